Source: an optimization exercise on an open RTL-to-GDS flow (aim: small area and a short achievable clock period). Production flows keep margins and buffers that such runs may drop.
At most, simulation tests tie the RTL to the original design; equivalence was not proved.
The runs stand in the order in which they began. Some may have run side by side, so a run need not build on the results above it, and the first need not be the original design.
Some runs may be left out. An edit can pass the tests and still lose a function that they never use.
No functional check of the RTL was part of runs 1 to 10 and 17. The clock port is modelled as an ideal driver; clocking choices that lean on that would not hold on a real chip.

<file path="flow/design.v">
module kstc_crc32c_step #(
    parameter [31:0] POLY = 32'h82F63B78
) (
    input  wire [31:0] crc_in,
    input  wire [7:0]  data,
    output reg  [31:0] crc_out
);
    integer i;
    always @* begin
        crc_out = crc_in ^ {24'd0, data};
        for (i = 0; i < 8; i = i + 1)
            crc_out = crc_out[0] ? ((crc_out >> 1) ^ POLY) : (crc_out >> 1);
    end
endmodule
module kstc_tx #(
    parameter MAX_PAYLOAD = 64
) (
    input  wire                     clk,
    input  wire                     rst,
    input  wire                     start,
    output wire                     ready,
    input  wire [7:0]               pri,
    input  wire [15:0]              src,
    input  wire [15:0]              dst,
    input  wire [15:0]              dspec,
    input  wire [63:0]              tid,
    input  wire [6:0]               len,
    input  wire [8*MAX_PAYLOAD-1:0] payload,
    output wire                     tx_valid,
    output wire [7:0]               tx_byte,
    input  wire                     tx_accept,
    output reg                      done,
    output reg                      ok
);
    localparam [7:0]  DELIM    = 8'h9E;
    localparam [7:0]  ESC      = 8'h8E;
    localparam [31:0] CRC_INIT = 32'hFFFFFFFF;
    localparam [2:0] PH_OPEN  = 3'd0,
                     PH_HDR   = 3'd1,
                     PH_HCRC  = 3'd2,
                     PH_PAY   = 3'd3,
                     PH_PCRC  = 3'd4,
                     PH_CLOSE = 3'd5;
    reg [7:0]               r_pri;
    reg [15:0]              r_src;
    reg [15:0]              r_dst;
    reg [15:0]              r_dspec;
    reg [63:0]              r_tid;
    reg [6:0]               r_len;
    reg [8*MAX_PAYLOAD-1:0] r_payload;
    reg        busy;
    reg [2:0]  phase;
    reg [6:0]  k;         
    reg        esc2;      
    reg [31:0] crc;
    wire [8*28-1:0] hdr = {8'h80, 8'h00, 8'h00, 8'h00, r_tid, 64'd0,
                           r_dspec, r_dst, r_src, r_pri, 8'h00};
    reg [7:0] cur;
    always @* begin
        case (phase)
            PH_HDR:  cur = hdr[8*k[4:0] +: 8];
            PH_HCRC,
            PH_PCRC: cur = ~crc[8*k[1:0] +: 8];
            PH_PAY:  cur = r_payload[8*k[5:0] +: 8];
            default: cur = DELIM;
        endcase
    end
    wire raw      = (phase == PH_OPEN) || (phase == PH_CLOSE);
    wire need_esc = !raw && (cur == DELIM || cur == ESC);
    wire [31:0] crc_next;
    kstc_crc32c_step u_crc (
        .crc_in  (crc),
        .data    (cur),
        .crc_out (crc_next)
    );
    assign ready    = !busy;
    assign tx_valid = busy;
    assign tx_byte  = raw ? DELIM : (esc2 ? ~cur : (need_esc ? ESC : cur));
    wire byte_done = busy && tx_accept && (!need_esc || esc2);
    always @(posedge clk) begin
        if (rst) begin
            busy  <= 1'b0;
            done  <= 1'b0;
            ok    <= 1'b0;
            phase <= PH_OPEN;
            k     <= 7'd0;
            esc2  <= 1'b0;
            crc   <= CRC_INIT;
        end else begin
            done <= 1'b0;
            if (!busy) begin
                if (start) begin
                    busy      <= 1'b1;
                    phase     <= PH_OPEN;
                    k         <= 7'd0;
                    esc2      <= 1'b0;
                    crc       <= CRC_INIT;
                    r_pri     <= pri;
                    r_src     <= src;
                    r_dst     <= dst;
                    r_dspec   <= dspec;
                    r_tid     <= tid;
                    r_len     <= len;
                    r_payload <= payload;
                end
            end else if (!tx_accept) begin
                busy <= 1'b0;
                done <= 1'b1;
                ok   <= 1'b0;
            end else if (!byte_done) begin
                esc2 <= 1'b1;            
            end else begin
                esc2 <= 1'b0;
                case (phase)
                    PH_OPEN: begin
                        phase <= PH_HDR;
                        k     <= 7'd0;
                    end
                    PH_HDR: begin
                        crc <= crc_next;
                        if (k == 7'd27) begin
                            phase <= PH_HCRC;
                            k     <= 7'd0;
                        end else
                            k <= k + 1'b1;
                    end
                    PH_HCRC: begin
                        if (k == 7'd3) begin
                            crc <= CRC_INIT;
                            k   <= 7'd0;
                            phase <= (r_len == 7'd0) ? PH_PCRC : PH_PAY;
                        end else
                            k <= k + 1'b1;
                    end
                    PH_PAY: begin
                        crc <= crc_next;
                        if (k == r_len - 1'b1) begin
                            phase <= PH_PCRC;
                            k     <= 7'd0;
                        end else
                            k <= k + 1'b1;
                    end
                    PH_PCRC: begin
                        if (k == 7'd3)
                            phase <= PH_CLOSE;
                        else
                            k <= k + 1'b1;
                    end
                    default: begin       
                        busy <= 1'b0;
                        done <= 1'b1;
                        ok   <= 1'b1;
                    end
                endcase
            end
        end
    end
endmodule
</file>
<file path="flow/run.sh">
#!/bin/bash
# synth_recipe.tcl (not shown) runs the flow's synth.tcl, then flattens the netlist and writes it again
# the make line also repeats each setting of config.mk as NAME=value (left out here)
make -C /OpenROAD-flow-scripts/flow DESIGN_CONFIG=/design/flow/config.mk WORK_HOME=/design/flow/orfs CLKGATE_MAP_FILE= SYNTH_SCRIPT=/design/flow/synth_recipe.tcl finish
</file>
<file path="flow/config.mk">
export PLATFORM = sky130hd
export DESIGN_NAME = kstc_tx
export DESIGN_NICKNAME = kstc_tx
export VERILOG_FILES = /design/flow/design.v
export SDC_FILE = /design/flow/constraint.sdc
export NUM_CORES = 4
export LEC_CHECK = 0
export CAP_MARGIN = 20
export CORE_MARGIN = 2
export CORE_UTILIZATION = 40
export SLEW_MARGIN = 20
</file>
<file path="flow/constraint.sdc">
create_clock -name core_clock -period 6.5 [get_ports {clk}]
set_input_delay 1.3000 -clock core_clock [delete_from_list [all_inputs] [get_ports {clk}]]
set_output_delay 1.3000 -clock core_clock [all_outputs]
set_load 0.01 [all_outputs]
</file>
==> run summary, run 1 <==
run status no timing/DRC/antenna violations; Chip Height 269 um; full die area 72,400 sq um; sum of net half-perimeters after detailed placement 66.8 mm; slew of the pin with the lowest slew margin 1.01 ns; post-synthesis cell count 1,530; clk sinks 685; cell chain of the critical path mux4_2 -> mux4_2 -> a22oi_1 -> nand3_1 -> a211o_1 -> a2111oi_4 -> o2111ai_2 -> nand2b_1 -> nand2b_1 -> clkdlybuf4s50_1; number of nets produced by synthesis 2,177; number of H-tree levels 3; cell types with the largest area share after synthesis sky130_fd_sc_hd__edfxtp_1, sky130_fd_sc_hd__mux4_2, sky130_fd_sc_hd__mux2i_1, sky130_fd_sc_hd__dfxtp_1, sky130_fd_sc_hd__xnor2_1; final setup violating endpoints 0; die span in x 269 um; global placement routability congestion 0.869; number of global-route vias before repair 18,000; cell with the largest stage delay on the worst path sky130_fd_sc_hd__dfxtp_4; share of final-layout standard cells stronger than drive strength 1 14.2%; top-level I/O count 655; highest net fanout along the worst path 16; portion of the post-synthesis area used by sequential elements 71.5%; final hold violation count 0; Max-Cap Viols 0; Fmax achieved 0.161 GHz; Min-Delay Startpoint crc[4]; number of max-slew violations in the final report 0; number of different library cells in the post-synthesis netlist 70; global-route wire length before repair 126 mm; Area Growth Syn to Fin 36.6%; end of the critical path tx_byte[3]; count of synthesis-stage warnings from yosys 2; Async SR Flop Fraction 0%; area of the core 69,800 sq um; clk latency of the worst-skew pair 0.64 ns; biggest area consumer among synthesized cells sky130_fd_sc_hd__edfxtp_1; r2r worst-path depth 10; number of enable flip-flop cells after synthesis 639; starting utilization of the core area 40.3%; number of stages on the worst setup path 10; Post-Syn Area 28,100 sq um; endpoint arrival time on the critical path 4.92 ns; CTS clock-pin slew for the worst setup and hold paths 0.06 ns; endpoint required time on the critical path 5.20 ns; buffers from clock root to sink, at most 3; clk root buf sky130_fd_sc_hd__clkbuf_16; number of port buffers 654; Layout fillers 5,500; DR iter-0 viols 1,591; leading cell types by count after synthesis sky130_fd_sc_hd__edfxtp_1, sky130_fd_sc_hd__mux4_2, sky130_fd_sc_hd__mux2i_1; area fraction of the dominant cell type after synthesis 68.2%; reg-to-reg critical path startpoint k[0]; Reg2Reg Capture Point crc[3]; Final Net Count 2,870; fin crit share 95.7%; Avg Synthesized Cell Area 18.4 sq um; type of the setup path with the least slack reg -> out; Initial DRT Pass Iterations 5; number of clock buffers inserted by TritonCTS 75; count leader, synth sky130_fd_sc_hd__edfxtp_1; GR Util All Layers 24.3%; first element of the critical path k[0]; Critical Path Max Stage Delay 0.60 ns; RSZ-0062 raised after global routing false; buffer and inverter count on the worst path 1; mean routed wirelength per cell 27.3 um; FF-to-FF setup slack 1.58 ns; CTS tree built; final routed wirelength across all metal layers 88.6 mm; CP delay by family, top compound AO/OA/AOI/OAI gates; number of nets still failing antenna checks after routing 0; total of hold buffers inserted after clock tree synthesis 0; total of flip-flops plus latches after synthesis 685; via count of the routed design 17,000; pin count of the biggest net entering global routing 99; remaining design rule violation count 0; top_reg_cell synth sky130_fd_sc_hd__edfxtp_1; number of antenna violations at the first check in global routing 38; DR vias/cell 5.23; Sum Neg Setup Slack 0 ns; final global-route overflow total 0; final clock skew 0.0359 ns; Tightest Hold Check Type reg -> reg; minimum clock period after layout 6.22 ns; total number of placement rows 97; endpoint kind of the worst setup timing path output port; Worst slew margin 32.1%; kind of launch point of the worst setup path flop
stage by stage:
stage	setup WS [ns]	instance area [sq um]	util, %	hold slack (ns)	instances
6_report	0.282	38400	55.1	0.517	3253
3_5_place_dp	0.746	35800	51.3	0.511	3084
4_1_cts	0.0662	38300	54.9	0.519	3223
3_3_place_gp	0.772	35800	51.3	0.495	3084
2_1_floorplan	0.0132	28100	-	0.476	1530
5_1_grt	0.00509	38400	55.1	0.543	3252
flip-flops by register name, summed over array words and instances (netlist names), 3 cells and up:
register,flops
r_payload,512
r_tid,64
crc,32
r_dspec,16
r_dst,16
r_src,16
r_pri,8
k,7
r_len,7
phase,3
routing by layer:
| layer | part of all wire (%) | GRT usage, % | up-vias |
|---|---|---|---|
| met3 | 7.2 | 5.84 | 128 |
| met2 | 52 | 41.4 | 717 |
| met5 | 0.13 | 0 | - |
| met4 | 2.5 | 9.22 | 18 |
| li1 | - | - | 7574 |
| met1 | 38 | 30.0 | 8564 |
worst min-delay path by stage:
stage	end	depth (start not counted)
floorplan	crc[25]	2
detailed placement	crc[4]	2
CTS	crc[4]	2
global route	crc[9]	2
finish	crc[4]	2
global placement	crc[25]	2
worst min-delay path, cell delays in order, from the launching register on:
cell and delay (ns):
sky130_fd_sc_hd__dfxtp_1 0.32, sky130_fd_sc_hd__nor2_1 0.10, sky130_fd_sc_hd__a21oi_1 0.05
what timing repair did:
action,CTS,global route
resized for setup,0,1
endpoints found under the setup margin,0,3
setup buffers,0,2
layout by cell type (no fill, tap or decap), types with 9 or more instances in the layout:
master                            count
sky130_fd_sc_hd__a21oi_1             43
sky130_fd_sc_hd__a22oi_1             38
sky130_fd_sc_hd__a31oi_1             13
sky130_fd_sc_hd__buf_12              10
sky130_fd_sc_hd__buf_4               31
sky130_fd_sc_hd__bufinv_16            9
sky130_fd_sc_hd__clkbuf_1            13
sky130_fd_sc_hd__clkbuf_16           76
sky130_fd_sc_hd__clkdlybuf4s50_1    654
sky130_fd_sc_hd__clkinv_1            13
sky130_fd_sc_hd__clkinv_2            15
sky130_fd_sc_hd__dfxtp_1             41
sky130_fd_sc_hd__diode_2             28
sky130_fd_sc_hd__edfxtp_1           639
sky130_fd_sc_hd__mux2_2              10
sky130_fd_sc_hd__mux2i_1            102
sky130_fd_sc_hd__mux4_2             126
sky130_fd_sc_hd__nand2_1             51
sky130_fd_sc_hd__nand2b_1            11
sky130_fd_sc_hd__nand3_1             30
sky130_fd_sc_hd__nor2_1              66
sky130_fd_sc_hd__nor2b_1             12
sky130_fd_sc_hd__nor3_1              20
sky130_fd_sc_hd__o21ai_0             20
sky130_fd_sc_hd__o22ai_1             12
sky130_fd_sc_hd__xnor2_1             58
sky130_fd_sc_hd__xor2_1              26
final cells by class:
| type | instances | area (sq um) | share of cell area (%) |
|---|---|---|---|
| Sequential cell | 685 | 20100 | 52.4 |
| Multi-Input combinational cell | 754 | 7460 | 19.4 |
| Timing Repair Buffer | 698 | 7050 | 18.3 |
| Clock buffer | 89 | 1950 | 5.08 |
| Tap cell | 940 | 1180 | 3.06 |
| Clock inverter | 50 | 562 | 1.46 |
| Antenna cell | 28 | 70.1 | 0.182 |
| Inverter | 9 | 33.8 | 0.0879 |
cells by family after synthesis:
logic type,after synthesis,synth area share (%)
flops,685,71.5
mux,239,14.2
simple gates,232,4.03
compound gates,180,4.49
xor+xnor,99,3.67
buf+inv,91,1.96
fa+ha+maj,4,0.178
Power of run 1 is not shown: the default activity estimate is doubtful for this run.
==> run 2: changes to the inputs <==
==> flow/design.v (replaced) <==
module kstc_crc32c_step #(
    parameter [31:0] POLY = 32'h82F63B78
) (
    input  wire [31:0] crc_in,
    input  wire [7:0]  data,
    output reg  [31:0] crc_out
);
    integer i;
    always @* begin
        crc_out = crc_in ^ {24'd0, data};
        for (i = 0; i < 8; i = i + 1)
            crc_out = crc_out[0] ? ((crc_out >> 1) ^ POLY) : (crc_out >> 1);
    end
endmodule
module kstc_tx #(
    parameter MAX_PAYLOAD = 64
) (
    input  wire                     clk,
    input  wire                     rst,
    input  wire                     start,
    output wire                     ready,
    input  wire [7:0]               pri,
    input  wire [15:0]              src,
    input  wire [15:0]              dst,
    input  wire [15:0]              dspec,
    input  wire [63:0]              tid,
    input  wire [6:0]               len,
    input  wire [8*MAX_PAYLOAD-1:0] payload,
    output wire                     tx_valid,
    output wire [7:0]               tx_byte,
    input  wire                     tx_accept,
    output reg                      done,
    output reg                      ok
);
    localparam [7:0]  DELIM    = 8'h9E;
    localparam [7:0]  ESC      = 8'h8E;
    localparam [2:0] PH_HDR   = 3'd0,
                     PH_HCRC  = 3'd1,
                     PH_PAY   = 3'd2,
                     PH_PCRC  = 3'd3,
                     PH_CLOSE = 3'd4,
                     PH_END   = 3'd5;
    reg [7:0]               r_pri;
    reg [15:0]              r_src;
    reg [15:0]              r_dst;
    reg [15:0]              r_dspec;
    reg [63:0]              r_tid;
    reg [6:0]               r_len;
    reg [8*MAX_PAYLOAD-1:0] r_payload;
    reg        busy;
    reg [7:0]  ob;         
    reg        ob_close;   
    reg        pend;       
    reg        pend_b4;    
    reg [7:0]  nb;         
    reg        nb_crc;     
    reg        nb_close;   
    reg [2:0]  phase;
    reg [5:0]  k;
    reg [31:0] crc;
    wire [8*28-1:0] hdr = {8'h80, 8'h00, 8'h00, 8'h00, r_tid, 64'd0,
                           r_dspec, r_dst, r_src, r_pri, 8'h00};
    wire [7:0] hdr_byte = hdr[8*k[4:0] +: 8];
    wire [7:0] pay_byte = r_payload[8*k +: 8];
    wire take   = busy && !pend;
    wire nb_esc = !nb_close && (nb == DELIM || nb == ESC);
    wire [7:0]  crc_din = nb_crc ? crc[7:0] : nb;
    wire [31:0] crc_step;
    kstc_crc32c_step u_crc (
        .crc_in  (crc),
        .data    (crc_din),
        .crc_out (crc_step)
    );
    wire [31:0] crc_next = crc_step | {{8{nb_crc}}, 24'd0};
    wire [7:0]  crc_out  = ~crc_next[7:0];
    wire last_pay = ({1'b0, k} + 7'd1 == r_len);
    assign ready    = !busy;
    assign tx_valid = busy;
    assign tx_byte  = ob;
    always @(posedge clk) begin
        if (rst) begin
            busy <= 1'b0;
            done <= 1'b0;
        end else if (!busy) begin
            busy <= start;
            done <= 1'b0;
        end else begin
            busy <= tx_accept && !ob_close;
            done <= !tx_accept || ob_close;
        end
        ok <= tx_accept;
        if (!busy) begin
            r_pri     <= pri;
            r_src     <= src;
            r_dst     <= dst;
            r_dspec   <= dspec;
            r_tid     <= tid;
            r_len     <= len;
            r_payload <= payload;
        end
        if (!busy) begin
            ob       <= DELIM;
            ob_close <= 1'b0;
            pend     <= 1'b0;
            nb       <= 8'h00;       
            nb_crc   <= 1'b0;
            nb_close <= 1'b0;
            phase    <= PH_HDR;
            k        <= 6'd1;
            crc      <= 32'hFFFFFFFF;
        end else if (pend) begin
            ob   <= pend_b4 ? ~DELIM : ~ESC;
            pend <= 1'b0;
        end else begin
            ob       <= nb_esc ? ESC : nb;
            pend     <= nb_esc;
            pend_b4  <= nb[4];
            ob_close <= nb_close;
            crc      <= crc_next;
            nb_crc   <= 1'b0;
            nb_close <= 1'b0;
            case (phase)
                PH_HDR: begin
                    nb <= hdr_byte;
                    if (k == 6'd27) begin
                        phase <= PH_HCRC;
                        k     <= 6'd0;
                    end else
                        k <= k + 1'b1;
                end
                PH_HCRC: begin
                    nb     <= crc_out;
                    nb_crc <= 1'b1;
                    if (k == 6'd3) begin
                        phase <= (r_len == 7'd0) ? PH_PCRC : PH_PAY;
                        k     <= 6'd0;
                    end else
                        k <= k + 1'b1;
                end
                PH_PAY: begin
                    nb <= pay_byte;
                    if (last_pay) begin
                        phase <= PH_PCRC;
                        k     <= 6'd0;
                    end else
                        k <= k + 1'b1;
                end
                PH_PCRC: begin
                    nb     <= crc_out;
                    nb_crc <= 1'b1;
                    if (k == 6'd3)
                        phase <= PH_CLOSE;
                    else
                        k <= k + 1'b1;
                end
                PH_CLOSE: begin
                    nb       <= DELIM;
                    nb_close <= 1'b1;
                    phase    <= PH_END;
                end
                default: ;
            endcase
        end
    end
endmodule
==> run 2 against run 1 <==
Net effect:
- still clean on timing, DRC and antenna
- register-to-register slack gained 1.4 ns
- via count rose by 0.53%
- synthesized cell count increased by 1.9%
- global-route usage up 0.85 points
- sequential share of layout area up 1.3 points
- cell count decreased by 0.55%
- routed wire length increased by 4.5%
- cell area decreased by 0.43%
- flip-flop and latch count up 19
- non-clock buffer count decreased by 26
- critical path type unchanged
- critical endpoint is now ready
==> run summary, run 2 <==
Async SR Flop Fraction 0% (unchanged); share of the synthesized area in compound gates (AO/OA/AOI/OAI) 4.97% (+0.48 points); number of enable flip-flop cells after synthesis 640 (+0.16%); clk sinks 704 (+2.8%); most used cells in the layout excluding fill and tap cells sky130_fd_sc_hd__clkdlybuf4s50_1, sky130_fd_sc_hd__edfxtp_1, sky130_fd_sc_hd__mux4_2; final hold violation count 0 (unchanged); Area Growth Syn to Fin 35.7%; post-synthesis share of cell area spent on full adders, half adders and majority gates 0.0888% (-0.089 points); GR Util All Layers 25.1% (+0.85 points); post-synthesis cell count 1,559 (+1.9%); XOR/XNOR share of the synthesized area 3.59% (-0.076 points); Avg Synthesized Cell Area 18.1 sq um (-1.6%); number of nets still failing antenna checks after routing 0 (unchanged); final setup violating endpoints 0 (unchanged); total of hold buffers inserted after clock tree synthesis 0 (unchanged); largest registers r_payload x512, r_tid x64, crc x32; RSZ-0062 raised after global routing false; Tightest Hold Check Type reg -> reg; simple-gate share of the synthesized area 3.93% (-0.094 points); Worst slew margin 27.9% (-4.2 points); die span in x 269 um (+0.12%); number of clock buffers inserted by TritonCTS 77 (+2.7%); cell types with the largest area share after synthesis sky130_fd_sc_hd__edfxtp_1, sky130_fd_sc_hd__mux4_2, sky130_fd_sc_hd__dfxtp_1, sky130_fd_sc_hd__mux2i_1, sky130_fd_sc_hd__xnor2_1; register with the highest flop count r_payload; final routed wirelength across all metal layers 92.6 mm (+4.5%); starting utilization of the core area 40.3% (about the same); Gates resized, CTS repair 0 (unchanged); endpoint kind of the worst setup timing path output port; share of final-layout standard cells stronger than drive strength 1 12.8% (-1.5 points); most common cell after layout, fill and taps aside sky130_fd_sc_hd__clkdlybuf4s50_1; setup repair bufs after CTS 0 (unchanged); remaining design rule violation count 0 (unchanged); pin count of the biggest net entering global routing 191 (+93%); leading cell types by count after synthesis sky130_fd_sc_hd__edfxtp_1, sky130_fd_sc_hd__mux4_2, sky130_fd_sc_hd__mux2i_1; cell with the largest stage delay on the worst path sky130_fd_sc_hd__clkdlybuf4s50_1; Chip Height 269 um (+0.12%); kind of launch point of the worst setup path flop; number of global-route vias before repair 17,900 (-0.62%); highest net fanout along the worst path 100 (+84); number of nets produced by synthesis 2,204 (+1.2%); share of synthesized area spent on multiplexers 13.0% (-1.2 points); run status no timing/DRC/antenna violations; clk root buf sky130_fd_sc_hd__clkbuf_16; total of flip-flops plus latches after synthesis 704 (+2.8%); number of different library cells in the post-synthesis netlist 66 (-5.7%); count leader, synth sky130_fd_sc_hd__edfxtp_1; biggest area consumer among synthesized cells sky130_fd_sc_hd__edfxtp_1; Initial DRT Pass Iterations 5 (unchanged); CTS clock-pin slew for the worst setup and hold paths 0.06 ns (about the same); final worst setup slack 2.57 ns (+2.28 ns); total number of placement rows 97 (unchanged); via count of the routed design 17,100 (+0.53%); buffers from clock root to sink, at most 3 (unchanged); number of max-slew violations in the final report 0 (unchanged); Post-Syn Area 28,200 sq um (+0.24%); global placement routability congestion 0.883 (+1.6%); number of antenna violations at the first check in global routing 24 (-37%); final global-route overflow total 0 (unchanged); Sum Neg Setup Slack 0 ns (unchanged); area fraction of the dominant cell type after synthesis 68.2% (about the same); sum of net half-perimeters after detailed placement 69.0 mm (+3.3%); number of H-tree levels 3 (unchanged); max FFs per register 512 (unchanged); Critical Path Max Stage Delay 0.68 ns (+0.08 ns); final clock skew 0.0196 ns (-0.0163 ns); DR vias/cell 5.28 (+1.1%); top-level I/O count 655 (unchanged); CTS tree built; endpoint arrival time on the critical path 2.63 ns (-2.29 ns); full die area 72,600 sq um (+0.24%); Fmax achieved 0.254 GHz (+58%); fin crit share 60.5% (-35 points); minimum clock period after layout 3.93 ns (-2.28 ns); clk latency of the worst-skew pair 0.63 ns (about the same); portion of the post-synthesis area used by sequential elements 72.7% (+1.2 points); slew of the pin with the lowest slew margin 1.08 ns (+0.0694 ns); count of synthesis-stage warnings from yosys 2 (unchanged); Max-Cap Viols 0 (unchanged); area of the core 69,900 sq um (+0.17%); global-route wire length before repair 129 mm (+2.7%); cell chain of the critical path buf_4 -> inv_8 -> clkdlybuf4s50_1; mean routed wirelength per cell 28.6 um (+5.1%); DR iter-0 viols 1,842 (+16%); top_reg_cell synth sky130_fd_sc_hd__edfxtp_1; setup slack at placement 2.89 ns (+2.14 ns); Final Net Count 2,866 (-0.14%); type of the setup path with the least slack reg -> out; combinational family with the most area after synthesis multiplexers; endpoint required time on the critical path 5.20 ns (about the same); number of port buffers 654 (unchanged)
-- run 2: worst paths after layout --
path / depth (start not counted) / to / slack, ns / startpoint
worst max-delay path: 3 / ready / 2.57 / busy
worst min-delay path: 2 / crc[5] / 0.50 / crc[5]
worst max register to register: 8 / nb[5] / 2.94 / k[0]
worst min register to register: 2 / crc[5] / 0.50 / crc[5]
-- run 2: per-stage QoR --
stage / std cells / cell area [sq um] / hold WS (ns) / util (%)
after detailed placement: 3082 / 35700 / 0.484 / 51.0
after global routing: 3233 / 38300 / 0.523 / 54.7
after CTS: 3219 / 38200 / 0.501 / 54.7
final: 3235 / 38300 / 0.497 / 54.7
after floorplan: 1559 / 28200 / 0.457 / -
after global placement: 3082 / 35700 / 0.479 / 51.0
-- run 2: critical path: cells and delay by family (launching register included) --
| kind | cells | cell delay, ns |
|---|---|---|
| buffers and inverters | 3 | 1.57 |
| flip-flops | 1 | 0.33 |
-- run 2: layout make-up --
cell class,count,area [sq um]
inverter,12,52.6
sequential,704,20500
fill,5584,31600
multi-input combinational,754,7200
tap,940,1180
clock buffer,92,2000
timing repair buffer,672,6720
antenna,16,40.0
clock inverter,45,546
-- run 2: cells by family (layout without fill, tap and decap cells) --
logic type               Yosys count  after routing
AO/OA/AOI/OAI                    203            203
XOR/XNOR                          92             92
adder cells (fa/ha/maj)            2              2
buffers and inverters            101            821
flip-flops                       704            704
multiplexers                     216            216
other                              0             16
AND/OR/NAND/NOR                  241            241
-- run 2: routing by layer --
layer | global-route usage [%] | wire (um) | up-vias
li1 | - | - | 7586
met1 | 30.3 | 35200 | 8724
met2 | 45.3 | 49500 | 630
met3 | 5.27 | 5650 | 135
met4 | 7.49 | 2150 | 16
met5 | 0 | 110 | -
Power of run 2 is not shown: the default activity estimate is doubtful for this run.
==> run 3: changes to the inputs <==
--- a/flow/design.v
+++ b/flow/design.v
@@ -47,7 +47,9 @@
     reg [63:0]              r_tid;
     reg [6:0]               r_len;
     reg [8*MAX_PAYLOAD-1:0] r_payload;
-    reg        busy;
+    reg        busy;       
+    reg        idle;       
+    reg        lden;       
     reg [7:0]  ob;         
     reg        ob_close;   
     reg        pend;       
@@ -74,22 +76,28 @@
     wire [31:0] crc_next = crc_step | {{8{nb_crc}}, 24'd0};
     wire [7:0]  crc_out  = ~crc_next[7:0];
     wire last_pay = ({1'b0, k} + 7'd1 == r_len);
-    assign ready    = !busy;
+    assign ready    = idle;
     assign tx_valid = busy;
     assign tx_byte  = ob;
     always @(posedge clk) begin
         if (rst) begin
             busy <= 1'b0;
+            idle <= 1'b1;
+            lden <= 1'b1;
             done <= 1'b0;
         end else if (!busy) begin
             busy <= start;
+            idle <= !start;
+            lden <= !start;
             done <= 1'b0;
         end else begin
             busy <= tx_accept && !ob_close;
+            idle <= !tx_accept || ob_close;
+            lden <= !tx_accept || ob_close || (!pend && nb_close);
             done <= !tx_accept || ob_close;
         end
         ok <= tx_accept;
-        if (!busy) begin
+        if (lden) begin
             r_pri     <= pri;
             r_src     <= src;
             r_dst     <= dst;
==> flow/flow/run.sh (new file) <==
#!/bin/bash
# Standard ORFS layout, except that the port buffers are buf_1 cells rather
# than the delay cells buffer_ports picks by default.
set -euo pipefail
export BUFFER_PORTS_ARGS="-buffer_cell sky130_fd_sc_hd__buf_1"
bash standard.sh > standard_flow.log 2>&1
==> flow/standard.sh (new file) <==
#!/bin/bash
# synth_recipe.tcl (not shown) runs the flow's synth.tcl, then flattens the netlist and writes it again
# the make line also repeats each setting of config.mk as NAME=value (left out here)
make -C /OpenROAD-flow-scripts/flow DESIGN_CONFIG=/design/flow/config.mk WORK_HOME=/design/flow/orfs CLKGATE_MAP_FILE= SYNTH_SCRIPT=/design/flow/synth_recipe.tcl "${@:-finish}"
removed: flow/run.sh
==> run 3 against run 2 <==
Net effect:
- register-to-register slack worse by 0.02 ns
- critical endpoint is now k[0]
- area after synthesis up 0.87%
- utilization down 5.7 points
==> run summary, run 3 <==
run status no timing/DRC/antenna violations; top_reg_cell synth sky130_fd_sc_hd__edfxtp_1; fin crit share 55.0% (-5.5 points); GR Util All Layers 23.6% (-1.5 points); clk sinks 706 (+0.28%); most prevalent standard cell on the critical path sky130_fd_sc_hd__ha_1; Sum Neg Setup Slack 0 ns (unchanged); Layout Cells excl Fill 3,193 (-1.3%); Gates resized, CTS repair 0 (unchanged); via count of the routed design 17,000 (-0.31%); total of hold buffers inserted after clock tree synthesis 0 (unchanged); worst hold slack across all endpoints 0.494 ns (-0.00368 ns); number of enable flip-flop cells after synthesis 640 (unchanged); highest net fanout along the worst path 86 (-14%); CTS tree built; clk root buf sky130_fd_sc_hd__clkbuf_16; slew of the pin with the lowest slew margin 0.997 ns (-0.0838 ns); share of synthesized area spent on multiplexers 14.0% (+0.98 points); starting utilization of the core area 40.5% (+0.21 points); leading cell types by count after synthesis sky130_fd_sc_hd__edfxtp_1, sky130_fd_sc_hd__mux4_2, sky130_fd_sc_hd__nand2_1; area fraction of the dominant cell type after synthesis 67.6% (-0.59 points); share of the synthesized area in compound gates (AO/OA/AOI/OAI) 4.40% (-0.57 points); final setup violating endpoints 0 (unchanged); simple-gate share of the synthesized area 4.02% (+0.085 points); endpoint required time on the critical path 6.99 ns (+1.79 ns); largest registers r_payload x512, r_tid x64, crc x32; Area Growth Syn to Fin 21.1%; total number of placement rows 97 (unchanged); cell types with the largest area share after synthesis sky130_fd_sc_hd__edfxtp_1, sky130_fd_sc_hd__mux4_2, sky130_fd_sc_hd__dfxtp_1, sky130_fd_sc_hd__xnor3_1, sky130_fd_sc_hd__xnor2_1; post-synthesis cell count 1,492 (-4.3%); count of synthesis-stage warnings from yosys 2 (unchanged); Avg Synthesized Cell Area 19.1 sq um (+5.4%); count leader, synth sky130_fd_sc_hd__edfxtp_1; minimum clock period after layout 3.58 ns (-0.355 ns); die span in x 271 um (+0.42%); global placement routability congestion 0.904 (+2.4%); number of clock buffers inserted by TritonCTS 78 (+1.3%); biggest area consumer among synthesized cells sky130_fd_sc_hd__edfxtp_1; buffer and inverter count on the worst path 1 (-2); Critical Path Max Stage Delay 0.81 ns (+0.13 ns); number of global-route vias before repair 17,800 (-0.48%); combinational family with the most area after synthesis multiplexers; setup repair bufs after CTS 0 (unchanged); cell chain of the critical path buf_12 -> ha_1 -> ha_1 -> xnor2_1 -> nor3_1 -> nand2_1 -> a21oi_2 -> a211oi_1 -> or3_1; pin count of the biggest net entering global routing 207 (+8.4%); buffers from clock root to sink, at most 3 (unchanged); Fmax achieved 0.279 GHz (+9.9%); RSZ-0062 raised after global routing false; Final Net Count 2,814 (-1.8%); DP Cell Count 3,028 (-1.8%); area of the core 70,100 sq um (+0.35%); kind of launch point of the worst setup path flop; total of flip-flops plus latches after synthesis 706 (+0.28%); most common cell after layout, fill and taps aside sky130_fd_sc_hd__buf_1; DR vias/cell 5.34 (+1.0%); share of final-layout standard cells stronger than drive strength 1 14.7% (+1.9 points); top-level I/O count 655 (unchanged); global-route wire length before repair 124 mm (-3.8%); Max-Cap Viols 0 (unchanged); clk latency of the worst-skew pair 0.63 ns (about the same); post-synthesis share of cell area spent on full adders, half adders and majority gates 0.0880% (-0.00076 points); CP delay by family, top flip-flops; number of H-tree levels 3 (unchanged); final routed wirelength across all metal layers 87.4 mm (-5.6%); number of nets produced by synthesis 2,137 (-3.0%); Tightest Hold Check Type reg -> reg; Initial DRT Pass Iterations 5 (unchanged); number of antenna violations at the first check in global routing 28 (+17%); max FFs per register 512 (unchanged); Chip Height 271 um (+0.42%); XOR/XNOR share of the synthesized area 3.64% (+0.048 points); post-layout utilization of the core 49.1% (-5.7 points); final hold violation count 0 (unchanged); number of nets still failing antenna checks after routing 0 (unchanged); register with the highest flop count r_payload; final clock skew 0.0286 ns (+0.00899 ns); full die area 73,200 sq um (+0.85%); cell with the largest stage delay on the worst path sky130_fd_sc_hd__dfxtp_4; endpoint kind of the worst setup timing path flop; type of the setup path with the least slack reg -> reg; number of max-slew violations in the final report 0 (unchanged); DR iter-0 viols 1,628 (-12%); number of port buffers 654 (unchanged); sum of net half-perimeters after detailed placement 64.2 mm (-7.0%); remaining design rule violation count 0 (unchanged); Post-Syn Area 28,400 sq um (+0.87%); endpoint arrival time on the critical path 4.07 ns (+1.44 ns); most used cells in the layout excluding fill and tap cells sky130_fd_sc_hd__buf_1, sky130_fd_sc_hd__edfxtp_1, sky130_fd_sc_hd__mux4_2; portion of the post-synthesis area used by sequential elements 72.2% (-0.48 points); number of different library cells in the post-synthesis netlist 79 (+20%); CTS clock-pin slew for the worst setup and hold paths 0.06 ns (about the same); Async SR Flop Fraction 0% (unchanged); mean routed wirelength per cell 27.4 um (-4.3%); Worst slew margin 33.4% (+5.6 points); final global-route overflow total 0 (unchanged)
[run 3: cell count changes after synthesis, sizes merged, moves of 6 or more]
cell	delta
xnor3	+12
a21oi	-10
nor3	-7
nor2	-6
xor2	-7
mux2i	-59
buf	-10
a221oi	-8
mux4	+42
xnor2	-22
a22oi	-22
[run 3: path summary, 6_finish.rpt]
| check | startpoint | endpoint | slack, ns | cells after the start |
|---|---|---|---|---|
| worst max-delay path | k[0] | k[0] | 2.92 | 9 |
| worst min-delay path | crc[26] | crc[26] | 0.49 | 2 |
| worst max register to register | k[0] | k[0] | 2.92 | 9 |
| worst min register to register | crc[26] | crc[26] | 0.49 | 2 |
[run 3: worst reg2reg max path: stages (launching register included)]
cell and delay [ns]:
sky130_fd_sc_hd__dfxtp_4 0.81, sky130_fd_sc_hd__buf_12 0.54, sky130_fd_sc_hd__ha_1 0.58, sky130_fd_sc_hd__ha_1 0.30, sky130_fd_sc_hd__xnor2_1 0.14, sky130_fd_sc_hd__nor3_1 0.22, sky130_fd_sc_hd__nand2_1 0.10, sky130_fd_sc_hd__a21oi_2 0.27
sky130_fd_sc_hd__a211oi_1 0.11, sky130_fd_sc_hd__or3_1 0.37
[run 3: layout make-up]
type                       instances  area (sq um)
fill                            6083         35700
sequential                       706         20600
multi-input combinational        692          7420
timing repair buffer             677          2700
clock buffer                     101          2060
tap                              940          1180
clock inverter                    39           407
antenna                           24          60.1
inverter                          14          52.6
[run 3: metal layers]
layer | routed length (um) | GRT usage [%] | vias to the layer above
met3 | 5280 | 4.79 | 137
met1 | 33800 | 29.5 | 8726
met5 | 73 | 0 | -
li1 | - | - | 7460
met4 | 2270 | 8.61 | 12
met2 | 46000 | 40.7 | 703
[run 3: per-stage QoR]
stage               setup slack (ns)  cell area (sq um)
global placement                2.94              31900
finish                          2.92              34400
CTS                             2.90              34300
global route                    2.59              34400
floorplan                       1.42              28400
detailed placement              2.92              31900
[run 3: cell families after synthesis]
family	after synthesis
DFF	706
and+or+nand+nor	240
muxes	195
xor gates and xnor gates	76
adders and majority gates	2
buffers and inverters	94
AOI/OAI and AO/OA	179
Power of run 3 is not shown: the default activity estimate is doubtful for this run.
==> run 4: changes to the inputs <==
--- a/flow/config.mk
+++ b/flow/config.mk
@@ -8,4 +8,5 @@
 export CAP_MARGIN = 20
 export CORE_MARGIN = 2
 export CORE_UTILIZATION = 40
+export SETUP_SLACK_MARGIN = 3.8
 export SLEW_MARGIN = 20
==> run 4 against run 3 <==
Net effect:
- still clean on timing, DRC and antenna
- sequential share of layout area fell by 0.61 points
- synthesized cell count did not move
- critical path depth did not move
- critical path type unchanged
==> run summary, run 4 <==
endpoint required time on the critical path 6.99 ns (about the same); full die area 73,200 sq um (unchanged); Final Net Count 2,829 (+0.53%); most common cell after layout, fill and taps aside sky130_fd_sc_hd__buf_1; Async SR Flop Fraction 0% (unchanged); Area Growth Syn to Fin 22.4%; leading cell types by count after synthesis sky130_fd_sc_hd__edfxtp_1, sky130_fd_sc_hd__mux4_2, sky130_fd_sc_hd__nand2_1; Post-Syn Area 28,400 sq um (unchanged); biggest area consumer among synthesized cells sky130_fd_sc_hd__edfxtp_1; largest registers r_payload x512, r_tid x64, crc x32; Worst slew margin 40.1% (+6.7 points); number of antenna violations at the first check in global routing 24 (-14%); Fmax achieved 0.373 GHz (+33%); Chip Height 271 um (unchanged); highest net fanout along the worst path 17 (-80%); run status no timing/DRC/antenna violations; RSZ-0062 raised after global routing true; total number of placement rows 97 (unchanged); endpoint kind of the worst setup timing path flop; number of clock buffers inserted by TritonCTS 78 (unchanged); max FFs per register 512 (unchanged); final routed wirelength across all metal layers 89.5 mm (+2.4%); portion of the post-synthesis area used by sequential elements 72.2% (unchanged); DR iter-0 viols 1,621 (-0.43%); setup slack at placement 2.92 ns (unchanged); post-layout utilization of the core 49.6% (+0.52 points); cell with the largest stage delay on the worst path sky130_fd_sc_hd__dfxtp_4; Sum Neg Setup Slack 0 ns (unchanged); pin count of the biggest net entering global routing 207 (unchanged); endpoint arrival time on the critical path 3.17 ns (-0.90 ns); CP delay by family, top simple AND/OR/NAND/NOR gates; die span in x 271 um (unchanged); GR Util All Layers 24.0% (+0.44 points); starting utilization of the core area 40.5% (unchanged); cell chain of the critical path clkinv_4 -> buf_4 -> ha_1 -> xnor2_1 -> nor3_1 -> nand2_1 -> a21oi_2 -> a211oi_1 -> or3_1; final hold violation count 0 (unchanged); final setup violating endpoints 0 (unchanged); CTS clock-pin slew for the worst setup and hold paths 0.06 ns (about the same); number of different library cells in the post-synthesis netlist 79 (unchanged); post-synthesis cell count 1,492 (unchanged); total of flip-flops plus latches after synthesis 706 (unchanged); clk sinks 706 (unchanged); Tightest Hold Check Type reg -> reg; final global-route overflow total 0 (unchanged); remaining design rule violation count 0 (unchanged); kind of launch point of the worst setup path flop; global placement routability congestion 0.904 (unchanged); most used cells in the layout excluding fill and tap cells sky130_fd_sc_hd__buf_1, sky130_fd_sc_hd__edfxtp_1, sky130_fd_sc_hd__mux4_2; storage element area 20,600 sq um (about the same); mean routed wirelength per cell 27.9 um (+2.0%); number of H-tree levels 3 (unchanged); area of the core 70,100 sq um (unchanged); slew of the pin with the lowest slew margin 0.898 ns (-0.0986 ns); fin crit share 41.2% (-14 points); number of nets produced by synthesis 2,137 (unchanged); minimum clock period after layout 2.68 ns (-0.898 ns); number of port buffers 654 (unchanged); final clock skew 0.0295 ns (+0.000982 ns); Max-Cap Viols 0 (unchanged); number of max-slew violations in the final report 0 (unchanged); register with the highest flop count r_payload; top_reg_cell synth sky130_fd_sc_hd__edfxtp_1; DR vias/cell 5.40 (+1.2%); clk root buf sky130_fd_sc_hd__clkbuf_16; number of nets still failing antenna checks after routing 0 (unchanged); buffers from clock root to sink, at most 3 (unchanged); share of final-layout standard cells stronger than drive strength 1 15.9% (+1.2 points); via count of the routed design 17,300 (+1.6%); global-route wire length before repair 126 mm (+1.5%); CTS tree built; area fraction of the dominant cell type after synthesis 67.6% (unchanged); buffer and inverter count on the worst path 2 (+1); multi-input logic area 7470 sq um (+0.66%); Layout fillers 6,055 (-0.46%); Initial DRT Pass Iterations 7 (+2); cell types with the largest area share after synthesis sky130_fd_sc_hd__edfxtp_1, sky130_fd_sc_hd__mux4_2, sky130_fd_sc_hd__dfxtp_1, sky130_fd_sc_hd__xnor3_1, sky130_fd_sc_hd__xnor2_1; Avg Synthesized Cell Area 19.1 sq um (unchanged); top-level I/O count 655 (unchanged); clk latency of the worst-skew pair 0.63 ns (about the same); number of enable flip-flop cells after synthesis 640 (unchanged); count of synthesis-stage warnings from yosys 2 (unchanged); final worst setup slack 3.82 ns (+0.898 ns); Critical Path Max Stage Delay 0.53 ns (-0.28 ns); number of global-route vias before repair 17,900 (+0.36%); count leader, synth sky130_fd_sc_hd__edfxtp_1; type of the setup path with the least slack reg -> reg; sum of net half-perimeters after detailed placement 64.2 mm (unchanged)
run 4: cell type report:
| type | instances | area share, % |
|---|---|---|
| sequential | 706 | 59.1 |
| multi-input combinational | 692 | 21.5 |
| timing repair buffer | 692 | 8.64 |
| clock buffer | 101 | 5.92 |
| tap | 940 | 3.38 |
| clock inverter | 39 | 1.17 |
| inverter | 14 | 0.183 |
| antenna | 21 | 0.151 |
run 4: layer usage:
metal	part of all wire, %	vias to the layer above	track usage, %
met5	0.075	-	0
met3	6.3	162	4.58
met4	2.8	10	8.48
li1	-	7492	-
met2	52	808	41.5
met1	39	8836	30.3
run 4: logic make-up (layout without fill, tap and decap cells):
family	count (synthesis)	after routing	synth area share [%]
and+or+nand+nor	240	240	4.02
adders and majority gates	2	2	0.0880
AOI/OAI and AO/OA	179	179	4.40
other	0	21	0
xor gates and xnor gates	76	76	3.64
buffers and inverters	94	846	1.66
DFF	706	706	72.2
muxes	195	195	14.0
run 4: worst register-to-register path: stages (launching register included):
cell	delay [ns]
sky130_fd_sc_hd__dfxtp_4	0.53
sky130_fd_sc_hd__clkinv_4	0.22
sky130_fd_sc_hd__buf_4	0.26
sky130_fd_sc_hd__ha_1	0.35
sky130_fd_sc_hd__xnor2_1	0.14
sky130_fd_sc_hd__nor3_1	0.22
sky130_fd_sc_hd__nand2_1	0.11
sky130_fd_sc_hd__a21oi_2	0.27
sky130_fd_sc_hd__a211oi_1	0.12
sky130_fd_sc_hd__or3_1	0.35
run 4: final timing paths:
path                start      end  slack [ns]  cells past startpoint
hold reg to reg   crc[20]  crc[20]        0.49                      2
hold / removal    crc[20]  crc[20]        0.49                      2
setup / recovery     k[2]     k[0]        3.82                      9
setup reg to reg     k[2]     k[0]        3.82                      9
run 4: per-stage QoR:
step / instances / area, sq um / hold WS [ns]
finish: 3205 / 34800 / 0.492
global route: 3202 / 34800 / 0.507
floorplan: 1492 / 28400 / 0.438
detailed placement: 3028 / 31900 / 0.478
CTS: 3177 / 34600 / 0.491
global placement: 3028 / 31900 / 0.476
run 4: timing repair:
action                                  4_1_cts  5_1_grt
endpoints found under the setup margin       17       20
gates cloned                                  2        1
resized for setup                            21       13
hold buffers                                  0        0
setup buffers                                 7        5
Power of run 4 is not shown: the default activity estimate is doubtful for this run.
==> run 5: changes to the inputs <==
--- a/flow/design.v
+++ b/flow/design.v
@@ -45,7 +45,6 @@
     reg [15:0]              r_dst;
     reg [15:0]              r_dspec;
     reg [63:0]              r_tid;
-    reg [6:0]               r_len;
     reg [8*MAX_PAYLOAD-1:0] r_payload;
     reg        busy;       
     reg        idle;       
@@ -58,24 +57,30 @@
     reg        nb_crc;     
     reg        nb_close;   
     reg [2:0]  phase;
-    reg [5:0]  k;
+    reg [5:0]  k;          
+    reg [6:0]  rem;        
+    reg        zlen;       
     reg [31:0] crc;
     wire [8*28-1:0] hdr = {8'h80, 8'h00, 8'h00, 8'h00, r_tid, 64'd0,
                            r_dspec, r_dst, r_src, r_pri, 8'h00};
-    wire [7:0] hdr_byte = hdr[8*k[4:0] +: 8];
-    wire [7:0] pay_byte = r_payload[8*k +: 8];
-    wire take   = busy && !pend;
-    wire nb_esc = !nb_close && (nb == DELIM || nb == ESC);
-    wire [7:0]  crc_din = nb_crc ? crc[7:0] : nb;
+    reg [7:0] hdr_byte, pay_byte;
+    integer j;
+    always @* begin
+        hdr_byte = 8'h00;
+        pay_byte = 8'h00;
+        for (j = 0; j < 28; j = j + 1)
+            hdr_byte = hdr_byte | (hdr[8*j +: 8] & {8{k[4:0] == j}});
+        for (j = 0; j < MAX_PAYLOAD; j = j + 1)
+            pay_byte = pay_byte | (r_payload[8*j +: 8] & {8{k == j}});
+    end
+    wire [7:0] lb     = nb_crc ? ~crc[7:0] : nb;
+    wire       lb_esc = !nb_close && (lb == DELIM || lb == ESC);
     wire [31:0] crc_step;
     kstc_crc32c_step u_crc (
         .crc_in  (crc),
-        .data    (crc_din),
+        .data    (nb),
         .crc_out (crc_step)
     );
-    wire [31:0] crc_next = crc_step | {{8{nb_crc}}, 24'd0};
-    wire [7:0]  crc_out  = ~crc_next[7:0];
-    wire last_pay = ({1'b0, k} + 7'd1 == r_len);
     assign ready    = idle;
     assign tx_valid = busy;
     assign tx_byte  = ob;
@@ -103,7 +108,6 @@
             r_dst     <= dst;
             r_dspec   <= dspec;
             r_tid     <= tid;
-            r_len     <= len;
             r_payload <= payload;
         end
         if (!busy) begin
@@ -115,48 +119,49 @@
             nb_close <= 1'b0;
             phase    <= PH_HDR;
             k        <= 6'd1;
+            rem      <= len;
+            zlen     <= (len == 7'd0);
             crc      <= 32'hFFFFFFFF;
         end else if (pend) begin
             ob   <= pend_b4 ? ~DELIM : ~ESC;
             pend <= 1'b0;
         end else begin
-            ob       <= nb_esc ? ESC : nb;
-            pend     <= nb_esc;
-            pend_b4  <= nb[4];
+            ob       <= lb_esc ? ESC : lb;
+            pend     <= lb_esc;
+            pend_b4  <= lb[4];
             ob_close <= nb_close;
-            crc      <= crc_next;
+            crc      <= nb_crc ? {8'hFF, crc[31:8]} : crc_step;
             nb_crc   <= 1'b0;
             nb_close <= 1'b0;
             case (phase)
                 PH_HDR: begin
                     nb <= hdr_byte;
-                    if (k == 6'd27) begin
+                    if (k[4:0] == 5'd27) begin
                         phase <= PH_HCRC;
                         k     <= 6'd0;
                     end else
                         k <= k + 1'b1;
                 end
                 PH_HCRC: begin
-                    nb     <= crc_out;
                     nb_crc <= 1'b1;
-                    if (k == 6'd3) begin
-                        phase <= (r_len == 7'd0) ? PH_PCRC : PH_PAY;
+                    if (k[1:0] == 2'd3) begin
+                        phase <= zlen ? PH_PCRC : PH_PAY;
                         k     <= 6'd0;
                     end else
                         k <= k + 1'b1;
                 end
                 PH_PAY: begin
-                    nb <= pay_byte;
-                    if (last_pay) begin
+                    nb  <= pay_byte;
+                    rem <= rem - 1'b1;
+                    if (rem == 7'd1) begin
                         phase <= PH_PCRC;
                         k     <= 6'd0;
                     end else
                         k <= k + 1'b1;
                 end
                 PH_PCRC: begin
-                    nb     <= crc_out;
                     nb_crc <= 1'b1;
-                    if (k == 6'd3)
+                    if (k[1:0] == 2'd3)
                         phase <= PH_CLOSE;
                     else
                         k <= k + 1'b1;
--- a/flow/config.mk
+++ b/flow/config.mk
@@ -8,5 +8,5 @@
 export CAP_MARGIN = 20
 export CORE_MARGIN = 2
 export CORE_UTILIZATION = 40
-export SETUP_SLACK_MARGIN = 3.8
+export SETUP_SLACK_MARGIN = 3.9
 export SLEW_MARGIN = 20
==> run 5 against run 4 <==
Net effect:
- critical path depth is 1 higher
- area after synthesis shrank 4.2%
- die area fell by 4.2%
- sequential share of layout area rose by 0.31 points
- register-to-register slack gained 0.02 ns
- flip-flop and latch count is 1 higher
- setup slack better by 0.024 ns
- global-route usage rose by 9.6 points
- clock-buffer cell count decreased by 7
- non-clock buffer count grew 51
==> run summary, run 5 <==
Critical Path Max Stage Delay 0.39 ns (-0.14 ns); setup slack at placement 2.55 ns (-0.372 ns); CTS clock-pin slew for the worst setup and hold paths 0.06 ns (about the same); final routed wirelength across all metal layers 120 mm (+34%); most common cell after layout, fill and taps aside sky130_fd_sc_hd__buf_1; Area Growth Syn to Fin 27.4%; wire length on met2 59.3 mm (+27%); number of clock buffers inserted by TritonCTS 78 (unchanged); buffers from clock root to sink, at most 3 (unchanged); detailed route wirelength on metal3 10.7 mm (+90%); top_reg_cell synth sky130_fd_sc_hd__edfxtp_1; number of enable flip-flop cells after synthesis 641 (+0.16%); portion of the post-synthesis area used by sequential elements 75.5% (+3.3 points); number of max-slew violations in the final report 0 (unchanged); final setup violating endpoints 0 (unchanged); Async SR Flop Fraction 0% (unchanged); max FFs per register 512 (unchanged); CTS tree built; leading cell types by count after synthesis sky130_fd_sc_hd__edfxtp_1, sky130_fd_sc_hd__a22oi_1, sky130_fd_sc_hd__nor2_1; worst hold slack across all endpoints 0.462 ns (-0.0298 ns); slew of the pin with the lowest slew margin 1.32 ns (+0.421 ns); Tightest Hold Check Type reg -> reg; largest registers r_payload x512, r_tid x64, crc x32; endpoint kind of the worst setup timing path flop; endpoint required time on the critical path 6.98 ns (about the same); GR Util All Layers 33.6% (+9.6 points); highest metal used met5; clk root buf sky130_fd_sc_hd__clkbuf_16; number of different library cells in the post-synthesis netlist 69 (-13%); area fraction of the dominant cell type after synthesis 70.7% (+3.1 points); number of stages on the worst setup path 10 (+1); kind of launch point of the worst setup path flop; clk sinks 707 (+0.14%); Avg Synthesized Cell Area 15.8 sq um (-17%); pin count of the biggest net entering global routing 200 (-3.4%); Final Net Count 3,138 (+11%); final clock skew 0.0432 ns (+0.0136 ns); number of nets still failing antenna checks after routing 0 (unchanged); r2r worst-path depth 10 (+1); remaining design rule violation count 0 (unchanged); number of antenna violations at the first check in global routing 9 (-63%); number of global-route vias before repair 20,500 (+15%); global placement routability congestion 1.05 (+17%); top-level I/O count 655 (unchanged); CP delay by family, top simple AND/OR/NAND/NOR gates; sum of net half-perimeters after detailed placement 91.7 mm (+43%); Max-Cap Viols 0 (unchanged); post-layout utilization of the core 51.6% (+2.0 points); Worst slew margin 12.1% (-28 points); highest net fanout along the worst path 6 (-11); global-route wire length before repair 161 mm (+28%); fin crit share 40.9% (-0.37 points); Layout fillers 5,833 (-3.7%); die span in x 265 um (-2.1%); reg-to-reg critical path startpoint k[0]; most used cells in the layout excluding fill and tap cells sky130_fd_sc_hd__buf_1, sky130_fd_sc_hd__edfxtp_1, sky130_fd_sc_hd__a22oi_1; endpoint arrival time on the critical path 3.14 ns (-0.03 ns); first element of the critical path k[0]; clk latency of the worst-skew pair 0.65 ns (+0.02 ns); mean routed wirelength per cell 34.9 um (+25%); number of H-tree levels 3 (unchanged); RSZ-0062 raised after global routing true; area of the core 67,300 sq um (-4.1%); DR iter-0 viols 2,769 (+71%); buffer and inverter count on the worst path 2 (unchanged); minimum clock period after layout 2.66 ns (-0.0243 ns); post-synthesis cell count 1,725 (+16%); count of synthesis-stage warnings from yosys 2 (unchanged); Chip Height 265 um (-2.1%); share of final-layout standard cells stronger than drive strength 1 14.1% (-1.8 points); cell types with the largest area share after synthesis sky130_fd_sc_hd__edfxtp_1, sky130_fd_sc_hd__a22oi_1, sky130_fd_sc_hd__dfxtp_1, sky130_fd_sc_hd__xnor2_1, sky130_fd_sc_hd__nor2_1; via count of the routed design 20,600 (+19%); final hold violation count 0 (unchanged); total number of placement rows 95 (-2.1%); cell chain of the critical path inv_2 -> ha_4 -> nand3b_1 -> nor2_2 -> buf_6 -> a221o_1 -> nor4_4 -> nand4_1 -> o31ai_4 -> a31oi_1; Post-Route M1 WL 43.2 mm (+25%); Min-Delay Startpoint ob_close; number of nets produced by synthesis 2,375 (+11%); biggest area consumer among synthesized cells sky130_fd_sc_hd__edfxtp_1; count leader, synth sky130_fd_sc_hd__edfxtp_1; total of flip-flops plus latches after synthesis 707 (+0.14%); type of the setup path with the least slack reg -> reg; starting utilization of the core area 40.5% (-0.062 points); Sum Neg Setup Slack 0 ns (unchanged); full die area 70,200 sq um (-4.2%); cell with the largest stage delay on the worst path sky130_fd_sc_hd__dfxtp_4; number of port buffers 654 (unchanged); final worst setup slack 3.84 ns (+0.0243 ns); hold-critical path depth 2 (unchanged); register with the highest flop count r_payload; final global-route overflow total 0 (unchanged); Fmax achieved 0.376 GHz (+0.92%); DR vias/cell 6.01 (+11%); run status no timing/DRC/antenna violations; Initial DRT Pass Iterations 7 (unchanged); Post-Syn Area 27,200 sq um (-4.2%)
## run 5: cell count changes after synthesis, sizes merged, moves of 15 or more
cell	delta
a221oi	+18
a22oi	+200
buf	-22
mux4	-160
nand4	+40
nor2	+50
nor3	+17
nor4	+15
xnor2	+25
## run 5: repair_timing
action                                  CTS  global route
gates cloned                              4             0
resized for setup                       116            48
pin swaps                                16            17
hold buffers                              0             0
setup buffers                            44            10
endpoints found under the setup margin   13             9
## run 5: final cells by class
class / instances / area [sq um] / area share, %
Timing Repair Buffer: 743 / 3340 / 9.64
Sequential cell: 707 / 20600 / 59.4
Clock buffer: 94 / 2020 / 5.83
Multi-Input combinational cell: 938 / 6980 / 20.1
Clock inverter: 50 / 557 / 1.60
Inverter: 20 / 75.1 / 0.216
Tap cell: 873 / 1090 / 3.15
Antenna cell: 6 / 15.0 / 0.0433
## run 5: routing by layer
| layer | track usage [%] | vias to the layer above |
|---|---|---|
| met2 | 56.9 | 1386 |
| met1 | 41.1 | 10400 |
| li1 | - | 8532 |
| met4 | 15.8 | 6 |
| met3 | 7.23 | 302 |
| met5 | 0 | - |
## run 5: cell families after synthesis
group / share of synthesized area, %
DFF: 75.5
AOI/OAI and AO/OA: 11.5
xor gates and xnor gates: 3.34
adders and majority gates: 0.322
muxes: 0.809
buffers and inverters: 1.18
and+or+nand+nor: 7.32
## run 5: worst min-delay path: stages, from the launching register on
cell and delay, ns:
sky130_fd_sc_hd__dfxtp_1 0.31, sky130_fd_sc_hd__nand2_1 0.05, sky130_fd_sc_hd__a21oi_1 0.05
## run 5: per-stage QoR
step                      cells  area, sq um
after global placement     3223        30800
after floorplan            1725        27200
final                      3431        34700
after global routing       3430        34700
after detailed placement   3223        30900
after CTS                  3415        34400
## run 5: final timing paths
path	endpoint	slack [ns]
max	nb[5]	3.84
min	ob_close	0.46
max reg2reg	nb[5]	3.84
min reg2reg	ob_close	0.46
Power of run 5 is not shown: the default activity estimate is doubtful for this run.
==> run 6: changes to the inputs <==
--- a/flow/config.mk
+++ b/flow/config.mk
@@ -8,5 +8,5 @@
 export CAP_MARGIN = 20
 export CORE_MARGIN = 2
 export CORE_UTILIZATION = 40
-export SETUP_SLACK_MARGIN = 3.9
+export SETUP_SLACK_MARGIN = 4.3
 export SLEW_MARGIN = 20
==> run 6 against run 5 <==
Net effect:
- still clean on timing, DRC and antenna
- register-to-register slack better by 0.06 ns
- first-iteration DRC count is 12% higher
- clock skew is 0.014 ns lower
- flip-flop and latch count stayed put
- sequential share of layout area is 1.1 points lower
- area after synthesis stayed put
- setup slack better by 0.056 ns
- maximum frequency is 2.2% higher
- critical endpoint is now nb[3]
- highest routed layer unchanged
==> run summary, run 6 <==
run status no timing/DRC/antenna violations; die span in x 265 um (unchanged); total of hold buffers inserted after clock tree synthesis 0 (unchanged); CTS clock-pin slew for the worst setup and hold paths 0.06 ns (about the same); area fraction of the dominant cell type after synthesis 70.7% (unchanged); Initial DRT Pass Iterations 6 (-1); share of final-layout standard cells stronger than drive strength 1 18.0% (+3.9 points); full die area 70,200 sq um (unchanged); total of flip-flops plus latches after synthesis 707 (unchanged); Fmax achieved 0.385 GHz (+2.2%); endpoint required time on the critical path 7.00 ns (+0.02 ns); Area Growth Syn to Fin 30.0%; register with the highest flop count r_payload; minimum clock period after layout 2.60 ns (-0.0563 ns); final global-route overflow total 0 (unchanged); top_reg_cell synth sky130_fd_sc_hd__edfxtp_1; final clock skew 0.0289 ns (-0.0143 ns); final routed wirelength across all metal layers 123 mm (+2.6%); clk latency of the worst-skew pair 0.64 ns (about the same); number of clock buffers inserted by TritonCTS 76 (-2.6%); number of max-slew violations in the final report 0 (unchanged); type of the setup path with the least slack reg -> reg; placed standard-cell area 30,900 sq um (+0.19%); number of different library cells in the post-synthesis netlist 69 (unchanged); portion of the post-synthesis area used by sequential elements 75.5% (unchanged); biggest area consumer among synthesized cells sky130_fd_sc_hd__edfxtp_1; CTS tree built; largest registers r_payload x512, r_tid x64, crc x32; final instance area 35,400 sq um (+2.0%); buffers from clock root to sink, at most 3 (unchanged); number of nets produced by synthesis 2,375 (unchanged); DR vias/cell 6.06 (+0.73%); via count of the routed design 21,000 (+1.8%); global placement routability congestion 1.03 (-1.8%); starting utilization of the core area 40.5% (unchanged); total number of placement rows 95 (unchanged); Sum Neg Setup Slack 0 ns (unchanged); mean routed wirelength per cell 35.5 um (+1.5%); number of port buffers 654 (unchanged); top-level I/O count 655 (unchanged); area of the core 67,300 sq um (unchanged); pin count of the biggest net entering global routing 211 (+5.5%); Tightest Hold Check Type reg -> reg; Final Net Count 3,180 (+1.3%); endpoint kind of the worst setup timing path flop; number of antenna violations at the first check in global routing 14 (+5); number of nets still failing antenna checks after routing 0 (unchanged); clk root buf sky130_fd_sc_hd__clkbuf_16; final setup violating endpoints 0 (unchanged); most used cells in the layout excluding fill and tap cells sky130_fd_sc_hd__buf_1, sky130_fd_sc_hd__edfxtp_1, sky130_fd_sc_hd__a22oi_1; clk sinks 707 (unchanged); leading cell types by count after synthesis sky130_fd_sc_hd__edfxtp_1, sky130_fd_sc_hd__a22oi_1, sky130_fd_sc_hd__nor2_1; slew of the pin with the lowest slew margin 1.09 ns (-0.227 ns); highest net fanout along the worst path 8 (+2); number of global-route vias before repair 21,100 (+2.5%); Max-Cap Viols 0 (unchanged); number of enable flip-flop cells after synthesis 641 (unchanged); sum of net half-perimeters after detailed placement 93.5 mm (+2.0%); GR Util All Layers 34.5% (+0.84 points); number of H-tree levels 3 (unchanged); post-synthesis cell count 1,725 (unchanged); remaining design rule violation count 0 (unchanged); count leader, synth sky130_fd_sc_hd__edfxtp_1; Avg Synthesized Cell Area 15.8 sq um (unchanged); RSZ-0062 raised after global routing true; Worst slew margin 27.2% (+15 points); Post-Syn Area 27,200 sq um (unchanged); kind of launch point of the worst setup path flop; most common cell after layout, fill and taps aside sky130_fd_sc_hd__buf_1; DR iter-0 viols 3,104 (+12%); count of synthesis-stage warnings from yosys 2 (unchanged); Async SR Flop Fraction 0% (unchanged); endpoint arrival time on the critical path 3.10 ns (-0.04 ns); max FFs per register 512 (unchanged); fin crit share 40.0% (-0.87 points); global-route wire length before repair 166 mm (+2.7%); final hold violation count 0 (unchanged); Chip Height 265 um (unchanged); cell types with the largest area share after synthesis sky130_fd_sc_hd__edfxtp_1, sky130_fd_sc_hd__a22oi_1, sky130_fd_sc_hd__dfxtp_1, sky130_fd_sc_hd__xnor2_1, sky130_fd_sc_hd__nor2_1
[run 6: cell counts after synthesis]
No cell type changed its count.
[run 6: repair_timing]
| item | CTS | global route |
|---|---|---|
| gates cloned | 5 | 0 |
| setup buffers | 75 | 16 |
| gates resized for setup | 211 | 44 |
| setup endpoints to repair | 54 | 35 |
| pin swaps | 45 | 22 |
[run 6: cells by family (layout without fill, tap and decap cells)]
| family | count (synthesis) | count (layout) | share of synthesized area [%] |
|---|---|---|---|
| multiplexers | 21 | 21 | 0.809 |
| buffers and inverters | 81 | 940 | 1.18 |
| AND/OR/NAND/NOR | 401 | 404 | 7.32 |
| flip-flops | 707 | 707 | 75.5 |
| XOR/XNOR | 86 | 86 | 3.34 |
| AO/OA/AOI/OAI | 422 | 422 | 11.5 |
| other | 0 | 9 | 0 |
| adder cells (fa/ha/maj) | 7 | 7 | 0.322 |
[run 6: worst max-delay path, stage by stage (launching register included)]
cell,delay [ns]
sky130_fd_sc_hd__dfxtp_4,0.40
sky130_fd_sc_hd__inv_4,0.06
sky130_fd_sc_hd__ha_4,0.20
sky130_fd_sc_hd__nand3_2,0.17
sky130_fd_sc_hd__nor2_1,0.13
sky130_fd_sc_hd__buf_4,0.20
sky130_fd_sc_hd__a22oi_1,0.20
sky130_fd_sc_hd__nand2_1,0.07
sky130_fd_sc_hd__or4_4,0.52
sky130_fd_sc_hd__nor4_4,0.37
sky130_fd_sc_hd__a211oi_1,0.13
[run 6: per-stage QoR]
step | cells | worst slack [ns] | hold WS [ns] | util, %
3_3_place_gp | 3228 | 2.75 | 0.443 | 45.9
4_1_cts | 3443 | 3.99 | 0.469 | 52.0
5_1_grt | 3465 | 3.90 | 0.502 | 52.6
6_report | 3469 | 3.90 | 0.466 | 52.6
3_5_place_dp | 3228 | 2.78 | 0.461 | 46.0
2_1_floorplan | 1725 | 1.47 | 0.437 | -
[run 6: final cells by class]
cell class	count	area, sq um
inverters	20	83.8
repair buffers	785	3760
well taps	873	1090
fillers	5696	31900
multi-input cells	940	7370
diodes	9	22.5
flip-flops and latches	707	20600
clock inverters	49	477
clock buffers	86	1960
[run 6: worst paths after layout]
check	start	endpoint	cells past startpoint	slack (ns)
hold reg to reg	ob_close	ob_close	2	0.47
setup / recovery	k[0]	nb[3]	10	3.90
hold / removal	ob_close	ob_close	2	0.47
setup reg to reg	k[0]	nb[3]	10	3.90
[run 6: metal layers]
layer	up-vias	global-route usage [%]	part of all wire, %
li1	8600	-	-
met2	1395	57.3	49
met4	4	17.5	5.7
met1	10700	42.3	36
met5	-	0	0.020
met3	332	7.81	9.1
Power of run 6 is not shown: the default activity estimate is doubtful for this run.
==> run 7: changes to the inputs <==
==> flow/design.v (replaced) <==
module kstc_crc32c_step #(
    parameter [31:0] POLY = 32'h82F63B78
) (
    input  wire [31:0] crc_in,
    input  wire [7:0]  data,
    output reg  [31:0] crc_out
);
    integer i;
    always @* begin
        crc_out = crc_in ^ {24'd0, data};
        for (i = 0; i < 8; i = i + 1)
            crc_out = crc_out[0] ? ((crc_out >> 1) ^ POLY) : (crc_out >> 1);
    end
endmodule
module kstc_tx #(
    parameter MAX_PAYLOAD = 64
) (
    input  wire                     clk,
    input  wire                     rst,
    input  wire                     start,
    output wire                     ready,
    input  wire [7:0]               pri,
    input  wire [15:0]              src,
    input  wire [15:0]              dst,
    input  wire [15:0]              dspec,
    input  wire [63:0]              tid,
    input  wire [6:0]               len,
    input  wire [8*MAX_PAYLOAD-1:0] payload,
    output wire                     tx_valid,
    output wire [7:0]               tx_byte,
    input  wire                     tx_accept,
    output reg                      done,
    output reg                      ok
);
    localparam [7:0]  DELIM    = 8'h9E;
    localparam [7:0]  ESC      = 8'h8E;
    reg [7:0]               r_pri;
    reg [15:0]              r_src;
    reg [15:0]              r_dst;
    reg [15:0]              r_dspec;
    reg [63:0]              r_tid;
    reg [8*MAX_PAYLOAD-1:0] r_payload;
    reg        busy;       
    reg        idle;       
    reg        lden;       
    reg [7:0]  ob;         
    reg        ob_close;   
    reg        pend;       
    reg        pend_b4;    
    reg [7:0]  nb;         
    reg        nb_crc;     
    reg        nb_close;   
    reg        ph_hdr, ph_hcrc, ph_pay, ph_pcrc, ph_close;
    reg [7:0]  klo;
    reg [3:0]  hhi;
    reg [7:0]  phi;
    reg [6:0]  rem;        
    reg        zlen;       
    reg [31:0] crc;
    wire [8*28-1:0] hdr = {8'h80, 8'h00, 8'h00, 8'h00, r_tid, 64'd0,
                           r_dspec, r_dst, r_src, r_pri, 8'h00};
    reg [7:0] fetch, grp;
    integer g, l;
    always @* begin
        fetch = 8'h00;
        for (g = 0; g < 4; g = g + 1) begin
            grp = 8'h00;
            for (l = 0; l < 8; l = l + 1)
                grp = grp | (hdr[64*g + 8*l +: 8] & {8{klo[l]}});
            fetch = fetch | (grp & {8{hhi[g]}});
        end
        for (g = 0; g < MAX_PAYLOAD / 8; g = g + 1) begin
            grp = 8'h00;
            for (l = 0; l < 8; l = l + 1)
                grp = grp | (r_payload[64*g + 8*l +: 8] & {8{klo[l]}});
            fetch = fetch | (grp & {8{phi[g]}});
        end
    end
    wire [7:0] lb     = nb_crc ? ~crc[7:0] : nb;
    wire       lb_esc = !nb_close && (lb == DELIM || lb == ESC);
    wire [31:0] crc_step;
    kstc_crc32c_step u_crc (
        .crc_in  (crc),
        .data    (nb),
        .crc_out (crc_step)
    );
    wire [7:0] klo_rot = {klo[6:0], klo[7]};
    assign ready    = idle;
    assign tx_valid = busy;
    assign tx_byte  = ob;
    always @(posedge clk) begin
        if (rst) begin
            busy <= 1'b0;
            idle <= 1'b1;
            lden <= 1'b1;
            done <= 1'b0;
        end else if (!busy) begin
            busy <= start;
            idle <= !start;
            lden <= !start;
            done <= 1'b0;
        end else begin
            busy <= tx_accept && !ob_close;
            idle <= !tx_accept || ob_close;
            lden <= !tx_accept || ob_close || (!pend && nb_close);
            done <= !tx_accept || ob_close;
        end
        ok <= tx_accept;
        if (lden) begin
            r_pri     <= pri;
            r_src     <= src;
            r_dst     <= dst;
            r_dspec   <= dspec;
            r_tid     <= tid;
            r_payload <= payload;
        end
        if (lden) begin
            ob       <= DELIM;
            ob_close <= 1'b0;
            pend     <= 1'b0;
            nb       <= 8'h00;       
            nb_crc   <= 1'b0;
            nb_close <= 1'b0;
            ph_hdr   <= 1'b1;
            ph_hcrc  <= 1'b0;
            ph_pay   <= 1'b0;
            ph_pcrc  <= 1'b0;
            ph_close <= 1'b0;
            klo      <= 8'b0000_0010;    
            hhi      <= 4'b0001;
            phi      <= 8'b0000_0000;
            rem      <= len;
            zlen     <= (len == 7'd0);
            crc      <= 32'hFFFFFFFF;
        end else if (pend) begin
            ob   <= pend_b4 ? ~DELIM : ~ESC;
            pend <= 1'b0;
        end else begin
            ob       <= nb_close ? DELIM : (lb_esc ? ESC : lb);
            pend     <= lb_esc;
            pend_b4  <= lb[4];
            ob_close <= nb_close;
            crc      <= nb_crc ? {8'hFF, crc[31:8]} : crc_step;
            nb       <= fetch;
            nb_crc   <= ph_hcrc || ph_pcrc;
            nb_close <= ph_close;
            klo      <= klo_rot;
            if (ph_hdr) begin
                if (klo[7])
                    hhi <= {hhi[2:0], 1'b0};
                if (hhi[3] && klo[3]) begin      
                    ph_hdr  <= 1'b0;
                    ph_hcrc <= 1'b1;
                    hhi     <= 4'b0000;
                    klo     <= 8'b0000_0001;
                end
            end
            if (ph_hcrc && klo[3]) begin
                ph_hcrc <= 1'b0;
                ph_pay  <= !zlen;
                ph_pcrc <= zlen;
                phi     <= {7'd0, !zlen};
                klo     <= 8'b0000_0001;
            end
            if (ph_pay) begin
                rem <= rem - 1'b1;
                if (klo[7])
                    phi <= {phi[6:0], 1'b0};
                if (rem == 7'd1) begin
                    ph_pay  <= 1'b0;
                    ph_pcrc <= 1'b1;
                    phi     <= 8'b0000_0000;
                    klo     <= 8'b0000_0001;
                end
            end
            if (ph_pcrc && klo[3]) begin
                ph_pcrc  <= 1'b0;
                ph_close <= 1'b1;
            end
            if (ph_close)
                ph_close <= 1'b0;
        end
    end
endmodule
--- a/flow/config.mk
+++ b/flow/config.mk
@@ -8,5 +8,5 @@
 export CAP_MARGIN = 20
 export CORE_MARGIN = 2
 export CORE_UTILIZATION = 40
-export SETUP_SLACK_MARGIN = 4.3
+export SETUP_SLACK_MARGIN = 3.9
 export SLEW_MARGIN = 20
==> run 7 against run 6 <==
Net effect:
- flip-flop and latch count grew 16
- utilization shrank 3.0 points
- clock-buffer cell count grew 15
- register-to-register slack gained 0.08 ns
- synthesized cell count shrank 4.9%
- global-route usage shrank 8.9 points
- cell count shrank 6.1%
- maximum frequency grew 3.3%
- setup slack gained 0.082 ns
- critical path type unchanged
- highest routed layer unchanged
==> run summary, run 7 <==
run status no timing/DRC/antenna violations; DR vias/cell 5.65 (-6.7%); total of hold buffers inserted after clock tree synthesis 0 (unchanged); reg-to-reg critical path startpoint nb[4]; final routed wirelength across all metal layers 91.1 mm (-26%); remaining design rule violation count 0 (unchanged); number of different library cells in the post-synthesis netlist 50 (-28%); slew of the pin with the lowest slew margin 1.28 ns (+0.187 ns); count leader, synth sky130_fd_sc_hd__edfxtp_1; number of max-slew violations in the final report 0 (unchanged); placed standard-cell area 30,500 sq um (-1.4%); CTS clock-pin slew for the worst setup and hold paths 0.06 ns (about the same); endpoint kind of the worst setup timing path flop; DP Cell Count 3,075 (-4.7%); Worst slew margin 14.7% (-12 points); Avg Synthesized Cell Area 16.5 sq um (+4.4%); global placement routability congestion 0.923 (-11%); r2r worst-path depth 6 (-4); number of enable flip-flop cells after synthesis 641 (unchanged); starting utilization of the core area 40.4% (-0.12 points); Sum Neg Setup Slack 0 ns (unchanged); Tightest Hold Check Type reg -> reg; largest registers r_payload x512, r_tid x64, crc x32; cell with the largest stage delay on the worst path sky130_fd_sc_hd__xnor2_2; Area Growth Syn to Fin 23.1%; type of the setup path with the least slack reg -> reg; Layout fillers 5,810 (+2.0%); number of global-route vias before repair 18,800 (-11%); number of H-tree levels 3 (unchanged); endpoint required time on the critical path 7.01 ns (about the same); FF-to-FF setup slack 3.98 ns (+0.08 ns); biggest area consumer among synthesized cells sky130_fd_sc_hd__edfxtp_1; mean routed wirelength per cell 28.0 um (-21%); number of port buffers 654 (unchanged); max FFs per register 512 (unchanged); area of the core 67,000 sq um (-0.35%); count of synthesis-stage warnings from yosys 6 (+4); total of flip-flops plus latches after synthesis 723 (+2.3%); Critical Path Max Stage Delay 0.48 ns (-0.04 ns); total number of placement rows 95 (unchanged); via count of the routed design 18,400 (-12%); CP delay by family, top XOR/XNOR gates; clk sinks 723 (+2.3%); buffer and inverter count on the worst path 0 (-2); buffers from clock root to sink, at most 3 (unchanged); Post-Syn Area 27,100 sq um (-0.65%); most prevalent standard cell on the critical path sky130_fd_sc_hd__xnor2_1; leading cell types by count after synthesis sky130_fd_sc_hd__edfxtp_1, sky130_fd_sc_hd__a22oi_1, sky130_fd_sc_hd__dfxtp_1; clk latency of the worst-skew pair 0.64 ns (about the same); full die area 69,700 sq um (-0.64%); cell chain of the critical path xnor2_2 -> xnor2_1 -> xnor3_4 -> xnor2_1 -> or4_1 -> o311a_1; fin crit share 38.7% (-1.3 points); share of final-layout standard cells stronger than drive strength 1 8.20% (-9.8 points); Initial DRT Pass Iterations 6 (unchanged); number of nets still failing antenna checks after routing 0 (unchanged); minimum clock period after layout 2.52 ns (-0.0824 ns); portion of the post-synthesis area used by sequential elements 77.2% (+1.7 points); top-level I/O count 655 (unchanged); pin count of the biggest net entering global routing 186 (-12%); area fraction of the dominant cell type after synthesis 71.2% (+0.46 points); top_reg_cell synth sky130_fd_sc_hd__edfxtp_1; number of antenna violations at the first check in global routing 37 (+23); number of clock buffers inserted by TritonCTS 78 (+2.6%); final global-route overflow total 0 (unchanged); CTS tree built; most common cell after layout, fill and taps aside sky130_fd_sc_hd__buf_1; GR Util All Layers 25.5% (-8.9 points); RSZ-0062 raised after global routing false; final hold violation count 0 (unchanged); clk root buf sky130_fd_sc_hd__clkbuf_16; endpoint arrival time on the critical path 3.03 ns (-0.07 ns); final clock skew 0.0567 ns (+0.0278 ns); final setup violating endpoints 0 (unchanged); number of nets produced by synthesis 2,286 (-3.7%); Layout Cells excl Fill 3,256 (-6.1%); Min-Delay Startpoint ph_hdr; Async SR Flop Fraction 0% (unchanged); sum of net half-perimeters after detailed placement 62.8 mm (-33%); Final Net Count 2,938 (-7.6%); Hold EP ph_hdr; kind of launch point of the worst setup path flop; Max-Cap Viols 0 (unchanged); Fmax achieved 0.397 GHz (+3.3%); worst hold slack across all endpoints 0.496 ns (+0.0296 ns); Reg2Reg Capture Point crc[3]; hold-critical path depth 2 (unchanged); global-route wire length before repair 129 mm (-22%); register with the highest flop count r_payload; most used cells in the layout excluding fill and tap cells sky130_fd_sc_hd__buf_1, sky130_fd_sc_hd__edfxtp_1, sky130_fd_sc_hd__a22oi_1; cell types with the largest area share after synthesis sky130_fd_sc_hd__edfxtp_1, sky130_fd_sc_hd__a22oi_1, sky130_fd_sc_hd__dfxtp_1, sky130_fd_sc_hd__nand4_1, sky130_fd_sc_hd__xnor2_1; post-synthesis cell count 1,641 (-4.9%); number of stages on the worst setup path 6 (-4); final instance area 33,300 sq um (-5.9%); DR iter-0 viols 1,978 (-36%); highest net fanout along the worst path 5 (-3); die span in x 264 um (-0.32%); Chip Height 264 um (-0.32%)
[run 7: kinds of logic after synthesis]
logic type / Yosys count / synth area share [%]
xor gates and xnor gates: 66 / 3.30
buffers and inverters: 125 / 1.73
muxes: 4 / 0.148
DFF: 723 / 77.2
AOI/OAI and AO/OA: 470 / 12.7
and+or+nand+nor: 251 / 4.83
adders and majority gates: 2 / 0.0925
[run 7: what timing repair did]
action,in CTS,in global routing
setup buffers,6,5
pin swaps,2,0
resized for setup,10,8
endpoints found under the setup margin,18,9
[run 7: cell type report]
type,count,area [sq um],area share (%)
Multi-Input combinational cell,793,5840,17.5
Antenna cell,28,70.1,0.210
Timing Repair Buffer,686,2800,8.40
Tap cell,873,1090,3.28
Clock inverter,41,388,1.17
Clock buffer,101,2130,6.41
Sequential cell,723,20900,62.9
Inverter,11,41.3,0.124
[run 7: worst min-delay path, cell delays in order, from the launching register on]
cell                      delay (ns)
sky130_fd_sc_hd__dfxtp_1        0.33
sky130_fd_sc_hd__inv_1          0.05
sky130_fd_sc_hd__o21ai_0        0.07
[run 7: how the worst max path moves through the flow]
stage / start / endpoint / slack (ns)
floorplan: lden / phi[2] / 0.80
global placement: klo[3] / nb[2] / 3.70
detailed placement: klo[3] / nb[2] / 3.69
CTS: crc[1] / crc[2] / 3.93
global route: nb_crc / ob[4] / 3.90
finish: nb[4] / crc[3] / 3.98
[run 7: through the flow]
| stage | setup slack (ns) | utilization [%] |
|---|---|---|
| detailed placement | 3.69 | 45.5 |
| floorplan | 0.795 | - |
| finish | 3.98 | 49.7 |
| CTS | 3.93 | 49.4 |
| global route | 3.90 | 49.6 |
| global placement | 3.70 | 45.5 |
[run 7: metal layers]
metal	wire length [um]	global-route usage, %
met5	100	0
met1	34000	31.3
met2	46900	44.0
met4	2790	9.84
met3	7240	5.69
Power of run 7 is not shown: the default activity estimate is doubtful for this run.
==> run 8: changes to the inputs <==
--- a/flow/config.mk
+++ b/flow/config.mk
@@ -8,5 +8,6 @@
 export CAP_MARGIN = 20
 export CORE_MARGIN = 2
 export CORE_UTILIZATION = 40
+export CTS_BUF_LIST = sky130_fd_sc_hd__clkbuf_4 sky130_fd_sc_hd__clkbuf_8
 export SETUP_SLACK_MARGIN = 3.9
 export SLEW_MARGIN = 20
==> run 8 against run 7 <==
Net effect:
- non-clock buffer count is 5 higher
- cell count is 2.1% higher
- worst hold slack hardly changed
- highest routed layer unchanged
- clock-buffer cell count is 70 higher
- utilization is 0.24 points lower
- synthesized cell count stayed put
- flip-flop and latch count stayed put
- die area stayed put
- largest cell class unchanged
- global-route usage is 0.11 points higher
==> run summary, run 8 <==
run status no timing/DRC/antenna violations; Layout fillers 5,881 (+1.2%); share of the synthesized area in compound gates (AO/OA/AOI/OAI) 12.7% (unchanged); number of H-tree levels 3 (unchanged); die span in x 264 um (unchanged); final global-route overflow total 0 (unchanged); CTS tree built; RSZ-0062 raised after global routing true; Avg Synthesized Cell Area 16.5 sq um (unchanged); largest registers r_payload x512, r_tid x64, crc x32; leading cell types by count after synthesis sky130_fd_sc_hd__edfxtp_1, sky130_fd_sc_hd__a22oi_1, sky130_fd_sc_hd__dfxtp_1; endpoint required time on the critical path 7.08 ns (+0.07 ns); mean routed wirelength per cell 27.6 um (-1.2%); number of nets still failing antenna checks after routing 0 (unchanged); Post-Syn Area 27,100 sq um (unchanged); max FFs per register 512 (unchanged); number of enable flip-flop cells after synthesis 641 (unchanged); endpoint arrival time on the critical path 3.15 ns (+0.12 ns); top_reg_cell synth sky130_fd_sc_hd__edfxtp_1; top-level I/O count 655 (unchanged); final clock skew 0.0637 ns (+0.00703 ns); DR iter-0 viols 1,913 (-3.3%); share of synthesized area spent on multiplexers 0.148% (unchanged); total number of placement rows 95 (unchanged); most used cells in the layout excluding fill and tap cells sky130_fd_sc_hd__buf_1, sky130_fd_sc_hd__edfxtp_1, sky130_fd_sc_hd__a22oi_1; number of port buffers 654 (unchanged); pin count of the biggest net entering global routing 186 (unchanged); combinational family with the most area after synthesis compound AO/OA/AOI/OAI gates; clk latency of the worst-skew pair 0.75 ns (+0.11 ns); Max-Cap Viols 0 (unchanged); post-synthesis cell count 1,641 (unchanged); global placement routability congestion 0.923 (unchanged); highest metal used met5; area fraction of the dominant cell type after synthesis 71.2% (unchanged); share of final-layout standard cells stronger than drive strength 1 11.5% (+3.3 points); final hold violation count 0 (unchanged); detailed route wirelength on metal3 7.33 mm (+1.4%); buffers from clock root to sink, at most 3 (unchanged); global-route wire length before repair 130 mm (+0.64%); Worst slew margin 23.7% (+8.9 points); Chip Height 264 um (unchanged); CTS clock-pin slew for the worst setup and hold paths 0.06 ns (about the same); Area Growth Syn to Fin 22.5%; final setup violating endpoints 0 (unchanged); minimum clock period after layout 2.57 ns (+0.0535 ns); number of antenna violations at the first check in global routing 40 (+8.1%); simple-gate share of the synthesized area 4.83% (unchanged); highest net fanout along the worst path 35 (+30); Async SR Flop Fraction 0% (unchanged); wire length on met2 47.0 mm (+0.26%); register with the highest flop count r_payload; count leader, synth sky130_fd_sc_hd__edfxtp_1; DR vias/cell 5.64 (-0.21%); number of global-route vias before repair 19,200 (+2.3%); number of max-slew violations in the final report 0 (unchanged); r2r worst-path depth 6 (unchanged); endpoint kind of the worst setup timing path flop; number of clock buffers inserted by TritonCTS 117 (+50%); most common cell after layout, fill and taps aside sky130_fd_sc_hd__buf_1; number of different library cells in the post-synthesis netlist 50 (unchanged); full die area 69,700 sq um (unchanged); Post-Route M1 WL 34.2 mm (+0.56%); total of flip-flops plus latches after synthesis 723 (unchanged); number of nets produced by synthesis 2,286 (unchanged); biggest area consumer among synthesized cells sky130_fd_sc_hd__edfxtp_1; fin crit share 39.6% (+0.82 points); post-synthesis share of cell area spent on full adders, half adders and majority gates 0.0925% (unchanged); multi-input logic area 5820 sq um (-0.41%); final routed wirelength across all metal layers 91.9 mm (+0.89%); portion of the post-synthesis area used by sequential elements 77.2% (unchanged); via count of the routed design 18,700 (+1.9%); sum of net half-perimeters after detailed placement 62.8 mm (unchanged); Initial DRT Pass Iterations 9 (+3); XOR/XNOR share of the synthesized area 3.30% (unchanged); Final Net Count 2,982 (+1.5%); starting utilization of the core area 40.4% (unchanged); Tightest Hold Check Type reg -> reg; remaining design rule violation count 0 (unchanged); GR Util All Layers 25.6% (+0.11 points); cell types with the largest area share after synthesis sky130_fd_sc_hd__edfxtp_1, sky130_fd_sc_hd__a22oi_1, sky130_fd_sc_hd__dfxtp_1, sky130_fd_sc_hd__nand4_1, sky130_fd_sc_hd__xnor2_1; type of the setup path with the least slack reg -> reg; kind of launch point of the worst setup path flop; clk root buf sky130_fd_sc_hd__clkbuf_8; Fmax achieved 0.389 GHz (-2.1%); total of hold buffers inserted after clock tree synthesis 0 (unchanged); storage element area 20,900 sq um (unchanged); area of the core 67,000 sq um (unchanged); count of synthesis-stage warnings from yosys 6 (unchanged); clk sinks 723 (unchanged); hold-critical path depth 2 (unchanged); Sum Neg Setup Slack 0 ns (unchanged); slew of the pin with the lowest slew margin 1.14 ns (-0.134 ns)
==> run 8: cell count changes in the layout (fill, tap and decap cells not counted), sizes merged <==
cell,delta
buf,+5
bufinv,-2
clkbuf,+70
clkinv,-6
clkinvlp,-1
diode,-1
inv,+3
==> run 8: cell families after synthesis <==
logic type                 Yosys count
and+or+nand+nor                    251
adders and majority gates            2
buffers and inverters              125
muxes                                4
DFF                                723
xor gates and xnor gates            66
AOI/OAI and AO/OA                  470
==> run 8: per-layer routing <==
layer / global-route usage [%] / vias to the layer above
met5: 0 / -
met4: 10.4 / 20
met3: 6.43 / 210
met2: 43.9 / 1063
met1: 31.0 / 9308
li1: - / 8144
==> run 8: path summary, 6_finish.rpt <==
path / from / endpoint / slack (ns)
min: ph_hdr / ph_hdr / 0.50
max: klo[2] / nb[6] / 3.93
max reg2reg: klo[2] / nb[6] / 3.93
min reg2reg: ph_hdr / ph_hdr / 0.50
==> run 8: worst max-delay path: stages (launching register included) <==
cell and delay [ns]:
sky130_fd_sc_hd__dfxtp_4 0.48, sky130_fd_sc_hd__buf_4 0.36, sky130_fd_sc_hd__a222oi_1 0.47, sky130_fd_sc_hd__nand3_1 0.18
sky130_fd_sc_hd__a22oi_1 0.46, sky130_fd_sc_hd__and4_1 0.35, sky130_fd_sc_hd__a21oi_1 0.09
==> run 8: area by class of cell <==
| cell class | instances | share of cell area (%) |
|---|---|---|
| Antenna cell | 27 | 0.204 |
| Clock buffer | 171 | 6.20 |
| Clock inverter | 35 | 0.805 |
| Inverter | 11 | 0.125 |
| Multi-Input combinational cell | 793 | 17.6 |
| Sequential cell | 723 | 63.2 |
| Tap cell | 873 | 3.30 |
| Timing Repair Buffer | 691 | 8.63 |
==> run 8: what timing repair did <==
action	CTS	global route
setup endpoints to repair	25	12
setup buffers	6	10
endpoints found under the hold margin	0	0
gates resized for setup	17	7
pin swaps	3	3
==> run 8: per-stage QoR <==
| stage | util, % | hold slack, ns | instance area, sq um | setup slack [ns] | std cells |
|---|---|---|---|---|---|
| global placement | 45.5 | 0.474 | 30500 | 3.70 | 3075 |
| floorplan | - | 0.448 | 27200 | 0.795 | 1641 |
| detailed placement | 45.5 | 0.487 | 30500 | 3.69 | 3075 |
| finish | 49.4 | 0.496 | 33100 | 3.93 | 3324 |
| CTS | 49.1 | 0.499 | 32900 | 3.90 | 3287 |
| global route | 49.4 | 0.524 | 33100 | 3.88 | 3322 |
Power of run 8 is not shown: the default activity estimate is doubtful for this run.
==> run 9: changes to the inputs <==
==> flow/flow/run.sh (replaced) <==
#!/bin/bash
# Standard ORFS layout, except: the port buffers are buf_1 cells rather than
# the delay cells buffer_ports picks by default, and clock tree synthesis
# adds no dummy loads and clusters up to 30 sinks per leaf buffer.
set -euo pipefail
export BUFFER_PORTS_ARGS="-buffer_cell sky130_fd_sc_hd__buf_1"
export CTS_ARGS="-sink_clustering_enable -repair_clock_nets -dont_use_dummy_load -sink_clustering_size 30 -sink_clustering_max_diameter 150"
bash standard.sh > standard_flow.log 2>&1
--- a/flow/config.mk
+++ b/flow/config.mk
@@ -8,6 +8,5 @@
 export CAP_MARGIN = 20
 export CORE_MARGIN = 2
 export CORE_UTILIZATION = 40
-export CTS_BUF_LIST = sky130_fd_sc_hd__clkbuf_4 sky130_fd_sc_hd__clkbuf_8
 export SETUP_SLACK_MARGIN = 3.9
 export SLEW_MARGIN = 20
==> run 9 against run 8 <==
Net effect:
- clock-buffer cell count is 143 lower
- die area stayed put
- via count fell by 3.4%
- setup slack worse by 0.0067 ns
- non-clock buffer count is 5 lower
- critical path type unchanged
- largest cell class unchanged
==> run summary, run 9 <==
buffer and inverter count on the worst path 1 (unchanged); GR Util All Layers 24.9% (-0.73 points); fin crit share 39.7% (+0.10 points); final global-route overflow total 0 (unchanged); total of hold buffers inserted after clock tree synthesis 0 (unchanged); run status no timing/DRC/antenna violations; max FFs per register 512 (unchanged); starting utilization of the core area 40.4% (unchanged); number of max-slew violations in the final report 0 (unchanged); die span in x 264 um (unchanged); final setup violating endpoints 0 (unchanged); largest registers r_payload x512, r_tid x64, crc x32; Reg2Reg Capture Point nb[6]; top_reg_cell synth sky130_fd_sc_hd__edfxtp_1; Critical Path Max Stage Delay 0.51 ns (+0.03 ns); register with the highest flop count r_payload; wire length on met2 46.5 mm (-1.0%); number of global-route vias before repair 18,300 (-5.0%); final clock skew 0.0496 ns (-0.0141 ns); count of synthesis-stage warnings from yosys 6 (unchanged); cell with the largest stage delay on the worst path sky130_fd_sc_hd__dfxtp_4; DR iter-0 viols 2,116 (+11%); number of antenna violations at the first check in global routing 39 (-2.5%); clk latency of the worst-skew pair 0.62 ns (-0.13 ns); r2r worst-path depth 6 (unchanged); highest net fanout along the worst path 35 (unchanged); endpoint required time on the critical path 7.02 ns (-0.06 ns); kind of launch point of the worst setup path flop; Layout fillers 5,973 (+1.6%); Post-Route M1 WL 34.2 mm (-0.24%); clk root buf sky130_fd_sc_hd__clkbuf_16; total of flip-flops plus latches after synthesis 723 (unchanged); clk sinks 723 (unchanged); Post-Syn Area 27,100 sq um (unchanged); Worst slew margin 25.3% (+1.7 points); area of the core 67,000 sq um (unchanged); Min-Delay Startpoint ph_hdr; global-route wire length before repair 126 mm (-2.5%); post-layout utilization of the core 46.9% (-2.5 points); Tightest Hold Check Type reg -> reg; Chip Height 264 um (unchanged); number of nets produced by synthesis 2,286 (unchanged); number of enable flip-flop cells after synthesis 641 (unchanged); DP Cell Count 3,075 (unchanged); top-level I/O count 655 (unchanged); DR vias/cell 5.76 (+2.1%); leading cell types by count after synthesis sky130_fd_sc_hd__edfxtp_1, sky130_fd_sc_hd__a22oi_1, sky130_fd_sc_hd__dfxtp_1; number of H-tree levels 1 (-2); final hold violation count 0 (unchanged); area fraction of the dominant cell type after synthesis 71.2% (unchanged); number of nets still failing antenna checks after routing 0 (unchanged); number of clock buffers inserted by TritonCTS 28 (-76%); final routed wirelength across all metal layers 89.8 mm (-2.3%); buffers from clock root to sink, at most 3 (unchanged); FF-to-FF setup slack 3.92 ns (about the same); Initial DRT Pass Iterations 6 (-3); cell chain of the critical path buf_4 -> a222oi_1 -> nand3_1 -> a22oi_1 -> and4_1 -> a21oi_1; type of the setup path with the least slack reg -> reg; Area Growth Syn to Fin 16.4%; Async SR Flop Fraction 0% (unchanged); slew of the pin with the lowest slew margin 1.12 ns (-0.0250 ns); Hold EP ph_hdr; sum of net half-perimeters after detailed placement 62.8 mm (unchanged); total number of placement rows 95 (unchanged); detailed route wirelength on metal3 6.70 mm (-8.6%); Fmax achieved 0.388 GHz (-0.26%); pin count of the biggest net entering global routing 186 (unchanged); cell types with the largest area share after synthesis sky130_fd_sc_hd__edfxtp_1, sky130_fd_sc_hd__a22oi_1, sky130_fd_sc_hd__dfxtp_1, sky130_fd_sc_hd__nand4_1, sky130_fd_sc_hd__xnor2_1; biggest area consumer among synthesized cells sky130_fd_sc_hd__edfxtp_1; Max-Cap Viols 0 (unchanged); endpoint kind of the worst setup timing path flop; CTS clock-pin slew for the worst setup and hold paths 0.12 ns (+0.06 ns); portion of the post-synthesis area used by sequential elements 77.2% (unchanged); reg-to-reg critical path startpoint klo[2]; share of final-layout standard cells stronger than drive strength 1 4.82% (-6.6 points); post-synthesis cell count 1,641 (unchanged); most common cell after layout, fill and taps aside sky130_fd_sc_hd__buf_1; hold-critical path depth 2 (unchanged); global placement routability congestion 0.923 (unchanged); RSZ-0062 raised after global routing false; Layout Cells excl Fill 3,146 (-5.4%); highest metal used met5; most used cells in the layout excluding fill and tap cells sky130_fd_sc_hd__buf_1, sky130_fd_sc_hd__edfxtp_1, sky130_fd_sc_hd__a22oi_1; remaining design rule violation count 0 (unchanged); via count of the routed design 18,100 (-3.4%); CP delay by family, top compound AO/OA/AOI/OAI gates; count leader, synth sky130_fd_sc_hd__edfxtp_1; number of port buffers 654 (unchanged); number of different library cells in the post-synthesis netlist 50 (unchanged); mean routed wirelength per cell 28.5 um (+3.2%); Final Net Count 2,888 (-3.2%); Avg Synthesized Cell Area 16.5 sq um (unchanged); minimum clock period after layout 2.58 ns (+0.00669 ns); full die area 69,700 sq um (unchanged); Sum Neg Setup Slack 0 ns (unchanged); CTS tree built; endpoint arrival time on the critical path 3.10 ns (-0.05 ns)
run 9: area by class of cell:
type                            count  area, sq um  area share, %
Antenna cell                       32         80.1          0.254
Multi-Input combinational cell    793         5840           18.5
Sequential cell                   723        20900           66.5
Clock buffer                       28          701           2.23
Timing Repair Buffer              686         2800           8.88
Tap cell                          873         1090           3.47
Inverter                           11         41.3          0.131
run 9: how the worst max path moves through the flow:
stage,startpoint,to,slack (ns),cells past startpoint
floorplan,lden,phi[2],0.80,4
global route,crc[1],crc[2],3.90,6
global placement,klo[3],nb[2],3.70,6
detailed placement,klo[3],nb[2],3.69,6
CTS,crc[1],crc[2],3.90,6
finish,klo[2],nb[6],3.92,6
run 9: routing by layer:
| layer | up-vias | global-route usage, % |
|---|---|---|
| li1 | 7874 | - |
| met1 | 9195 | 31.5 |
| met2 | 903 | 43.3 |
| met3 | 121 | 4.47 |
| met4 | 18 | 8.03 |
| met5 | - | 0 |
run 9: what timing repair did:
item / CTS / global route
resized for setup: 10 / 7
setup buffers: 6 / 5
pin swaps: 1 / 0
endpoints found under the setup margin: 17 / 11
run 9: kinds of logic after synthesis:
group | after synthesis | synth area share, %
multiplexers | 4 | 0.148
flip-flops | 723 | 77.2
AO/OA/AOI/OAI | 470 | 12.7
XOR/XNOR | 66 | 3.30
adder cells (fa/ha/maj) | 2 | 0.0925
AND/OR/NAND/NOR | 251 | 4.83
buffers and inverters | 125 | 1.73
run 9: metrics by stage:
stage / worst slack [ns] / hold slack (ns) / instance area [sq um]
CTS: 3.90 / 0.508 / 31300
global placement: 3.70 / 0.474 / 30500
floorplan: 0.795 / 0.448 / 27200
global route: 3.90 / 0.534 / 31500
finish: 3.92 / 0.506 / 31500
detailed placement: 3.69 / 0.487 / 30500
run 9: worst register-to-register path: stages, from the launching register on:
cell and delay, ns:
sky130_fd_sc_hd__dfxtp_4 0.51, sky130_fd_sc_hd__buf_4 0.37, sky130_fd_sc_hd__a222oi_1 0.51, sky130_fd_sc_hd__nand3_1 0.18, sky130_fd_sc_hd__a22oi_1 0.46, sky130_fd_sc_hd__and4_1 0.36, sky130_fd_sc_hd__a21oi_1 0.09
Power of run 9 is not shown: the default activity estimate is doubtful for this run.
==> run 10: changes to the inputs <==
==> flow/flow/run.sh (replaced) <==
#!/bin/bash
# Standard ORFS layout, except: the port buffers are buf_1 cells rather than
# the delay cells buffer_ports picks by default, and clock tree synthesis
# adds no dummy loads and non-critical gates are downsized after global routing.
set -euo pipefail
export BUFFER_PORTS_ARGS="-buffer_cell sky130_fd_sc_hd__buf_1"
export CTS_ARGS="-sink_clustering_enable -repair_clock_nets -dont_use_dummy_load "
export RECOVER_POWER=100
bash standard.sh > standard_flow.log 2>&1
==> run 10 against run 9 <==
Net effect:
- now fails the layout checks on capacitance limit, slew limit
- die area unchanged
- utilization increased by 1.8 points
- routed wire length rose by 1.5%
- critical endpoint is now ob[4]
- largest cell class unchanged
==> run summary, run 10 <==
run status complete, but fails checks; checks that blocked a clean result capacitance limit, slew limit; most common cell after layout, fill and taps aside sky130_fd_sc_hd__buf_1; full die area 69,700 sq um (unchanged); type of the setup path with the least slack reg -> reg; number of port buffers 654 (unchanged); global-route wire length before repair 128 mm (+0.91%); Worst slew margin -53.6% (-79 points); via count of the routed design 18,400 (+1.4%); highest net fanout along the worst path 56 (+60%); Final Net Count 2,943 (+1.9%); Area Growth Syn to Fin 20.8%; leading cell types by count after synthesis sky130_fd_sc_hd__edfxtp_1, sky130_fd_sc_hd__a22oi_1, sky130_fd_sc_hd__dfxtp_1; CTS tree built; die span in x 264 um (unchanged); buffers from clock root to sink, at most 3 (unchanged); number of H-tree levels 3 (+2); DR iter-0 viols 2,067 (-2.3%); Layout Cells excl Fill 3,198 (+1.7%); max FFs per register 512 (unchanged); final worst setup slack 2.48 ns (-1.45 ns); area fraction of the dominant cell type after synthesis 71.2% (unchanged); first element of the critical path nb_crc; Sum Neg Setup Slack 0 ns (unchanged); number of enable flip-flop cells after synthesis 641 (unchanged); number of clock buffers inserted by TritonCTS 78 (+180%); portion of the post-synthesis area used by sequential elements 77.2% (unchanged); total of flip-flops plus latches after synthesis 723 (unchanged); Fmax achieved 0.249 GHz (-36%); endpoint arrival time on the critical path 4.47 ns (+1.37 ns); RSZ-0062 raised after global routing true; top_reg_cell synth sky130_fd_sc_hd__edfxtp_1; Chip Height 264 um (unchanged); clk latency of the worst-skew pair 0.64 ns (+0.02 ns); pin count of the biggest net entering global routing 186 (unchanged); area of the core 67,000 sq um (unchanged); fin crit share 61.9% (+22 points); clk sinks 723 (unchanged); final global-route overflow total 0 (unchanged); number of global-route vias before repair 18,700 (+2.4%); post-synthesis cell count 1,641 (unchanged); minimum clock period after layout 4.02 ns (+1.45 ns); starting utilization of the core area 40.4% (unchanged); final clock skew 0.107 ns (+0.0574 ns); slew of the pin with the lowest slew margin 2.30 ns (+1.18 ns); Tightest Hold Check Type reg -> reg; count of synthesis-stage warnings from yosys 6 (unchanged); biggest area consumer among synthesized cells sky130_fd_sc_hd__edfxtp_1; largest registers r_payload x512, r_tid x64, crc x32; final hold violation count 0 (unchanged); number of antenna violations at the first check in global routing 39 (unchanged); CTS clock-pin slew for the worst setup and hold paths 0.06 ns (-0.06 ns); remaining design rule violation count 0 (unchanged); Min-Delay Startpoint ph_close; number of different library cells in the post-synthesis netlist 50 (unchanged); number of max-slew violations in the final report 370 (+370); Initial DRT Pass Iterations 6 (unchanged); total number of placement rows 95 (unchanged); endpoint kind of the worst setup timing path flop; count leader, synth sky130_fd_sc_hd__edfxtp_1; GR Util All Layers 25.3% (+0.39 points); kind of launch point of the worst setup path flop; setup slack at placement 3.69 ns (unchanged); endpoint required time on the critical path 6.95 ns (-0.07 ns); number of nets still failing antenna checks after routing 0 (unchanged); reg-to-reg critical path startpoint nb_crc; clk root buf sky130_fd_sc_hd__clkbuf_16; DR vias/cell 5.74 (-0.21%); number of nets produced by synthesis 2,286 (unchanged); Layout fillers 5,866 (-1.8%); top-level I/O count 655 (unchanged); mean routed wirelength per cell 28.5 um (-0.11%); Post-Syn Area 27,100 sq um (unchanged); most used cells in the layout excluding fill and tap cells sky130_fd_sc_hd__buf_1, sky130_fd_sc_hd__edfxtp_1, sky130_fd_sc_hd__a22oi_1; Async SR Flop Fraction 0% (unchanged); cell types with the largest area share after synthesis sky130_fd_sc_hd__edfxtp_1, sky130_fd_sc_hd__a22oi_1, sky130_fd_sc_hd__dfxtp_1, sky130_fd_sc_hd__nand4_1, sky130_fd_sc_hd__xnor2_1; final routed wirelength across all metal layers 91.1 mm (+1.5%); share of final-layout standard cells stronger than drive strength 1 6.45% (+1.6 points); Max-Cap Viols 7 (+7); post-layout utilization of the core 48.7% (+1.8 points); global placement routability congestion 0.923 (unchanged); DP Cell Count 3,075 (unchanged); sum of net half-perimeters after detailed placement 62.8 mm (unchanged); final setup violating endpoints 0 (unchanged); register with the highest flop count r_payload; Avg Synthesized Cell Area 16.5 sq um (unchanged)
==> run 10: cell counts after synthesis <==
No cell type changed its count.
==> run 10: final cells by class <==
class                   count  area [sq um]  share of cell area, %
inverters                  11          41.3                  0.126
repair buffers            691          2810                   8.58
diodes                     29          72.6                  0.222
clock buffers              78          1950                   5.97
well taps                 873          1090                   3.34
multi-input cells         793          5790                   17.7
flip-flops and latches    723         20900                   64.0
==> run 10: kinds of logic (layout without fill, tap and decap cells) <==
| logic type | Yosys count | count (layout) | synth area share (%) |
|---|---|---|---|
| AOI/OAI and AO/OA | 470 | 470 | 12.7 |
| xor gates and xnor gates | 66 | 66 | 3.30 |
| adders and majority gates | 2 | 2 | 0.0925 |
| buffers and inverters | 125 | 780 | 1.73 |
| DFF | 723 | 723 | 77.2 |
| muxes | 4 | 4 | 0.148 |
| other | 0 | 29 | 0 |
| and+or+nand+nor | 251 | 251 | 4.83 |
==> run 10: worst paths after layout <==
check / cells after the start / endpoint / slack (ns)
worst max-delay path: 7 / ob[4] / 2.48
worst min-delay path: 2 / ph_close / 0.49
worst max register to register: 7 / ob[4] / 2.48
worst min register to register: 2 / ph_close / 0.49
==> run 10: metrics by stage <==
stage	hold slack, ns	area, sq um
final	0.488	32700
after global placement	0.474	30500
after CTS	0.499	32500
after detailed placement	0.487	30500
after global routing	0.525	32700
after floorplan	0.448	27200
==> run 10: per-layer routing <==
layer	vias up	routed length [um]	part of all wire (%)	GRT usage [%]
met5	-	113	0.12	0
met2	991	46600	51	43.3
li1	8003	-	-	-
met3	203	7000	7.7	5.61
met4	18	3310	3.6	10.1
met1	9157	34200	37	31.1
==> run 10: worst max-delay path, stage by stage, from the launching register on <==
cell	delay, ns
sky130_fd_sc_hd__dfxtp_1	0.30
sky130_fd_sc_hd__clkbuf_1	1.64
sky130_fd_sc_hd__inv_1	0.62
sky130_fd_sc_hd__nor4_1	0.42
sky130_fd_sc_hd__a21oi_1	0.09
sky130_fd_sc_hd__or4_1	0.60
sky130_fd_sc_hd__o21ai_0	0.11
sky130_fd_sc_hd__o21ai_0	0.11
==> run 10: what timing repair did <==
item / 4_1_cts / 5_1_grt
pin swaps: 2 / 7
endpoints found under the setup margin: 18 / 132
gates cloned: 0 / 0
resized for setup: 10 / 8
setup buffers: 2 / 14
hold buffers: 0 / 0
Power of run 10 is not shown: the default activity estimate is doubtful for this run.
==> run 11: changes to the inputs <==
--- a/flow/design.v
+++ b/flow/design.v
@@ -51,9 +51,11 @@
     reg        nb_crc;     
     reg        nb_close;   
     reg        ph_hdr, ph_hcrc, ph_pay, ph_pcrc, ph_close;
-    reg [7:0]  klo;
+    reg [7:0]  hlo;
     reg [3:0]  hhi;
+    reg [7:0]  plo;
     reg [7:0]  phi;
+    reg        crc_sh;     
     reg [6:0]  rem;        
     reg        zlen;       
     reg [31:0] crc;
@@ -66,13 +68,13 @@
         for (g = 0; g < 4; g = g + 1) begin
             grp = 8'h00;
             for (l = 0; l < 8; l = l + 1)
-                grp = grp | (hdr[64*g + 8*l +: 8] & {8{klo[l]}});
+                grp = grp | (hdr[64*g + 8*l +: 8] & {8{hlo[l]}});
             fetch = fetch | (grp & {8{hhi[g]}});
         end
         for (g = 0; g < MAX_PAYLOAD / 8; g = g + 1) begin
             grp = 8'h00;
             for (l = 0; l < 8; l = l + 1)
-                grp = grp | (r_payload[64*g + 8*l +: 8] & {8{klo[l]}});
+                grp = grp | (r_payload[64*g + 8*l +: 8] & {8{plo[l]}});
             fetch = fetch | (grp & {8{phi[g]}});
         end
     end
@@ -84,7 +86,6 @@
         .data    (nb),
         .crc_out (crc_step)
     );
-    wire [7:0] klo_rot = {klo[6:0], klo[7]};
     assign ready    = idle;
     assign tx_valid = busy;
     assign tx_byte  = ob;
@@ -126,9 +127,11 @@
             ph_pay   <= 1'b0;
             ph_pcrc  <= 1'b0;
             ph_close <= 1'b0;
-            klo      <= 8'b0000_0010;    
+            hlo      <= 8'b0000_0010;    
             hhi      <= 4'b0001;
+            plo      <= 8'b0000_0000;
             phi      <= 8'b0000_0000;
+            crc_sh   <= 1'b0;
             rem      <= len;
             zlen     <= (len == 7'd0);
             crc      <= 32'hFFFFFFFF;
@@ -140,40 +143,44 @@
             pend     <= lb_esc;
             pend_b4  <= lb[4];
             ob_close <= nb_close;
-            crc      <= nb_crc ? {8'hFF, crc[31:8]} : crc_step;
+            crc      <= crc_sh ? {8'hFF, crc[31:8]} : crc_step;
             nb       <= fetch;
             nb_crc   <= ph_hcrc || ph_pcrc;
+            crc_sh   <= ph_hcrc || ph_pcrc || ph_close;
             nb_close <= ph_close;
-            klo      <= klo_rot;
+            hlo      <= {hlo[6:0], hlo[7]};
+            plo      <= {plo[6:0], plo[7]};
             if (ph_hdr) begin
-                if (klo[7])
+                if (hlo[7])
                     hhi <= {hhi[2:0], 1'b0};
-                if (hhi[3] && klo[3]) begin      
+                if (hhi[3] && hlo[3]) begin      
                     ph_hdr  <= 1'b0;
                     ph_hcrc <= 1'b1;
                     hhi     <= 4'b0000;
-                    klo     <= 8'b0000_0001;
+                    hlo     <= 8'b0000_0001;
                 end
             end
-            if (ph_hcrc && klo[3]) begin
+            if (ph_hcrc && hlo[3]) begin
                 ph_hcrc <= 1'b0;
                 ph_pay  <= !zlen;
                 ph_pcrc <= zlen;
+                hlo     <= {7'd0, zlen};
+                plo     <= {7'd0, !zlen};
                 phi     <= {7'd0, !zlen};
-                klo     <= 8'b0000_0001;
             end
             if (ph_pay) begin
                 rem <= rem - 1'b1;
-                if (klo[7])
+                if (plo[7])
                     phi <= {phi[6:0], 1'b0};
                 if (rem == 7'd1) begin
                     ph_pay  <= 1'b0;
                     ph_pcrc <= 1'b1;
+                    plo     <= 8'b0000_0000;
                     phi     <= 8'b0000_0000;
-                    klo     <= 8'b0000_0001;
+                    hlo     <= 8'b0000_0001;
                 end
             end
-            if (ph_pcrc && klo[3]) begin
+            if (ph_pcrc && hlo[3]) begin
                 ph_pcrc  <= 1'b0;
                 ph_close <= 1'b1;
             end
==> flow/flow/run.sh (replaced) <==
#!/bin/bash
# Standard ORFS layout, except: the port buffers are buf_1 cells rather than
# the delay cells buffer_ports picks by default, and clock tree synthesis
# adds no dummy loads and clusters up to 24 sinks per leaf buffer.
set -euo pipefail
export BUFFER_PORTS_ARGS="-buffer_cell sky130_fd_sc_hd__buf_1"
export CTS_ARGS="-sink_clustering_enable -repair_clock_nets -dont_use_dummy_load -sink_clustering_size 24 -sink_clustering_max_diameter 120"
bash standard.sh > standard_flow.log 2>&1
==> run 11 against run 10 <==
Net effect:
- now clean on timing, DRC and antenna
- sequential share of layout area increased by 2.6 points
- first-iteration DRC count fell by 10%
- maximum frequency rose by 58%
- die area up 0.99%
- worst hold slack better by 0.016 ns
- setup slack improved by 1.5 ns
- utilization fell by 1.7 points
- via count fell by 1.9%
- cell count shrank 1.2%
- routed wire length shrank 3.4%
- clock skew decreased by 0.031 ns
- critical path type unchanged
- largest cell class unchanged
==> run summary, run 11 <==
run status no timing/DRC/antenna violations; setup slack at placement 3.62 ns (-0.0624 ns); final setup violating endpoints 0 (unchanged); CTS tree built; die span in x 265 um (+0.49%); r2r worst-path depth 6 (-1); number of port buffers 654 (unchanged); top-level I/O count 655 (unchanged); reg-to-reg critical path startpoint plo[0]; total number of placement rows 95 (unchanged); area fraction of the dominant cell type after synthesis 70.4% (-0.71 points); leading cell types by count after synthesis sky130_fd_sc_hd__edfxtp_1, sky130_fd_sc_hd__a22oi_1, sky130_fd_sc_hd__clkbuf_1; number of H-tree levels 2 (-1); sum of net half-perimeters after detailed placement 63.1 mm (+0.38%); total of flip-flops plus latches after synthesis 732 (+1.2%); slew of the pin with the lowest slew margin 1.10 ns (-1.20 ns); most common cell after layout, fill and taps aside sky130_fd_sc_hd__buf_1; max FFs per register 512 (unchanged); top_reg_cell synth sky130_fd_sc_hd__edfxtp_1; Post-Route M1 WL 34.0 mm (-0.51%); largest registers r_payload x512, r_tid x64, crc x32; type of the setup path with the least slack reg -> reg; Chip Height 265 um (+0.49%); Tightest Hold Check Type reg -> reg; number of different library cells in the post-synthesis netlist 58 (+16%); pin count of the biggest net entering global routing 190 (+2.2%); Reg2Reg Capture Point nb[7]; biggest area consumer among synthesized cells sky130_fd_sc_hd__edfxtp_1; area of the core 67,400 sq um (+0.53%); starting utilization of the core area 40.5% (+0.19 points); count of synthesis-stage warnings from yosys 6 (unchanged); kind of launch point of the worst setup path flop; Area Growth Syn to Fin 16.0%; storage element area 21,100 sq um (+0.88%); highest net fanout along the worst path 44 (-21%); final hold violation count 0 (unchanged); mean routed wirelength per cell 27.8 um (-2.3%); clk latency of the worst-skew pair 0.60 ns (-0.04 ns); Layout fillers 5,975 (+1.9%); CTS clock-pin slew for the worst setup and hold paths 0.11 ns (+0.05 ns); GR Util All Layers 24.4% (-0.91 points); Min-Delay Startpoint ob_close; final global-route overflow total 0 (unchanged); number of nets still failing antenna checks after routing 0 (unchanged); endpoint arrival time on the critical path 2.99 ns (-1.48 ns); number of max-slew violations in the final report 0 (-100%); number of clock buffers inserted by TritonCTS 37 (-53%); endpoint required time on the critical path 6.95 ns (about the same); fin crit share 39.1% (-23 points); FF-to-FF setup slack 3.96 ns (+1.48 ns); RSZ-0062 raised after global routing false; clk root buf sky130_fd_sc_hd__clkbuf_16; minimum clock period after layout 2.54 ns (-1.48 ns); via count of the routed design 18,000 (-1.9%); share of final-layout standard cells stronger than drive strength 1 4.07% (-2.4 points); multi-input logic area 5810 sq um (+0.24%); Hold EP ob_close; global-route wire length before repair 124 mm (-2.6%); cell types with the largest area share after synthesis sky130_fd_sc_hd__edfxtp_1, sky130_fd_sc_hd__a22oi_1, sky130_fd_sc_hd__dfxtp_1, sky130_fd_sc_hd__nand4_1, sky130_fd_sc_hd__clkbuf_1; setup repair bufs after CTS 0 (-2); Fmax achieved 0.393 GHz (+58%); Sum Neg Setup Slack 0 ns (unchanged); portion of the post-synthesis area used by sequential elements 77.1% (-0.11 points); DR vias/cell 5.70 (-0.72%); final routed wirelength across all metal layers 88.0 mm (-3.4%); full die area 70,400 sq um (+0.99%); number of antenna violations at the first check in global routing 40 (+2.6%); DR iter-0 viols 1,855 (-10%); Max-Cap Viols 0 (-7); post-synthesis cell count 1,665 (+1.5%); number of enable flip-flop cells after synthesis 641 (unchanged); count leader, synth sky130_fd_sc_hd__edfxtp_1; Async SR Flop Fraction 0% (unchanged); Worst slew margin 26.7% (+80 points); number of global-route vias before repair 18,300 (-2.3%); Final Net Count 2,909 (-1.2%); endpoint kind of the worst setup timing path flop; final worst setup slack 3.96 ns (+1.48 ns); buffers from clock root to sink, at most 3 (unchanged); Initial DRT Pass Iterations 8 (+2); Post-Syn Area 27,300 sq um (+1.0%); remaining design rule violation count 0 (unchanged); global placement routability congestion 0.869 (-5.8%); Avg Synthesized Cell Area 16.4 sq um (-0.45%); detailed route wirelength on metal3 7.95 mm (+14%); hold-critical path depth 2 (unchanged); number of nets produced by synthesis 2,310 (+1.0%); final clock skew 0.0764 ns (-0.0306 ns); wire length on met2 43.9 mm (-5.8%); register with the highest flop count r_payload; highest metal used met5; most used cells in the layout excluding fill and tap cells sky130_fd_sc_hd__buf_1, sky130_fd_sc_hd__edfxtp_1, sky130_fd_sc_hd__a22oi_1; clk sinks 732 (+1.2%)
## run 11: cell types whose count changed after synthesis, moves of 6 or more
cell and change:
sky130_fd_sc_hd__a21oi_1 +11, sky130_fd_sc_hd__nor2_1 +15, sky130_fd_sc_hd__clkbuf_1 +23, sky130_fd_sc_hd__xnor2_1 +6
sky130_fd_sc_hd__o21ai_0 -14, sky130_fd_sc_hd__or4_1 -6, sky130_fd_sc_hd__nor3_1 -7, sky130_fd_sc_hd__nand2_1 -9
sky130_fd_sc_hd__a22oi_1 +7, sky130_fd_sc_hd__dfxtp_1 +9, sky130_fd_sc_hd__buf_1 -21
## run 11: cells by family (layout without fill, tap and decap cells)
| group | count (synthesis) | after routing | synth area share [%] |
|---|---|---|---|
| fa+ha+maj | 2 | 2 | 0.0916 |
| simple gates | 254 | 254 | 4.86 |
| mux | 2 | 2 | 0.0733 |
| other cells | 0 | 26 | 0 |
| flops | 732 | 732 | 77.1 |
| buf+inv | 127 | 724 | 1.74 |
| compound gates | 474 | 474 | 12.6 |
| xor+xnor | 74 | 74 | 3.48 |
## run 11: layer usage
metal,vias to the layer above,global-route usage (%)
met5,-,0
met4,32,6.78
met3,138,6.01
met2,882,41.3
met1,9034,31.2
li1,7943,-
## run 11: worst max-delay path, cell delays in order, from the launching register on
cell,delay (ns)
sky130_fd_sc_hd__dfxtp_4,0.45
sky130_fd_sc_hd__buf_4,0.38
sky130_fd_sc_hd__a22oi_1,0.29
sky130_fd_sc_hd__nand4_1,0.26
sky130_fd_sc_hd__a221oi_2,0.54
sky130_fd_sc_hd__and4_1,0.32
sky130_fd_sc_hd__a21oi_1,0.08
## run 11: worst max path at each step
| stage | depth (start not counted) | endpoint | startpoint |
|---|---|---|---|
| floorplan | 4 | rem[0] | lden |
| global placement | 6 | crc[18] | lden |
| detailed placement | 2 | r_payload[405] | lden |
| CTS | 6 | nb[7] | plo[0] |
| global route | 6 | nb[4] | plo[0] |
| finish | 6 | nb[7] | plo[0] |
## run 11: layout make-up
cell class / count / area share [%]
tap: 873 / 3.45
timing repair buffer: 676 / 8.38
multi-input combinational: 806 / 18.3
clock buffer: 37 / 2.92
inverter: 11 / 0.130
sequential: 732 / 66.6
antenna: 26 / 0.205
## run 11: metrics by stage
stage	instances	utilization [%]	instance area [sq um]	hold slack, ns
floorplan	1665	-	27400	0.434
global placement	3098	45.5	30700	0.475
detailed placement	3098	45.5	30700	0.490
CTS	3135	46.9	31600	0.507
global route	3152	47.0	31700	0.520
finish	3161	47.0	31700	0.503
## run 11: timing repair
item	CTS	global route
hold buffers	0	0
endpoints found under the setup margin	188	95
gates resized for setup	5	5
Power of run 11 is not shown: the default activity estimate is doubtful for this run.
==> run 12: changes to the inputs <==
--- a/flow/config.mk
+++ b/flow/config.mk
@@ -8,5 +8,5 @@
 export CAP_MARGIN = 20
 export CORE_MARGIN = 2
 export CORE_UTILIZATION = 40
-export SETUP_SLACK_MARGIN = 3.9
+export SETUP_SLACK_MARGIN = 4.1
 export SLEW_MARGIN = 20
==> run 12 against run 11 <==
Net effect:
- first-iteration DRC count increased by 7.3%
- cell count is 0.22% higher
- worst hold slack improved by 0.0014 ns
- critical path depth fell by 2
- largest cell class unchanged
- non-clock buffer count increased by 9
- clock-buffer cell count did not move
- synthesized cell count stayed put
- cell area grew 0.71%
- area after synthesis stayed put
==> run summary, run 12 <==
CTS tree built; slew of the pin with the lowest slew margin 1.09 ns (-0.00752 ns); Area Growth Syn to Fin 16.8%; largest registers r_payload x512, r_tid x64, crc x32; register with the highest flop count r_payload; total number of placement rows 95 (unchanged); number of antenna violations at the first check in global routing 40 (unchanged); max FFs per register 512 (unchanged); via count of the routed design 18,100 (+0.26%); remaining design rule violation count 0 (unchanged); Final Net Count 2,918 (+0.31%); cell types with the largest area share after synthesis sky130_fd_sc_hd__edfxtp_1, sky130_fd_sc_hd__a22oi_1, sky130_fd_sc_hd__dfxtp_1, sky130_fd_sc_hd__nand4_1, sky130_fd_sc_hd__clkbuf_1; minimum clock period after layout 2.36 ns (-0.178 ns); Max-Cap Viols 0 (unchanged); type of the setup path with the least slack reg -> reg; starting utilization of the core area 40.5% (unchanged); final routed wirelength across all metal layers 88.2 mm (+0.23%); DR iter-0 viols 1,991 (+7.3%); highest net fanout along the worst path 45 (+2.3%); die span in x 265 um (unchanged); Avg Synthesized Cell Area 16.4 sq um (unchanged); number of nets produced by synthesis 2,310 (unchanged); top_reg_cell synth sky130_fd_sc_hd__edfxtp_1; most common cell after layout, fill and taps aside sky130_fd_sc_hd__buf_1; Fmax achieved 0.423 GHz (+7.6%); pin count of the biggest net entering global routing 190 (unchanged); clk root buf sky130_fd_sc_hd__clkbuf_16; share of final-layout standard cells stronger than drive strength 1 5.06% (+1.0 points); endpoint arrival time on the critical path 2.81 ns (-0.18 ns); area fraction of the dominant cell type after synthesis 70.4% (unchanged); kind of launch point of the worst setup path flop; DR vias/cell 5.71 (about the same); fin crit share 36.4% (-2.7 points); Worst slew margin 27.2% (+0.50 points); final clock skew 0.0731 ns (-0.00323 ns); Initial DRT Pass Iterations 7 (-1); number of enable flip-flop cells after synthesis 641 (unchanged); endpoint kind of the worst setup timing path flop; portion of the post-synthesis area used by sequential elements 77.1% (unchanged); final global-route overflow total 0 (unchanged); leading cell types by count after synthesis sky130_fd_sc_hd__edfxtp_1, sky130_fd_sc_hd__a22oi_1, sky130_fd_sc_hd__clkbuf_1; buffers from clock root to sink, at most 3 (unchanged); run status no timing/DRC/antenna violations; number of different library cells in the post-synthesis netlist 58 (unchanged); number of global-route vias before repair 18,300 (+0.099%); number of port buffers 654 (unchanged); number of H-tree levels 2 (unchanged); sum of net half-perimeters after detailed placement 63.1 mm (unchanged); most used cells in the layout excluding fill and tap cells sky130_fd_sc_hd__buf_1, sky130_fd_sc_hd__edfxtp_1, sky130_fd_sc_hd__a22oi_1; full die area 70,400 sq um (unchanged); global-route wire length before repair 124 mm (about the same); count of synthesis-stage warnings from yosys 6 (unchanged); Sum Neg Setup Slack 0 ns (unchanged); count leader, synth sky130_fd_sc_hd__edfxtp_1; clk sinks 732 (unchanged); global placement routability congestion 0.869 (unchanged); number of max-slew violations in the final report 0 (unchanged); clk latency of the worst-skew pair 0.59 ns (about the same); mean routed wirelength per cell 27.8 um (about the same); top-level I/O count 655 (unchanged); GR Util All Layers 24.4% (about the same); Layout fillers 5,949 (-0.44%); total of flip-flops plus latches after synthesis 732 (unchanged); final hold violation count 0 (unchanged); number of nets still failing antenna checks after routing 0 (unchanged); Tightest Hold Check Type reg -> reg; area of the core 67,400 sq um (unchanged); number of clock buffers inserted by TritonCTS 37 (unchanged); endpoint required time on the critical path 6.95 ns (about the same); CTS clock-pin slew for the worst setup and hold paths 0.11 ns (about the same); final setup violating endpoints 0 (unchanged); post-synthesis cell count 1,665 (unchanged); RSZ-0062 raised after global routing true; Chip Height 265 um (unchanged); biggest area consumer among synthesized cells sky130_fd_sc_hd__edfxtp_1; Post-Syn Area 27,300 sq um (unchanged); Async SR Flop Fraction 0% (unchanged)
-- run 12: cell counts after synthesis --
Identical to the previous run, type by type.
-- run 12: final cells by class --
class	instances	area (sq um)	share of cell area (%)
Antenna cell	24	60.1	0.188
Clock buffer	37	926	2.90
Inverter	11	45.0	0.141
Multi-Input combinational cell	806	5890	18.4
Sequential cell	732	21100	66.1
Tap cell	873	1090	3.42
Timing Repair Buffer	685	2790	8.75
-- run 12: routing by layer --
metal | GRT usage [%] | up-vias | part of all wire (%)
met5 | 0 | - | 0.20
met4 | 6.73 | 32 | 2.3
met3 | 6.05 | 139 | 9.8
met2 | 41.4 | 951 | 50
met1 | 31.1 | 8997 | 38
li1 | - | 7957 | -
-- run 12: repair_timing --
item                                    CTS  global route
resized for setup                        23            22
gates cloned                              0             0
hold buffers                              0             0
endpoints found under the setup margin  293           109
setup buffers                             0             9
pin swaps                                 0             4
-- run 12: path summary, 6_finish.rpt --
| path | cells after the start | start | slack, ns | end |
|---|---|---|---|---|
| setup / recovery | 4 | pend | 4.14 | hlo[1] |
| hold / removal | 2 | ob_close | 0.50 | ob_close |
| setup reg to reg | 4 | pend | 4.14 | hlo[1] |
| hold reg to reg | 2 | ob_close | 0.50 | ob_close |
-- run 12: kinds of logic (layout without fill, tap and decap cells) --
kind of cell             Yosys count  in the layout  share of synthesized area [%]
AO/OA/AOI/OAI                    474            474                           12.6
XOR/XNOR                          74             74                           3.48
adder cells (fa/ha/maj)            2              2                         0.0916
buffers and inverters            127            733                           1.74
flip-flops                       732            732                           77.1
multiplexers                       2              2                         0.0733
other                              0             24                              0
AND/OR/NAND/NOR                  254            254                           4.86
-- run 12: worst max-delay path: stages, from the launching register on --
cell and delay (ns):
sky130_fd_sc_hd__dfxtp_2 0.81, sky130_fd_sc_hd__buf_4 0.61, sky130_fd_sc_hd__a221oi_2 0.20, sky130_fd_sc_hd__and2_0 0.29, sky130_fd_sc_hd__a221o_1 0.32
-- run 12: metrics by stage --
stage               utilization, %  hold slack (ns)  std cells  worst slack (ns)  cell area, sq um
CTS                           47.0            0.507       3135              4.04             31700
floorplan                        -            0.434       1665             0.922             27400
detailed placement            45.5            0.490       3098              3.62             30700
global route                  47.3            0.520       3161              4.03             31900
finish                        47.4            0.505       3168              4.14             31900
global placement              45.5            0.475       3098              3.68             30700
Power of run 12 is not shown: the default activity estimate is doubtful for this run.
==> run 13: changes to the inputs <==
--- a/flow/config.mk
+++ b/flow/config.mk
@@ -8,5 +8,5 @@
 export CAP_MARGIN = 20
 export CORE_MARGIN = 2
 export CORE_UTILIZATION = 40
-export SETUP_SLACK_MARGIN = 4.1
+export SETUP_SLACK_MARGIN = 4.3
 export SLEW_MARGIN = 20
==> run 13 against run 12 <==
Net effect:
- first-iteration DRC count shrank 1.7%
- clock-buffer cell count is the same
- flip-flop and latch count is the same
- critical endpoint is now tx_byte[4]
==> run summary, run 13 <==
post-synthesis share of cell area spent on full adders, half adders and majority gates 0.0916% (unchanged); number of stages on the worst setup path 1 (-3); Final Net Count 2,938 (+0.69%); final hold violation count 0 (unchanged); final global-route overflow total 0 (unchanged); final setup violating endpoints 0 (unchanged); clk latency of the worst-skew pair 0.59 ns (about the same); die span in x 265 um (unchanged); Reg2Reg Capture Point nb[7]; biggest area consumer among synthesized cells sky130_fd_sc_hd__edfxtp_1; CTS clock-pin slew for the worst setup and hold paths 0.11 ns (about the same); Layout fillers 5,895 (-0.91%); cell with the largest stage delay on the worst path sky130_fd_sc_hd__dfxtp_2; number of nets produced by synthesis 2,310 (unchanged); post-layout utilization of the core 48.1% (+0.79 points); top_reg_cell synth sky130_fd_sc_hd__edfxtp_1; cell chain of the critical path buf_6; total of hold buffers inserted after clock tree synthesis 0 (unchanged); starting utilization of the core area 40.5% (unchanged); RSZ-0062 raised after global routing true; simple-gate share of the synthesized area 4.86% (unchanged); share of the synthesized area in compound gates (AO/OA/AOI/OAI) 12.6% (unchanged); number of enable flip-flop cells after synthesis 641 (unchanged); most used cells in the layout excluding fill and tap cells sky130_fd_sc_hd__buf_1, sky130_fd_sc_hd__edfxtp_1, sky130_fd_sc_hd__a22oi_1; number of antenna violations at the first check in global routing 38 (-5.0%); sum of net half-perimeters after detailed placement 63.1 mm (unchanged); register with the highest flop count r_payload; count of synthesis-stage warnings from yosys 6 (unchanged); top-level I/O count 655 (unchanged); endpoint arrival time on the critical path 1.02 ns (-1.79 ns); portion of the post-synthesis area used by sequential elements 77.1% (unchanged); number of global-route vias before repair 18,400 (+0.73%); most common cell after layout, fill and taps aside sky130_fd_sc_hd__buf_1; final instance area 32,400 sq um (+1.7%); reg-to-reg critical path startpoint plo[6]; leading cell types by count after synthesis sky130_fd_sc_hd__edfxtp_1, sky130_fd_sc_hd__a22oi_1, sky130_fd_sc_hd__clkbuf_1; area fraction of the dominant cell type after synthesis 70.4% (unchanged); slew of the pin with the lowest slew margin 1.09 ns (-0.00627 ns); Max-Cap Viols 0 (unchanged); type of the setup path with the least slack reg -> out; run status no timing/DRC/antenna violations; CP delay by family, top flip-flops; number of nets still failing antenna checks after routing 0 (unchanged); endpoint kind of the worst setup timing path output port; Initial DRT Pass Iterations 5 (-2); DR iter-0 viols 1,958 (-1.7%); number of port buffers 654 (unchanged); Area Growth Syn to Fin 18.8%; share of synthesized area spent on multiplexers 0.0733% (unchanged); combinational family with the most area after synthesis compound AO/OA/AOI/OAI gates; FF-to-FF setup slack 4.35 ns (+0.21 ns); minimum clock period after layout 2.32 ns (-0.0407 ns); number of different library cells in the post-synthesis netlist 58 (unchanged); Hold EP ob_close; GR Util All Layers 24.6% (+0.21 points); XOR/XNOR share of the synthesized area 3.48% (unchanged); clk root buf sky130_fd_sc_hd__clkbuf_16; Sum Neg Setup Slack 0 ns (unchanged); pin count of the biggest net entering global routing 96 (-49%); r2r worst-path depth 6 (+2); post-synthesis cell count 1,665 (unchanged); highest net fanout along the worst path 1 (-98%); placed standard-cell area 30,700 sq um (unchanged); final routed wirelength across all metal layers 89.7 mm (+1.7%); mean routed wirelength per cell 28.1 um (+1.1%); via count of the routed design 18,200 (+0.76%); full die area 70,400 sq um (unchanged); buffers from clock root to sink, at most 3 (unchanged); Tightest Hold Check Type reg -> reg; Chip Height 265 um (unchanged); number of clock buffers inserted by TritonCTS 37 (unchanged); kind of launch point of the worst setup path flop; Async SR Flop Fraction 0% (unchanged); Fmax achieved 0.431 GHz (+1.8%); Critical Path Max Stage Delay 0.36 ns (-0.45 ns); area of the core 67,400 sq um (unchanged); Worst slew margin 27.6% (+0.42 points); total of flip-flops plus latches after synthesis 732 (unchanged); cell types with the largest area share after synthesis sky130_fd_sc_hd__edfxtp_1, sky130_fd_sc_hd__a22oi_1, sky130_fd_sc_hd__dfxtp_1, sky130_fd_sc_hd__nand4_1, sky130_fd_sc_hd__clkbuf_1; buffer and inverter count on the worst path 1 (unchanged); DR vias/cell 5.71 (+0.16%); count leader, synth sky130_fd_sc_hd__edfxtp_1; final clock skew 0.0755 ns (+0.00235 ns); Post-Syn Area 27,300 sq um (unchanged); global placement routability congestion 0.869 (unchanged); number of H-tree levels 2 (unchanged); max FFs per register 512 (unchanged); clk sinks 732 (unchanged); hold-critical path depth 2 (unchanged); Avg Synthesized Cell Area 16.4 sq um (unchanged); remaining design rule violation count 0 (unchanged); global-route wire length before repair 125 mm (+0.78%); fin crit share 35.7% (-0.63 points); total number of placement rows 95 (unchanged); endpoint required time on the critical path 5.20 ns (-1.75 ns); CTS tree built; share of final-layout standard cells stronger than drive strength 1 7.73% (+2.7 points); Min-Delay Startpoint ob_close; largest registers r_payload x512, r_tid x64, crc x32; number of max-slew violations in the final report 0 (unchanged)
==> run 13: cell counts after synthesis <==
No cell type changed its count.
==> run 13: cells by family (layout without fill, tap and decap cells) <==
logic type      count (synthesis)  after routing
mux                             2              2
compound gates                474            474
xor+xnor                       74             74
flops                         732            732
fa+ha+maj                       2              2
simple gates                  254            254
other cells                     0             23
buf+inv                       127            753
==> run 13: worst max-delay path by stage <==
| stage | to | slack, ns | start |
|---|---|---|---|
| after floorplan | rem[0] | 0.92 | lden |
| after global placement | crc[18] | 3.68 | lden |
| after detailed placement | r_payload[405] | 3.62 | lden |
| after CTS | tx_byte[4] | 4.12 | ob[4] |
| after global routing | tx_byte[4] | 4.13 | ob[4] |
| final | tx_byte[4] | 4.18 | ob[4] |
==> run 13: through the flow <==
stage | hold WS [ns] | std cells | worst slack [ns]
5_1_grt | 0.520 | 3180 | 4.13
3_5_place_dp | 0.490 | 3098 | 3.62
4_1_cts | 0.507 | 3152 | 4.12
6_report | 0.502 | 3187 | 4.18
2_1_floorplan | 0.434 | 1665 | 0.922
3_3_place_gp | 0.475 | 3098 | 3.68
==> run 13: repair_timing <==
item | CTS | global route
setup endpoints to repair | 319 | 131
gates cloned | 1 | 1
pin swaps | 11 | 16
setup buffers | 16 | 11
gates resized for setup | 91 | 35
==> run 13: metal layers <==
| layer | track usage, % | part of all wire, % | vias to the layer above |
|---|---|---|---|
| li1 | - | - | 8003 |
| met2 | 41.8 | 50 | 936 |
| met1 | 31.1 | 38 | 9075 |
| met3 | 6.43 | 9.6 | 163 |
| met4 | 6.83 | 2.6 | 36 |
| met5 | 0 | 0.24 | - |
==> run 13: final cells by class <==
type / instances / area, sq um / area share (%)
Tap cell: 873 / 1090 / 3.37
Timing Repair Buffer: 705 / 3160 / 9.73
Clock buffer: 37 / 926 / 2.85
Multi-Input combinational cell: 806 / 6020 / 18.6
Inverter: 11 / 45.0 / 0.139
Sequential cell: 732 / 21200 / 65.2
Antenna cell: 23 / 57.6 / 0.177
Power of run 13 is not shown: the default activity estimate is doubtful for this run.
==> run 14: changes to the inputs <==
--- a/flow/config.mk
+++ b/flow/config.mk
@@ -8,5 +8,5 @@
 export CAP_MARGIN = 20
 export CORE_MARGIN = 2
 export CORE_UTILIZATION = 40
-export SETUP_SLACK_MARGIN = 4.3
+export SETUP_SLACK_MARGIN = 4.7
 export SLEW_MARGIN = 20
==> run 14 against run 13 <==
Net effect:
- sequential share of layout area fell by 4.5 points
- clock skew increased by 0.0099 ns
- register-to-register slack got worse by 0.17 ns
- routed wire length is 13% higher
- global-route usage up 3.1 points
- utilization is 3.7 points higher
- area after synthesis did not move
- synthesized cell count stayed put
- worst hold slack improved by 0.0056 ns
==> run summary, run 14 <==
top-level I/O count 655 (unchanged); r2r worst-path depth 8 (+2); Top Usage Layer GRT met2; number of different library cells in the post-synthesis netlist 58 (unchanged); cell types with the largest area share after synthesis sky130_fd_sc_hd__edfxtp_1, sky130_fd_sc_hd__a22oi_1, sky130_fd_sc_hd__dfxtp_1, sky130_fd_sc_hd__nand4_1, sky130_fd_sc_hd__clkbuf_1; largest registers r_payload x512, r_tid x64, crc x32; slew of the pin with the lowest slew margin 0.999 ns (-0.0869 ns); remaining design rule violation count 0 (unchanged); final clock skew 0.0854 ns (+0.00987 ns); Final Net Count 3,071 (+4.5%); Min-Delay Startpoint crc[14]; placed standard-cell area 30,700 sq um (about the same); via count of the routed design 19,500 (+7.1%); Fmax achieved 0.425 GHz (-1.3%); fraction of met2 tracks used by global routing 46.8% (+5.0 points); Hold EP crc[6]; cell with the largest stage delay on the worst path sky130_fd_sc_hd__dfxtp_2; Sum Neg Setup Slack 0 ns (unchanged); starting utilization of the core area 40.5% (unchanged); routing usage on met1 34.6% (+3.5 points); Chip Height 265 um (unchanged); Area Growth Syn to Fin 27.8%; final hold violation count 0 (unchanged); full die area 70,400 sq um (unchanged); final instance area 34,900 sq um (+7.6%); number of max-slew violations in the final report 0 (unchanged); Critical Path Max Stage Delay 0.33 ns (-0.03 ns); leading cell types by count after synthesis sky130_fd_sc_hd__edfxtp_1, sky130_fd_sc_hd__a22oi_1, sky130_fd_sc_hd__clkbuf_1; most used cells in the layout excluding fill and tap cells sky130_fd_sc_hd__buf_1, sky130_fd_sc_hd__edfxtp_1, sky130_fd_sc_hd__a22oi_1; global-route wire length before repair 139 mm (+11%); die span in x 265 um (unchanged); pin count of the biggest net entering global routing 98 (+2.1%); FF-to-FF setup slack 4.18 ns (-0.17 ns); reg-to-reg critical path startpoint nb[1]; DR vias/cell 5.89 (+3.0%); number of nets produced by synthesis 2,310 (unchanged); Tightest Hold Check Type reg -> reg; Worst slew margin 33.3% (+5.7 points); type of the setup path with the least slack reg -> out; number of enable flip-flop cells after synthesis 641 (unchanged); top_reg_cell synth sky130_fd_sc_hd__edfxtp_1; Max-Cap Viols 0 (unchanged); max FFs per register 512 (unchanged); total of flip-flops plus latches after synthesis 732 (unchanged); register with the highest flop count r_payload; clk sinks 732 (unchanged); kind of launch point of the worst setup path flop; CP delay by family, top flip-flops; cell chain of the critical path buf_6; buffers from clock root to sink, at most 3 (unchanged); mean routed wirelength per cell 30.7 um (+9.0%); Async SR Flop Fraction 0% (unchanged); CTS clock-pin slew for the worst setup and hold paths 0.11 ns (about the same); endpoint arrival time on the critical path 1.05 ns (+0.03 ns); number of H-tree levels 2 (unchanged); Reg2Reg Capture Point crc[19]; global placement routability congestion 0.880 (+1.3%); total number of placement rows 95 (unchanged); area of the core 67,400 sq um (unchanged); DR iter-0 viols 2,332 (+19%); Post-Syn Area 27,300 sq um (unchanged); final routed wirelength across all metal layers 102 mm (+13%); portion of the post-synthesis area used by sequential elements 77.1% (unchanged); GR Util All Layers 27.7% (+3.1 points); most common cell after layout, fill and taps aside sky130_fd_sc_hd__buf_1; clk latency of the worst-skew pair 0.61 ns (+0.02 ns); count leader, synth sky130_fd_sc_hd__edfxtp_1; number of antenna violations at the first check in global routing 24 (-37%); RSZ-0062 raised after global routing true; endpoint kind of the worst setup timing path output port; run status no timing/DRC/antenna violations; area fraction of the dominant cell type after synthesis 70.4% (unchanged); Initial DRT Pass Iterations 7 (+2); highest net fanout along the worst path 1 (unchanged); final setup violating endpoints 0 (unchanged); count of synthesis-stage warnings from yosys 6 (unchanged); clk root buf sky130_fd_sc_hd__clkbuf_16; fin crit share 36.2% (+0.48 points); number of global-route vias before repair 19,700 (+7.1%); Avg Synthesized Cell Area 16.4 sq um (unchanged); final global-route overflow total 0 (unchanged); number of port buffers 654 (unchanged); Layout fillers 5,628 (-4.5%); post-synthesis cell count 1,665 (unchanged); CTS tree built; endpoint required time on the critical path 5.20 ns (about the same); buffer and inverter count on the worst path 1 (unchanged); number of clock buffers inserted by TritonCTS 36 (-2.7%); minimum clock period after layout 2.35 ns (+0.0309 ns); biggest area consumer among synthesized cells sky130_fd_sc_hd__edfxtp_1; sum of net half-perimeters after detailed placement 62.8 mm (-0.38%); hold-critical path depth 2 (unchanged); total of hold buffers inserted after clock tree synthesis 0 (unchanged); share of final-layout standard cells stronger than drive strength 1 17.8% (+10 points); number of nets still failing antenna checks after routing 0 (unchanged); met3 GRT Util 6.91% (+0.47 points)
==> run 14: stage by stage <==
step / util (%) / cells / hold slack, ns / worst slack [ns]
finish: 51.8 / 3312 / 0.508 / 4.15
global route: 51.8 / 3309 / 0.532 / 4.11
CTS: 50.8 / 3267 / 0.509 / 4.12
detailed placement: 45.5 / 3099 / 0.487 / 3.74
global placement: 45.5 / 3099 / 0.480 / 3.79
floorplan: - / 1665 / 0.466 / 0.922
==> run 14: worst max-delay path by stage <==
stage,slack [ns],cells past startpoint,start,to
after global placement,3.79,6,plo[7],nb[7]
final,4.15,1,ob[7],tx_byte[7]
after CTS,4.12,1,ob[7],tx_byte[7]
after detailed placement,3.74,2,lden,r_payload[501]
after global routing,4.11,1,ob[7],tx_byte[7]
after floorplan,0.92,4,lden,rem[0]
==> run 14: what timing repair did <==
item / 4_1_cts / 5_1_grt
endpoints found under the hold margin: 0 / 0
setup buffers: 116 / 28
endpoints found under the setup margin: 700 / 317
resized for setup: 281 / 89
cloned: 16 / 2
pin swaps: 106 / 73
==> run 14: cells by family (layout without fill, tap and decap cells) <==
kind of cell             after synthesis  in the layout  share of synthesized area (%)
adder cells (fa/ha/maj)                2              2                         0.0916
flip-flops                           732            732                           77.1
AO/OA/AOI/OAI                        474            474                           12.6
other                                  0             15                              0
AND/OR/NAND/NOR                      254            254                           4.86
buffers and inverters                127            886                           1.74
multiplexers                           2              2                         0.0733
XOR/XNOR                              74             74                           3.48
==> run 14: area by class of cell <==
cell class	count	area, sq um	share of cell area, %
repair buffers	839	5000	14.3
flip-flops and latches	732	21200	60.7
clock buffers	36	901	2.58
inverters	11	46.3	0.133
diodes	15	37.5	0.107
multi-input cells	806	6640	19.0
well taps	873	1090	3.13
==> run 14: routing by layer <==
| metal | share of wire, % | up-vias |
|---|---|---|
| met1 | 37 | 9785 |
| met3 | 10 | 207 |
| met4 | 3.7 | 20 |
| met5 | 0.12 | - |
| met2 | 49 | 1217 |
| li1 | - | 8270 |
Power of run 14 is not shown: the default activity estimate is doubtful for this run.
==> run 15: changes to the inputs <==
--- a/flow/config.mk
+++ b/flow/config.mk
@@ -7,6 +7,6 @@
 export LEC_CHECK = 0
 export CAP_MARGIN = 20
 export CORE_MARGIN = 2
-export CORE_UTILIZATION = 40
-export SETUP_SLACK_MARGIN = 4.7
+export CORE_UTILIZATION = 60
+export SETUP_SLACK_MARGIN = 4.3
 export SLEW_MARGIN = 20
==> run 15 against run 14 <==
Net effect:
- utilization is 19 points higher
- critical path depth stayed put
- flip-flop and latch count stayed put
- first-iteration DRC count is 0.90% higher
- maximum frequency is 0.17% higher
- largest cell class unchanged
- non-clock buffer count is 129 lower
- register-to-register slack better by 0.05 ns
- clock skew is 0.050 ns lower
==> run summary, run 15 <==
run status no timing/DRC/antenna violations; Min-Delay Startpoint ob_close; cell with the largest stage delay on the worst path sky130_fd_sc_hd__dfxtp_2; r2r worst-path depth 8 (unchanged); CTS clock-pin slew for the worst setup and hold paths 0.09 ns (-0.02 ns); post-layout utilization of the core 70.9% (+19 points); count leader, synth sky130_fd_sc_hd__edfxtp_1; full die area 47,300 sq um (-33%); endpoint arrival time on the critical path 1.05 ns (about the same); GR Util All Layers 35.4% (+7.7 points); DR vias/cell 6.29 (+6.8%); register with the highest flop count r_payload; portion of the post-synthesis area used by sequential elements 77.1% (unchanged); number of stages on the worst setup path 1 (unchanged); area of the core 45,200 sq um (-33%); fin crit share 36.1% (-0.063 points); buffer and inverter count on the worst path 1 (unchanged); Area Growth Syn to Fin 17.3%; clk latency of the worst-skew pair 0.58 ns (-0.03 ns); number of nets still failing antenna checks after routing 0 (unchanged); final setup violating endpoints 0 (unchanged); endpoint required time on the critical path 5.20 ns (about the same); top-level I/O count 655 (unchanged); max FFs per register 512 (unchanged); setup slack at placement 3.44 ns (-0.303 ns); Sum Neg Setup Slack 0 ns (unchanged); Avg Synthesized Cell Area 16.4 sq um (unchanged); count of synthesis-stage warnings from yosys 6 (unchanged); die span in x 217 um (-18%); number of port buffers 654 (unchanged); starting utilization of the core area 60.5% (+20 points); global placement routability congestion 0.899 (+2.2%); most used cells in the layout excluding fill and tap cells sky130_fd_sc_hd__buf_1, sky130_fd_sc_hd__edfxtp_1, sky130_fd_sc_hd__a22oi_1; via count of the routed design 18,400 (-5.4%); Max-Cap Viols 0 (unchanged); post-synthesis cell count 1,665 (unchanged); Final Net Count 2,942 (-4.2%); total of hold buffers inserted after clock tree synthesis 0 (unchanged); minimum clock period after layout 2.35 ns (-0.00408 ns); Async SR Flop Fraction 0% (unchanged); CP delay by family, top flip-flops; number of global-route vias before repair 17,700 (-10%); global-route wire length before repair 119 mm (-15%); total of flip-flops plus latches after synthesis 732 (unchanged); kind of launch point of the worst setup path flop; biggest area consumer among synthesized cells sky130_fd_sc_hd__edfxtp_1; clk sinks 732 (unchanged); top_reg_cell synth sky130_fd_sc_hd__edfxtp_1; number of clock buffers inserted by TritonCTS 36 (unchanged); RSZ-0062 raised after global routing true; Tightest Hold Check Type reg -> reg; buffers from clock root to sink, at most 3 (unchanged); Initial DRT Pass Iterations 7 (unchanged); clk root buf sky130_fd_sc_hd__clkbuf_16; number of H-tree levels 2 (unchanged); largest registers r_payload x512, r_tid x64, crc x32; type of the setup path with the least slack reg -> out; final routed wirelength across all metal layers 85.6 mm (-16%); remaining design rule violation count 0 (unchanged); number of max-slew violations in the final report 0 (unchanged); Chip Height 217 um (-18%); endpoint kind of the worst setup timing path output port; number of nets produced by synthesis 2,310 (unchanged); final hold violation count 0 (unchanged); CTS tree built; sum of net half-perimeters after detailed placement 60.0 mm (-4.5%); mean routed wirelength per cell 29.2 um (-4.8%); Critical Path Max Stage Delay 0.37 ns (+0.04 ns); final worst setup slack 4.15 ns (+0.00408 ns); hold-critical path depth 2 (unchanged); cell types with the largest area share after synthesis sky130_fd_sc_hd__edfxtp_1, sky130_fd_sc_hd__a22oi_1, sky130_fd_sc_hd__dfxtp_1, sky130_fd_sc_hd__nand4_1, sky130_fd_sc_hd__clkbuf_1; reg-to-reg critical path startpoint nb[2]; pin count of the biggest net entering global routing 104 (+6.1%); area fraction of the dominant cell type after synthesis 70.4% (unchanged); final clock skew 0.0350 ns (-0.0503 ns); highest net fanout along the worst path 4 (+3); most common cell after layout, fill and taps aside sky130_fd_sc_hd__buf_1; Fmax achieved 0.426 GHz (+0.17%); number of antenna violations at the first check in global routing 44 (+83%); DR iter-0 viols 2,353 (+0.90%); leading cell types by count after synthesis sky130_fd_sc_hd__edfxtp_1, sky130_fd_sc_hd__a22oi_1, sky130_fd_sc_hd__clkbuf_1; first element of the critical path busy; Post-Syn Area 27,300 sq um (unchanged); Layout Cells excl Fill 2,933 (-11%); cell chain of the critical path buf_6; final global-route overflow total 0 (unchanged); slew of the pin with the lowest slew margin 0.963 ns (-0.0365 ns); total number of placement rows 78 (-18%); number of different library cells in the post-synthesis netlist 58 (unchanged); number of enable flip-flop cells after synthesis 641 (unchanged); DP Cell Count 2,824 (-8.9%); share of final-layout standard cells stronger than drive strength 1 7.23% (-11 points); Worst slew margin 35.8% (+2.5 points)
[run 15: cell types whose count changed in the layout (fill, tap and decap cells not counted), moves of 13 or more]
cell	delta
sky130_fd_sc_hd__buf_6	-38
sky130_fd_sc_hd__dfxtp_1	+13
sky130_fd_sc_hd__buf_4	-54
sky130_fd_sc_hd__buf_16	-20
sky130_fd_sc_hd__a22oi_2	-71
sky130_fd_sc_hd__dfxtp_4	-18
sky130_fd_sc_hd__a22oi_1	+71
sky130_fd_sc_hd__diode_2	+23
[run 15: through the flow]
step	hold slack (ns)	cell area [sq um]
floorplan	0.434	27400
global placement	0.450	30300
detailed placement	0.457	30300
CTS	0.470	31600
global route	0.504	32000
finish	0.463	32000
[run 15: layout make-up]
cell class	count	area [sq um]
repair buffers	710	3150
fillers	3072	13100
well taps	600	751
multi-input cells	806	5960
flip-flops and latches	732	21100
diodes	38	95.1
inverters	11	41.3
clock buffers	36	901
[run 15: metal layers]
layer  vias up  global-route usage (%)  routed length (um)
met4        22                    14.0                3040
met5         -                       0                 149
met3       169                    8.62                8230
met2      1005                    58.8               43200
li1       8037                       -                   -
met1      9205                    45.4               31000
[run 15: final timing paths]
check	slack, ns	end
worst max-delay path	4.15	tx_valid
worst min-delay path	0.46	ob_close
worst max register to register	4.23	crc[20]
worst min register to register	0.46	ob_close
[run 15: timing repair]
action | in CTS | in global routing
pin swaps | 8 | 20
resized for setup | 63 | 36
setup buffers | 15 | 19
setup endpoints to repair | 642 | 174
gates cloned | 1 | 0
[run 15: logic make-up (layout without fill, tap and decap cells)]
logic type	count (synthesis)	in the layout	synth area share, %
multiplexers	2	2	0.0733
flip-flops	732	732	77.1
XOR/XNOR	74	74	3.48
AND/OR/NAND/NOR	254	254	4.86
adder cells (fa/ha/maj)	2	2	0.0916
other	0	38	0
AO/OA/AOI/OAI	474	474	12.6
buffers and inverters	127	757	1.74
Power of run 15 is not shown: the default activity estimate is doubtful for this run.
==> run 16: changes to the inputs <==
--- a/flow/config.mk
+++ b/flow/config.mk
@@ -7,6 +7,7 @@
 export LEC_CHECK = 0
 export CAP_MARGIN = 20
 export CORE_MARGIN = 2
-export CORE_UTILIZATION = 60
+export CORE_UTILIZATION = 40
 export SETUP_SLACK_MARGIN = 4.3
 export SLEW_MARGIN = 20
+export TNS_END_PERCENT = 10
==> run 16 against run 15 <==
Net effect:
- non-clock buffer count shrank 6
- cell count grew 8.8%
- maximum frequency shrank 0.42%
- flip-flop and latch count is the same
- global-route usage shrank 11 points
- setup slack lost 0.0099 ns
- largest cell class unchanged
==> run summary, run 16 <==
global-route wire length before repair 126 mm (+5.6%); routing usage on met1 31.4% (-14 points); clk root buf sky130_fd_sc_hd__clkbuf_16; count of synthesis-stage warnings from yosys 6 (unchanged); Max-Cap Viols 0 (unchanged); clk latency of the worst-skew pair 0.60 ns (+0.02 ns); first element of the critical path hlo[2]; Post-Syn Area 27,300 sq um (unchanged); final routed wirelength across all metal layers 89.9 mm (+4.9%); total of hold buffers inserted after clock tree synthesis 0 (unchanged); number of different library cells in the post-synthesis netlist 58 (unchanged); register with the highest flop count r_payload; kind of launch point of the worst setup path flop; Reg2Reg Capture Point nb[2]; global placement routability congestion 0.898 (about the same); die span in x 265 um (+22%); fraction of met2 tracks used by global routing 40.6% (-18 points); starting utilization of the core area 40.5% (-20 points); final global-route overflow total 0 (unchanged); area fraction of the dominant cell type after synthesis 70.4% (unchanged); sum of net half-perimeters after detailed placement 61.9 mm (+3.1%); Layout Cells excl Fill 3,191 (+8.8%); combinational family with the most area after synthesis compound AO/OA/AOI/OAI gates; simple-gate share of the synthesized area 4.86% (unchanged); CTS tree built; number of enable flip-flop cells after synthesis 641 (unchanged); endpoint required time on the critical path 6.88 ns (+1.68 ns); count leader, synth sky130_fd_sc_hd__edfxtp_1; area of the core 67,400 sq um (+49%); fin crit share 36.3% (+0.15 points); number of clock buffers inserted by TritonCTS 36 (unchanged); XOR/XNOR share of the synthesized area 3.48% (unchanged); total of flip-flops plus latches after synthesis 732 (unchanged); Sum Neg Setup Slack 0 ns (unchanged); number of global-route vias before repair 18,400 (+4.0%); Tightest Hold Check Type reg -> reg; leading cell types by count after synthesis sky130_fd_sc_hd__edfxtp_1, sky130_fd_sc_hd__a22oi_1, sky130_fd_sc_hd__clkbuf_1; Async SR Flop Fraction 0% (unchanged); clk sinks 732 (unchanged); share of the synthesized area in compound gates (AO/OA/AOI/OAI) 12.6% (unchanged); DP Cell Count 3,093 (+9.5%); reg-to-reg critical path startpoint hlo[2]; type of the setup path with the least slack reg -> reg; most common cell after layout, fill and taps aside sky130_fd_sc_hd__buf_1; mean routed wirelength per cell 28.2 um (-3.5%); via count of the routed design 18,400 (-0.40%); slew of the pin with the lowest slew margin 0.938 ns (-0.0247 ns); worst hold slack across all endpoints 0.475 ns (+0.0112 ns); Initial DRT Pass Iterations 8 (+1); Worst slew margin 37.5% (+1.6 points); share of synthesized area spent on multiplexers 0.0733% (unchanged); minimum clock period after layout 2.36 ns (+0.00989 ns); FF-to-FF setup slack 4.14 ns (-0.09 ns); share of final-layout standard cells stronger than drive strength 1 6.95% (-0.29 points); GR Util All Layers 24.4% (-11 points); Final Net Count 2,936 (-0.20%); endpoint arrival time on the critical path 2.74 ns (+1.69 ns); Chip Height 265 um (+22%); biggest area consumer among synthesized cells sky130_fd_sc_hd__edfxtp_1; endpoint kind of the worst setup timing path flop; hold-critical path depth 2 (unchanged); cell types with the largest area share after synthesis sky130_fd_sc_hd__edfxtp_1, sky130_fd_sc_hd__a22oi_1, sky130_fd_sc_hd__dfxtp_1, sky130_fd_sc_hd__nand4_1, sky130_fd_sc_hd__clkbuf_1; number of nets still failing antenna checks after routing 0 (unchanged); CTS clock-pin slew for the worst setup and hold paths 0.10 ns (about the same); Hold EP ob_close; full die area 70,400 sq um (+49%); remaining design rule violation count 0 (unchanged); DR iter-0 viols 2,139 (-9.1%); post-synthesis share of cell area spent on full adders, half adders and majority gates 0.0916% (unchanged); Min-Delay Startpoint ob_close; top_reg_cell synth sky130_fd_sc_hd__edfxtp_1; Area Growth Syn to Fin 18.0%; final hold violation count 0 (unchanged); Layout fillers 5,886 (+92%); Avg Synthesized Cell Area 16.4 sq um (unchanged); number of nets produced by synthesis 2,310 (unchanged); largest registers r_payload x512, r_tid x64, crc x32; number of max-slew violations in the final report 0 (unchanged); Fmax achieved 0.424 GHz (-0.42%); Top Usage Layer GRT met2; number of H-tree levels 2 (unchanged); met3 GRT Util 6.02% (-2.6 points); final clock skew 0.0812 ns (+0.0461 ns); pin count of the biggest net entering global routing 216 (+110%); total number of placement rows 95 (+22%); DR vias/cell 5.76 (-8.4%); highest net fanout along the worst path 18 (+14); number of port buffers 654 (unchanged); portion of the post-synthesis area used by sequential elements 77.1% (unchanged); post-synthesis cell count 1,665 (unchanged); final setup violating endpoints 0 (unchanged); r2r worst-path depth 4 (-4); run status no timing/DRC/antenna violations; number of antenna violations at the first check in global routing 40 (-9.1%); top-level I/O count 655 (unchanged); RSZ-0062 raised after global routing true; max FFs per register 512 (unchanged); buffers from clock root to sink, at most 3 (unchanged); most used cells in the layout excluding fill and tap cells sky130_fd_sc_hd__buf_1, sky130_fd_sc_hd__edfxtp_1, sky130_fd_sc_hd__a22oi_1
run 16: cell counts after synthesis:
Identical to the previous run, type by type.
run 16: critical path: stages (launching register included):
cell	delay, ns
sky130_fd_sc_hd__dfxtp_2	0.49
sky130_fd_sc_hd__a22oi_1	0.25
sky130_fd_sc_hd__nand4_1	0.48
sky130_fd_sc_hd__a222oi_1	0.78
sky130_fd_sc_hd__a221oi_1	0.17
run 16: cell families after synthesis:
logic type | count (synthesis)
flops | 732
simple gates | 254
buf+inv | 127
fa+ha+maj | 2
xor+xnor | 74
mux | 2
compound gates | 474
run 16: layout make-up:
type,instances,area [sq um],area share [%]
clock buffer,36,901,2.79
antenna,29,72.6,0.225
timing repair buffer,704,3070,9.53
multi-input combinational,806,5930,18.4
inverter,11,41.3,0.128
tap,873,1090,3.39
sequential,732,21100,65.6
run 16: how the worst max path moves through the flow:
stage | to | slack (ns) | cells past startpoint
floorplan | rem[0] | 0.92 | 4
global placement | nb[2] | 3.86 | 4
detailed placement | nb[2] | 3.88 | 4
CTS | phi[5] | 4.10 | 3
global route | nb[2] | 4.15 | 5
finish | nb[2] | 4.14 | 4
run 16: per-stage QoR:
step                      instance area, sq um  util [%]  setup WS, ns
final                                    32200      47.8          4.14
after detailed placement                 30600      45.5          3.88
after floorplan                          27400         -         0.922
after global routing                     32200      47.8          4.15
after CTS                                31700      47.1          4.10
after global placement                   30600      45.5          3.86
run 16: layer usage:
| metal | vias to the layer above | share of wire [%] |
|---|---|---|
| li1 | 8001 | - |
| met5 | - | 0.18 |
| met4 | 26 | 2.8 |
| met3 | 152 | 9.3 |
| met2 | 995 | 49 |
| met1 | 9191 | 39 |
run 16: repair_timing:
item,CTS,global route
gates cloned,0,2
setup buffers,3,27
endpoints found under the hold margin,0,0
setup endpoints to repair,176,318
pin swaps,5,17
gates resized for setup,41,34
Power of run 16 is not shown: the default activity estimate is doubtful for this run.
==> run 17: changes to the inputs <==
==> flow/design.v: back to that of run 7 <==
--- a/flow/config.mk
+++ b/flow/config.mk
@@ -10,4 +10,3 @@
 export CORE_UTILIZATION = 40
 export SETUP_SLACK_MARGIN = 4.3
 export SLEW_MARGIN = 20
-export TNS_END_PERCENT = 10
==> run 17 against run 16 <==
Net effect:
- still clean on timing, DRC and antenna
- die area decreased by 0.98%
- global-route usage up 2.3 points
- synthesized cell count shrank 1.4%
- flip-flop and latch count is 9 lower
- routed wire length rose by 7.5%
- first-iteration DRC count is 4.8% higher
- worst hold slack improved by 0.031 ns
- critical path type unchanged
- critical endpoint is now crc[10]
==> run summary, run 17 <==
run status no timing/DRC/antenna violations; number of stages on the worst setup path 10 (+6); final instance area 33,200 sq um (+2.9%); portion of the post-synthesis area used by sequential elements 77.2% (+0.11 points); Critical Path Max Stage Delay 0.47 ns (-0.31 ns); highest net fanout along the worst path 3 (-15); clk sinks 723 (-1.2%); DR iter-0 viols 2,242 (+4.8%); number of nets produced by synthesis 2,286 (-1.0%); most used cells in the layout excluding fill and tap cells sky130_fd_sc_hd__buf_1, sky130_fd_sc_hd__edfxtp_1, sky130_fd_sc_hd__a22oi_1; mean routed wirelength per cell 29.8 um (+5.8%); Reg2Reg Capture Point crc[10]; Fmax achieved 0.424 GHz (about the same); starting utilization of the core area 40.4% (-0.19 points); reg-to-reg critical path startpoint crc[0]; Async SR Flop Fraction 0% (unchanged); number of H-tree levels 2 (unchanged); largest registers r_payload x512, r_tid x64, crc x32; sum of net half-perimeters after detailed placement 62.8 mm (+1.6%); kind of launch point of the worst setup path flop; Tightest Hold Check Type reg -> reg; fin crit share 36.3% (about the same); GR Util All Layers 26.8% (+2.3 points); count leader, synth sky130_fd_sc_hd__edfxtp_1; final worst setup slack 4.14 ns (-0.000660 ns); endpoint required time on the critical path 6.95 ns (+0.07 ns); count of synthesis-stage warnings from yosys 6 (unchanged); total number of placement rows 95 (unchanged); storage element area 21,000 sq um (-0.84%); Chip Height 264 um (-0.49%); final hold violation count 0 (unchanged); Worst slew margin 31.6% (-5.9 points); global placement routability congestion 0.923 (+2.7%); die span in x 264 um (-0.49%); DR vias/cell 5.85 (+1.6%); Area Growth Syn to Fin 22.7%; r2r worst-path depth 10 (+6); total of flip-flops plus latches after synthesis 723 (-1.2%); share of final-layout standard cells stronger than drive strength 1 11.6% (+4.6 points); number of port buffers 654 (unchanged); final global-route overflow total 0 (unchanged); full die area 69,700 sq um (-0.98%); CP delay by family, top XOR/XNOR gates; CTS tree built; first element of the critical path crc[0]; final routed wirelength across all metal layers 96.6 mm (+7.5%); type of the setup path with the least slack reg -> reg; global-route wire length before repair 134 mm (+6.6%); top-level I/O count 655 (unchanged); Final Net Count 2,978 (+1.4%); Max-Cap Viols 0 (unchanged); max FFs per register 512 (unchanged); Sum Neg Setup Slack 0 ns (unchanged); cell chain of the critical path xnor2_4 -> buf_12 -> xnor3_2 -> xnor2_4 -> xnor2_2 -> buf_4 -> buf_6 -> buf_6 -> o21ai_2 -> o311a_1; top_reg_cell synth sky130_fd_sc_hd__edfxtp_1; endpoint kind of the worst setup timing path flop; CTS clock-pin slew for the worst setup and hold paths 0.09 ns (about the same); Post-Syn Area 27,100 sq um (-0.99%); setup slack at placement 3.69 ns (-0.194 ns); area of the core 67,000 sq um (-0.53%); buffer and inverter count on the worst path 4 (+4); cell types with the largest area share after synthesis sky130_fd_sc_hd__edfxtp_1, sky130_fd_sc_hd__a22oi_1, sky130_fd_sc_hd__dfxtp_1, sky130_fd_sc_hd__nand4_1, sky130_fd_sc_hd__xnor2_1; most common cell after layout, fill and taps aside sky130_fd_sc_hd__buf_1; final clock skew 0.107 ns (+0.0257 ns); number of global-route vias before repair 19,000 (+2.8%); cell with the largest stage delay on the worst path sky130_fd_sc_hd__xnor3_2; Initial DRT Pass Iterations 6 (-2); multi-input logic area 6170 sq um (+4.0%); Avg Synthesized Cell Area 16.5 sq um (+0.45%); buffers from clock root to sink, at most 3 (unchanged); FF-to-FF setup slack 4.14 ns (about the same); RSZ-0062 raised after global routing true; pin count of the biggest net entering global routing 117 (-46%); number of antenna violations at the first check in global routing 44 (+10%); endpoint arrival time on the critical path 2.81 ns (+0.07 ns); final setup violating endpoints 0 (unchanged); Layout fillers 5,800 (-1.5%); number of max-slew violations in the final report 0 (unchanged); remaining design rule violation count 0 (unchanged); number of different library cells in the post-synthesis netlist 50 (-14%); end of the critical path crc[10]; number of enable flip-flop cells after synthesis 641 (unchanged); via count of the routed design 18,900 (+3.2%); slew of the pin with the lowest slew margin 1.03 ns (+0.0882 ns); minimum clock period after layout 2.36 ns (+0.000660 ns); biggest area consumer among synthesized cells sky130_fd_sc_hd__edfxtp_1; post-synthesis cell count 1,641 (-1.4%); placed standard-cell area 30,500 sq um (-0.56%); area fraction of the dominant cell type after synthesis 71.2% (+0.71 points); number of nets still failing antenna checks after routing 0 (unchanged); post-layout utilization of the core 49.5% (+1.7 points); leading cell types by count after synthesis sky130_fd_sc_hd__edfxtp_1, sky130_fd_sc_hd__a22oi_1, sky130_fd_sc_hd__dfxtp_1; clk latency of the worst-skew pair 0.61 ns (about the same); number of clock buffers inserted by TritonCTS 36 (unchanged); clk root buf sky130_fd_sc_hd__clkbuf_16; register with the highest flop count r_payload
==> run 17: cell families after synthesis <==
group / Yosys count / share of synthesized area [%]
DFF: 723 / 77.2
muxes: 4 / 0.148
xor gates and xnor gates: 66 / 3.30
adders and majority gates: 2 / 0.0925
buffers and inverters: 125 / 1.73
and+or+nand+nor: 251 / 4.83
AOI/OAI and AO/OA: 470 / 12.7
==> run 17: cell type report <==
class / instances / share of cell area [%]
Sequential cell: 723 / 63.1
Tap cell: 873 / 3.29
Multi-Input combinational cell: 793 / 18.6
Antenna cell: 37 / 0.279
Clock buffer: 36 / 2.71
Timing Repair Buffer: 768 / 11.9
Inverter: 11 / 0.136
==> run 17: worst register-to-register path: stages, from the launching register on <==
cell	delay (ns)
sky130_fd_sc_hd__dfxtp_4	0.37
sky130_fd_sc_hd__xnor2_4	0.14
sky130_fd_sc_hd__buf_12	0.13
sky130_fd_sc_hd__xnor3_2	0.47
sky130_fd_sc_hd__xnor2_4	0.34
sky130_fd_sc_hd__xnor2_2	0.12
sky130_fd_sc_hd__buf_4	0.15
sky130_fd_sc_hd__buf_6	0.11
sky130_fd_sc_hd__buf_6	0.10
sky130_fd_sc_hd__o21ai_2	0.10
sky130_fd_sc_hd__o311a_1	0.17
==> run 17: worst min path at each step <==
stage	start	endpoint	slack, ns	depth (start not counted)
global placement	crc[31]	crc[31]	0.47	2
floorplan	ob_close	ob_close	0.45	2
CTS	ph_hdr	ph_hdr	0.50	2
finish	crc[29]	crc[29]	0.51	2
detailed placement	ph_hdr	ph_hdr	0.49	2
global route	ph_close	ph_close	0.53	2
==> run 17: repair_timing <==
item	in CTS	in global routing
gates cloned	3	2
hold buffers	0	0
pin swaps	44	7
setup buffers	77	11
setup endpoints to repair	408	42
gates resized for setup	122	39
==> run 17: metrics by stage <==
stage | std cells | hold slack (ns)
global route | 3232 | 0.531
finish | 3241 | 0.505
global placement | 3075 | 0.474
floorplan | 1641 | 0.448
detailed placement | 3075 | 0.487
CTS | 3191 | 0.505
==> run 17: per-layer routing <==
| layer | vias to the layer above | GRT usage [%] | wire length, um |
|---|---|---|---|
| met1 | 9566 | 33.5 | 36100 |
| met5 | - | 0 | 103 |
| li1 | 8075 | - | - |
| met4 | 14 | 10.0 | 3560 |
| met3 | 206 | 5.27 | 7550 |
| met2 | 1085 | 46.0 | 49300 |
Power of run 17 is not shown: the default activity estimate is doubtful for this run.
==> run 18: changes to the inputs <==
==> flow/design.v: back to that of run 11 <==
--- a/flow/config.mk
+++ b/flow/config.mk
@@ -8,5 +8,5 @@
 export CAP_MARGIN = 20
 export CORE_MARGIN = 2
 export CORE_UTILIZATION = 40
-export SETUP_SLACK_MARGIN = 4.3
+export SETUP_SLACK_MARGIN = 4.5
 export SLEW_MARGIN = 20
==> run 18 against run 17 <==
Net effect:
- still clean
- via count is 1.5% lower
- setup slack better by 0.011 ns
- routed wire length decreased by 4.3%
- die area up 0.99%
==> run summary, run 18 <==
total of hold buffers inserted after clock tree synthesis 0 (unchanged); largest registers r_payload x512, r_tid x64, crc x32; full die area 70,400 sq um (+0.99%); Critical Path Max Stage Delay 0.33 ns (-0.14 ns); via count of the routed design 18,700 (-1.5%); endpoint required time on the critical path 5.20 ns (-1.75 ns); max FFs per register 512 (unchanged); number of global-route vias before repair 18,700 (-1.6%); DR vias/cell 5.77 (-1.4%); final instance area 33,200 sq um (about the same); count leader, synth sky130_fd_sc_hd__edfxtp_1; slew of the pin with the lowest slew margin 1.00 ns (-0.0225 ns); type of the setup path with the least slack reg -> out; global placement routability congestion 0.885 (-4.1%); sum of net half-perimeters after detailed placement 63.0 mm (+0.25%); starting utilization of the core area 40.5% (+0.19 points); most used cells in the layout excluding fill and tap cells sky130_fd_sc_hd__buf_1, sky130_fd_sc_hd__edfxtp_1, sky130_fd_sc_hd__a22oi_1; most common cell after layout, fill and taps aside sky130_fd_sc_hd__buf_1; Fmax achieved 0.426 GHz (+0.47%); final setup violating endpoints 0 (unchanged); kind of launch point of the worst setup path flop; register with the highest flop count r_payload; number of nets produced by synthesis 2,310 (+1.0%); Async SR Flop Fraction 0% (unchanged); endpoint kind of the worst setup timing path output port; Tightest Hold Check Type reg -> reg; Post-Syn Area 27,300 sq um (+1.0%); Area Growth Syn to Fin 21.6%; Final Net Count 2,990 (+0.40%); die span in x 265 um (+0.49%); fin crit share 36.1% (-0.17 points); total number of placement rows 95 (unchanged); Max-Cap Viols 0 (unchanged); global-route wire length before repair 127 mm (-4.9%); number of antenna violations at the first check in global routing 32 (-27%); post-synthesis cell count 1,665 (+1.5%); buffer and inverter count on the worst path 1 (-3); share of final-layout standard cells stronger than drive strength 1 11.4% (-0.23 points); clk sinks 732 (+1.2%); final routed wirelength across all metal layers 92.5 mm (-4.3%); total of flip-flops plus latches after synthesis 732 (+1.2%); area fraction of the dominant cell type after synthesis 70.4% (-0.71 points); highest net fanout along the worst path 1 (-2); RSZ-0062 raised after global routing true; leading cell types by count after synthesis sky130_fd_sc_hd__edfxtp_1, sky130_fd_sc_hd__a22oi_1, sky130_fd_sc_hd__clkbuf_1; number of H-tree levels 2 (unchanged); Avg Synthesized Cell Area 16.4 sq um (-0.45%); number of max-slew violations in the final report 0 (unchanged); placed standard-cell area 30,700 sq um (+0.70%); CTS tree built; number of different library cells in the post-synthesis netlist 58 (+16%); final global-route overflow total 0 (unchanged); number of clock buffers inserted by TritonCTS 36 (unchanged); endpoint arrival time on the critical path 1.05 ns (-1.76 ns); pin count of the biggest net entering global routing 171 (+46%); number of nets still failing antenna checks after routing 0 (unchanged); cell types with the largest area share after synthesis sky130_fd_sc_hd__edfxtp_1, sky130_fd_sc_hd__a22oi_1, sky130_fd_sc_hd__dfxtp_1, sky130_fd_sc_hd__nand4_1, sky130_fd_sc_hd__clkbuf_1; biggest area consumer among synthesized cells sky130_fd_sc_hd__edfxtp_1; Worst slew margin 33.1% (+1.5 points); CTS clock-pin slew for the worst setup and hold paths 0.11 ns (+0.02 ns); run status no timing/DRC/antenna violations; buffers from clock root to sink, at most 3 (unchanged); clk latency of the worst-skew pair 0.60 ns (about the same); Initial DRT Pass Iterations 8 (+2); Sum Neg Setup Slack 0 ns (unchanged); area of the core 67,400 sq um (+0.53%); Chip Height 265 um (+0.49%); minimum clock period after layout 2.35 ns (-0.0111 ns); top-level I/O count 655 (unchanged); final clock skew 0.0864 ns (-0.0205 ns); number of port buffers 654 (unchanged); number of enable flip-flop cells after synthesis 641 (unchanged); final hold violation count 0 (unchanged); remaining design rule violation count 0 (unchanged); GR Util All Layers 25.0% (-1.8 points); cell with the largest stage delay on the worst path sky130_fd_sc_hd__dfxtp_2; count of synthesis-stage warnings from yosys 6 (unchanged); top_reg_cell synth sky130_fd_sc_hd__edfxtp_1; mean routed wirelength per cell 28.6 um (-4.1%); portion of the post-synthesis area used by sequential elements 77.1% (-0.11 points); cell chain of the critical path buf_6; CP delay by family, top flip-flops; DR iter-0 viols 2,035 (-9.2%); clk root buf sky130_fd_sc_hd__clkbuf_16
run 18: routing by layer:
metal | up-vias | global-route usage (%) | part of all wire [%]
li1 | 8095 | - | -
met1 | 9365 | 32.5 | 39
met2 | 1022 | 42.6 | 49
met3 | 153 | 5.53 | 8.7
met4 | 22 | 6.29 | 2.7
met5 | - | 0 | 0.16
run 18: cell families after synthesis:
logic type | synth area share [%]
AOI/OAI and AO/OA | 12.6
DFF | 77.1
and+or+nand+nor | 4.86
xor gates and xnor gates | 3.48
buffers and inverters | 1.74
adders and majority gates | 0.0916
muxes | 0.0733
run 18: path summary, 6_finish.rpt:
path / slack [ns] / cells after the start / to / from
max: 4.15 / 1 / tx_byte[0] / ob[0]
min: 0.50 / 2 / ob_close / ob_close
max reg2reg: 4.35 / 8 / crc[18] / crc[3]
min reg2reg: 0.50 / 2 / ob_close / ob_close
run 18: area by class of cell:
class	instances	area, sq um
fillers	5807	34200
flip-flops and latches	732	21200
multi-input cells	806	6200
repair buffers	758	3750
well taps	873	1090
clock buffers	36	901
diodes	20	50.0
inverters	11	41.3
run 18: repair_timing:
action,4_1_cts,5_1_grt
resized for setup,148,57
setup buffers,54,23
pin swaps,41,37
setup endpoints to repair,306,200
gates cloned,1,4
run 18: through the flow:
step,utilization [%],hold slack [ns],cells,worst slack [ns]
after global placement,45.5,0.476,3097,3.73
final,49.3,0.503,3236,4.15
after global routing,49.3,0.527,3233,4.12
after floorplan,-,0.434,1665,0.922
after detailed placement,45.5,0.484,3098,3.77
after CTS,48.4,0.506,3189,4.11
Power of run 18 is not shown: the default activity estimate is doubtful for this run.
==> run 19: changes to the inputs <==
==> flow/flow/run.sh (replaced) <==
#!/bin/bash
# Standard ORFS layout, except: the port buffers are buf_1 cells rather than
# the delay cells buffer_ports picks by default, and clock tree synthesis
# adds no dummy loads and clusters up to 28 sinks per leaf buffer.
set -euo pipefail
export BUFFER_PORTS_ARGS="-buffer_cell sky130_fd_sc_hd__buf_1"
export CTS_ARGS="-sink_clustering_enable -repair_clock_nets -dont_use_dummy_load -sink_clustering_size 28 -sink_clustering_max_diameter 110"
bash standard.sh > standard_flow.log 2>&1
--- a/flow/config.mk
+++ b/flow/config.mk
@@ -8,5 +8,5 @@
 export CAP_MARGIN = 20
 export CORE_MARGIN = 2
 export CORE_UTILIZATION = 40
-export SETUP_SLACK_MARGIN = 4.5
+export SETUP_SLACK_MARGIN = 4.3
 export SLEW_MARGIN = 20
==> run 19 against run 18 <==
Net effect:
- still clean on timing, DRC and antenna
- clock-buffer cell count shrank 1
- non-clock buffer count shrank 53
- routed wire length shrank 2.8%
- area after synthesis is the same
- cell count shrank 1.5%
- utilization shrank 1.2 points
- flip-flop and latch count is the same
- register-to-register slack lost 0.13 ns
- worst hold slack gained 0.0011 ns
- critical endpoint is now tx_byte[4]
- highest routed layer unchanged
- setup slack gained 0.045 ns
- largest cell class unchanged
==> run summary, run 19 <==
Reg2Reg Capture Point crc[19]; Worst slew margin 27.0% (-6.1 points); share of final-layout standard cells stronger than drive strength 1 7.78% (-3.6 points); area of the core 67,400 sq um (unchanged); Async SR Flop Fraction 0% (unchanged); buffers from clock root to sink, at most 3 (unchanged); total of flip-flops plus latches after synthesis 732 (unchanged); final clock skew 0.0517 ns (-0.0347 ns); biggest area consumer among synthesized cells sky130_fd_sc_hd__edfxtp_1; global placement routability congestion 0.869 (-1.8%); total of hold buffers inserted after clock tree synthesis 0 (unchanged); end of the critical path tx_byte[4]; number of port buffers 654 (unchanged); number of different library cells in the post-synthesis netlist 58 (unchanged); worst hold slack across all endpoints 0.504 ns (+0.00114 ns); number of max-slew violations in the final report 0 (unchanged); Final Net Count 2,936 (-1.8%); fin crit share 35.4% (-0.70 points); Initial DRT Pass Iterations 6 (-2); number of clock buffers inserted by TritonCTS 35 (-2.8%); starting utilization of the core area 40.5% (unchanged); clk sinks 732 (unchanged); FF-to-FF setup slack 4.22 ns (-0.13 ns); final instance area 32,400 sq um (-2.4%); sum of net half-perimeters after detailed placement 63.1 mm (+0.13%); area fraction of the dominant cell type after synthesis 70.4% (unchanged); clk latency of the worst-skew pair 0.60 ns (about the same); run status no timing/DRC/antenna violations; mean routed wirelength per cell 28.2 um (-1.3%); full die area 70,400 sq um (unchanged); type of the setup path with the least slack reg -> out; remaining design rule violation count 0 (unchanged); number of global-route vias before repair 18,400 (-1.4%); kind of launch point of the worst setup path flop; Post-Syn Area 27,300 sq um (unchanged); RSZ-0062 raised after global routing true; Max-Cap Viols 0 (unchanged); final routed wirelength across all metal layers 89.9 mm (-2.8%); DR iter-0 viols 1,997 (-1.9%); number of enable flip-flop cells after synthesis 641 (unchanged); Sum Neg Setup Slack 0 ns (unchanged); CTS tree built; slew of the pin with the lowest slew margin 1.09 ns (+0.0911 ns); reg-to-reg critical path startpoint nb[6]; top-level I/O count 655 (unchanged); count leader, synth sky130_fd_sc_hd__edfxtp_1; final hold violation count 0 (unchanged); cell types with the largest area share after synthesis sky130_fd_sc_hd__edfxtp_1, sky130_fd_sc_hd__a22oi_1, sky130_fd_sc_hd__dfxtp_1, sky130_fd_sc_hd__nand4_1, sky130_fd_sc_hd__clkbuf_1; endpoint required time on the critical path 5.20 ns (about the same); final global-route overflow total 0 (unchanged); first element of the critical path ob[4]; Chip Height 265 um (unchanged); total number of placement rows 95 (unchanged); top_reg_cell synth sky130_fd_sc_hd__edfxtp_1; CP delay by family, top flip-flops; max FFs per register 512 (unchanged); CTS clock-pin slew for the worst setup and hold paths 0.09 ns (-0.02 ns); DR vias/cell 5.70 (-1.2%); Critical Path Max Stage Delay 0.36 ns (+0.03 ns); most common cell after layout, fill and taps aside sky130_fd_sc_hd__buf_1; portion of the post-synthesis area used by sequential elements 77.1% (unchanged); number of H-tree levels 2 (unchanged); via count of the routed design 18,200 (-2.7%); Min-Delay Startpoint ob_close; number of nets produced by synthesis 2,310 (unchanged); global-route wire length before repair 126 mm (-1.1%); Fmax achieved 0.434 GHz (+2.0%); post-layout utilization of the core 48.1% (-1.2 points); die span in x 265 um (unchanged); r2r worst-path depth 6 (-2); number of nets still failing antenna checks after routing 0 (unchanged); Avg Synthesized Cell Area 16.4 sq um (unchanged); leading cell types by count after synthesis sky130_fd_sc_hd__edfxtp_1, sky130_fd_sc_hd__a22oi_1, sky130_fd_sc_hd__clkbuf_1; GR Util All Layers 24.8% (-0.22 points); Tightest Hold Check Type reg -> reg; minimum clock period after layout 2.30 ns (-0.0452 ns); largest registers r_payload x512, r_tid x64, crc x32; number of stages on the worst setup path 1 (unchanged); endpoint arrival time on the critical path 1.00 ns (-0.05 ns); Area Growth Syn to Fin 18.6%; placed standard-cell area 30,700 sq um (about the same); buffer and inverter count on the worst path 1 (unchanged); cell with the largest stage delay on the worst path sky130_fd_sc_hd__dfxtp_2; highest net fanout along the worst path 1 (unchanged); register with the highest flop count r_payload; most used cells in the layout excluding fill and tap cells sky130_fd_sc_hd__buf_1, sky130_fd_sc_hd__edfxtp_1, sky130_fd_sc_hd__a22oi_1; pin count of the biggest net entering global routing 96 (-44%); endpoint kind of the worst setup timing path output port; clk root buf sky130_fd_sc_hd__clkbuf_16; hold-critical path depth 2 (unchanged); count of synthesis-stage warnings from yosys 6 (unchanged); cell chain of the critical path buf_6; number of antenna violations at the first check in global routing 35 (+9.4%); post-synthesis cell count 1,665 (unchanged); final setup violating endpoints 0 (unchanged)
-- run 19: layout make-up --
class,count,area (sq um)
Inverter,11,45.0
Fill cell,5894,35000
Timing Repair Buffer,705,3150
Clock buffer,35,876
Sequential cell,732,21100
Tap cell,873,1090
Antenna cell,26,65.1
Multi-Input combinational cell,806,6050
-- run 19: worst register-to-register path, cell delays in order (launching register included) --
cell and delay, ns:
sky130_fd_sc_hd__dfxtp_1 0.42, sky130_fd_sc_hd__xnor2_4 0.37, sky130_fd_sc_hd__xnor3_2 0.52, sky130_fd_sc_hd__xnor2_2 0.19, sky130_fd_sc_hd__xnor2_1 0.16, sky130_fd_sc_hd__nor4bb_1 0.39, sky130_fd_sc_hd__a211oi_1 0.11
-- run 19: how the worst min path moves through the flow --
stage	to	slack, ns
floorplan	ob_close	0.43
global placement	hhi[2]	0.48
detailed placement	crc[31]	0.49
CTS	ph_close	0.51
global route	ob_close	0.53
finish	ob_close	0.50
-- run 19: cell families (layout without fill, tap and decap cells) --
group,Yosys count,in the layout,synth area share [%]
fa+ha+maj,2,2,0.0916
mux,2,2,0.0733
flops,732,732,77.1
simple gates,254,254,4.86
buf+inv,127,751,1.74
other cells,0,26,0
compound gates,474,474,12.6
xor+xnor,74,74,3.48
-- run 19: what timing repair did --
action / in CTS / in global routing
cloned: 2 / 0
setup buffers: 14 / 13
setup endpoints to repair: 320 / 182
gates resized for setup: 95 / 34
pin swaps: 9 / 24
endpoints found under the hold margin: 0 / 0
-- run 19: routing by layer --
layer / vias to the layer above / GRT usage (%) / share of wire, %
li1: 8003 / - / -
met1: 9022 / 31.1 / 38
met2: 958 / 42.5 / 50
met3: 147 / 6.62 / 9.6
met4: 32 / 6.55 / 2.5
met5: - / 0 / 0.23
-- run 19: stage by stage --
stage               setup WS (ns)  cells
floorplan                   0.922   1665
global placement             3.68   3098
global route                 4.13   3175
CTS                          4.13   3149
finish                       4.20   3188
detailed placement           3.62   3098
Power of run 19 is not shown: the default activity estimate is doubtful for this run.
==> run 20: changes to the inputs <==
==> flow/flow/run.sh (replaced) <==
#!/bin/bash
# Standard ORFS layout, except: the port buffers are buf_1 cells rather than
# the delay cells buffer_ports picks by default, and clock tree synthesis
# adds no dummy loads and clusters up to 50 sinks per leaf buffer.
set -euo pipefail
export BUFFER_PORTS_ARGS="-buffer_cell sky130_fd_sc_hd__buf_1"
export CTS_ARGS="-sink_clustering_enable -repair_clock_nets -dont_use_dummy_load -sink_clustering_size 50 -sink_clustering_max_diameter 80"
bash standard.sh > standard_flow.log 2>&1
--- a/flow/config.mk
+++ b/flow/config.mk
@@ -7,6 +7,6 @@
 export LEC_CHECK = 0
 export CAP_MARGIN = 20
 export CORE_MARGIN = 2
-export CORE_UTILIZATION = 40
+export CORE_UTILIZATION = 60
 export SETUP_SLACK_MARGIN = 4.3
 export SLEW_MARGIN = 20
==> run 20 against run 19 <==
Net effect:
- global-route usage is 11 points higher
- sequential share of layout area rose by 1.0 points
- critical endpoint is now tx_valid
- critical path depth did not move
- cell count fell by 8.2%
- maximum frequency down 1.9%
- synthesized cell count did not move
- flip-flop and latch count unchanged
- setup slack lost 0.044 ns
- worst hold slack lost 0.033 ns
- first-iteration DRC count increased by 11%
- clock-buffer cell count fell by 1
- area after synthesis unchanged
==> run summary, run 20 <==
CTS tree built; number of different library cells in the post-synthesis netlist 58 (unchanged); Worst slew margin 36.4% (+9.4 points); mean routed wirelength per cell 29.3 um (+3.8%); count of synthesis-stage warnings from yosys 6 (unchanged); kind of launch point of the worst setup path flop; starting utilization of the core area 60.5% (+20 points); top-level I/O count 655 (unchanged); final global-route overflow total 0 (unchanged); count leader, synth sky130_fd_sc_hd__edfxtp_1; final routed wirelength across all metal layers 85.6 mm (-4.8%); global-route wire length before repair 119 mm (-5.8%); number of nets still failing antenna checks after routing 0 (unchanged); clk root buf sky130_fd_sc_hd__clkbuf_16; most common cell after layout, fill and taps aside sky130_fd_sc_hd__buf_1; number of global-route vias before repair 17,700 (-3.7%); clk latency of the worst-skew pair 0.59 ns (about the same); Post-Syn Area 27,300 sq um (unchanged); cell types with the largest area share after synthesis sky130_fd_sc_hd__edfxtp_1, sky130_fd_sc_hd__a22oi_1, sky130_fd_sc_hd__dfxtp_1, sky130_fd_sc_hd__nand4_1, sky130_fd_sc_hd__clkbuf_1; pin count of the biggest net entering global routing 207 (+120%); Async SR Flop Fraction 0% (unchanged); Area Growth Syn to Fin 16.8%; Top Usage Layer GRT met2; FF-to-FF setup slack 4.28 ns (+0.06 ns); biggest area consumer among synthesized cells sky130_fd_sc_hd__edfxtp_1; Initial DRT Pass Iterations 6 (unchanged); post-synthesis cell count 1,665 (unchanged); area fraction of the dominant cell type after synthesis 70.4% (unchanged); minimum clock period after layout 2.35 ns (+0.0435 ns); register with the highest flop count r_payload; number of clock buffers inserted by TritonCTS 34 (-2.9%); final clock skew 0.0630 ns (+0.0113 ns); highest net fanout along the worst path 4 (+3); Fmax achieved 0.426 GHz (-1.9%); via count of the routed design 18,400 (+1.4%); endpoint arrival time on the critical path 1.05 ns (+0.05 ns); number of nets produced by synthesis 2,310 (unchanged); number of port buffers 654 (unchanged); CTS clock-pin slew for the worst setup and hold paths 0.11 ns (+0.02 ns); fin crit share 36.1% (+0.67 points); portion of the post-synthesis area used by sequential elements 77.1% (unchanged); DR vias/cell 6.30 (+11%); type of the setup path with the least slack reg -> out; sum of net half-perimeters after detailed placement 60.0 mm (-4.9%); area of the core 45,200 sq um (-33%); slew of the pin with the lowest slew margin 0.954 ns (-0.140 ns); Sum Neg Setup Slack 0 ns (unchanged); cell with the largest stage delay on the worst path sky130_fd_sc_hd__dfxtp_2; RSZ-0062 raised after global routing true; Max-Cap Viols 0 (unchanged); endpoint required time on the critical path 5.20 ns (about the same); largest registers r_payload x512, r_tid x64, crc x32; remaining design rule violation count 0 (unchanged); worst hold slack across all endpoints 0.471 ns (-0.0330 ns); full die area 47,300 sq um (-33%); Final Net Count 2,935 (-0.034%); Tightest Hold Check Type reg -> reg; clk sinks 732 (unchanged); die span in x 217 um (-18%); cell chain of the critical path buf_6; buffer and inverter count on the worst path 1 (unchanged); number of max-slew violations in the final report 0 (unchanged); Layout fillers 3,092 (-48%); number of H-tree levels 2 (unchanged); final setup violating endpoints 0 (unchanged); run status no timing/DRC/antenna violations; global placement routability congestion 0.899 (+3.5%); max FFs per register 512 (unchanged); GR Util All Layers 35.4% (+11 points); leading cell types by count after synthesis sky130_fd_sc_hd__edfxtp_1, sky130_fd_sc_hd__a22oi_1, sky130_fd_sc_hd__clkbuf_1; top_reg_cell synth sky130_fd_sc_hd__edfxtp_1; number of antenna violations at the first check in global routing 41 (+17%); routing usage on met1 45.1% (+14 points); total of flip-flops plus latches after synthesis 732 (unchanged); DR iter-0 viols 2,226 (+11%); buffers from clock root to sink, at most 3 (unchanged); Critical Path Max Stage Delay 0.38 ns (+0.02 ns); number of enable flip-flop cells after synthesis 641 (unchanged); fraction of met2 tracks used by global routing 59.4% (+17 points); share of final-layout standard cells stronger than drive strength 1 6.82% (-0.96 points); CP delay by family, top flip-flops; final hold violation count 0 (unchanged); Chip Height 217 um (-18%); most used cells in the layout excluding fill and tap cells sky130_fd_sc_hd__buf_1, sky130_fd_sc_hd__edfxtp_1, sky130_fd_sc_hd__a22oi_1; Avg Synthesized Cell Area 16.4 sq um (unchanged); endpoint kind of the worst setup timing path output port; met3 GRT Util 8.44% (+1.8 points); post-layout utilization of the core 70.6% (+23 points); total number of placement rows 78 (-18%)
run 20: tightest hold or removal path, stage by stage, from the launching register on:
cell and delay [ns]:
sky130_fd_sc_hd__dfxtp_1 0.33, sky130_fd_sc_hd__nand2_1 0.05, sky130_fd_sc_hd__a21oi_1 0.05
run 20: through the flow:
| stage | worst slack, ns | std cells | cell area [sq um] |
|---|---|---|---|
| 2_1_floorplan | 0.922 | 1665 | 27400 |
| 3_3_place_gp | 3.52 | 2823 | 30300 |
| 3_5_place_dp | 3.44 | 2824 | 30300 |
| 4_1_cts | 4.13 | 2875 | 31600 |
| 5_1_grt | 4.11 | 2918 | 31900 |
| 6_report | 4.15 | 2925 | 31900 |
run 20: cells by family (layout without fill, tap and decap cells):
group | after synthesis | count (layout) | share of synthesized area (%)
DFF | 732 | 732 | 77.1
other | 0 | 37 | 0
and+or+nand+nor | 254 | 254 | 4.86
AOI/OAI and AO/OA | 474 | 474 | 12.6
adders and majority gates | 2 | 2 | 0.0916
buffers and inverters | 127 | 750 | 1.74
muxes | 2 | 2 | 0.0733
xor gates and xnor gates | 74 | 74 | 3.48
run 20: per-layer routing:
layer,vias to the layer above,routed length (um)
met5,-,108
met4,16,2640
met3,150,8440
met2,1061,43400
met1,9166,31000
li1,8025,-
run 20: repair_timing:
| item | CTS | global route |
|---|---|---|
| gates resized for setup | 66 | 29 |
| setup endpoints to repair | 647 | 45 |
| pin swaps | 7 | 14 |
| setup buffers | 17 | 12 |
| cloned | 0 | 1 |
| hold buffers | 0 | 0 |
run 20: cell type report:
class                           count  area [sq um]  area share, %
Antenna cell                       37          92.6          0.290
Multi-Input combinational cell    806          5930           18.6
Clock buffer                       34           851           2.67
Timing Repair Buffer              705          3110           9.74
Sequential cell                   732         21100           66.2
Tap cell                          600           751           2.35
Inverter                           11          41.3          0.129
run 20: worst paths after layout:
kind / from / to / depth (start not counted)
setup / recovery: busy / tx_valid / 1
hold / removal: ob_close / ob_close / 2
setup reg to reg: nb[0] / crc[17] / 6
hold reg to reg: ob_close / ob_close / 2
Power of run 20 is not shown: the default activity estimate is doubtful for this run.
==> run 21: changes to the inputs <==
==> flow/flow/run.sh (replaced) <==
#!/bin/bash
# Standard ORFS layout, except: the port buffers are buf_1 cells rather than
# the delay cells buffer_ports picks by default, and clock tree synthesis
# adds no dummy loads and clusters up to 24 sinks per leaf buffer.
set -euo pipefail
export BUFFER_PORTS_ARGS="-buffer_cell sky130_fd_sc_hd__buf_1"
export CTS_ARGS="-sink_clustering_enable -repair_clock_nets -dont_use_dummy_load -sink_clustering_size 24 -sink_clustering_max_diameter 120"
bash standard.sh > standard_flow.log 2>&1
--- a/flow/config.mk
+++ b/flow/config.mk
@@ -7,6 +7,7 @@
 export LEC_CHECK = 0
 export CAP_MARGIN = 20
 export CORE_MARGIN = 2
-export CORE_UTILIZATION = 60
+export CORE_UTILIZATION = 40
 export SETUP_SLACK_MARGIN = 4.3
 export SLEW_MARGIN = 20
+export TNS_END_PERCENT = 50
==> run 21 against run 20 <==
Net effect:
- register-to-register slack gained 0.04 ns
- routed wire length is 6.1% higher
- sequential share of layout area is 1.3 points lower
- critical endpoint is now ready
- highest routed layer unchanged
==> run summary, run 21 <==
Sum Neg Setup Slack 0 ns (unchanged); Worst slew margin 49.0% (+13 points); final hold violation count 0 (unchanged); buffers from clock root to sink, at most 3 (unchanged); starting utilization of the core area 40.5% (-20 points); highest net fanout along the worst path 1 (-3); share of final-layout standard cells stronger than drive strength 1 8.06% (+1.2 points); number of clock buffers inserted by TritonCTS 37 (+8.8%); full die area 70,400 sq um (+49%); post-synthesis cell count 1,665 (unchanged); count of synthesis-stage warnings from yosys 6 (unchanged); Tightest Hold Check Type reg -> reg; global placement routability congestion 0.893 (-0.69%); number of H-tree levels 2 (unchanged); biggest area consumer among synthesized cells sky130_fd_sc_hd__edfxtp_1; number of different library cells in the post-synthesis netlist 58 (unchanged); portion of the post-synthesis area used by sequential elements 77.1% (unchanged); kind of launch point of the worst setup path flop; count leader, synth sky130_fd_sc_hd__edfxtp_1; cell types with the largest area share after synthesis sky130_fd_sc_hd__edfxtp_1, sky130_fd_sc_hd__a22oi_1, sky130_fd_sc_hd__dfxtp_1, sky130_fd_sc_hd__nand4_1, sky130_fd_sc_hd__clkbuf_1; slew of the pin with the lowest slew margin 0.763 ns (-0.191 ns); CTS clock-pin slew for the worst setup and hold paths 0.10 ns (about the same); cell with the largest stage delay on the worst path sky130_fd_sc_hd__dfxtp_2; max FFs per register 512 (unchanged); buffer and inverter count on the worst path 1 (unchanged); final worst setup slack 4.17 ns (+0.0175 ns); endpoint arrival time on the critical path 1.03 ns (-0.02 ns); Fmax achieved 0.429 GHz (+0.75%); DR iter-0 viols 2,072 (-6.9%); sum of net half-perimeters after detailed placement 62.6 mm (+4.4%); total number of placement rows 95 (+22%); area of the core 67,400 sq um (+49%); DR vias/cell 5.73 (-9.0%); number of port buffers 654 (unchanged); area fraction of the dominant cell type after synthesis 70.4% (unchanged); number of enable flip-flop cells after synthesis 641 (unchanged); Layout fillers 5,889 (+90%); leading cell types by count after synthesis sky130_fd_sc_hd__edfxtp_1, sky130_fd_sc_hd__a22oi_1, sky130_fd_sc_hd__clkbuf_1; CTS tree built; endpoint kind of the worst setup timing path output port; remaining design rule violation count 0 (unchanged); final clock skew 0.0887 ns (+0.0257 ns); most common cell after layout, fill and taps aside sky130_fd_sc_hd__buf_1; fin crit share 35.8% (-0.27 points); worst hold slack across all endpoints 0.487 ns (+0.0159 ns); RSZ-0062 raised after global routing true; total of flip-flops plus latches after synthesis 732 (unchanged); clk sinks 732 (unchanged); multi-input logic area 6000 sq um (+1.1%); GR Util All Layers 24.6% (-11 points); final routed wirelength across all metal layers 90.8 mm (+6.1%); post-layout utilization of the core 48.3% (-22 points); largest registers r_payload x512, r_tid x64, crc x32; Critical Path Max Stage Delay 0.33 ns (-0.05 ns); mean routed wirelength per cell 28.4 um (-3.1%); number of nets still failing antenna checks after routing 0 (unchanged); storage element area 21,100 sq um (about the same); type of the setup path with the least slack reg -> out; endpoint required time on the critical path 5.20 ns (about the same); total of hold buffers inserted after clock tree synthesis 0 (unchanged); pin count of the biggest net entering global routing 129 (-38%); clk root buf sky130_fd_sc_hd__clkbuf_16; Async SR Flop Fraction 0% (unchanged); top-level I/O count 655 (unchanged); clk latency of the worst-skew pair 0.60 ns (about the same); setup slack at placement 3.49 ns (+0.0592 ns); final global-route overflow total 0 (unchanged); Post-Syn Area 27,300 sq um (unchanged); Avg Synthesized Cell Area 16.4 sq um (unchanged); top_reg_cell synth sky130_fd_sc_hd__edfxtp_1; number of global-route vias before repair 18,300 (+3.2%); Initial DRT Pass Iterations 6 (unchanged); most used cells in the layout excluding fill and tap cells sky130_fd_sc_hd__buf_1, sky130_fd_sc_hd__edfxtp_1, sky130_fd_sc_hd__a22oi_1; Chip Height 265 um (+22%); CP delay by family, top flip-flops; Area Growth Syn to Fin 19.2%; number of max-slew violations in the final report 0 (unchanged); die span in x 265 um (+22%); via count of the routed design 18,400 (-0.35%); minimum clock period after layout 2.33 ns (-0.0175 ns); number of nets produced by synthesis 2,310 (unchanged); run status no timing/DRC/antenna violations; Final Net Count 2,954 (+0.65%); Max-Cap Viols 0 (unchanged); global-route wire length before repair 126 mm (+6.0%); register with the highest flop count r_payload; final setup violating endpoints 0 (unchanged); number of antenna violations at the first check in global routing 36 (-12%); cell chain of the critical path buf_6
## run 21: cell counts after synthesis
No cell type changed its count.
## run 21: worst paths after layout
kind                                from       end  slack, ns  depth (start not counted)
worst max-delay path                idle     ready       4.17                          1
worst min-delay path            ob_close  ob_close       0.49                          2
worst max register to register    crc[5]   crc[20]       4.32                          6
worst min register to register  ob_close  ob_close       0.49                          2
## run 21: repair_timing
| action | 4_1_cts | 5_1_grt |
|---|---|---|
| setup buffers | 4 | 39 |
| endpoints found under the setup margin | 391 | 180 |
| pin swaps | 1 | 26 |
| resized for setup | 14 | 104 |
| gates cloned | 1 | 0 |
| hold endpoints to repair | 0 | 0 |
## run 21: final cells by class
| type | instances | area share [%] |
|---|---|---|
| diodes | 22 | 0.169 |
| multi-input cells | 806 | 18.4 |
| clock buffers | 37 | 2.84 |
| inverters | 11 | 0.127 |
| repair buffers | 721 | 10.1 |
| well taps | 873 | 3.35 |
| flip-flops and latches | 732 | 64.9 |
## run 21: per-layer routing
metal	part of all wire (%)	track usage, %	vias up
li1	-	-	8032
met1	39	31.6	9252
met2	49	41.2	897
met3	8.7	6.06	142
met4	2.4	7.34	30
met5	0.22	0	-
## run 21: per-stage QoR
stage	cells	instance area, sq um
floorplan	1665	27400
global placement	3099	30700
detailed placement	3099	30700
CTS	3141	31800
global route	3198	32600
finish	3202	32600
## run 21: cell families (layout without fill, tap and decap cells)
kind of cell    Yosys count  after routing  share of synthesized area (%)
flops                   732            732                           77.1
xor+xnor                 74             74                           3.48
simple gates            254            254                           4.86
buf+inv                 127            769                           1.74
fa+ha+maj                 2              2                         0.0916
other cells               0             22                              0
mux                       2              2                         0.0733
compound gates          474            474                           12.6
## run 21: worst reg2reg max path, cell delays in order, from the launching register on
cell,delay [ns]
sky130_fd_sc_hd__dfxtp_2,0.38
sky130_fd_sc_hd__xnor2_4,0.26
sky130_fd_sc_hd__xor3_2,0.55
sky130_fd_sc_hd__xor2_2,0.22
sky130_fd_sc_hd__xnor2_2,0.14
sky130_fd_sc_hd__or4_1,0.40
sky130_fd_sc_hd__o311a_1,0.13
Power of run 21 is not shown: the default activity estimate is doubtful for this run.
==> run 22: changes to the inputs <==
--- a/flow/config.mk
+++ b/flow/config.mk
@@ -8,6 +8,5 @@
 export CAP_MARGIN = 20
 export CORE_MARGIN = 2
 export CORE_UTILIZATION = 40
-export SETUP_SLACK_MARGIN = 4.3
+export SETUP_SLACK_MARGIN = 4.4
 export SLEW_MARGIN = 20
-export TNS_END_PERCENT = 50
==> run 22 against run 21 <==
Net effect:
- flip-flop and latch count unchanged
- first-iteration DRC count decreased by 2.0%
- critical path type unchanged
- maximum frequency decreased by 0.73%
- clock skew decreased by 0.0019 ns
- critical endpoint is now tx_byte[0]
- still clean on timing, DRC and antenna
- setup slack got worse by 0.017 ns
- highest routed layer unchanged
- global-route usage increased by 0.25 points
- non-clock buffer count increased by 17
==> run summary, run 22 <==
via count of the routed design 18,400 (+0.29%); Critical Path Max Stage Delay 0.33 ns (about the same); setup slack at placement 3.77 ns (+0.277 ns); count of synthesis-stage warnings from yosys 6 (unchanged); reg-to-reg critical path startpoint hlo[7]; number of global-route vias before repair 18,500 (+1.2%); number of antenna violations at the first check in global routing 31 (-14%); Sum Neg Setup Slack 0 ns (unchanged); portion of the post-synthesis area used by sequential elements 77.1% (unchanged); die span in x 265 um (unchanged); type of the setup path with the least slack reg -> out; slew of the pin with the lowest slew margin 1.07 ns (+0.304 ns); largest registers r_payload x512, r_tid x64, crc x32; final worst setup slack 4.15 ns (-0.0171 ns); buffers from clock root to sink, at most 3 (unchanged); starting utilization of the core area 40.5% (unchanged); number of different library cells in the post-synthesis netlist 58 (unchanged); top-level I/O count 655 (unchanged); Async SR Flop Fraction 0% (unchanged); Final Net Count 2,970 (+0.54%); final hold violation count 0 (unchanged); max FFs per register 512 (unchanged); Initial DRT Pass Iterations 5 (-1); Chip Height 265 um (unchanged); global placement routability congestion 0.885 (-0.88%); fin crit share 36.1% (+0.26 points); most used cells in the layout excluding fill and tap cells sky130_fd_sc_hd__buf_1, sky130_fd_sc_hd__edfxtp_1, sky130_fd_sc_hd__a22oi_1; Area Growth Syn to Fin 20.1%; RSZ-0062 raised after global routing true; biggest area consumer among synthesized cells sky130_fd_sc_hd__edfxtp_1; Post-Syn Area 27,300 sq um (unchanged); first element of the critical path ob[0]; GR Util All Layers 24.8% (+0.25 points); mean routed wirelength per cell 28.2 um (-0.60%); Max-Cap Viols 0 (unchanged); DR vias/cell 5.72 (-0.14%); area fraction of the dominant cell type after synthesis 70.4% (unchanged); number of max-slew violations in the final report 0 (unchanged); endpoint kind of the worst setup timing path output port; CP delay by family, top flip-flops; number of port buffers 654 (unchanged); Tightest Hold Check Type reg -> reg; pin count of the biggest net entering global routing 171 (+33%); number of H-tree levels 2 (unchanged); clk latency of the worst-skew pair 0.60 ns (about the same); most common cell after layout, fill and taps aside sky130_fd_sc_hd__buf_1; remaining design rule violation count 0 (unchanged); Min-Delay Startpoint ob_close; run status no timing/DRC/antenna violations; endpoint arrival time on the critical path 1.05 ns (+0.02 ns); CTS tree built; Layout fillers 5,861 (-0.48%); Fmax achieved 0.426 GHz (-0.73%); number of enable flip-flop cells after synthesis 641 (unchanged); cell types with the largest area share after synthesis sky130_fd_sc_hd__edfxtp_1, sky130_fd_sc_hd__a22oi_1, sky130_fd_sc_hd__dfxtp_1, sky130_fd_sc_hd__nand4_1, sky130_fd_sc_hd__clkbuf_1; cell with the largest stage delay on the worst path sky130_fd_sc_hd__dfxtp_2; CTS clock-pin slew for the worst setup and hold paths 0.10 ns (about the same); clk sinks 732 (unchanged); minimum clock period after layout 2.35 ns (+0.0171 ns); clk root buf sky130_fd_sc_hd__clkbuf_16; post-synthesis cell count 1,665 (unchanged); Worst slew margin 28.9% (-20 points); final setup violating endpoints 0 (unchanged); sum of net half-perimeters after detailed placement 63.0 mm (+0.62%); final routed wirelength across all metal layers 90.6 mm (-0.17%); cell chain of the critical path buf_6; share of final-layout standard cells stronger than drive strength 1 9.81% (+1.8 points); total number of placement rows 95 (unchanged); number of nets still failing antenna checks after routing 0 (unchanged); final clock skew 0.0868 ns (-0.00189 ns); register with the highest flop count r_payload; kind of launch point of the worst setup path flop; DR iter-0 viols 2,030 (-2.0%); buffer and inverter count on the worst path 1 (unchanged); number of nets produced by synthesis 2,310 (unchanged); global-route wire length before repair 126 mm (+0.54%); count leader, synth sky130_fd_sc_hd__edfxtp_1; number of clock buffers inserted by TritonCTS 36 (-2.7%); final global-route overflow total 0 (unchanged); top_reg_cell synth sky130_fd_sc_hd__edfxtp_1; endpoint required time on the critical path 5.20 ns (about the same); total of hold buffers inserted after clock tree synthesis 0 (unchanged); highest net fanout along the worst path 1 (unchanged); Avg Synthesized Cell Area 16.4 sq um (unchanged); full die area 70,400 sq um (unchanged); area of the core 67,400 sq um (unchanged); total of flip-flops plus latches after synthesis 732 (unchanged); leading cell types by count after synthesis sky130_fd_sc_hd__edfxtp_1, sky130_fd_sc_hd__a22oi_1, sky130_fd_sc_hd__clkbuf_1
==> run 22: final cells by class <==
type	count	area, sq um	area share, %
flip-flops and latches	732	21200	64.5
multi-input cells	806	6080	18.5
repair buffers	738	3480	10.6
well taps	873	1090	3.33
clock buffers	36	901	2.74
diodes	20	50.0	0.152
inverters	11	41.3	0.126
==> run 22: worst paths after layout <==
kind                                   end  slack, ns  depth (start not counted)
worst max register to register       nb[1]       4.34                          5
worst min register to register    ob_close       0.50                          2
worst max-delay path            tx_byte[0]       4.15                          1
worst min-delay path              ob_close       0.50                          2
==> run 22: per-stage QoR <==
step                area, sq um  hold WS (ns)  instances  util, %
finish                    32800         0.500       3216     48.7
CTS                       32400         0.506       3168     48.0
detailed placement        30700         0.484       3098     45.5
global placement          30700         0.476       3097     45.5
global route              32800         0.527       3212     48.7
floorplan                 27400         0.434       1665        -
==> run 22: repair_timing <==
| item | 4_1_cts | 5_1_grt |
|---|---|---|
| setup endpoints to repair | 301 | 118 |
| pin swaps | 25 | 37 |
| resized for setup | 113 | 56 |
| cloned | 1 | 1 |
| endpoints found under the hold margin | 0 | 0 |
| setup buffers | 33 | 27 |
==> run 22: logic make-up after synthesis <==
kind of cell	synth area share (%)
flops	77.1
fa+ha+maj	0.0916
compound gates	12.6
buf+inv	1.74
simple gates	4.86
mux	0.0733
xor+xnor	3.48
==> run 22: per-layer routing <==
| metal | GRT usage, % | share of wire [%] |
|---|---|---|
| met5 | 0 | 0.14 |
| met4 | 6.86 | 2.8 |
| met3 | 5.51 | 8.8 |
| met2 | 41.8 | 49 |
| met1 | 32.4 | 39 |
Power of run 22 is not shown: the default activity estimate is doubtful for this run.

## what the ideal ports hide
In the flow no input, the clock included, has a driving cell. The finished layouts below were timed again as built, in two steps.
Step 1 sets driving cells, clkbuf_16 on the clock port and buf_2 on the other inputs (assumed; they add their load-dependent delay and slew).
Step 2, shift: input delay + t, output delay - t, t = (earliest + latest rising clock arrival at the registers) / 2. This alone moves slack from input paths to output paths.
Three values: ideal ports, drivers, drivers and shift; two values: the first two.
run | t, ns | slack for setup (ns) | latest minus earliest clock arrival (ns) | worst data-port slew with drivers (ns) | pins driven straight from the clock port
run 1 | 0.684 | 0.282 / 0.218 / 0.902 | 0.038 / 0.038 | 0.11 | 1
run 2 | 0.680 | 2.566 / 2.505 / 2.938 | 0.023 / 0.022 | 0.17 | 1
run 3 | 0.685 | 2.922 / 2.922 / 2.922 | 0.032 / 0.032 | 0.12 | 1
run 4 | 0.683 | 3.820 / 3.820 / 3.820 | 0.034 / 0.034 | 0.13 | 1
run 5 | 0.691 | 3.844 / 3.844 / 3.844 | 0.047 / 0.047 | 0.11 | 1
run 6 | 0.700 | 3.900 / 3.900 / 3.900 | 0.029 / 0.030 | 0.10 | 1
run 7 | 0.682 | 3.983 / 3.964 / 3.983 | 0.057 / 0.056 | 0.12 | 1
run 8 | 0.782 | 3.929 / 3.919 / 3.929 | 0.065 / 0.064 | 0.13 | 1
run 9 | 0.669 | 3.922 / 3.922 / 3.922 | 0.060 / 0.060 | 0.13 | 1
run 10 | 0.659 | 2.476 / 2.476 / 2.476 | 0.107 / 0.108 | 0.13 | 1
run 11 | 0.625 | 3.958 / 3.958 / 3.958 | 0.077 / 0.077 | 0.13 | 1
run 12 | 0.624 | 4.136 / 4.086 / 4.136 | 0.073 / 0.074 | 0.13 | 1
run 13 | 0.621 | 4.177 / 4.113 / 4.177 | 0.076 / 0.076 | 0.13 | 1
run 14 | 0.637 | 4.146 / 4.077 / 4.178 | 0.085 / 0.085 | 0.12 | 1
run 15 | 0.623 | 4.150 / 4.089 / 4.200 | 0.042 / 0.042 | 0.17 | 1
run 16 | 0.633 | 4.140 / 4.125 / 4.140 | 0.082 / 0.081 | 0.10 | 1
run 17 | 0.626 | 4.140 / 4.090 / 4.140 | 0.109 / 0.110 | 0.14 | 1
run 18 | 0.623 | 4.151 / 4.086 / 4.182 | 0.087 / 0.086 | 0.12 | 1
run 19 | 0.615 | 4.196 / 4.128 / 4.155 | 0.101 / 0.101 | 0.13 | 1
run 20 | 0.623 | 4.153 / 4.092 / 4.196 | 0.064 / 0.064 | 0.18 | 1
run 21 | 0.627 | 4.170 / 4.099 / 4.217 | 0.089 / 0.089 | 0.12 | 1
run 22 | 0.623 | 4.153 / 4.087 / 4.185 | 0.087 / 0.087 | 0.11 | 1
The setup slack of run 19, which loses most, moves by -0.068 ns with the drivers and by -0.041 ns with both steps.
